What follows belongs to an exercise in optimizing a design on an open flow for small area, a short achievable clock period and few clock cycles; a production flow would make more cautious choices. Where RTL was checked, it was by simulation tests only, not by an equivalence proof against the original. Order is by start time. A run may have started before the one above it ended, and the first run may already hold edits. Not every run is shown, and edits may drop behaviour that the tests do not exercise. Only the layout flow was run in run 1; the RTL was not checked for function there. No activity file was given, so power comes from the tool's default toggle rates.

**flow/run.sh**
```bash
#!/bin/bash
# synth_recipe.tcl (not shown) runs the flow's synth.tcl, then flattens the netlist and writes it again
# the make line also repeats each setting of config.mk as NAME=value (left out here)
make -C /OpenROAD-flow-scripts/flow DESIGN_CONFIG=/design/flow/config.mk WORK_HOME=/design/flow/orfs CLKGATE_MAP_FILE= SYNTH_SCRIPT=/design/flow/synth_recipe.tcl finish
```
**flow/config.mk**
```make
export PLATFORM = sky130hd
export DESIGN_NAME = dither_core
export DESIGN_NICKNAME = dither_core
export VERILOG_FILES = /design/flow/design.v
export SDC_FILE = /design/flow/constraint.sdc
export NUM_CORES = 4
export LEC_CHECK = 0
export CAP_MARGIN = 20
export CORE_MARGIN = 2
export CORE_UTILIZATION = 40
export PLACE_DENSITY = 0.6
export SLEW_MARGIN = 20
```
**flow/constraint.sdc**
```tcl
create_clock -name core_clock -period 40.0 [get_ports {clk}]
set_input_delay 8.0000 -clock core_clock [delete_from_list [all_inputs] [get_ports {clk}]]
set_output_delay 8.0000 -clock core_clock [all_outputs]
set_load 0.01 [all_outputs]
```
**flow/design.v**
```verilog
module dither_core (
    input             clk,
    input             rst,
    input             reg_we,
    input      [2:0]  reg_addr,
    input      [31:0] reg_wdata,
    output reg [31:0] reg_rdata,
    output     [31:0] src_addr,
    input      [7:0]  src_data,
    output     [31:0] dst_raddr,
    input      [7:0]  dst_rdata,
    output            dst_we,
    output     [31:0] dst_waddr,
    output     [7:0]  dst_wdata,
    output            rnd_take,
    input      [8:0]  rnd_data
);
    localparam OP_FIXTHR   = 4'h1;
    localparam OP_NOISETHR = 4'h2;
    localparam OP_RANDOM   = 4'h3;
    localparam OP_PATTERN  = 4'h4;
    localparam OP_ORDERED  = 4'h5;
    localparam OP_SIMPLEED = 4'h6;
    localparam OP_FSED     = 4'h7;
    localparam OP_SATADD   = 4'h8;
    localparam OP_TMRD     = 4'h9;
    localparam OP_PBRD     = 4'hA;
    localparam OP_CMPTHR   = 4'hB;
    localparam E_NONE       = 3'd0;
    localparam E_ILLEGAL    = 3'd1;
    localparam E_SELECTOR   = 3'd2;
    localparam E_DEGENERATE = 3'd3;
    localparam E_INDEX      = 3'd4;
    localparam S_IDLE = 4'd0;
    localparam S_SEED = 4'd1;
    localparam S_PIX  = 4'd2;
    localparam S_SED0 = 4'd3;
    localparam S_SED1 = 4'd4;
    localparam S_FS0  = 4'd5;
    localparam S_FS1  = 4'd6;
    localparam S_FS2  = 4'd7;
    localparam S_FS3  = 4'd8;
    localparam S_FS4  = 4'd9;
    localparam S_PR   = 4'd10;
    localparam S_PW   = 4'd11;
    localparam S_FIN  = 4'd12;
    function [7:0] sat_add;
        input [7:0] base;
        input [8:0] delta;
        reg   [9:0] s;
        begin
            s = {2'b00, base} + {delta[8], delta};
            if (s[9])
                sat_add = 8'd0;
            else if (s[8])
                sat_add = 8'd255;
            else
                sat_add = s[7:0];
        end
    endfunction
    function [7:0] tc;
        input [7:0] v;
        input [7:0] t;
        begin
            tc = (v < t) ? 8'd0 : 8'd255;
        end
    endfunction
    function [3:0] mat_side;
        input [2:0] sel;
        begin
            case (sel)
                3'd0:    mat_side = 4'd2;
                3'd1:    mat_side = 4'd4;
                3'd2:    mat_side = 4'd8;
                default: mat_side = 4'd3;
            endcase
        end
    endfunction
    function [6:0] tm;
        input [2:0] sel;
        input [2:0] r;
        input [2:0] c;
        begin
            case (sel)
                3'd0: begin
                    case ({r[0], c[0]})
                        2'b00: tm = 7'd1;
                        2'b01: tm = 7'd3;
                        2'b10: tm = 7'd4;
                        default: tm = 7'd2;
                    endcase
                end
                3'd1: begin
                    case ({r[1:0], c[1:0]})
                        4'h0: tm = 7'd1;  4'h1: tm = 7'd9;  4'h2: tm = 7'd3;  4'h3: tm = 7'd11;
                        4'h4: tm = 7'd13; 4'h5: tm = 7'd5;  4'h6: tm = 7'd15; 4'h7: tm = 7'd7;
                        4'h8: tm = 7'd4;  4'h9: tm = 7'd12; 4'hA: tm = 7'd2;  4'hB: tm = 7'd10;
                        4'hC: tm = 7'd16; 4'hD: tm = 7'd8;  4'hE: tm = 7'd14; default: tm = 7'd6;
                    endcase
                end
                3'd2: begin
                    case ({r, c})
                        6'o00: tm = 7'd1;  6'o01: tm = 7'd33; 6'o02: tm = 7'd9;  6'o03: tm = 7'd41;
                        6'o04: tm = 7'd3;  6'o05: tm = 7'd35; 6'o06: tm = 7'd11; 6'o07: tm = 7'd43;
                        6'o10: tm = 7'd49; 6'o11: tm = 7'd17; 6'o12: tm = 7'd57; 6'o13: tm = 7'd25;
                        6'o14: tm = 7'd51; 6'o15: tm = 7'd19; 6'o16: tm = 7'd59; 6'o17: tm = 7'd27;
                        6'o20: tm = 7'd13; 6'o21: tm = 7'd45; 6'o22: tm = 7'd5;  6'o23: tm = 7'd37;
                        6'o24: tm = 7'd15; 6'o25: tm = 7'd47; 6'o26: tm = 7'd7;  6'o27: tm = 7'd39;
                        6'o30: tm = 7'd61; 6'o31: tm = 7'd29; 6'o32: tm = 7'd53; 6'o33: tm = 7'd21;
                        6'o34: tm = 7'd63; 6'o35: tm = 7'd31; 6'o36: tm = 7'd55; 6'o37: tm = 7'd23;
                        6'o40: tm = 7'd4;  6'o41: tm = 7'd36; 6'o42: tm = 7'd12; 6'o43: tm = 7'd44;
                        6'o44: tm = 7'd2;  6'o45: tm = 7'd34; 6'o46: tm = 7'd10; 6'o47: tm = 7'd42;
                        6'o50: tm = 7'd52; 6'o51: tm = 7'd20; 6'o52: tm = 7'd60; 6'o53: tm = 7'd28;
                        6'o54: tm = 7'd50; 6'o55: tm = 7'd18; 6'o56: tm = 7'd58; 6'o57: tm = 7'd26;
                        6'o60: tm = 7'd16; 6'o61: tm = 7'd48; 6'o62: tm = 7'd8;  6'o63: tm = 7'd40;
                        6'o64: tm = 7'd14; 6'o65: tm = 7'd46; 6'o66: tm = 7'd6;  6'o67: tm = 7'd38;
                        6'o70: tm = 7'd64; 6'o71: tm = 7'd32; 6'o72: tm = 7'd56; 6'o73: tm = 7'd24;
                        6'o74: tm = 7'd62; 6'o75: tm = 7'd30; 6'o76: tm = 7'd54; default: tm = 7'd22;
                    endcase
                end
                3'd3: tm = {3'd0, grow(1'b0, r[1:0], c[1:0])};
                default: tm = {3'd0, grow(1'b1, r[1:0], c[1:0])};
            endcase
        end
    endfunction
    function [3:0] grow;
        input       bank;
        input [1:0] r;
        input [1:0] c;
        begin
            if (!bank) begin
                case ({r, c})
                    4'h0: grow = 4'd8; 4'h1: grow = 4'd3; 4'h2: grow = 4'd4;
                    4'h4: grow = 4'd6; 4'h5: grow = 4'd1; 4'h6: grow = 4'd2;
                    4'h8: grow = 4'd7; 4'h9: grow = 4'd5; default: grow = 4'd9;
                endcase
            end else begin
                case ({r, c})
                    4'h0: grow = 4'd1; 4'h1: grow = 4'd7; 4'h2: grow = 4'd4;
                    4'h4: grow = 4'd5; 4'h5: grow = 4'd8; 4'h6: grow = 4'd3;
                    4'h8: grow = 4'd6; 4'h9: grow = 4'd2; default: grow = 4'd9;
                endcase
            end
        end
    endfunction
    function [7:0] pb;
        input       bank;
        input [3:0] k;
        input [1:0] r;
        input [1:0] c;
        begin
            pb = (grow(bank, r, c) <= k) ? 8'd255 : 8'd0;
        end
    endfunction
    function [8:0] fs_frac;
        input [3:0] k;
        input [8:0] e;
        reg signed [12:0] p;
        reg signed [12:0] q;
        begin
            p = $signed({{4{e[8]}}, e}) * $signed({9'd0, k});
            if (p < 0)
                q = -((-p) >>> 4);
            else
                q = p >>> 4;
            fs_frac = q[8:0];
        end
    endfunction
    function [8:0] qerr;
        input [7:0] v;
        begin
            if (v < 8'd127)
                qerr = {1'b0, v};
            else
                qerr = {1'b0, v} - 9'd255;
        end
    endfunction
    function [3:0] bucket;
        input [11:0] s;
        begin
            if      (s <= 12'd225)  bucket = 4'd0;
            else if (s <= 12'd450)  bucket = 4'd1;
            else if (s <= 12'd675)  bucket = 4'd2;
            else if (s <= 12'd900)  bucket = 4'd3;
            else if (s <= 12'd1125) bucket = 4'd4;
            else if (s <= 12'd1350) bucket = 4'd5;
            else if (s <= 12'd1575) bucket = 4'd6;
            else if (s <= 12'd1800) bucket = 4'd7;
            else if (s <= 12'd2025) bucket = 4'd8;
            else                    bucket = 4'd9;
        end
    endfunction
    reg [31:0] cmd;
    reg [15:0] width;
    reg [15:0] height;
    reg [7:0]  res;
    reg        busy, done, err, ovr;
    reg [2:0]  code;
    reg [3:0]  state;
    reg [15:0] px, py;         
    reg [31:0] addr;           
    reg [31:0] wrow;           
    reg [8:0]  err_r;          
    reg [11:0] psum;           
    reg [3:0]  pk;             
    reg [1:0]  pr, pc;         
    wire [3:0] op   = cmd[3:0];
    wire [2:0] sel  = cmd[6:4];
    wire [3:0] w_op = reg_wdata[3:0];
    reg [31:0] w_mask;
    reg        w_legal;
    always @(*) begin
        w_legal = 1'b1;
        case (w_op)
            OP_FIXTHR:   w_mask = 32'hFFFF_00FF;
            OP_NOISETHR: w_mask = 32'hFF00_00FF;
            OP_RANDOM:   w_mask = 32'hFFFF_FFFF;
            OP_PATTERN:  w_mask = 32'hFFFF_FF8F;
            OP_ORDERED:  w_mask = 32'hFFFF_FF8F;
            OP_SIMPLEED: w_mask = 32'hFFFF_FFFF;
            OP_FSED:     w_mask = 32'hFFFF_FFFF;
            OP_SATADD:   w_mask = 32'hFE00_00FF;
            OP_TMRD:     w_mask = 32'hFF00_008F;
            OP_PBRD:     w_mask = 32'hFFF0_F08F;
            OP_CMPTHR:   w_mask = 32'hFF00_00FF;
            default: begin
                w_mask  = 32'hFFFF_FFFF;
                w_legal = 1'b0;
            end
        endcase
        if ((reg_wdata & w_mask) != {28'd0, w_op})
            w_legal = 1'b0;
    end
    wire [2:0] w_sel   = reg_wdata[6:4];
    wire [7:0] w_f1    = reg_wdata[15:8];
    wire [7:0] w_f2    = reg_wdata[23:16];
    wire [8:0] w_delta = reg_wdata[24:16];
    wire [3:0] w_idx   = reg_wdata[11:8];
    wire [1:0] w_r     = reg_wdata[17:16];
    wire [1:0] w_c     = reg_wdata[19:18];
    wire [3:0] w_n     = mat_side(w_sel);
    wire [7:0] w_row   = w_f1 % w_n;
    wire [7:0] w_col   = w_f2 % w_n;
    wire       w_filter = (w_op >= OP_FIXTHR) && (w_op <= OP_FSED);
    wire [7:0]  thr_t   = cmd[15:8];
    wire [3:0]  ord_n   = mat_side(sel);
    wire [15:0] ord_x   = px % ord_n;
    wire [15:0] ord_y   = py % ord_n;
    wire [6:0]  ord_e   = tm(sel, ord_y[2:0], ord_x[2:0]);
    wire [14:0] ord_prod = src_data * (ord_n * ord_n);
    wire [14:0] ord_s   = ord_prod / 15'd255;
    wire signed [10:0] noisy = $signed({3'b000, src_data}) + $signed({{2{rnd_data[8]}}, rnd_data});
    reg [7:0] pix_out;
    always @(*) begin
        case (op)
            OP_NOISETHR: pix_out = (noisy < $signed({3'b000, thr_t})) ? 8'd0 : 8'd255;
            OP_RANDOM:   pix_out = tc(src_data, rnd_data[7:0]);
            OP_ORDERED:  pix_out = (ord_s < {8'd0, ord_e}) ? 8'd0 : 8'd255;
            default:     pix_out = tc(src_data, thr_t);
        endcase
    end
    wire last_col = (px == width - 16'd1);
    wire last_row = (py == height - 16'd1);
    wire fs_diffuses = !last_row && (px != 16'd0) && !last_col;
    wire [16:0] px2 = {1'b0, px} + 17'd2;
    wire [16:0] py2 = {1'b0, py} + 17'd2;
    wire win_next_x = (px2 + 17'd2 <= {1'b0, width});
    wire win_next_y = (py2 + 17'd2 <= {1'b0, height});
    reg [31:0] raddr_c;
    reg        we_c;
    reg [31:0] waddr_c;
    reg [7:0]  wdata_c;
    wire [31:0] w32 = {16'd0, width};
    always @(*) begin
        raddr_c = addr;
        we_c    = 1'b0;
        waddr_c = addr;
        wdata_c = 8'd0;
        case (state)
            S_SEED: begin
                we_c    = 1'b1;
                wdata_c = src_data;
            end
            S_PIX: begin
                we_c    = 1'b1;
                wdata_c = pix_out;
            end
            S_SED0, S_FS0: begin
                we_c    = 1'b1;
                wdata_c = (dst_rdata < 8'd127) ? 8'd0 : 8'd255;
            end
            S_SED1: begin
                raddr_c = addr + 32'd1;
                waddr_c = raddr_c;
                we_c    = 1'b1;
                wdata_c = sat_add(dst_rdata, err_r);
            end
            S_FS1: begin
                raddr_c = addr + 32'd1;
                waddr_c = raddr_c;
                we_c    = 1'b1;
                wdata_c = sat_add(dst_rdata, fs_frac(4'd7, err_r));
            end
            S_FS2: begin
                raddr_c = addr + w32;
                waddr_c = raddr_c;
                we_c    = 1'b1;
                wdata_c = sat_add(dst_rdata, fs_frac(4'd5, err_r));
            end
            S_FS3: begin
                raddr_c = addr + w32 - 32'd1;
                waddr_c = raddr_c;
                we_c    = 1'b1;
                wdata_c = sat_add(dst_rdata, fs_frac(4'd3, err_r));
            end
            S_FS4: begin
                raddr_c = addr + w32 + 32'd1;
                waddr_c = raddr_c;
                we_c    = 1'b1;
                wdata_c = sat_add(dst_rdata, fs_frac(4'd1, err_r));
            end
            S_PW: begin
                we_c    = 1'b1;
                wdata_c = pb(sel[0], pk, pr, pc);
            end
            default: ;
        endcase
    end
    assign src_addr  = addr;
    assign dst_raddr = raddr_c;
    assign dst_we    = we_c;
    assign dst_waddr = waddr_c;
    assign dst_wdata = wdata_c;
    assign rnd_take  = (state == S_PIX) && ((op == OP_NOISETHR) || (op == OP_RANDOM));
    always @(*) begin
        case (reg_addr)
            3'd0:    reg_rdata = cmd;
            3'd1:    reg_rdata = {25'd0, code, ovr, err, done, busy};
            3'd2:    reg_rdata = {16'd0, width};
            3'd3:    reg_rdata = {16'd0, height};
            3'd4:    reg_rdata = {24'd0, res};
            default: reg_rdata = 32'd0;
        endcase
    end
    task pat_advance;
        begin
            if (win_next_x) begin
                px   <= px2[15:0];
                wrow <= wrow + 32'd2;
                addr <= wrow + 32'd2;
                state <= S_PR;
            end else if (win_next_y) begin
                px   <= 16'd1;
                py   <= py2[15:0];
                wrow <= wrow - {16'd0, px} + 32'd1 + w32 + w32;
                addr <= wrow - {16'd0, px} + 32'd1 + w32 + w32;
                state <= S_PR;
            end else begin
                state <= S_FIN;
            end
            pr   <= 2'd0;
            pc   <= 2'd0;
            psum <= 12'd0;
        end
    endtask
    task pix_advance;
        input [3:0] next_state;
        begin
            if (last_col) begin
                px <= 16'd0;
                if (last_row)
                    state <= S_FIN;
                else begin
                    py    <= py + 16'd1;
                    state <= next_state;
                end
            end else begin
                px    <= px + 16'd1;
                state <= next_state;
            end
            addr <= addr + 32'd1;
        end
    endtask
    always @(posedge clk) begin
        if (rst) begin
            cmd    <= 32'd0;
            width  <= 16'd0;
            height <= 16'd0;
            res    <= 8'd0;
            busy   <= 1'b0;
            done   <= 1'b0;
            err    <= 1'b0;
            ovr    <= 1'b0;
            code   <= E_NONE;
            state  <= S_IDLE;
            px     <= 16'd0;
            py     <= 16'd0;
            addr   <= 32'd0;
            wrow   <= 32'd0;
            err_r  <= 9'd0;
            psum   <= 12'd0;
            pk     <= 4'd0;
            pr     <= 2'd0;
            pc     <= 2'd0;
        end else begin
            if (reg_we) begin
                case (reg_addr)
                    3'd0: begin
                        if (busy) begin
                            ovr <= 1'b1;
                        end else begin
                            cmd  <= reg_wdata;
                            done <= 1'b0;
                            err  <= 1'b0;
                            code <= E_NONE;
                            ovr  <= 1'b0;
                            if (!w_legal) begin
                                err <= 1'b1; code <= E_ILLEGAL; done <= 1'b1;
                            end else if (!w_filter) begin
                                case (w_op)
                                    OP_SATADD: begin
                                        res  <= sat_add(w_f1, w_delta);
                                        done <= 1'b1;
                                    end
                                    OP_CMPTHR: begin
                                        res  <= tc(w_f2, w_f1);
                                        done <= 1'b1;
                                    end
                                    OP_TMRD: begin
                                        if (w_sel > 3'd4) begin
                                            err <= 1'b1; code <= E_SELECTOR; done <= 1'b1;
                                        end else begin
                                            res  <= {1'b0, tm(w_sel, w_row[2:0], w_col[2:0])};
                                            done <= 1'b1;
                                        end
                                    end
                                    default: begin  
                                        if (w_sel > 3'd1) begin
                                            err <= 1'b1; code <= E_SELECTOR; done <= 1'b1;
                                        end else if (w_idx > 4'd9 || w_r == 2'd3 || w_c == 2'd3) begin
                                            err <= 1'b1; code <= E_INDEX; done <= 1'b1;
                                        end else begin
                                            res  <= pb(w_sel[0], w_idx, w_r, w_c);
                                            done <= 1'b1;
                                        end
                                    end
                                endcase
                            end else begin
                                if ((w_op == OP_PATTERN && w_sel > 3'd1) ||
                                    (w_op == OP_ORDERED && w_sel > 3'd4)) begin
                                    err <= 1'b1; code <= E_SELECTOR; done <= 1'b1;
                                end else if (width == 16'd0 || height == 16'd0) begin
                                    err <= 1'b1; code <= E_DEGENERATE; done <= 1'b1;
                                end else begin
                                    busy  <= 1'b1;
                                    state <= S_SEED;
                                    px    <= 16'd0;
                                    py    <= 16'd0;
                                    addr  <= 32'd0;
                                end
                            end
                        end
                    end
                    3'd2: begin
                        if (busy) ovr <= 1'b1;
                        else      width <= reg_wdata[15:0];
                    end
                    3'd3: begin
                        if (busy) ovr <= 1'b1;
                        else      height <= reg_wdata[15:0];
                    end
                    default: ;
                endcase
            end
            case (state)
                S_SEED: begin
                    if (last_col && last_row) begin
                        px <= 16'd0;
                        py <= 16'd0;
                        addr <= 32'd0;
                        case (op)
                            OP_SIMPLEED: state <= S_SED0;
                            OP_FSED:     state <= S_FS0;
                            OP_PATTERN: begin
                                px   <= 16'd1;
                                py   <= 16'd1;
                                wrow <= 32'd0;
                                pr   <= 2'd0;
                                pc   <= 2'd0;
                                psum <= 12'd0;
                                if (width < 16'd3 || height < 16'd3)
                                    state <= S_FIN;
                                else
                                    state <= S_PR;
                            end
                            default:     state <= S_PIX;
                        endcase
                    end else begin
                        if (last_col) begin
                            px <= 16'd0;
                            py <= py + 16'd1;
                        end else begin
                            px <= px + 16'd1;
                        end
                        addr <= addr + 32'd1;
                    end
                end
                S_PIX: pix_advance(S_PIX);
                S_SED0: begin
                    err_r <= qerr(dst_rdata);
                    if (!last_col)
                        state <= S_SED1;
                    else
                        pix_advance(S_SED0);
                end
                S_SED1: pix_advance(S_SED0);
                S_FS0: begin
                    err_r <= qerr(dst_rdata);
                    if (fs_diffuses)
                        state <= S_FS1;
                    else
                        pix_advance(S_FS0);
                end
                S_FS1: state <= S_FS2;
                S_FS2: state <= S_FS3;
                S_FS3: state <= S_FS4;
                S_FS4: pix_advance(S_FS0);
                S_PR: begin
                    if (pc == 2'd2) begin
                        pc   <= 2'd0;
                        addr <= addr + w32 - 32'd2;
                        if (pr == 2'd2) begin
                            pr    <= 2'd0;
                            pk    <= bucket(psum + {4'd0, src_data});
                            addr  <= wrow;
                            state <= S_PW;
                        end else begin
                            pr <= pr + 2'd1;
                        end
                    end else begin
                        pc   <= pc + 2'd1;
                        addr <= addr + 32'd1;
                    end
                    psum <= psum + {4'd0, src_data};
                end
                S_PW: begin
                    if (pc == 2'd2) begin
                        pc   <= 2'd0;
                        addr <= addr + w32 - 32'd2;
                        if (pr == 2'd2)
                            pat_advance;
                        else
                            pr <= pr + 2'd1;
                    end else begin
                        pc   <= pc + 2'd1;
                        addr <= addr + 32'd1;
                    end
                end
                S_FIN: begin
                    busy  <= 1'b0;
                    done  <= 1'b1;
                    state <= S_IDLE;
                end
                default: ;
            endcase
        end
    end
endmodule
```
==> impl_summary.txt, run 1 <==
----------------------------------------------------
[Run status]
  Outcome ... no timing/DRC/antenna violations

[Die]
  Number of placement rows ... 122
  Effective utilization at floorplan ... 40.3%
  Die outline width ... 338 microns
  Area enclosed by the die boundary ... 114000 sq um
  Count of boundary I/O pins ... around 200
  Die height ... 338 microns
  Core Box Area ... 111000 sq um

[Finish]
  Total number of nets in the final design ... 7157
  Antenna cell count ... 0
  Signed area change from the synthesized netlist to the final layout ... 12.6%
  Fillcell total ... 11500
  Fraction of layout instances using a drive strength above 1 ... 7.76%
  Area occupied by registers ... between 4000 and 5000 sq um
  Util after Layout ... 45.4%
  Area of the multi-input gates ... around 38000 sq um

[Clock network]
  Clock tree from TritonCTS ... done
  Cts-stage hold buffer count ... 0
  Count of H-tree levels built during CTS ... 1
  Root buf cell ... sky130_fd_sc_hd__clkbuf_16
  Number of buffers inserted during clock tree synthesis ... 27
  Sink count of the clock tree ... 208
  Max Buffers Root-to-Sink ... 3
  Worst-path clk slew ... 0.06 ns
  Worst-Skew Late Latency ... roughly 0.58 ns

[Timing]
  Achievable frequency ... approximately 0.026 GHz
  Worst relative slew slack ... 22.1%
  Number of setup violations in the final report ... 0
  Final Hold Vio Count ... 0
  Worst clock skew ... around 0.031 ns
  Minimum clock period ... 38.34 ns
  Slew @ Worst Pin ... 1.15 ns
  Count of final max-slew check failures ... 0
  Final worst path period share ... around 96%

[Logic synthesis]
  Number of synthesized flops with an enable pin ... 0
  Cell type with the highest aggregate area in the netlist ... sky130_fd_sc_hd__ha_1
  Number of warnings issued by yosys ... 1
  Post-synthesis instance total ... about 6400
  Post-Syn Area per Cell ... 7.01 sq um
  Ranking of synthesized cells by area ... sky130_fd_sc_hd__ha_1 15%, sky130_fd_sc_hd__dfxtp_1 9.3%, sky130_fd_sc_hd__a21oi_1 6.5%
  Synth top area share ... 15.4%
  Netlist Area Pre-Place ... 44700 sq um
  Asr flop ratio synth ... 0%
  Sequential area share after synthesis ... a little under a tenth
  Netlist cell types ... 130
  Prevailing post-synth register cell ... sky130_fd_sc_hd__dfxtp_1
  Seq cells post-synth ... 208

[Detailed routing]
  Antenna viol nets, final ... 0
  Routed vias/inst ... 5.99
  Starting DRT DRC Count ... about 4300
  Number of vias in the routed layout ... 47800
  Final routed wirelength across all metal layers ... 165000 microns
  Number of design rule violations left after detail routing ... 0
  First-pass iteration count of the detailed router ... 6
  Routed length per placed instance ... 20.7 microns

[GRT]
  GRT Residual Overflow ... 0
  GRT Util Overall ... 27.3%
  Initial antenna violation count ... 2
  Vias in the first global route ... 44700
  Maximum number of pins on one net before global-route repair ... 118
  Wire length of the first global-routing pass ... 256000 microns

[Worst setup path]
  Register-to-Register Path Depth ... 29
  Register-to-register path setup slack ... 32.49 ns
  Worst path max stage delay ... just under 0.6 ns
  Startpoint Class ... flip-flop
  Required time at the worst-slack endpoint ... 32.00 ns
  Cell type of the slowest stage on the worst timing path ... sky130_fd_sc_hd__or4_4
  Crit-path max FO ... 9
  Worst R2R End ... px[11]
  Type of the worst setup path ... reg2out
  Data arrival time of the critical path ... 30.34 ns
  Reg-to-reg critical path startpoint ... px[3]
  Sort of element at the end of the critical path ... output pin

[Placed design]
  Placed wire-length estimate after detailed placement ... approximately 130000 microns
  Final GP Congestion ... around 0.94
  Total of buffers placed on input and output ports ... 200

[Job]
  Max Cap Violations ... 0

[Min path]
  Class of the most critical hold timing path ... reg2reg
  Hold path startpoint ... cmd[30]
  Hold Path Stages ... 2
  Hold path endpoint ... cmd[30]

----------------------------------------------------
## Yosys cell counts, types with 37 or more instances
cell type	number
sky130_fd_sc_hd__a22oi_1	72
sky130_fd_sc_hd__o22ai_1	49
sky130_fd_sc_hd__a31oi_1	64
sky130_fd_sc_hd__and3_1	51
sky130_fd_sc_hd__nor2b_1	56
sky130_fd_sc_hd__a21oi_1	584
sky130_fd_sc_hd__mux2i_1	99
sky130_fd_sc_hd__o21a_1	99
sky130_fd_sc_hd__o21bai_1	82
sky130_fd_sc_hd__nor4_1	46
sky130_fd_sc_hd__or3_1	44
sky130_fd_sc_hd__a21o_1	91
sky130_fd_sc_hd__clkbuf_1	258
sky130_fd_sc_hd__nand2_1	526
sky130_fd_sc_hd__a221oi_1	38
sky130_fd_sc_hd__fa_1	66
sky130_fd_sc_hd__xor2_1	166
sky130_fd_sc_hd__mux2_2	41
sky130_fd_sc_hd__inv_1	425
sky130_fd_sc_hd__o211ai_1	60
sky130_fd_sc_hd__nor2_1	691
sky130_fd_sc_hd__dfxtp_1	208
sky130_fd_sc_hd__nor3_1	206
sky130_fd_sc_hd__xnor2_1	326
sky130_fd_sc_hd__ha_1	550
sky130_fd_sc_hd__and2_1	93
sky130_fd_sc_hd__nand4_1	54
sky130_fd_sc_hd__o21ai_0	413
sky130_fd_sc_hd__nand2b_1	72
sky130_fd_sc_hd__nand3_1	151
sky130_fd_sc_hd__o31ai_1	51
sky130_fd_sc_hd__a211oi_1	70
sky130_fd_sc_hd__or2_2	37
## sequential cells by signal, summed over array words and instances (netlist names)
| signal | flops |
|---|---|
| err | 1 |
| psum | 12 |
| py | 16 |
| busy | 1 |
| ovr | 1 |
| done | 1 |
| cmd | 32 |
| res | 8 |
| code | 3 |
| pk | 4 |
| wrow | 32 |
| pc | 2 |
| width | 16 |
| addr | 32 |
| pr | 2 |
| err_r | 9 |
| height | 16 |
| px | 16 |
| state | 4 |
## what timing repair did
item | in CTS | in global routing
pin swaps | 5 | 34
setup buffers | 5 | 55
resized for setup | 29 | 118
setup endpoints to repair | 8 | 8
## per-stage QoR
stage / TNS [ns] / worst slack [ns] / std cells / hold slack (ns) / cell area, sq um
2_1_floorplan: 0 / 1.98 / 6382 / 0.432 / 44700
3_3_place_gp: 0 / 0.290 / 7876 / 0.440 / 48200
3_5_place_dp: -4.56 / -0.589 / 7876 / 0.446 / 48200
4_1_cts: 0 / 0.0244 / 7927 / 0.455 / 49400
5_1_grt: -1.55 / -0.212 / 7983 / 0.470 / 50300
6_report: 0 / 1.66 / 7983 / 0.452 / 50300
## area by class of cell
type	instances	share of cell area, %
multi-input cells	5426	76.1
flip-flops and latches	208	8.29
repair buffers	383	6.72
well taps	1488	3.70
inverters	432	3.22
clock buffers	37	1.56
clock inverters	9	0.403
## how the worst max path moves through the flow
stage / start / endpoint / cells after the start
after floorplan: cmd[4] / dst_wdata[0] / 141
after global placement: cmd[4] / dst_wdata[7] / 140
after detailed placement: cmd[4] / dst_wdata[4] / 139
after CTS: cmd[4] / dst_wdata[4] / 140
after global routing: cmd[4] / dst_wdata[4] / 147
final: cmd[4] / dst_wdata[4] / 141
## cell usage in the layout, fill, tap and decap left out, drive strengths merged, types with 152 or more instances in the layout
master,Yosys,final
xor2,167,167
o21ai,435,435
buf,58,183
dfxtp,208,208
nor3,208,208
ha,550,550
inv,428,428
nand3,152,152
nand2,527,527
xnor2,327,327
a21oi,591,591
clkdlybuf4s50,0,199
nor2,694,694
## metal layers
metal	up-vias	global-route usage, %	part of all wire [%]
met1	22600	36.9	45
li1	23200	-	-
met5	-	0	0
met4	0	7.86	3.0
met3	270	2.62	6.4
met2	1705	45.8	46
## critical path: cells and delay by family (launching register included)
family	cells	cell delay, ns
flip-flops	1	0.41
AND/OR/NAND/NOR	42	8.21
buffers and inverters	8	1.38
multiplexers	4	1.11
adder cells (fa/ha/maj)	15	4.43
AO/OA/AOI/OAI	72	14.14
## cell families (layout without fill, tap and decap cells)
group                      count (synthesis)  after routing  share of synthesized area (%)
and+or+nand+nor                         2150           2150                           23.1
buffers and inverters                    748            861                           6.64
muxes                                    145            145                           3.42
DFF                                      208            208                           9.31
adders and majority gates                618            618                           18.4
AOI/OAI and AO/OA                       2008           2008                           29.4
xor gates and xnor gates                 494            494                           9.71
other                                      2             11                         0.0168
Power of run 1 is left out: the tool's default activity adds up to more than one toggle a clock period on the data nets, which glitch-free logic cannot reach.
==> run 2, diff against run 1 <==
==> flow/design.v (replaced) <==
module dither_core (
    input             clk,
    input             rst,
    input             reg_we,
    input      [2:0]  reg_addr,
    input      [31:0] reg_wdata,
    output reg [31:0] reg_rdata,
    output     [31:0] src_addr,
    input      [7:0]  src_data,
    output     [31:0] dst_raddr,
    input      [7:0]  dst_rdata,
    output            dst_we,
    output     [31:0] dst_waddr,
    output     [7:0]  dst_wdata,
    output            rnd_take,
    input      [8:0]  rnd_data
);
    localparam OP_FIXTHR   = 4'h1;
    localparam OP_NOISETHR = 4'h2;
    localparam OP_RANDOM   = 4'h3;
    localparam OP_PATTERN  = 4'h4;
    localparam OP_ORDERED  = 4'h5;
    localparam OP_SIMPLEED = 4'h6;
    localparam OP_FSED     = 4'h7;
    localparam OP_SATADD   = 4'h8;
    localparam OP_TMRD     = 4'h9;
    localparam OP_PBRD     = 4'hA;
    localparam OP_CMPTHR   = 4'hB;
    localparam E_NONE       = 3'd0;
    localparam E_ILLEGAL    = 3'd1;
    localparam E_SELECTOR   = 3'd2;
    localparam E_DEGENERATE = 3'd3;
    localparam E_INDEX      = 3'd4;
    localparam [2:0] X_IDLE = 3'd0;
    localparam [2:0] X_RUN  = 3'd1;    
    localparam [2:0] X_LAST = 3'd2;    
    localparam [2:0] X_FPRO = 3'd3;    
    localparam [2:0] X_FA   = 3'd4;    
    localparam [2:0] X_FB   = 3'd5;    
    localparam [2:0] X_PAT  = 3'd6;    
    localparam [1:0] B_L = 2'd0;       
    localparam [1:0] B_U = 2'd1;       
    localparam [1:0] B_D = 2'd2;       
    localparam [1:0] M_STAY = 2'd0;
    localparam [1:0] M_INC  = 2'd1;
    localparam [1:0] M_B    = 2'd2;
    localparam [5:0] P_F1 = 6'd0,  P_F2 = 6'd1,  P_F3 = 6'd2,  P_F4 = 6'd3,
                     P_F5 = 6'd4,  P_F6 = 6'd5,  P_F7 = 6'd6,  P_F8 = 6'd7,
                     P_F9 = 6'd8,  P_S1F = 6'd9,
                     P_I1 = 6'd10, P_I2 = 6'd11, P_I3 = 6'd12, P_I4 = 6'd13,
                     P_I5 = 6'd14, P_I6 = 6'd15, P_S1I = 6'd16,
                     P_S1B = 6'd17, P_S2 = 6'd18, P_S2B = 6'd19, P_S3 = 6'd20,
                     P_S4 = 6'd21, P_L1 = 6'd22, P_L2O = 6'd23, P_L2OLB = 6'd24,
                     P_U3 = 6'd25, P_U4 = 6'd26, P_L2E = 6'd27, P_L3E = 6'd28,
                     P_L4E = 6'd29, P_L5E = 6'd30, P_V5 = 6'd31, P_V6 = 6'd32,
                     P_V7 = 6'd33, P_V8 = 6'd34;
    function [7:0] sat_add;
        input [7:0] base;
        input [8:0] d;
        reg   [9:0] sum;
        begin
            sum = {2'b00, base} + {d[8], d};
            if (sum[9])
                sat_add = 8'd0;
            else if (sum[8])
                sat_add = 8'd255;
            else
                sat_add = sum[7:0];
        end
    endfunction
    function [6:0] tm;
        input [2:0] sel;
        input [2:0] r;
        input [2:0] c;
        begin
            case (sel)
                3'd0: begin
                    case ({r[0], c[0]})
                        2'b00: tm = 7'd1;
                        2'b01: tm = 7'd3;
                        2'b10: tm = 7'd4;
                        default: tm = 7'd2;
                    endcase
                end
                3'd1: begin
                    case ({r[1:0], c[1:0]})
                        4'h0: tm = 7'd1;  4'h1: tm = 7'd9;  4'h2: tm = 7'd3;  4'h3: tm = 7'd11;
                        4'h4: tm = 7'd13; 4'h5: tm = 7'd5;  4'h6: tm = 7'd15; 4'h7: tm = 7'd7;
                        4'h8: tm = 7'd4;  4'h9: tm = 7'd12; 4'hA: tm = 7'd2;  4'hB: tm = 7'd10;
                        4'hC: tm = 7'd16; 4'hD: tm = 7'd8;  4'hE: tm = 7'd14; default: tm = 7'd6;
                    endcase
                end
                3'd2: begin
                    case ({r, c})
                        6'o00: tm = 7'd1;  6'o01: tm = 7'd33; 6'o02: tm = 7'd9;  6'o03: tm = 7'd41;
                        6'o04: tm = 7'd3;  6'o05: tm = 7'd35; 6'o06: tm = 7'd11; 6'o07: tm = 7'd43;
                        6'o10: tm = 7'd49; 6'o11: tm = 7'd17; 6'o12: tm = 7'd57; 6'o13: tm = 7'd25;
                        6'o14: tm = 7'd51; 6'o15: tm = 7'd19; 6'o16: tm = 7'd59; 6'o17: tm = 7'd27;
                        6'o20: tm = 7'd13; 6'o21: tm = 7'd45; 6'o22: tm = 7'd5;  6'o23: tm = 7'd37;
                        6'o24: tm = 7'd15; 6'o25: tm = 7'd47; 6'o26: tm = 7'd7;  6'o27: tm = 7'd39;
                        6'o30: tm = 7'd61; 6'o31: tm = 7'd29; 6'o32: tm = 7'd53; 6'o33: tm = 7'd21;
                        6'o34: tm = 7'd63; 6'o35: tm = 7'd31; 6'o36: tm = 7'd55; 6'o37: tm = 7'd23;
                        6'o40: tm = 7'd4;  6'o41: tm = 7'd36; 6'o42: tm = 7'd12; 6'o43: tm = 7'd44;
                        6'o44: tm = 7'd2;  6'o45: tm = 7'd34; 6'o46: tm = 7'd10; 6'o47: tm = 7'd42;
                        6'o50: tm = 7'd52; 6'o51: tm = 7'd20; 6'o52: tm = 7'd60; 6'o53: tm = 7'd28;
                        6'o54: tm = 7'd50; 6'o55: tm = 7'd18; 6'o56: tm = 7'd58; 6'o57: tm = 7'd26;
                        6'o60: tm = 7'd16; 6'o61: tm = 7'd48; 6'o62: tm = 7'd8;  6'o63: tm = 7'd40;
                        6'o64: tm = 7'd14; 6'o65: tm = 7'd46; 6'o66: tm = 7'd6;  6'o67: tm = 7'd38;
                        6'o70: tm = 7'd64; 6'o71: tm = 7'd32; 6'o72: tm = 7'd56; 6'o73: tm = 7'd24;
                        6'o74: tm = 7'd62; 6'o75: tm = 7'd30; 6'o76: tm = 7'd54; default: tm = 7'd22;
                    endcase
                end
                3'd3: begin
                    case ({r[1:0], c[1:0]})
                        4'h0: tm = 7'd8; 4'h1: tm = 7'd3; 4'h2: tm = 7'd4;
                        4'h4: tm = 7'd6; 4'h5: tm = 7'd1; 4'h6: tm = 7'd2;
                        4'h8: tm = 7'd7; 4'h9: tm = 7'd5; default: tm = 7'd9;
                    endcase
                end
                default: begin
                    case ({r[1:0], c[1:0]})
                        4'h0: tm = 7'd1; 4'h1: tm = 7'd7; 4'h2: tm = 7'd4;
                        4'h4: tm = 7'd5; 4'h5: tm = 7'd8; 4'h6: tm = 7'd3;
                        4'h8: tm = 7'd6; 4'h9: tm = 7'd2; default: tm = 7'd9;
                    endcase
                end
            endcase
        end
    endfunction
    function [1:0] mod3;
        input [7:0] x;
        reg   [3:0] t;
        begin
            t = {2'b00, x[1:0]} + {2'b00, x[3:2]} + {2'b00, x[5:4]} + {2'b00, x[7:6]};
            case (t)
                4'd0, 4'd3, 4'd6, 4'd9, 4'd12: mod3 = 2'd0;
                4'd1, 4'd4, 4'd7, 4'd10:       mod3 = 2'd1;
                default:                       mod3 = 2'd2;
            endcase
        end
    endfunction
    function [7:0] ord_thr;
        input [2:0] sel;
        input [6:0] t;
        begin
            case (sel)
                3'd0:    ord_thr = (t[2])   ? 8'd255 : {t[1:0], 6'd0};
                3'd1:    ord_thr = (t[4])   ? 8'd255 : {t[3:0], 4'd0};
                3'd2:    ord_thr = (t[6])   ? 8'd255 : {t[5:0], 2'd0};
                default: begin
                    case (t[3:0])
                        4'd1: ord_thr = 8'd29;
                        4'd2: ord_thr = 8'd57;
                        4'd3: ord_thr = 8'd85;
                        4'd4: ord_thr = 8'd114;
                        4'd5: ord_thr = 8'd142;
                        4'd6: ord_thr = 8'd170;
                        4'd7: ord_thr = 8'd199;
                        4'd8: ord_thr = 8'd227;
                        default: ord_thr = 8'd255;
                    endcase
                end
            endcase
        end
    endfunction
    function [7:0] qerr;
        input [7:0] v;
        begin
            if (v < 8'd127)
                qerr = v;
            else
                qerr = v + 8'd1;     
        end
    endfunction
    function [8:0] fs_frac;
        input [3:0] k;
        input [7:0] e;
        reg signed [12:0] p;
        reg signed [12:0] q;
        begin
            p = $signed({{5{e[7]}}, e}) * $signed({9'd0, k});
            q = (p + (p[12] ? 13'sd15 : 13'sd0)) >>> 4;
            fs_frac = q[8:0];
        end
    endfunction
    function [3:0] bucket;
        input [11:0] sm;
        begin
            if      (sm <= 12'd225)  bucket = 4'd0;
            else if (sm <= 12'd450)  bucket = 4'd1;
            else if (sm <= 12'd675)  bucket = 4'd2;
            else if (sm <= 12'd900)  bucket = 4'd3;
            else if (sm <= 12'd1125) bucket = 4'd4;
            else if (sm <= 12'd1350) bucket = 4'd5;
            else if (sm <= 12'd1575) bucket = 4'd6;
            else if (sm <= 12'd1800) bucket = 4'd7;
            else if (sm <= 12'd2025) bucket = 4'd8;
            else                     bucket = 4'd9;
        end
    endfunction
    reg [31:0] cmd;
    reg [15:0] width;
    reg [15:0] height;
    reg [7:0]  res;
    reg        busy, done, err, ovr;
    reg [2:0]  code;
    reg [2:0]  xst;
    reg [5:0]  pst;
    reg [1:0]  pend;           
    reg [31:0] a;
    reg [15:0] xr;             
    reg [15:0] yr;             
    reg [1:0]  xs;             
    reg        row0;           
    reg [2:0]  xm, ym;         
    reg [7:0]  s;              
    reg        wbit;           
    reg        wen;            
    reg [7:0]  e;              
    reg [7:0]  va, vb;         
    reg [7:0]  t1;             
    reg [11:0] psum;
    reg [9:0]  csum;
    reg [3:0]  pk;
    wire [3:0] op  = cmd[3:0];
    wire [2:0] sel = cmd[6:4];
    wire [7:0] thr_t = cmd[15:8];
    wire [3:0] w_op = reg_wdata[3:0];
    reg [31:0] w_mask;
    reg        w_legal;
    always @(*) begin
        w_legal = 1'b1;
        case (w_op)
            OP_FIXTHR:   w_mask = 32'hFFFF_00FF;
            OP_NOISETHR: w_mask = 32'hFF00_00FF;
            OP_RANDOM:   w_mask = 32'hFFFF_FFFF;
            OP_PATTERN:  w_mask = 32'hFFFF_FF8F;
            OP_ORDERED:  w_mask = 32'hFFFF_FF8F;
            OP_SIMPLEED: w_mask = 32'hFFFF_FFFF;
            OP_FSED:     w_mask = 32'hFFFF_FFFF;
            OP_SATADD:   w_mask = 32'hFE00_00FF;
            OP_TMRD:     w_mask = 32'hFF00_008F;
            OP_PBRD:     w_mask = 32'hFFF0_F08F;
            OP_CMPTHR:   w_mask = 32'hFF00_00FF;
            default: begin
                w_mask  = 32'hFFFF_FFFF;
                w_legal = 1'b0;
            end
        endcase
        if ((reg_wdata & w_mask) != {28'd0, w_op})
            w_legal = 1'b0;
    end
    wire [2:0] w_sel   = reg_wdata[6:4];
    wire [7:0] w_f1    = reg_wdata[15:8];
    wire [7:0] w_f2    = reg_wdata[23:16];
    wire [8:0] w_delta = reg_wdata[24:16];
    wire [3:0] w_idx   = reg_wdata[11:8];
    wire [1:0] w_r     = reg_wdata[17:16];
    wire [1:0] w_c     = reg_wdata[19:18];
    wire       w_filter = (w_op >= OP_FIXTHR) && (w_op <= OP_FSED);
    reg [2:0] w_row, w_col;
    always @(*) begin
        case (w_sel)
            3'd0:    begin w_row = {2'b00, w_f1[0]};   w_col = {2'b00, w_f2[0]};   end
            3'd1:    begin w_row = {1'b0, w_f1[1:0]};  w_col = {1'b0, w_f2[1:0]};  end
            3'd2:    begin w_row = w_f1[2:0];          w_col = w_f2[2:0];          end
            default: begin w_row = {1'b0, mod3(w_f1)}; w_col = {1'b0, mod3(w_f2)}; end
        endcase
    end
    wire lw    = (xr[15:3] == 13'd0) && (xr[2:0] <= 3'd4);    
    wire lb    = (yr[15:3] == 13'd0) && (yr[2:0] <= 3'd4);    
    wire w_odd = width[0];
    wire h_odd = height[0];
    reg        p_we;           
    reg        p_copy;         
    reg [1:0]  p_r, p_c;       
    reg [1:0]  p_b;
    reg [1:0]  p_mv;
    reg [5:0]  p_nx;
    always @(*) begin
        p_we = 1'b0; p_copy = 1'b0; p_r = 2'd1; p_c = 2'd2;
        p_b = B_L; p_mv = M_STAY; p_nx = pst;
        case (pst)
            P_F1: begin p_we = (pend != 2'd0); p_copy = pend[1];
                        p_mv = M_INC; p_nx = P_F2; end
            P_F2: begin p_mv = M_INC; p_nx = P_F3; end
            P_F3: begin p_b = B_D; p_mv = M_B; p_nx = P_F4; end
            P_F4: begin p_b = B_D; p_mv = M_B; p_nx = P_F5; end
            P_F5: begin p_b = B_L; p_mv = M_B; p_nx = P_F6; end
            P_F6: begin p_b = B_U; p_mv = M_B; p_nx = P_F7; end
            P_F7: begin p_b = B_L; p_mv = M_B; p_nx = P_F8; end
            P_F8: begin p_b = B_D; p_mv = M_B; p_nx = P_F9; end
            P_F9: begin p_mv = M_STAY; p_nx = P_S1F; end
            P_S1F: begin p_we = 1'b1; p_r = 2'd1; p_c = 2'd0; p_b = B_U; p_mv = M_B;
                         p_nx = lb ? P_S1B : P_S2; end
            P_I1: begin p_b = B_U; p_mv = M_B; p_nx = P_I2; end
            P_I2: begin p_mv = M_INC; p_nx = P_I3; end
            P_I3: begin p_b = B_D; p_mv = M_B; p_nx = P_I4; end
            P_I4: begin p_b = B_D; p_mv = M_B; p_nx = P_I5; end
            P_I5: begin p_b = B_L; p_mv = M_B; p_nx = P_I6; end
            P_I6: begin p_b = B_U; p_mv = M_B; p_nx = P_S1I; end
            P_S1I: begin p_we = 1'b1; p_r = 2'd1; p_c = 2'd0; p_b = B_L; p_mv = M_B;
                         p_nx = lb ? P_S1B : P_S2; end
            P_S1B: begin p_we = 1'b1; p_r = 2'd2; p_c = 2'd0; p_b = B_D; p_mv = M_STAY;
                         p_nx = P_S2; end
            P_S2: begin p_we = 1'b1; p_r = 2'd0; p_c = 2'd0; p_b = B_U; p_mv = M_INC;
                        p_nx = lb ? P_S2B : P_S3; end
            P_S2B: begin p_we = 1'b1; p_r = 2'd2; p_c = 2'd1; p_b = B_D; p_mv = M_STAY;
                         p_nx = P_S3; end
            P_S3: begin p_we = 1'b1; p_r = 2'd0; p_c = 2'd1; p_b = B_U; p_mv = M_INC;
                        p_nx = lw ? P_L1 : P_S4; end
            P_S4: begin p_we = 1'b1; p_r = 2'd1; p_c = 2'd1; p_b = B_L; p_mv = M_INC;
                        p_nx = P_I1; end
            P_L1: begin p_we = 1'b1; p_r = 2'd1; p_c = 2'd1; p_b = B_L; p_mv = M_STAY;
                        p_nx = w_odd ? (lb ? P_L2OLB : P_L2O) : P_L2E; end
            P_L2O: begin p_we = 1'b1; p_r = 2'd0; p_c = 2'd2; p_b = B_U; p_mv = M_INC;
                         p_nx = P_F1; end
            P_L2OLB: begin p_we = 1'b1; p_r = 2'd0; p_c = 2'd2; p_b = B_U; p_mv = M_STAY;
                           p_nx = P_U3; end
            P_U3: begin p_we = 1'b1; p_r = 2'd2; p_c = 2'd2; p_b = B_D; p_mv = M_B;
                        p_nx = P_U4; end
            P_U4: begin p_we = 1'b1; p_r = 2'd1; p_c = 2'd2; p_b = B_U; p_mv = M_INC;
                        p_nx = P_F1; end
            P_L2E: begin p_we = 1'b1; p_r = 2'd0; p_c = 2'd2; p_b = B_U; p_mv = M_B;
                         p_nx = P_L3E; end
            P_L3E: begin p_we = 1'b1; p_r = 2'd1; p_c = 2'd2; p_b = B_D; p_mv = M_INC;
                         p_nx = P_L4E; end
            P_L4E: begin p_b = B_D; p_mv = M_B; p_nx = lb ? P_V5 : P_L5E; end
            P_L5E: begin p_we = 1'b1; p_copy = 1'b1; p_b = B_U; p_mv = M_INC;
                         p_nx = P_F1; end
            P_V5: begin p_we = 1'b1; p_copy = 1'b1; p_b = B_U; p_mv = M_STAY;
                        p_nx = P_V6; end
            P_V6: begin p_b = B_D; p_mv = M_B; p_nx = P_V7; end
            P_V7: begin p_we = 1'b1; p_copy = 1'b1; p_b = B_U; p_mv = M_STAY;
                        p_nx = P_V8; end
            P_V8: begin p_we = 1'b1; p_r = 2'd2; p_c = 2'd2; p_b = B_L; p_mv = M_INC;
                        p_nx = P_F1; end
            default: ;
        endcase
    end
    reg [2:0] rom_sel, rom_r, rom_c;
    always @(*) begin
        if (xst == X_PAT) begin
            rom_sel = sel[0] ? 3'd4 : 3'd3;
            rom_r   = {1'b0, p_r};
            rom_c   = {1'b0, p_c};
        end else if (busy) begin
            rom_sel = sel;
            rom_r   = ym;
            rom_c   = xm;
        end else if (w_op == OP_PBRD) begin
            rom_sel = w_sel[0] ? 3'd4 : 3'd3;
            rom_r   = {1'b0, w_r};
            rom_c   = {1'b0, w_c};
        end else begin
            rom_sel = w_sel;
            rom_r   = w_row;
            rom_c   = w_col;
        end
    end
    wire [6:0] rom_v  = tm(rom_sel, rom_r, rom_c);
    wire [3:0] pb_k   = (xst == X_PAT) ? pk : w_idx;
    wire       pb_bit = ({3'd0, pb_k} >= rom_v);
    wire [2:0] nm1 = (sel == 3'd0) ? 3'd1 : (sel == 3'd1) ? 3'd3 : (sel == 3'd2) ? 3'd7 : 3'd2;
    wire [7:0] othr = ord_thr(sel, rom_v);
    wire signed [10:0] noisy = $signed({3'b000, src_data}) + $signed({{2{rnd_data[8]}}, rnd_data});
    wire [7:0] sed_v = sat_add(src_data, {e[7], e});
    reg pix_bit;
    always @(*) begin
        case (op)
            OP_NOISETHR: pix_bit = !(noisy < $signed({3'b000, thr_t}));
            OP_RANDOM:   pix_bit = (src_data >= rnd_data[7:0]);
            OP_ORDERED:  pix_bit = (src_data >= othr);
            OP_SIMPLEED: pix_bit = (sed_v >= 8'd127);
            default:     pix_bit = (src_data >= thr_t);
        endcase
    end
    wire x_ge1 = (xs != 2'd0);
    wire x_ge2 = xs[1];
    wire xr_ge2 = (xr[15:1] != 15'd0);                     
    wire xr_ge3 = (xr[15:2] != 14'd0) || (xr[1:0] == 2'd3);  
    wire yr_ge2 = (yr[15:1] != 15'd0);                     
    wire [8:0] c1 = x_ge2 ? fs_frac(4'd1, qerr(vb)) : 9'd0;
    wire [8:0] c5 = (x_ge1 && xr_ge2) ? fs_frac(4'd5, qerr(va)) : 9'd0;
    wire [7:0] t1_n = sat_add(sat_add(s, c1), c5);
    wire       fa_we = xr_ge3;
    wire [8:0] c3 = (!row0 && xr_ge3) ? fs_frac(4'd3, qerr(va)) : 9'd0;
    wire [8:0] c7 = fs_frac(4'd7, e);
    wire [7:0] fb_p = sat_add(row0 ? s : t1, c3);
    wire [7:0] fb_v = sat_add(fb_p, c7);
    wire       fb_o = (fb_v >= 8'd127);
    wire       fb_dif = x_ge1 && xr_ge2 && yr_ge2;
    reg [1:0] bsel;
    always @(*) begin
        case (xst)
            X_FA:    bsel = B_U;
            X_PAT:   bsel = p_b;
            default: bsel = B_L;
        endcase
    end
    wire [31:0] wext = {16'd0, width};
    wire [31:0] opnd = (bsel == B_D) ? wext : (bsel == B_U) ? ~wext : 32'hFFFF_FFFF;
    wire        cin  = (bsel == B_U);
    wire [32:0] bsum = {a, 1'b1} + {opnd, cin};
    wire [31:0] b    = bsum[32:1];
    reg        we_c;
    reg [7:0]  wd_c;
    always @(*) begin
        we_c = 1'b0;
        wd_c = {8{wbit}};
        case (xst)
            X_RUN, X_LAST: begin
                we_c = wen;
                wd_c = (op == OP_PATTERN) ? s : {8{wbit}};
            end
            X_FA: begin
                we_c = fa_we;
                wd_c = {8{dst_rdata >= 8'd127}};
            end
            X_FB: begin
                we_c = 1'b1;
                wd_c = fb_dif ? fb_v : {8{fb_o}};
            end
            X_PAT: begin
                we_c = p_we;
                wd_c = p_copy ? s : {8{pb_bit}};
            end
            default: ;
        endcase
    end
    assign src_addr  = a;
    assign dst_raddr = b;
    assign dst_waddr = b;
    assign dst_we    = we_c;
    assign dst_wdata = wd_c;
    assign rnd_take  = (xst == X_RUN) && ((op == OP_NOISETHR) || (op == OP_RANDOM));
    always @(*) begin
        case (reg_addr)
            3'd0:    reg_rdata = cmd;
            3'd1:    reg_rdata = {25'd0, code, ovr, err, done, busy};
            3'd2:    reg_rdata = {16'd0, width};
            3'd3:    reg_rdata = {16'd0, height};
            3'd4:    reg_rdata = {24'd0, res};
            default: reg_rdata = 32'd0;
        endcase
    end
    wire last_col = (xr == 16'd1);
    wire last_row = (yr == 16'd1);
    wire [2:0] xm_n = (xm == nm1) ? 3'd0 : xm + 3'd1;
    wire [2:0] ym_n = (ym == nm1) ? 3'd0 : ym + 3'd1;
    wire start_ok = reg_we && (reg_addr == 3'd0) && !busy && w_legal && w_filter &&
                    !((w_op == OP_PATTERN && w_sel > 3'd1) || (w_op == OP_ORDERED && w_sel > 3'd4)) &&
                    (width != 16'd0) && (height != 16'd0);
    always @(posedge clk) begin
        if (start_ok) begin
            a    <= 32'd0;
            xr   <= width;
            yr   <= height;
            xs   <= 2'd0;
            row0 <= 1'b1;
            xm   <= 3'd0;
            ym   <= 3'd0;
            e    <= 8'd0;
            wen  <= 1'b0;
            pend <= 2'd0;
            pst  <= P_F1;
        end else begin
            case (xst)
                X_RUN: begin
                    a    <= a + 32'd1;
                    s    <= src_data;
                    wbit <= pix_bit;
                    wen  <= 1'b1;
                    if (last_col) begin
                        xr <= width;
                        yr <= yr - 16'd1;
                        xm <= 3'd0;
                        ym <= ym_n;
                        e  <= 8'd0;
                    end else begin
                        xr <= xr - 16'd1;
                        xm <= xm_n;
                        e  <= qerr(sed_v);
                    end
                end
                X_FPRO: begin
                    a <= a + 32'd1;
                    s <= src_data;
                end
                X_FA: begin
                    vb <= va;
                    va <= dst_rdata;
                    t1 <= t1_n;
                end
                X_FB: begin
                    a <= a + 32'd1;
                    s <= src_data;
                    e <= fb_dif ? qerr(fb_v) : 8'd0;
                    if (last_col) begin
                        xr   <= width;
                        yr   <= yr - 16'd1;
                        xs   <= 2'd0;
                        row0 <= 1'b0;
                    end else begin
                        xr <= xr - 16'd1;
                        xs <= xs[1] ? 2'd2 : xs + 2'd1;
                    end
                end
                X_PAT: begin
                    s   <= src_data;
                    pst <= p_nx;
                    case (p_mv)
                        M_INC: a <= a + 32'd1;
                        M_B:   a <= b;
                        default: ;
                    endcase
                    case (pst)
                        P_F1: psum <= {4'd0, src_data};
                        P_I1: psum <= {2'd0, csum} + {4'd0, src_data};
                        P_F2, P_F3, P_F4, P_F5, P_F6, P_F7, P_F8,
                        P_I2, P_I3, P_I4, P_I5:
                              psum <= psum + {4'd0, src_data};
                        default: ;
                    endcase
                    case (pst)
                        P_F3, P_I3: csum <= {2'd0, src_data};
                        P_F4, P_F5, P_I4, P_I5: csum <= csum + {2'd0, src_data};
                        default: ;
                    endcase
                    if (pst == P_F9 || pst == P_I6)
                        pk <= bucket(psum + {4'd0, src_data});
                    if (pst == P_F1)
                        pend <= 2'd0;
                    if (pst == P_S4)
                        xr <= xr - 16'd2;
                    if (pst == P_L2O || pst == P_L5E) begin
                        xr   <= width;
                        yr   <= yr - 16'd2;
                        pend <= (pst == P_L2O) ? 2'd1 : 2'd2;
                    end
                    if (pst == P_U4 || pst == P_V8) begin
                        xr  <= width;
                        yr  <= 16'd1;
                        wen <= (pst == P_V8);
                    end
                end
                default: ;
            endcase
        end
    end
    always @(posedge clk) begin
        if (rst) begin
            cmd    <= 32'd0;
            width  <= 16'd0;
            height <= 16'd0;
            res    <= 8'd0;
            busy   <= 1'b0;
            done   <= 1'b0;
            err    <= 1'b0;
            ovr    <= 1'b0;
            code   <= E_NONE;
            xst    <= X_IDLE;
        end else begin
            if (reg_we) begin
                case (reg_addr)
                    3'd0: begin
                        if (busy) begin
                            ovr <= 1'b1;
                        end else begin
                            cmd  <= reg_wdata;
                            done <= 1'b0;
                            err  <= 1'b0;
                            code <= E_NONE;
                            ovr  <= 1'b0;
                            if (!w_legal) begin
                                err <= 1'b1; code <= E_ILLEGAL; done <= 1'b1;
                            end else if (!w_filter) begin
                                case (w_op)
                                    OP_SATADD: begin
                                        res  <= sat_add(w_f1, w_delta);
                                        done <= 1'b1;
                                    end
                                    OP_CMPTHR: begin
                                        res  <= (w_f2 < w_f1) ? 8'd0 : 8'd255;
                                        done <= 1'b1;
                                    end
                                    OP_TMRD: begin
                                        if (w_sel > 3'd4) begin
                                            err <= 1'b1; code <= E_SELECTOR; done <= 1'b1;
                                        end else begin
                                            res  <= {1'b0, rom_v};
                                            done <= 1'b1;
                                        end
                                    end
                                    default: begin  
                                        if (w_sel > 3'd1) begin
                                            err <= 1'b1; code <= E_SELECTOR; done <= 1'b1;
                                        end else if (w_idx > 4'd9 || w_r == 2'd3 || w_c == 2'd3) begin
                                            err <= 1'b1; code <= E_INDEX; done <= 1'b1;
                                        end else begin
                                            res  <= {8{pb_bit}};
                                            done <= 1'b1;
                                        end
                                    end
                                endcase
                            end else begin
                                if ((w_op == OP_PATTERN && w_sel > 3'd1) ||
                                    (w_op == OP_ORDERED && w_sel > 3'd4)) begin
                                    err <= 1'b1; code <= E_SELECTOR; done <= 1'b1;
                                end else if (width == 16'd0 || height == 16'd0) begin
                                    err <= 1'b1; code <= E_DEGENERATE; done <= 1'b1;
                                end else begin
                                    busy <= 1'b1;
                                    if (w_op == OP_FSED)
                                        xst <= X_FPRO;
                                    else if (w_op == OP_PATTERN && width >= 16'd3 && height >= 16'd3)
                                        xst <= X_PAT;
                                    else
                                        xst <= X_RUN;
                                end
                            end
                        end
                    end
                    3'd2: begin
                        if (busy) ovr <= 1'b1;
                        else      width <= reg_wdata[15:0];
                    end
                    3'd3: begin
                        if (busy) ovr <= 1'b1;
                        else      height <= reg_wdata[15:0];
                    end
                    default: ;
                endcase
            end
            case (xst)
                X_RUN: begin
                    if (last_col && last_row)
                        xst <= X_LAST;
                end
                X_LAST: begin
                    busy <= 1'b0;
                    done <= 1'b1;
                    xst  <= X_IDLE;
                end
                X_FPRO: xst <= X_FB;
                X_FA:   xst <= X_FB;
                X_FB: begin
                    if (last_col && last_row) begin
                        busy <= 1'b0;
                        done <= 1'b1;
                        xst  <= X_IDLE;
                    end else if (last_col || !row0) begin
                        xst <= X_FA;
                    end
                end
                X_PAT: begin
                    if (pst == P_U4) begin
                        if (h_odd) begin
                            busy <= 1'b0;
                            done <= 1'b1;
                            xst  <= X_IDLE;
                        end else
                            xst <= X_RUN;
                    end else if (pst == P_V8) begin
                        xst <= h_odd ? X_LAST : X_RUN;
                    end
                end
                default: ;
            endcase
        end
    end
endmodule
==> impl_summary.txt, run 2 <==
----------------------------------------------------
[Power]
  Power, Total ... 1.64 mW
  Pwr per Cell Area ... 59.0 nW/um^2
  Leakage power summed over all cells ... 10.8 nW
  IR Drop Worst-Case VDD ... 0.0000881 V

[Die]
  Die height ... 250 microns (-26%)
  Number of placement rows ... 90 (-26%)
  Count of boundary I/O pins ... 201 (unchanged)
  Area enclosed by the die boundary ... 62500 sq um (-45%)
  Die outline width ... 250 microns (-26%)
  Core Box Area ... 60100 sq um (-46%)
  Effective utilization at floorplan ... 40.2% (-0.097 points)

[Logic synthesis]
  Cell type with the highest aggregate area in the netlist ... sky130_fd_sc_hd__ha_1
  Synth top cells by count ... 383 x sky130_fd_sc_hd__nand2_1, 322 x sky130_fd_sc_hd__a21oi_1, 266 x sky130_fd_sc_hd__nor2_1
  Sequential area share after synthesis ... 22.9% (+14 points)
  Area share of xor/xnor cells in the synthesized design ... 6.15% (-3.6 points)
  Post-synthesis instance total ... 3144 (-51%)
  Prevailing post-synth register cell ... sky130_fd_sc_hd__dfxtp_1
  Netlist Area Pre-Place ... 24200 sq um (-46%)
  Combinational family with the most area after synthesis ... compound AO/OA/AOI/OAI gates
  Post-synthesis compound-gate area fraction ... 26.6% (-2.7 points)
  Netlist cell types ... 109 (-16%)
  Multiplexer share of the synthesized area ... 2.34% (-1.1 points)
  Most numerous cell in the Yosys netlist ... sky130_fd_sc_hd__nand2_1
  Number of warnings issued by yosys ... 1 (unchanged)
  Synth top area share ... 12.5% (-2.9 points)
  Simple-gate portion of the synthesized area ... 21.1% (-2.0 points)
  Ranking of synthesized cells by area ... sky130_fd_sc_hd__ha_1 13%, sky130_fd_sc_hd__dfxtp_1 12%, sky130_fd_sc_hd__edfxtp_1 11%
  Fraction of the mapped netlist area in adder cells ... 14.7% (-3.6 points)
  Seq cells post-synth ... 231 (+11%)
  Asr flop ratio synth ... 0% (unchanged)
  Post-Syn Area per Cell ... 7.70 sq um (+9.7%)
  Number of synthesized flops with an enable pin ... 91 (+91)

[Worst setup path]
  Sort of element at the end of the critical path ... output pin
  Crit-path max FO ... 14 (+5)
  Required time at the worst-slack endpoint ... 32.00 ns (about the same)
  Register-to-register path setup slack ... 30.23 ns (-2.26 ns)
  Register-to-Register Path Depth ... 42 (+45%)
  Startpoint Class ... input port
  Type of the worst setup path ... in2out
  Worst R2R End ... e[5]
  Data arrival time of the critical path ... 15.35 ns (-14.99 ns)
  Reg-to-reg critical path startpoint ... va[0]

[Timing]
  Number of setup violations in the final report ... 0 (unchanged)
  Worst relative slew slack ... 27.8% (+5.7 points)
  Minimum clock period ... 23.35 ns (-14.98 ns)
  Count of final max-slew check failures ... 0 (unchanged)
  Worst clock skew ... 0.0271 ns (-0.00433 ns)
  Achievable frequency ... 0.0428 GHz (+64%)
  Unrepaired setup endpoints after global routing ... false
  Final Hold Vio Count ... 0 (unchanged)
  Slew @ Worst Pin ... 1.07 ns (-0.0789 ns)
  Sum of negative setup slack ... 0 ns (unchanged)
  Final worst path period share ... 58.4% (-37 points)

[GRT]
  Maximum number of pins on one net before global-route repair ... 83 (-30%)
  GRT Util Overall ... 24.9% (-2.4 points)
  Initial antenna violation count ... 2 (unchanged)
  GRT Residual Overflow ... 0 (unchanged)
  Wire length of the first global-routing pass ... 126000 microns (-51%)
  Vias in the first global route ... 23000 (-49%)

[Placed design]
  Final GP Congestion ... 0.926 (-1.9%)
  Number of placed instances, taps included ... 4009 (-49%)
  Placed wire-length estimate after detailed placement ... 62900 microns (-51%)
  Total of buffers placed on input and output ports ... 200 (unchanged)

[Clock network]
  Worst-path clk slew ... 0.06 ns (about the same)
  Cts-stage hold buffer count ... 0 (unchanged)
  Post-CTS sizing ... 0 (-100%)
  Clock tree from TritonCTS ... done
  Number of buffers inserted during clock tree synthesis ... 30 (+11%)
  Max Buffers Root-to-Sink ... 3 (unchanged)
  Root buf cell ... sky130_fd_sc_hd__clkbuf_16
  Worst-Skew Late Latency ... 0.58 ns (about the same)
  Sink count of the clock tree ... 231 (+11%)
  Count of H-tree levels built during CTS ... 1 (unchanged)
  Post CTS Setup Buffer Count ... 0 (-5)

[Min path]
  Hold path endpoint ... cmd[21]
  Hold path startpoint ... cmd[21]
  Class of the most critical hold timing path ... reg2reg
  Hold Path Stages ... 2 (unchanged)

[Detailed routing]
  Routed vias/inst ... 5.91 (-1.3%)
  Final routed wirelength across all metal layers ... 81000 microns (-51%)
  Routed length per placed instance ... 19.9 microns (-3.9%)
  Number of design rule violations left after detail routing ... 0 (unchanged)
  Antenna viol nets, final ... 0 (unchanged)
  First-pass iteration count of the detailed router ... 6 (unchanged)
  Number of vias in the routed layout ... 24000 (-50%)
  Starting DRT DRC Count ... 2248 (-48%)

[Run status]
  Outcome ... no timing/DRC/antenna violations

[Finish]
  Antenna cell count ... 0 (unchanged)
  Most common cell after layout, fill and taps aside ... sky130_fd_sc_hd__nand2_1
  Signed area change from the synthesized netlist to the final layout ... 15.1%
  Largest regs ... a (32), cmd (32)
  Most used cells in the layout excluding fill and tap cells ... 382 x sky130_fd_sc_hd__nand2_1, 321 x sky130_fd_sc_hd__a21oi_1, 264 x sky130_fd_sc_hd__nor2_1
  Fraction of layout instances using a drive strength above 1 ... 5.66% (-2.1 points)
  Cell Count, Final, Fillers Out ... 4066 (-49%)
  Total number of nets in the final design ... 3591 (-50%)

[Job]
  Max Cap Violations ... 0 (unchanged)

----------------------------------------------------
==> run 2: area by class of cell <==
type	instances	area [sq um]
clock inverter	13	170
inverter	187	708
fill	5990	32300
tap	782	978
multi-input combinational	2567	17200
clock buffer	43	926
sequential	231	5540
timing repair buffer	243	2320
==> run 2: stage by stage <==
stage	cell area (sq um)	worst slack (ns)	util, %	hold WS, ns
after global placement	26800	16.88	44.5	0.441
after floorplan	24200	19.11	-	0.432
after global routing	27900	16.40	46.3	0.482
after detailed placement	26800	16.75	44.5	0.449
after CTS	27800	16.76	46.3	0.457
final	27900	16.65	46.3	0.459
==> run 2: worst max-delay path, cell delays in order <==
cell	delay (ns)
sky130_fd_sc_hd__clkdlybuf4s50_1	0.77
sky130_fd_sc_hd__fa_1	0.60
sky130_fd_sc_hd__fa_1	0.46
sky130_fd_sc_hd__ha_1	0.23
sky130_fd_sc_hd__fa_1	0.57
sky130_fd_sc_hd__nand2_1	0.08
sky130_fd_sc_hd__o221a_2	0.24
sky130_fd_sc_hd__o221ai_1	0.27
sky130_fd_sc_hd__a21o_1	0.49
sky130_fd_sc_hd__inv_2	0.21
sky130_fd_sc_hd__ha_1	0.28
sky130_fd_sc_hd__o21ai_0	0.25
sky130_fd_sc_hd__o21bai_1	0.18
sky130_fd_sc_hd__o31a_1	0.33
sky130_fd_sc_hd__ha_1	0.28
sky130_fd_sc_hd__nand2b_1	0.14
sky130_fd_sc_hd__a21o_1	0.17
sky130_fd_sc_hd__a21o_1	0.17
sky130_fd_sc_hd__a21oi_1	0.18
sky130_fd_sc_hd__nor3_2	0.16
sky130_fd_sc_hd__o21ai_1	0.20
sky130_fd_sc_hd__nand2_1	0.17
sky130_fd_sc_hd__a221o_1	0.43
sky130_fd_sc_hd__clkdlybuf4s50_1	0.48
==> run 2: cell families after synthesis <==
kind of cell / Yosys count
simple gates: 1080
flops: 231
fa+ha+maj: 270
xor+xnor: 167
buf+inv: 346
mux: 50
compound gates: 1000
==> run 2: how the worst max path moves through the flow <==
stage,depth (start not counted),from,end
2_1_floorplan,22,reg_wdata[17],dst_wdata[0]
3_3_place_gp,23,reg_wdata[8],dst_wdata[5]
3_5_place_dp,24,reg_wdata[8],dst_wdata[5]
4_1_cts,24,reg_wdata[8],dst_wdata[5]
5_1_grt,24,reg_wdata[8],dst_wdata[5]
6_report,24,reg_wdata[8],dst_wdata[5]
==> run 2: power by group <==
part / total, mW / switching [mW] / internal, mW
Combinational: 1.06 / 0.641 / 0.421
Sequential: 0.288 / 0.0267 / 0.261
Clock: 0.295 / 0.114 / 0.181
==> run 2: per-layer routing <==
| layer | wire, microns | vias to the layer above | track usage (%) |
|---|---|---|---|
| li1 | - | 11600 | - |
| met1 | 35600 | 11400 | 32.9 |
| met2 | 37700 | 847 | 41.8 |
| met3 | 5230 | 145 | 3.78 |
| met4 | 2340 | 2 | 7.32 |
| met5 | 9 | - | 0 |
Testbench counts for the RTL of run 2, summed over its fixed seeds: cycles 93,702.
==> run 3, diff against run 2 <==
--- a/flow/design.v
+++ b/flow/design.v
@@ -163,45 +163,82 @@
             endcase
         end
     endfunction
-    function [7:0] qerr;
-        input [7:0] v;
+    function [7:0] sa_pm;
+        input [7:0] base;
+        input       neg;
+        input [7:0] f;
+        reg   [8:0] sum;
         begin
-            if (v < 8'd127)
-                qerr = v;
+            sum = {1'b0, base} + {1'b0, f ^ {8{neg}}} + {8'd0, neg};
+            if (sum[8] ^ neg)
+                sa_pm = {8{~neg}};
             else
-                qerr = v + 8'd1;     
+                sa_pm = sum[7:0];
+        end
+    endfunction
+    function qneg;
+        input [7:0] v;
+        begin
+            qneg = (v > 8'd126);
+        end
+    endfunction
+    function [7:0] qmag;
+        input [7:0] v;
+        begin
+            qmag = (v > 8'd126) ? ~v : v;
+        end
+    endfunction
+    function [7:0] fs1;
+        input [7:0] m;
+        begin
+            fs1 = {4'd0, m[7:4]};
+        end
+    endfunction
+    function [7:0] fs3;
+        input [7:0] m;
+        reg [9:0] p;
+        begin
+            p = {2'b00, m} + {1'b0, m, 1'b0};
+            fs3 = {2'b00, p[9:4]};
         end
     endfunction
-    function [8:0] fs_frac;
-        input [3:0] k;
-        input [7:0] e;
-        reg signed [12:0] p;
-        reg signed [12:0] q;
+    function [7:0] fs5;
+        input [7:0] m;
+        reg [10:0] p;
         begin
-            p = $signed({{5{e[7]}}, e}) * $signed({9'd0, k});
-            q = (p + (p[12] ? 13'sd15 : 13'sd0)) >>> 4;
-            fs_frac = q[8:0];
+            p = {3'b000, m} + {1'b0, m, 2'b00};
+            fs5 = {1'b0, p[10:4]};
         end
     endfunction
-    function [3:0] bucket;
-        input [11:0] sm;
+    function [7:0] fs7;
+        input [7:0] m;
+        reg [10:0] p;
         begin
-            if      (sm <= 12'd225)  bucket = 4'd0;
-            else if (sm <= 12'd450)  bucket = 4'd1;
-            else if (sm <= 12'd675)  bucket = 4'd2;
-            else if (sm <= 12'd900)  bucket = 4'd3;
-            else if (sm <= 12'd1125) bucket = 4'd4;
-            else if (sm <= 12'd1350) bucket = 4'd5;
-            else if (sm <= 12'd1575) bucket = 4'd6;
-            else if (sm <= 12'd1800) bucket = 4'd7;
-            else if (sm <= 12'd2025) bucket = 4'd8;
-            else                     bucket = 4'd9;
+            p = {m, 3'b000} - {3'b000, m};
+            fs7 = {1'b0, p[10:4]};
+        end
+    endfunction
+    function [11:0] g225;
+        input [3:0] g;
+        begin
+            case (g)
+                4'd1: g225 = 12'd225;
+                4'd2: g225 = 12'd450;
+                4'd3: g225 = 12'd675;
+                4'd4: g225 = 12'd900;
+                4'd5: g225 = 12'd1125;
+                4'd6: g225 = 12'd1350;
+                4'd7: g225 = 12'd1575;
+                4'd8: g225 = 12'd1800;
+                default: g225 = 12'd2025;
+            endcase
         end
     endfunction
     reg [31:0] cmd;
     reg [15:0] width;
     reg [15:0] height;
     reg [7:0]  res;
+    reg        res_pend;       
     reg        busy, done, err, ovr;
     reg [2:0]  code;
     reg [2:0]  xst;
@@ -216,12 +253,12 @@
     reg [7:0]  s;              
     reg        wbit;           
     reg        wen;            
-    reg [7:0]  e;              
+    reg        en;             
+    reg [7:0]  em;             
     reg [7:0]  va, vb;         
     reg [7:0]  t1;             
     reg [11:0] psum;
     reg [9:0]  csum;
-    reg [3:0]  pk;
     wire [3:0] op  = cmd[3:0];
     wire [2:0] sel = cmd[6:4];
     wire [7:0] thr_t = cmd[15:8];
@@ -258,13 +295,15 @@
     wire [1:0] w_r     = reg_wdata[17:16];
     wire [1:0] w_c     = reg_wdata[19:18];
     wire       w_filter = (w_op >= OP_FIXTHR) && (w_op <= OP_FSED);
-    reg [2:0] w_row, w_col;
+    wire [7:0] c_f1 = cmd[15:8];
+    wire [7:0] c_f2 = cmd[23:16];
+    reg [2:0] c_row, c_col;
     always @(*) begin
-        case (w_sel)
-            3'd0:    begin w_row = {2'b00, w_f1[0]};   w_col = {2'b00, w_f2[0]};   end
-            3'd1:    begin w_row = {1'b0, w_f1[1:0]};  w_col = {1'b0, w_f2[1:0]};  end
-            3'd2:    begin w_row = w_f1[2:0];          w_col = w_f2[2:0];          end
-            default: begin w_row = {1'b0, mod3(w_f1)}; w_col = {1'b0, mod3(w_f2)}; end
+        case (sel)
+            3'd0:    begin c_row = {2'b00, c_f1[0]};   c_col = {2'b00, c_f2[0]};   end
+            3'd1:    begin c_row = {1'b0, c_f1[1:0]};  c_col = {1'b0, c_f2[1:0]};  end
+            3'd2:    begin c_row = c_f1[2:0];          c_col = c_f2[2:0];          end
+            default: begin c_row = {1'b0, mod3(c_f1)}; c_col = {1'b0, mod3(c_f2)}; end
         endcase
     end
     wire lw    = (xr[15:3] == 13'd0) && (xr[2:0] <= 3'd4);    
@@ -348,23 +387,23 @@
             rom_sel = sel;
             rom_r   = ym;
             rom_c   = xm;
-        end else if (w_op == OP_PBRD) begin
-            rom_sel = w_sel[0] ? 3'd4 : 3'd3;
-            rom_r   = {1'b0, w_r};
-            rom_c   = {1'b0, w_c};
+        end else if (op == OP_PBRD) begin
+            rom_sel = sel[0] ? 3'd4 : 3'd3;
+            rom_r   = {1'b0, cmd[17:16]};
+            rom_c   = {1'b0, cmd[19:18]};
         end else begin
-            rom_sel = w_sel;
-            rom_r   = w_row;
-            rom_c   = w_col;
+            rom_sel = sel;
+            rom_r   = c_row;
+            rom_c   = c_col;
         end
     end
     wire [6:0] rom_v  = tm(rom_sel, rom_r, rom_c);
-    wire [3:0] pb_k   = (xst == X_PAT) ? pk : w_idx;
-    wire       pb_bit = ({3'd0, pb_k} >= rom_v);
+    wire       pb_bit = (xst == X_PAT) ? (psum > g225(rom_v[3:0])) : ({3'd0, cmd[11:8]} >= rom_v);
+    wire [7:0] rom_res = (op == OP_TMRD) ? {1'b0, rom_v} : {8{pb_bit}};
     wire [2:0] nm1 = (sel == 3'd0) ? 3'd1 : (sel == 3'd1) ? 3'd3 : (sel == 3'd2) ? 3'd7 : 3'd2;
     wire [7:0] othr = ord_thr(sel, rom_v);
     wire signed [10:0] noisy = $signed({3'b000, src_data}) + $signed({{2{rnd_data[8]}}, rnd_data});
-    wire [7:0] sed_v = sat_add(src_data, {e[7], e});
+    wire [7:0] sed_v = sa_pm(src_data, en, em);
     reg pix_bit;
     always @(*) begin
         case (op)
@@ -380,14 +419,14 @@
     wire xr_ge2 = (xr[15:1] != 15'd0);                     
     wire xr_ge3 = (xr[15:2] != 14'd0) || (xr[1:0] == 2'd3);  
     wire yr_ge2 = (yr[15:1] != 15'd0);                     
-    wire [8:0] c1 = x_ge2 ? fs_frac(4'd1, qerr(vb)) : 9'd0;
-    wire [8:0] c5 = (x_ge1 && xr_ge2) ? fs_frac(4'd5, qerr(va)) : 9'd0;
-    wire [7:0] t1_n = sat_add(sat_add(s, c1), c5);
+    wire [7:0] c1 = x_ge2 ? fs1(qmag(vb)) : 8'd0;
+    wire [7:0] c5 = (x_ge1 && xr_ge2) ? fs5(qmag(va)) : 8'd0;
+    wire [7:0] t1_n = sa_pm(sa_pm(s, qneg(vb), c1), qneg(va), c5);
     wire       fa_we = xr_ge3;
-    wire [8:0] c3 = (!row0 && xr_ge3) ? fs_frac(4'd3, qerr(va)) : 9'd0;
-    wire [8:0] c7 = fs_frac(4'd7, e);
-    wire [7:0] fb_p = sat_add(row0 ? s : t1, c3);
-    wire [7:0] fb_v = sat_add(fb_p, c7);
+    wire [7:0] c3 = (!row0 && xr_ge3) ? fs3(qmag(va)) : 8'd0;
+    wire [7:0] c7 = fs7(em);
+    wire [7:0] fb_p = sa_pm(row0 ? s : t1, qneg(va), c3);
+    wire [7:0] fb_v = sa_pm(fb_p, en, c7);
     wire       fb_o = (fb_v >= 8'd127);
     wire       fb_dif = x_ge1 && xr_ge2 && yr_ge2;
     reg [1:0] bsel;
@@ -440,7 +479,7 @@
             3'd1:    reg_rdata = {25'd0, code, ovr, err, done, busy};
             3'd2:    reg_rdata = {16'd0, width};
             3'd3:    reg_rdata = {16'd0, height};
-            3'd4:    reg_rdata = {24'd0, res};
+            3'd4:    reg_rdata = {24'd0, res_pend ? rom_res : res};
             default: reg_rdata = 32'd0;
         endcase
     end
@@ -460,7 +499,8 @@
             row0 <= 1'b1;
             xm   <= 3'd0;
             ym   <= 3'd0;
-            e    <= 8'd0;
+            en   <= 1'b0;
+            em   <= 8'd0;
             wen  <= 1'b0;
             pend <= 2'd0;
             pst  <= P_F1;
@@ -476,11 +516,12 @@
                         yr <= yr - 16'd1;
                         xm <= 3'd0;
                         ym <= ym_n;
-                        e  <= 8'd0;
+                        em <= 8'd0;
                     end else begin
                         xr <= xr - 16'd1;
                         xm <= xm_n;
-                        e  <= qerr(sed_v);
+                        en <= qneg(sed_v);
+                        em <= qmag(sed_v);
                     end
                 end
                 X_FPRO: begin
@@ -495,7 +536,8 @@
                 X_FB: begin
                     a <= a + 32'd1;
                     s <= src_data;
-                    e <= fb_dif ? qerr(fb_v) : 8'd0;
+                    en <= qneg(fb_v);
+                    em <= fb_dif ? qmag(fb_v) : 8'd0;
                     if (last_col) begin
                         xr   <= width;
                         yr   <= yr - 16'd1;
@@ -518,7 +560,7 @@
                         P_F1: psum <= {4'd0, src_data};
                         P_I1: psum <= {2'd0, csum} + {4'd0, src_data};
                         P_F2, P_F3, P_F4, P_F5, P_F6, P_F7, P_F8,
-                        P_I2, P_I3, P_I4, P_I5:
+                        P_I2, P_I3, P_I4, P_I5, P_F9, P_I6:
                               psum <= psum + {4'd0, src_data};
                         default: ;
                     endcase
@@ -527,8 +569,6 @@
                         P_F4, P_F5, P_I4, P_I5: csum <= csum + {2'd0, src_data};
                         default: ;
                     endcase
-                    if (pst == P_F9 || pst == P_I6)
-                        pk <= bucket(psum + {4'd0, src_data});
                     if (pst == P_F1)
                         pend <= 2'd0;
                     if (pst == P_S4)
@@ -554,6 +594,7 @@
             width  <= 16'd0;
             height <= 16'd0;
             res    <= 8'd0;
+            res_pend <= 1'b0;
             busy   <= 1'b0;
             done   <= 1'b0;
             err    <= 1'b0;
@@ -561,6 +602,10 @@
             code   <= E_NONE;
             xst    <= X_IDLE;
         end else begin
+            if (res_pend) begin
+                res      <= rom_res;
+                res_pend <= 1'b0;
+            end
             if (reg_we) begin
                 case (reg_addr)
                     3'd0: begin
@@ -588,7 +633,7 @@
                                         if (w_sel > 3'd4) begin
                                             err <= 1'b1; code <= E_SELECTOR; done <= 1'b1;
                                         end else begin
-                                            res  <= {1'b0, rom_v};
+                                            res_pend <= 1'b1;
                                             done <= 1'b1;
                                         end
                                     end
@@ -598,7 +643,7 @@
                                         end else if (w_idx > 4'd9 || w_r == 2'd3 || w_c == 2'd3) begin
                                             err <= 1'b1; code <= E_INDEX; done <= 1'b1;
                                         end else begin
-                                            res  <= {8{pb_bit}};
+                                            res_pend <= 1'b1;
                                             done <= 1'b1;
                                         end
                                     end
==> impl_summary.txt, run 3 <==
----------------------------------------------------
[Timing]
  Final Hold Vio Count ... 0 (unchanged)
  Minimum clock period ... 18.75 ns (-4.60 ns)
  Unrepaired setup endpoints after global routing ... false
  Count of final max-slew check failures ... 0 (unchanged)
  Final worst path period share ... 46.9% (-11 points)
  Final Worst Setup Slack ... 21.25 ns (+4.60 ns)
  Number of setup violations in the final report ... 0 (unchanged)
  Worst relative slew slack ... 28.6% (+0.83 points)
  Slew @ Worst Pin ... 1.06 ns (-0.00999 ns)
  Worst clock skew ... 0.0170 ns (-0.0101 ns)
  Achievable frequency ... 0.0533 GHz (+25%)
  Sum of negative setup slack ... 0 ns (unchanged)

[Logic synthesis]
  Most numerous cell in the Yosys netlist ... sky130_fd_sc_hd__nor2_1
  Cell type with the highest aggregate area in the netlist ... sky130_fd_sc_hd__dfxtp_1
  Synth top cells by count ... 334 x sky130_fd_sc_hd__nor2_1, 307 x sky130_fd_sc_hd__a21oi_1, 295 x sky130_fd_sc_hd__nand2_1
  Synth top area share ... 12.4% (-0.12 points)
  Netlist Area Pre-Place ... 22900 sq um (-5.2%)
  Prevailing post-synth register cell ... sky130_fd_sc_hd__dfxtp_1
  Number of synthesized flops with an enable pin ... 87 (-4.4%)
  Post-synthesis instance total ... 2998 (-4.6%)
  Number of warnings issued by yosys ... 1 (unchanged)
  Ranking of synthesized cells by area ... sky130_fd_sc_hd__dfxtp_1 12%, sky130_fd_sc_hd__edfxtp_1 11%, sky130_fd_sc_hd__ha_1 11%
  Asr flop ratio synth ... 0% (unchanged)
  Netlist cell types ... 105 (-3.7%)
  Post-Syn Area per Cell ... 7.65 sq um (-0.62%)
  Seq cells post-synth ... 229 (-0.87%)
  Sequential area share after synthesis ... 23.8% (+0.92 points)

[GRT]
  Vias in the first global route ... 21500 (-6.5%)
  GRT Residual Overflow ... 0 (unchanged)
  GRT Util Overall ... 25.6% (+0.72 points)
  Initial antenna violation count ... 0 (-2)
  Maximum number of pins on one net before global-route repair ... 84 (+1.2%)
  Wire length of the first global-routing pass ... 123000 microns (-2.7%)

[Detailed routing]
  Number of design rule violations left after detail routing ... 0 (unchanged)
  Number of vias in the routed layout ... 22800 (-5.1%)
  Routed length per placed instance ... 20.3 microns (+2.1%)
  First-pass iteration count of the detailed router ... 6 (unchanged)
  Starting DRT DRC Count ... 2025 (-9.9%)
  Final routed wirelength across all metal layers ... 78500 microns (-3.0%)
  Routed vias/inst ... 5.90 (-0.10%)
  Antenna viol nets, final ... 0 (unchanged)

[Placed design]
  Dpl ws ... 21.33 ns (+4.58 ns)
  Placed wire-length estimate after detailed placement ... 59000 microns (-6.2%)
  Total of buffers placed on input and output ports ... 200 (unchanged)
  Final GP Congestion ... 0.982 (+6.1%)

[Finish]
  Fillcell total ... 5557 (-7.2%)
  Fraction of layout instances using a drive strength above 1 ... 5.76% (+0.10 points)
  Antenna cell count ... 0 (unchanged)
  Most common cell after layout, fill and taps aside ... sky130_fd_sc_hd__nor2_1
  Util after Layout ... 46.8% (+0.45 points)
  Area occupied by registers ... 5460 sq um (-1.4%)
  Most used cells in the layout excluding fill and tap cells ... 333 x sky130_fd_sc_hd__nor2_1, 307 x sky130_fd_sc_hd__a21oi_1, 295 x sky130_fd_sc_hd__nand2_1
  Area of the multi-input gates ... 16100 sq um (-6.5%)
  Largest regs ... a (32), cmd (32)
  Signed area change from the synthesized netlist to the final layout ... 15.2% (about the same)
  Total number of nets in the final design ... 3360 (-6.4%)

[Clock network]
  Max Buffers Root-to-Sink ... 3 (unchanged)
  Clock tree from TritonCTS ... done
  Cts-stage hold buffer count ... 0 (unchanged)
  Sink count of the clock tree ... 229 (-0.87%)
  Worst-Skew Late Latency ... 0.60 ns (+0.02 ns)
  Worst-path clk slew ... 0.06 ns (about the same)
  Count of H-tree levels built during CTS ... 1 (unchanged)
  Number of buffers inserted during clock tree synthesis ... 29 (-3.3%)
  Root buf cell ... sky130_fd_sc_hd__clkbuf_16
  Post CTS Setup Buffer Count ... 0 (unchanged)
  Post-CTS sizing ... 0 (unchanged)

[Min path]
  Hold Path Stages ... 2 (unchanged)
  Class of the most critical hold timing path ... reg2reg

[Worst setup path]
  Register-to-Register Path Depth ... 35 (-17%)
  Startpoint Class ... input port
  Required time at the worst-slack endpoint ... 32.00 ns (about the same)
  Type of the worst setup path ... in2out
  Crit-path max FO ... 21 (+7)
  Data arrival time of the critical path ... 10.75 ns (-4.60 ns)
  Sort of element at the end of the critical path ... output pin

[Power]
  IR Drop Worst-Case VDD ... 0.0000748 V (-15%)
  Pwr per Cell Area ... 40.0 nW/um^2 (-32%)
  Leakage power summed over all cells ... 10.3 nW (-4.8%)
  Power, Total ... 1.06 mW (-36%)

[Die]
  Count of boundary I/O pins ... 201 (unchanged)
  Core Box Area ... 56500 sq um (-6.0%)
  Effective utilization at floorplan ... 40.6% (+0.35 points)
  Die height ... 243 microns (-2.6%)
  Die outline width ... 243 microns (-2.6%)
  Number of placement rows ... 87 (-3.3%)
  Area enclosed by the die boundary ... 59300 sq um (-5.2%)

[Job]
  Max Cap Violations ... 0 (unchanged)

[Run status]
  Outcome ... no timing/DRC/antenna violations

----------------------------------------------------
==> run 3: report_power, final <==
group          total, mW  switching, mW  internal [mW]
Combinational      0.490          0.280          0.210
Sequential         0.265         0.0150          0.250
Clock              0.301          0.117          0.184
==> run 3: cells by family (layout without fill, tap and decap cells) <==
logic type / count (synthesis) / after routing / synth area share (%)
AO/OA/AOI/OAI: 920 / 920 / 25.5
XOR/XNOR: 159 / 159 / 6.11
adder cells (fa/ha/maj): 227 / 227 / 12.9
buffers and inverters: 337 / 444 / 6.20
flip-flops: 229 / 229 / 23.8
multiplexers: 75 / 75 / 3.80
AND/OR/NAND/NOR: 1051 / 1051 / 21.8
==> run 3: area by class of cell <==
class	count	area share [%]
flip-flops and latches	229	20.6
well taps	756	3.58
clock buffers	34	2.94
repair buffers	239	8.66
clock inverters	20	1.10
inverters	151	2.14
multi-input cells	2432	60.9
==> run 3: through the flow <==
stage,std cells,hold slack [ns],area (sq um)
5_1_grt,3861,0.488,26400
3_3_place_gp,3806,0.441,25300
2_1_floorplan,2998,0.421,22900
6_report,3861,0.456,26400
3_5_place_dp,3806,0.445,25300
4_1_cts,3860,0.454,26400
==> run 3: worst paths after layout <==
path,startpoint,endpoint,slack [ns]
worst min register to register,cmd[7],cmd[7],0.46
worst min-delay path,cmd[7],cmd[7],0.46
worst max-delay path,reg_addr[1],reg_rdata[7],21.25
worst max register to register,cmd[17],res[5],30.60
==> run 3: critical path: stages <==
cell and delay (ns):
sky130_fd_sc_hd__clkdlybuf4s50_1 0.83, sky130_fd_sc_hd__nor2_1 0.80, sky130_fd_sc_hd__nand2_1 0.22, sky130_fd_sc_hd__o21ai_0 0.29, sky130_fd_sc_hd__clkdlybuf4s50_1 0.61
==> run 3: routing by layer <==
layer	track usage, %	share of wire [%]	vias up
met5	0	0	-
met4	9.22	3.7	0
met3	2.91	5.9	155
met2	42.1	46	807
met1	34.6	44	10800
li1	-	-	11000
Testbench counts for the RTL of run 3, summed over its fixed seeds: cycles 93,702.
==> run 4, diff against run 3 <==
--- a/flow/design.v
+++ b/flow/design.v
@@ -54,12 +54,37 @@
                      P_U3 = 6'd25, P_U4 = 6'd26, P_L2E = 6'd27, P_L3E = 6'd28,
                      P_L4E = 6'd29, P_L5E = 6'd30, P_V5 = 6'd31, P_V6 = 6'd32,
                      P_V7 = 6'd33, P_V8 = 6'd34;
+    function [32:0] radd;
+        input [31:0] x;
+        input [31:0] y;
+        input        c;
+        integer      i;
+        reg          cc;
+        reg   [31:0] sm;
+        begin
+            cc = c;
+            for (i = 0; i < 32; i = i + 1) begin
+                sm[i] = x[i] ^ y[i] ^ cc;
+                cc    = (x[i] & y[i]) | (x[i] & cc) | (y[i] & cc);
+            end
+            radd = {cc, sm};
+        end
+    endfunction
+    function ge12;
+        input [11:0] x;
+        input [11:0] y;
+        reg   [32:0] r;
+        begin
+            r = radd({20'd0, x}, {20'd0, ~y}, 1'b1);
+            ge12 = r[12];
+        end
+    endfunction
     function [7:0] sat_add;
         input [7:0] base;
         input [8:0] d;
         reg   [9:0] sum;
         begin
-            sum = {2'b00, base} + {d[8], d};
+            sum = radd({22'd0, base}, {{23{d[8]}}, d}, 1'b0);
             if (sum[9])
                 sat_add = 8'd0;
             else if (sum[8])
@@ -131,7 +156,8 @@
         input [7:0] x;
         reg   [3:0] t;
         begin
-            t = {2'b00, x[1:0]} + {2'b00, x[3:2]} + {2'b00, x[5:4]} + {2'b00, x[7:6]};
+            t = radd({28'd0, radd({30'd0, x[1:0]}, {30'd0, x[3:2]}, 1'b0)},
+                     {28'd0, radd({30'd0, x[5:4]}, {30'd0, x[7:6]}, 1'b0)}, 1'b0);
             case (t)
                 4'd0, 4'd3, 4'd6, 4'd9, 4'd12: mod3 = 2'd0;
                 4'd1, 4'd4, 4'd7, 4'd10:       mod3 = 2'd1;
@@ -169,7 +195,7 @@
         input [7:0] f;
         reg   [8:0] sum;
         begin
-            sum = {1'b0, base} + {1'b0, f ^ {8{neg}}} + {8'd0, neg};
+            sum = radd({24'd0, base}, {24'd0, f ^ {8{neg}}}, neg);
             if (sum[8] ^ neg)
                 sa_pm = {8{~neg}};
             else
@@ -179,13 +205,13 @@
     function qneg;
         input [7:0] v;
         begin
-            qneg = (v > 8'd126);
+            qneg = v[7] | (&v[6:0]);
         end
     endfunction
     function [7:0] qmag;
         input [7:0] v;
         begin
-            qmag = (v > 8'd126) ? ~v : v;
+            qmag = (v[7] | (&v[6:0])) ? ~v : v;
         end
     endfunction
     function [7:0] fs1;
@@ -198,7 +224,7 @@
         input [7:0] m;
         reg [9:0] p;
         begin
-            p = {2'b00, m} + {1'b0, m, 1'b0};
+            p = radd({24'd0, m}, {23'd0, m, 1'b0}, 1'b0);
             fs3 = {2'b00, p[9:4]};
         end
     endfunction
@@ -206,7 +232,7 @@
         input [7:0] m;
         reg [10:0] p;
         begin
-            p = {3'b000, m} + {1'b0, m, 2'b00};
+            p = radd({24'd0, m}, {22'd0, m, 2'b00}, 1'b0);
             fs5 = {1'b0, p[10:4]};
         end
     endfunction
@@ -214,7 +240,7 @@
         input [7:0] m;
         reg [10:0] p;
         begin
-            p = {m, 3'b000} - {3'b000, m};
+            p = radd({21'd0, m, 3'b000}, ~{24'd0, m}, 1'b1);
             fs7 = {1'b0, p[10:4]};
         end
     endfunction
@@ -255,10 +281,12 @@
     reg        wen;            
     reg        en;             
     reg [7:0]  em;             
-    reg [7:0]  va, vb;         
-    reg [7:0]  t1;             
-    reg [11:0] psum;
-    reg [9:0]  csum;
+    reg [23:0] q;
+    wire [7:0]  va   = q[7:0];
+    wire [7:0]  vb   = q[15:8];
+    wire [7:0]  t1   = q[23:16];
+    wire [11:0] psum = q[11:0];
+    wire [9:0]  csum = q[21:12];
     wire [3:0] op  = cmd[3:0];
     wire [2:0] sel = cmd[6:4];
     wire [7:0] thr_t = cmd[15:8];
@@ -294,7 +322,7 @@
     wire [3:0] w_idx   = reg_wdata[11:8];
     wire [1:0] w_r     = reg_wdata[17:16];
     wire [1:0] w_c     = reg_wdata[19:18];
-    wire       w_filter = (w_op >= OP_FIXTHR) && (w_op <= OP_FSED);
+    wire       w_filter = (w_op != 4'd0) && !w_op[3];
     wire [7:0] c_f1 = cmd[15:8];
     wire [7:0] c_f2 = cmd[23:16];
     reg [2:0] c_row, c_col;
@@ -306,8 +334,8 @@
             default: begin c_row = {1'b0, mod3(c_f1)}; c_col = {1'b0, mod3(c_f2)}; end
         endcase
     end
-    wire lw    = (xr[15:3] == 13'd0) && (xr[2:0] <= 3'd4);    
-    wire lb    = (yr[15:3] == 13'd0) && (yr[2:0] <= 3'd4);    
+    wire lw    = (xr[15:3] == 13'd0) && !(xr[2] && (xr[1] || xr[0]));    
+    wire lb    = (yr[15:3] == 13'd0) && !(yr[2] && (yr[1] || yr[0]));    
     wire w_odd = width[0];
     wire h_odd = height[0];
     reg        p_we;           
@@ -398,20 +426,21 @@
         end
     end
     wire [6:0] rom_v  = tm(rom_sel, rom_r, rom_c);
-    wire       pb_bit = (xst == X_PAT) ? (psum > g225(rom_v[3:0])) : ({3'd0, cmd[11:8]} >= rom_v);
+    wire       pb_bit = (xst == X_PAT) ? !ge12(g225(rom_v[3:0]), psum) : ge12({8'd0, cmd[11:8]}, {5'd0, rom_v});
     wire [7:0] rom_res = (op == OP_TMRD) ? {1'b0, rom_v} : {8{pb_bit}};
     wire [2:0] nm1 = (sel == 3'd0) ? 3'd1 : (sel == 3'd1) ? 3'd3 : (sel == 3'd2) ? 3'd7 : 3'd2;
     wire [7:0] othr = ord_thr(sel, rom_v);
-    wire signed [10:0] noisy = $signed({3'b000, src_data}) + $signed({{2{rnd_data[8]}}, rnd_data});
+    wire [32:0] noisy = radd({24'd0, src_data}, {{23{rnd_data[8]}}, rnd_data}, 1'b0);
+    wire [32:0] nmt   = radd({21'd0, noisy[10:0]}, {21'd0, ~{3'b000, thr_t}}, 1'b1);
     wire [7:0] sed_v = sa_pm(src_data, en, em);
     reg pix_bit;
     always @(*) begin
         case (op)
-            OP_NOISETHR: pix_bit = !(noisy < $signed({3'b000, thr_t}));
-            OP_RANDOM:   pix_bit = (src_data >= rnd_data[7:0]);
-            OP_ORDERED:  pix_bit = (src_data >= othr);
-            OP_SIMPLEED: pix_bit = (sed_v >= 8'd127);
-            default:     pix_bit = (src_data >= thr_t);
+            OP_NOISETHR: pix_bit = !nmt[10];
+            OP_RANDOM:   pix_bit = ge12({4'd0, src_data}, {4'd0, rnd_data[7:0]});
+            OP_ORDERED:  pix_bit = ge12({4'd0, src_data}, {4'd0, othr});
+            OP_SIMPLEED: pix_bit = qneg(sed_v);
+            default:     pix_bit = ge12({4'd0, src_data}, {4'd0, thr_t});
         endcase
     end
     wire x_ge1 = (xs != 2'd0);
@@ -421,13 +450,16 @@
     wire yr_ge2 = (yr[15:1] != 15'd0);                     
     wire [7:0] c1 = x_ge2 ? fs1(qmag(vb)) : 8'd0;
     wire [7:0] c5 = (x_ge1 && xr_ge2) ? fs5(qmag(va)) : 8'd0;
-    wire [7:0] t1_n = sa_pm(sa_pm(s, qneg(vb), c1), qneg(va), c5);
     wire       fa_we = xr_ge3;
     wire [7:0] c3 = (!row0 && xr_ge3) ? fs3(qmag(va)) : 8'd0;
     wire [7:0] c7 = fs7(em);
-    wire [7:0] fb_p = sa_pm(row0 ? s : t1, qneg(va), c3);
-    wire [7:0] fb_v = sa_pm(fb_p, en, c7);
-    wire       fb_o = (fb_v >= 8'd127);
+    wire       fa    = (xst == X_FA);
+    wire [7:0] sa_b  = (fa || row0) ? s : t1;
+    wire [7:0] sa_o1 = sa_pm(sa_b, fa ? qneg(vb) : qneg(va), fa ? c1 : c3);
+    wire [7:0] sa_o2 = sa_pm(sa_o1, fa ? qneg(va) : en, fa ? c5 : c7);
+    wire [7:0] t1_n  = sa_o2;
+    wire [7:0] fb_v  = sa_o2;
+    wire       fb_o = qneg(fb_v);
     wire       fb_dif = x_ge1 && xr_ge2 && yr_ge2;
     reg [1:0] bsel;
     always @(*) begin
@@ -437,11 +469,14 @@
             default: bsel = B_L;
         endcase
     end
-    wire [31:0] wext = {16'd0, width};
-    wire [31:0] opnd = (bsel == B_D) ? wext : (bsel == B_U) ? ~wext : 32'hFFFF_FFFF;
-    wire        cin  = (bsel == B_U);
-    wire [32:0] bsum = {a, 1'b1} + {opnd, cin};
-    wire [31:0] b    = bsum[32:1];
+    wire [15:0] opnd_lo = (bsel == B_D) ? width : (bsel == B_U) ? ~width : 16'hFFFF;
+    wire        cin     = (bsel == B_U);
+    wire [32:0] b_lo    = radd({16'd0, a[15:0]}, {16'd0, opnd_lo}, cin);
+    wire [32:0] hi_inc  = radd({16'd0, a[31:16]}, 32'd0, 1'b1);
+    wire [32:0] hi_dec  = radd({16'd0, a[31:16]}, {16'd0, 16'hFFFF}, 1'b0);
+    wire [15:0] b_hi    = (bsel == B_D) ? (b_lo[16] ? hi_inc[15:0] : a[31:16])
+                                        : (b_lo[16] ? a[31:16] : hi_dec[15:0]);
+    wire [31:0] b       = {b_hi, b_lo[15:0]};
     reg        we_c;
     reg [7:0]  wd_c;
     always @(*) begin
@@ -454,7 +489,7 @@
             end
             X_FA: begin
                 we_c = fa_we;
-                wd_c = {8{dst_rdata >= 8'd127}};
+                wd_c = {8{qneg(dst_rdata)}};
             end
             X_FB: begin
                 we_c = 1'b1;
@@ -485,11 +520,20 @@
     end
     wire last_col = (xr == 16'd1);
     wire last_row = (yr == 16'd1);
-    wire [2:0] xm_n = (xm == nm1) ? 3'd0 : xm + 3'd1;
-    wire [2:0] ym_n = (ym == nm1) ? 3'd0 : ym + 3'd1;
+    wire [32:0] xm_i = radd({29'd0, xm}, 32'd0, 1'b1);
+    wire [32:0] ym_i = radd({29'd0, ym}, 32'd0, 1'b1);
+    wire [2:0] xm_n = (xm == nm1) ? 3'd0 : xm_i[2:0];
+    wire [2:0] ym_n = (ym == nm1) ? 3'd0 : ym_i[2:0];
+    wire [32:0] lo_inc = radd({16'd0, a[15:0]}, 32'd0, 1'b1);
+    wire [31:0] a_inc  = {lo_inc[16] ? hi_inc[15:0] : a[31:16], lo_inc[15:0]};
+    wire        dec2  = (xst == X_PAT);
+    wire [32:0] xr_d  = radd({16'd0, xr}, {16'd0, 14'h3FFF, ~dec2, 1'b1}, dec2);
+    wire [32:0] yr_d  = radd({16'd0, yr}, {16'd0, 14'h3FFF, ~dec2, 1'b1}, dec2);
     wire start_ok = reg_we && (reg_addr == 3'd0) && !busy && w_legal && w_filter &&
-                    !((w_op == OP_PATTERN && w_sel > 3'd1) || (w_op == OP_ORDERED && w_sel > 3'd4)) &&
+                    !((w_op == OP_PATTERN && (w_sel[2] | w_sel[1])) || (w_op == OP_ORDERED && (w_sel[2] & (w_sel[1] | w_sel[0])))) &&
                     (width != 16'd0) && (height != 16'd0);
+    wire [32:0] ps_add = radd({20'd0, (pst == P_I1) ? {2'd0, csum} : psum}, {24'd0, src_data}, 1'b0);
+    wire [32:0] cs_add = radd({22'd0, csum}, {24'd0, src_data}, 1'b0);
     always @(posedge clk) begin
         if (start_ok) begin
             a    <= 32'd0;
@@ -507,44 +551,42 @@
         end else begin
             case (xst)
                 X_RUN: begin
-                    a    <= a + 32'd1;
+                    a    <= a_inc[31:0];
                     s    <= src_data;
                     wbit <= pix_bit;
                     wen  <= 1'b1;
                     if (last_col) begin
                         xr <= width;
-                        yr <= yr - 16'd1;
+                        yr <= yr_d[15:0];
                         xm <= 3'd0;
                         ym <= ym_n;
                         em <= 8'd0;
                     end else begin
-                        xr <= xr - 16'd1;
+                        xr <= xr_d[15:0];
                         xm <= xm_n;
                         en <= qneg(sed_v);
                         em <= qmag(sed_v);
                     end
                 end
                 X_FPRO: begin
-                    a <= a + 32'd1;
+                    a <= a_inc[31:0];
                     s <= src_data;
                 end
                 X_FA: begin
-                    vb <= va;
-                    va <= dst_rdata;
-                    t1 <= t1_n;
+                    q <= {t1_n, va, dst_rdata};
                 end
                 X_FB: begin
-                    a <= a + 32'd1;
+                    a <= a_inc[31:0];
                     s <= src_data;
                     en <= qneg(fb_v);
                     em <= fb_dif ? qmag(fb_v) : 8'd0;
                     if (last_col) begin
                         xr   <= width;
-                        yr   <= yr - 16'd1;
+                        yr   <= yr_d[15:0];
                         xs   <= 2'd0;
                         row0 <= 1'b0;
                     end else begin
-                        xr <= xr - 16'd1;
+                        xr <= xr_d[15:0];
                         xs <= xs[1] ? 2'd2 : xs + 2'd1;
                     end
                 end
@@ -552,30 +594,30 @@
                     s   <= src_data;
                     pst <= p_nx;
                     case (p_mv)
-                        M_INC: a <= a + 32'd1;
+                        M_INC: a <= a_inc[31:0];
                         M_B:   a <= b;
                         default: ;
                     endcase
                     case (pst)
-                        P_F1: psum <= {4'd0, src_data};
-                        P_I1: psum <= {2'd0, csum} + {4'd0, src_data};
+                        P_F1: q[11:0] <= {4'd0, src_data};
+                        P_I1: q[11:0] <= ps_add[11:0];
                         P_F2, P_F3, P_F4, P_F5, P_F6, P_F7, P_F8,
                         P_I2, P_I3, P_I4, P_I5, P_F9, P_I6:
-                              psum <= psum + {4'd0, src_data};
+                              q[11:0] <= ps_add[11:0];
                         default: ;
                     endcase
                     case (pst)
-                        P_F3, P_I3: csum <= {2'd0, src_data};
-                        P_F4, P_F5, P_I4, P_I5: csum <= csum + {2'd0, src_data};
+                        P_F3, P_I3: q[21:12] <= {2'd0, src_data};
+                        P_F4, P_F5, P_I4, P_I5: q[21:12] <= cs_add[9:0];
                         default: ;
                     endcase
                     if (pst == P_F1)
                         pend <= 2'd0;
                     if (pst == P_S4)
-                        xr <= xr - 16'd2;
+                        xr <= xr_d[15:0];
                     if (pst == P_L2O || pst == P_L5E) begin
                         xr   <= width;
-                        yr   <= yr - 16'd2;
+                        yr   <= yr_d[15:0];
                         pend <= (pst == P_L2O) ? 2'd1 : 2'd2;
                     end
                     if (pst == P_U4 || pst == P_V8) begin
@@ -626,11 +668,11 @@
                                         done <= 1'b1;
                                     end
                                     OP_CMPTHR: begin
-                                        res  <= (w_f2 < w_f1) ? 8'd0 : 8'd255;
+                                        res  <= {8{ge12({4'd0, w_f2}, {4'd0, w_f1})}};
                                         done <= 1'b1;
                                     end
                                     OP_TMRD: begin
-                                        if (w_sel > 3'd4) begin
+                                        if ((w_sel[2] & (w_sel[1] | w_sel[0]))) begin
                                             err <= 1'b1; code <= E_SELECTOR; done <= 1'b1;
                                         end else begin
                                             res_pend <= 1'b1;
@@ -638,9 +680,9 @@
                                         end
                                     end
                                     default: begin  
-                                        if (w_sel > 3'd1) begin
+                                        if ((w_sel[2] | w_sel[1])) begin
                                             err <= 1'b1; code <= E_SELECTOR; done <= 1'b1;
-                                        end else if (w_idx > 4'd9 || w_r == 2'd3 || w_c == 2'd3) begin
+                                        end else if ((w_idx[3] & (w_idx[2] | w_idx[1])) || w_r == 2'd3 || w_c == 2'd3) begin
                                             err <= 1'b1; code <= E_INDEX; done <= 1'b1;
                                         end else begin
                                             res_pend <= 1'b1;
@@ -649,8 +691,8 @@
                                     end
                                 endcase
                             end else begin
-                                if ((w_op == OP_PATTERN && w_sel > 3'd1) ||
-                                    (w_op == OP_ORDERED && w_sel > 3'd4)) begin
+                                if ((w_op == OP_PATTERN && (w_sel[2] | w_sel[1])) ||
+                                    (w_op == OP_ORDERED && (w_sel[2] & (w_sel[1] | w_sel[0])))) begin
                                     err <= 1'b1; code <= E_SELECTOR; done <= 1'b1;
                                 end else if (width == 16'd0 || height == 16'd0) begin
                                     err <= 1'b1; code <= E_DEGENERATE; done <= 1'b1;
@@ -658,7 +700,7 @@
                                     busy <= 1'b1;
                                     if (w_op == OP_FSED)
                                         xst <= X_FPRO;
-                                    else if (w_op == OP_PATTERN && width >= 16'd3 && height >= 16'd3)
+                                    else if (w_op == OP_PATTERN && ((|width[15:2]) || (&width[1:0])) && ((|height[15:2]) || (&height[1:0])))
                                         xst <= X_PAT;
                                     else
                                         xst <= X_RUN;
--- a/flow/config.mk
+++ b/flow/config.mk
@@ -5,6 +5,7 @@
 export SDC_FILE = /design/flow/constraint.sdc
 export NUM_CORES = 4
 export LEC_CHECK = 0
+export ABC_AREA = 1
 export CAP_MARGIN = 20
 export CORE_MARGIN = 2
 export CORE_UTILIZATION = 40
==> impl_summary.txt, run 4 <==
----------------------------------------------------
[Run status]
  Outcome ... no timing/DRC/antenna violations

[Placed design]
  Number of placed instances, taps included ... 3403 (-11%)
  Placed cell areas ... 21500 sq um (-15%)
  Placed wire-length estimate after detailed placement ... 51900 microns (-12%)
  Final GP Congestion ... 0.965 (-1.8%)
  Total of buffers placed on input and output ports ... 200 (unchanged)

[Logic synthesis]
  Netlist Area Pre-Place ... 19100 sq um (-17%)
  Ranking of synthesized cells by area ... sky130_fd_sc_hd__dfxtp_1 15%, sky130_fd_sc_hd__edfxtp_1 10%, sky130_fd_sc_hd__ha_1 9.4%
  Combinational family with the most area after synthesis ... simple AND/OR/NAND/NOR gates
  Number of warnings issued by yosys ... 1 (unchanged)
  Multiplexer share of the synthesized area ... 0.262% (-3.5 points)
  Post-synthesis compound-gate area fraction ... 21.1% (-4.4 points)
  Post-synthesis instance total ... 2682 (-11%)
  Netlist cell types ... 67 (-36%)
  Sequential area share after synthesis ... 25.1% (+1.3 points)
  Synth top cells by count ... 479 x sky130_fd_sc_hd__nand2_1, 413 x sky130_fd_sc_hd__inv_1, 299 x sky130_fd_sc_hd__o21ai_0
  Number of synthesized flops with an enable pin ... 65 (-25%)
  Synth top area share ... 14.9% (+2.5 points)
  Most numerous cell in the Yosys netlist ... sky130_fd_sc_hd__nand2_1
  Area share of xor/xnor cells in the synthesized design ... 2.52% (-3.6 points)
  Simple-gate portion of the synthesized area ... 21.2% (-0.58 points)
  Cell type with the highest aggregate area in the netlist ... sky130_fd_sc_hd__dfxtp_1
  Post-Syn Area per Cell ... 7.11 sq um (-7.0%)
  Fraction of the mapped netlist area in adder cells ... 17.9% (+5.0 points)
  Seq cells post-synth ... 207 (-9.6%)
  Prevailing post-synth register cell ... sky130_fd_sc_hd__dfxtp_1
  Asr flop ratio synth ... 0% (unchanged)

[Detailed routing]
  Number of design rule violations left after detail routing ... 0 (unchanged)
  Antenna viol nets, final ... 0 (unchanged)
  Number of vias in the routed layout ... 19200 (-16%)
  First-pass iteration count of the detailed router ... 6 (unchanged)
  Routed vias/inst ... 5.57 (-5.7%)
  Starting DRT DRC Count ... 1769 (-13%)
  Final routed wirelength across all metal layers ... 66600 microns (-15%)
  Routed length per placed instance ... 19.3 microns (-5.2%)

[Worst setup path]
  Sort of element at the end of the critical path ... output pin
  Type of the worst setup path ... reg2out
  Most prevalent standard cell on the critical path ... sky130_fd_sc_hd__fa_1
  Crit-path max FO ... 55 (+160%)
  Required time at the worst-slack endpoint ... 32.00 ns (about the same)
  Data arrival time of the critical path ... 11.80 ns (+1.05 ns)
  Worst path max stage delay ... 0.87 ns (+0.04 ns)
  Startpoint Class ... flip-flop
  Dominant delay contributor by cell family on the critical path ... adder cells
  Cell type of the slowest stage on the worst timing path ... sky130_fd_sc_hd__clkinv_2
  Sum of buffers and inverters on the critical path ... 6 (+4)
  Register-to-register path setup slack ... 28.94 ns (-1.66 ns)

[Clock network]
  Post-CTS sizing ... 0 (unchanged)
  Worst-path clk slew ... 0.07 ns (about the same)
  Count of H-tree levels built during CTS ... 1 (unchanged)
  Max Buffers Root-to-Sink ... 3 (unchanged)
  Cts-stage hold buffer count ... 0 (unchanged)
  Sink count of the clock tree ... 207 (-9.6%)
  Worst-Skew Late Latency ... 0.58 ns (-0.02 ns)
  Post CTS Setup Buffer Count ... 0 (unchanged)
  Root buf cell ... sky130_fd_sc_hd__clkbuf_16
  Clock tree from TritonCTS ... done
  Number of buffers inserted during clock tree synthesis ... 26 (-10%)

[Timing]
  Final worst path period share ... 49.5% (+2.6 points)
  Unrepaired setup endpoints after global routing ... false
  Hold slack ... 0.457 ns (+0.000858 ns)
  Sum of negative setup slack ... 0 ns (unchanged)
  Minimum clock period ... 19.80 ns (+1.05 ns)
  Worst relative slew slack ... 30.9% (+2.3 points)
  Worst clock skew ... 0.0229 ns (+0.00591 ns)
  Final Hold Vio Count ... 0 (unchanged)
  Slew @ Worst Pin ... 1.03 ns (-0.0381 ns)
  Achievable frequency ... 0.0505 GHz (-5.3%)
  Number of setup violations in the final report ... 0 (unchanged)
  Count of final max-slew check failures ... 0 (unchanged)

[Finish]
  Total number of nets in the final design ... 3102 (-7.7%)
  Most common cell after layout, fill and taps aside ... sky130_fd_sc_hd__nand2_1
  Cell Count, Final, Fillers Out ... 3451 (-11%)
  Most used cells in the layout excluding fill and tap cells ... 479 x sky130_fd_sc_hd__nand2_1, 413 x sky130_fd_sc_hd__inv_1, 299 x sky130_fd_sc_hd__o21ai_0
  Fraction of layout instances using a drive strength above 1 ... 5.18% (-0.58 points)
  Antenna cell count ... 0 (unchanged)
  Summed area of non-filler cells in the final layout ... 22400 sq um (-15%)
  Util after Layout ... 47.2% (+0.40 points)
  Largest regs ... a (32), cmd (32), q (24)
  Signed area change from the synthesized netlist to the final layout ... 17.3%

[Min path]
  Class of the most critical hold timing path ... reg2reg

[Die]
  Area enclosed by the die boundary ... 49500 sq um (-17%)
  Core Box Area ... 47400 sq um (-16%)
  Die height ... 222 microns (-8.6%)
  Count of boundary I/O pins ... 201 (unchanged)
  Effective utilization at floorplan ... 40.2% (-0.37 points)
  Number of placement rows ... 80 (-8.0%)
  Die outline width ... 222 microns (-8.6%)

[Power]
  Fraction of power consumed by sequential logic ... 25.4% (+0.3 points)
  Power dissipated by switching net loads ... 0.478 mW (+16%)
  Leakage power summed over all cells ... 10.2 nW (-0.80%)
  Pwr per Cell Area ... 49.8 nW/um^2 (+25%)
  Clock share of power ... 22.6% (-5.9 points)
  Pint ... 0.636 mW (-1.2%)
  IR Drop Worst-Case VDD ... 0.0000534 V (-29%)
  Relative contribution of combinational cells to total power ... 52.0% (+5.6 points)
  Proportion of total power due to net switching ... 42.9% (+3.9 points)

[GRT]
  Vias in the first global route ... 18400 (-14%)
  Maximum number of pins on one net before global-route repair ... 56 (-33%)
  GRT Residual Overflow ... 0 (unchanged)
  Wire length of the first global-routing pass ... 104000 microns (-15%)
  Initial antenna violation count ... 0 (unchanged)
  GRT Util Overall ... 26.3% (+0.74 points)

[Job]
  Max Cap Violations ... 0 (unchanged)

----------------------------------------------------
## run 4: changes by cell type after synthesis, moves of 59 or more
cell and change:
sky130_fd_sc_hd__nand2_1 +184, sky130_fd_sc_hd__a21oi_1 -129, sky130_fd_sc_hd__o21ai_0 +103, sky130_fd_sc_hd__nor2_1 -144, sky130_fd_sc_hd__nand3_1 +61, sky130_fd_sc_hd__fa_1 +61
sky130_fd_sc_hd__xnor2_1 -77, sky130_fd_sc_hd__inv_1 +267, sky130_fd_sc_hd__a21o_1 -59
## run 4: power groups by stage
| stage | clock (mW) | combinational (mW) | sequential [mW] |
|---|---|---|---|
| 4_1_cts | 0.254 | 0.579 | 0.283 |
| 3_3_place_gp | 0 | 0.565 | 0.286 |
| 3_5_place_dp | 0 | 0.576 | 0.287 |
| 2_1_floorplan | 0 | 0.372 | 0.279 |
| 6_report | 0.251 | 0.580 | 0.283 |
| 5_1_grt | 0.262 | 0.653 | 0.287 |
## run 4: cells by family (layout without fill, tap and decap cells)
group           Yosys count  after routing
fa+ha+maj               226            226
simple gates            928            928
flops                   207            207
compound gates          699            699
xor+xnor                 54             54
buf+inv                 563            717
mux                       5              5
## run 4: routing by layer
layer	share of wire [%]	GRT usage [%]
met5	0	0
met4	4.2	10.0
met3	6.2	2.98
met2	46	43.3
met1	44	35.6
## run 4: worst min-delay path, stage by stage, from the launching register on
cell and delay [ns]:
sky130_fd_sc_hd__dfxtp_1 0.30, sky130_fd_sc_hd__inv_1 0.06, sky130_fd_sc_hd__a21oi_1 0.05
## run 4: path summary, 6_finish.rpt
path | startpoint | end | cells past startpoint
worst min register to register | cmd[24] | cmd[24] | 2
worst max-delay path | xst[0] | dst_waddr[16] | 29
worst max register to register | xst[0] | a[16] | 30
worst min-delay path | cmd[24] | cmd[24] | 2
## run 4: metrics by stage
stage / power (mW) / setup slack (ns)
CTS: 1.12 / 20.27
finish: 1.11 / 20.20
floorplan: 0.651 / 22.89
detailed placement: 0.863 / 20.91
global route: 1.20 / 19.62
global placement: 0.851 / 21.12
## run 4: cell type report
class / count / area [sq um]
inverter: 445 / 1680
fill: 4845 / 25100
sequential: 207 / 4790
multi-input combinational: 1912 / 12000
clock inverter: 10 / 114
tap: 615 / 769
timing repair buffer: 224 / 2180
clock buffer: 38 / 808
Testbench counts for the RTL of run 4, summed over its fixed seeds: cycles 93,702.
==> run 5, diff against run 4 <==
--- a/flow/design.v
+++ b/flow/design.v
@@ -282,6 +282,8 @@
     reg        en;             
     reg [7:0]  em;             
     reg [23:0] q;
+    reg        c3n;            
+    reg [4:0]  c3m;            
     wire [7:0]  va   = q[7:0];
     wire [7:0]  vb   = q[15:8];
     wire [7:0]  t1   = q[23:16];
@@ -451,11 +453,12 @@
     wire [7:0] c1 = x_ge2 ? fs1(qmag(vb)) : 8'd0;
     wire [7:0] c5 = (x_ge1 && xr_ge2) ? fs5(qmag(va)) : 8'd0;
     wire       fa_we = xr_ge3;
-    wire [7:0] c3 = (!row0 && xr_ge3) ? fs3(qmag(va)) : 8'd0;
-    wire [7:0] c7 = fs7(em);
+    wire [7:0] c3 = row0 ? 8'd0 : {3'd0, c3m};
+    wire [7:0] c7 = em;                
     wire       fa    = (xst == X_FA);
+    wire [7:0] c3_n  = fs3(qmag(dst_rdata));
     wire [7:0] sa_b  = (fa || row0) ? s : t1;
-    wire [7:0] sa_o1 = sa_pm(sa_b, fa ? qneg(vb) : qneg(va), fa ? c1 : c3);
+    wire [7:0] sa_o1 = sa_pm(sa_b, fa ? qneg(vb) : c3n, fa ? c1 : c3);
     wire [7:0] sa_o2 = sa_pm(sa_o1, fa ? qneg(va) : en, fa ? c5 : c7);
     wire [7:0] t1_n  = sa_o2;
     wire [7:0] fb_v  = sa_o2;
@@ -471,7 +474,10 @@
     end
     wire [15:0] opnd_lo = (bsel == B_D) ? width : (bsel == B_U) ? ~width : 16'hFFFF;
     wire        cin     = (bsel == B_U);
-    wire [32:0] b_lo    = radd({16'd0, a[15:0]}, {16'd0, opnd_lo}, cin);
+    wire [32:0] b_l8    = radd({24'd0, a[7:0]}, {24'd0, opnd_lo[7:0]}, cin);
+    wire [32:0] b_h80   = radd({24'd0, a[15:8]}, {24'd0, opnd_lo[15:8]}, 1'b0);
+    wire [32:0] b_h81   = radd({24'd0, a[15:8]}, {24'd0, opnd_lo[15:8]}, 1'b1);
+    wire [16:0] b_lo    = {b_l8[8] ? b_h81[8:0] : b_h80[8:0], b_l8[7:0]};
     wire [32:0] hi_inc  = radd({16'd0, a[31:16]}, 32'd0, 1'b1);
     wire [32:0] hi_dec  = radd({16'd0, a[31:16]}, {16'd0, 16'hFFFF}, 1'b0);
     wire [15:0] b_hi    = (bsel == B_D) ? (b_lo[16] ? hi_inc[15:0] : a[31:16])
@@ -573,13 +579,15 @@
                     s <= src_data;
                 end
                 X_FA: begin
-                    q <= {t1_n, va, dst_rdata};
+                    q   <= {t1_n, va, dst_rdata};
+                    c3n <= qneg(dst_rdata);
+                    c3m <= xr_ge3 ? c3_n[4:0] : 5'd0;
                 end
                 X_FB: begin
                     a <= a_inc[31:0];
                     s <= src_data;
                     en <= qneg(fb_v);
-                    em <= fb_dif ? qmag(fb_v) : 8'd0;
+                    em <= fb_dif ? fs7(qmag(fb_v)) : 8'd0;
                     if (last_col) begin
                         xr   <= width;
                         yr   <= yr_d[15:0];
==> flow/flow/run.sh (new file) <==
#!/bin/bash
# The standard layout (standard.sh, unchanged synthesis and steps) with two
# settings of the ORFS flow changed:
#  - the port buffers are plain buf_2 cells instead of the flow's default delay
#    cells (every input and output port still gets its buffer);
#  - clock tree synthesis builds the tree from clkbuf_4/clkbuf_8 cells and
#    inserts no dummy loads.
set -euo pipefail
export BUFFER_PORTS_ARGS="-buffer_cell sky130_fd_sc_hd__buf_2"
export CTS_ARGS="-sink_clustering_enable -repair_clock_nets -buf_list {sky130_fd_sc_hd__clkbuf_4 sky130_fd_sc_hd__clkbuf_8} -dont_use_dummy_load"
bash standard.sh > standard.log 2>&1
==> flow/standard.sh (new file) <==
#!/bin/bash
# synth_recipe.tcl (not shown) runs the flow's synth.tcl, then flattens the netlist and writes it again
# the make line also repeats each setting of config.mk as NAME=value (left out here)
make -C /OpenROAD-flow-scripts/flow DESIGN_CONFIG=/design/flow/config.mk WORK_HOME=/design/flow/orfs CLKGATE_MAP_FILE= SYNTH_SCRIPT=/design/flow/synth_recipe.tcl "${@:-finish}"
removed: flow/run.sh
==> impl_summary.txt, run 5 <==
----------------------------------------------------
[Worst setup path]
  Data arrival time of the critical path ... 10.09 ns (-1.71 ns)
  Required time at the worst-slack endpoint ... 32.00 ns (about the same)
  Dominant delay contributor by cell family on the critical path ... adder cells
  Type of the worst setup path ... reg2out
  Startpoint Class ... flip-flop
  Register-to-Register Path Depth ... 53 (+77%)
  Cell type of the slowest stage on the worst timing path ... sky130_fd_sc_hd__o21ai_1
  Sum of buffers and inverters on the critical path ... 13 (+7)
  Worst R2R End ... em[5]
  Worst path max stage delay ... 0.49 ns (-0.38 ns)
  Reg-to-reg critical path startpoint ... xst[2]
  Sort of element at the end of the critical path ... output pin
  Register-to-register path setup slack ... 29.64 ns (+0.70 ns)
  Crit-path max FO ... 12 (-78%)
  Most prevalent standard cell on the critical path ... sky130_fd_sc_hd__fa_1

[Job]
  Max Cap Violations ... 0 (unchanged)

[Placed design]
  Placed wire-length estimate after detailed placement ... 53600 microns (+3.3%)
  Number of placed instances, taps included ... 3617 (+6.3%)
  Placed cell areas ... 21200 sq um (-1.1%)
  Total of buffers placed on input and output ports ... 200 (unchanged)
  Dpl ws ... 21.94 ns (+1.02 ns)
  Final GP Congestion ... 0.932 (-3.3%)

[Min path]
  Hold path startpoint ... cmd[27]
  Hold Path Stages ... 2 (unchanged)
  Hold path endpoint ... cmd[27]
  Class of the most critical hold timing path ... reg2reg

[Finish]
  Most common cell after layout, fill and taps aside ... sky130_fd_sc_hd__nand2_1
  Util after Layout ... 44.6% (-2.6 points)
  Total number of nets in the final design ... 3282 (+5.8%)
  Area occupied by registers ... 4970 sq um (+3.8%)
  Cell Count, Final, Fillers Out ... 3664 (+6.2%)
  Summed area of non-filler cells in the final layout ... 21900 sq um (-2.3%)
  Fillcell total ... 5117 (+5.6%)
  Area of the multi-input gates ... 12600 sq um (+4.3%)
  Largest regs ... a (32), cmd (32), q (24)
  Signed area change from the synthesized netlist to the final layout ... 9.88%
  Most used cells in the layout excluding fill and tap cells ... 568 x sky130_fd_sc_hd__nand2_1, 435 x sky130_fd_sc_hd__inv_1, 273 x sky130_fd_sc_hd__o21ai_0
  Fraction of layout instances using a drive strength above 1 ... 12.0% (+6.8 points)

[Logic synthesis]
  Ranking of synthesized cells by area ... sky130_fd_sc_hd__dfxtp_1 14%, sky130_fd_sc_hd__edfxtp_1 11%, sky130_fd_sc_hd__nand2_1 11%
  Seq cells post-synth ... 213 (+2.9%)
  Sequential area share after synthesis ... 25.0% (-0.13 points)
  Post-synthesis compound-gate area fraction ... 19.1% (-2.0 points)
  Netlist Area Pre-Place ... 19900 sq um (+4.3%)
  Simple-gate portion of the synthesized area ... 24.7% (+3.5 points)
  Synth top area share ... 14.3% (-0.61 points)
  Multiplexer share of the synthesized area ... 0.258% (-0.0045 points)
  Netlist cell types ... 67 (unchanged)
  Most numerous cell in the Yosys netlist ... sky130_fd_sc_hd__nand2_1
  Post-synthesis instance total ... 2864 (+6.8%)
  Prevailing post-synth register cell ... sky130_fd_sc_hd__dfxtp_1
  Fraction of the mapped netlist area in adder cells ... 16.2% (-1.7 points)
  Cell type with the highest aggregate area in the netlist ... sky130_fd_sc_hd__dfxtp_1
  Post-Syn Area per Cell ... 6.95 sq um (-2.3%)
  Number of warnings issued by yosys ... 1 (unchanged)
  Asr flop ratio synth ... 0% (unchanged)
  Synth top cells by count ... 568 x sky130_fd_sc_hd__nand2_1, 437 x sky130_fd_sc_hd__inv_1, 273 x sky130_fd_sc_hd__o21ai_0
  Number of synthesized flops with an enable pin ... 71 (+9.2%)
  Area share of xor/xnor cells in the synthesized design ... 2.68% (+0.16 points)
  Combinational family with the most area after synthesis ... simple AND/OR/NAND/NOR gates

[Timing]
  Worst relative slew slack ... 24.8% (-6.2 points)
  Final worst path period share ... 45.2% (-4.3 points)
  Worst clock skew ... 0.0944 ns (+0.0715 ns)
  Sum of negative setup slack ... 0 ns (unchanged)
  Final Hold Vio Count ... 0 (unchanged)
  Count of final max-slew check failures ... 0 (unchanged)
  Slew @ Worst Pin ... 1.12 ns (+0.0976 ns)
  Final Worst Setup Slack ... 21.91 ns (+1.71 ns)
  Number of setup violations in the final report ... 0 (unchanged)
  Hold slack ... 0.455 ns (-0.00182 ns)
  Minimum clock period ... 18.09 ns (-1.71 ns)
  Achievable frequency ... 0.0553 GHz (+9.5%)
  Unrepaired setup endpoints after global routing ... false

[Detailed routing]
  Starting DRT DRC Count ... 1849 (+4.5%)
  Number of vias in the routed layout ... 20300 (+5.7%)
  Number of design rule violations left after detail routing ... 0 (unchanged)
  Routed vias/inst ... 5.54 (-0.48%)
  Antenna viol nets, final ... 0 (unchanged)
  Routed length per placed instance ... 19.1 microns (-0.95%)
  Final routed wirelength across all metal layers ... 70000 microns (+5.2%)
  First-pass iteration count of the detailed router ... 6 (unchanged)

[Clock network]
  Max Buffers Root-to-Sink ... 3 (unchanged)
  Cts-stage hold buffer count ... 0 (unchanged)
  Worst-Skew Late Latency ... 0.64 ns (+0.06 ns)
  Post CTS Setup Buffer Count ... 0 (unchanged)
  Worst-path clk slew ... 0.05 ns (-0.02 ns)
  Sink count of the clock tree ... 213 (+2.9%)
  Clock tree from TritonCTS ... done
  Post-CTS sizing ... 0 (unchanged)
  Count of H-tree levels built during CTS ... 2 (+1)
  Number of buffers inserted during clock tree synthesis ... 44 (+69%)
  Root buf cell ... sky130_fd_sc_hd__clkbuf_8

[Die]
  Effective utilization at floorplan ... 40.6% (+0.36 points)
  Count of boundary I/O pins ... 201 (unchanged)
  Number of placement rows ... 81 (+1.3%)
  Core Box Area ... 49100 sq um (+3.4%)
  Die outline width ... 227 microns (+2.1%)
  Area enclosed by the die boundary ... 51600 sq um (+4.2%)
  Die height ... 227 microns (+2.1%)

[Power]
  Pwr per Cell Area ... 53.9 nW/um^2 (+8.4%)
  Leakage power summed over all cells ... 10.7 nW (+4.5%)
  Power, Total ... 1.18 mW (+5.9%)
  IR Drop Worst-Case VDD ... 0.0000600 V (+12%)

[GRT]
  GRT Util Overall ... 26.8% (+0.50 points)
  Maximum number of pins on one net before global-route repair ... 63 (+13%)
  Wire length of the first global-routing pass ... 107000 microns (+3.4%)
  GRT Residual Overflow ... 0 (unchanged)
  Initial antenna violation count ... 1 (+1)
  Vias in the first global route ... 18800 (+1.8%)

[Run status]
  Outcome ... no timing/DRC/antenna violations

----------------------------------------------------
[run 5: logic make-up after synthesis]
logic type	Yosys count
simple gates	1122
buf+inv	586
fa+ha+maj	218
flops	213
compound gates	660
mux	5
xor+xnor	60
[run 5: cell type report]
type	instances	area share [%]
multi-input cells	2065	57.4
flip-flops and latches	213	22.7
inverters	457	7.86
repair buffers	220	5.39
well taps	664	3.80
clock buffers	44	2.77
diodes	1	0.0114
[run 5: worst register-to-register path: cells and delay by family, from the launching register on]
| family | cells | cell delay, ns |
|---|---|---|
| fa+ha+maj | 16 | 4.86 |
| simple gates | 15 | 1.90 |
| compound gates | 8 | 1.60 |
| buf+inv | 12 | 1.04 |
| xor+xnor | 2 | 0.46 |
| flops | 1 | 0.43 |
[run 5: power breakdown]
| group | total (mW) | internal, mW | switching, mW |
|---|---|---|---|
| Sequential | 0.298 | 0.262 | 0.0360 |
| Combinational | 0.688 | 0.248 | 0.440 |
| Clock | 0.194 | 0.0962 | 0.0976 |
[run 5: metal layers]
| layer | vias up | GRT usage [%] | wire (microns) |
|---|---|---|---|
| li1 | 9733 | - | - |
| met1 | 9641 | 35.3 | 30000 |
| met4 | 0 | 10.9 | 2640 |
| met3 | 144 | 3.10 | 4310 |
| met5 | - | 0 | 0 |
| met2 | 775 | 44.9 | 33100 |
[run 5: how the worst max path moves through the flow]
stage	from	end	slack, ns	cells after the start
after floorplan	reg_addr[0]	reg_rdata[10]	22.86	7
after global placement	reg_addr[0]	reg_rdata[1]	22.02	9
after detailed placement	reg_addr[0]	reg_rdata[1]	21.94	9
after CTS	reg_addr[0]	reg_rdata[2]	21.93	9
after global routing	xst[2]	dst_wdata[6]	21.29	47
final	xst[2]	dst_wdata[6]	21.91	47
Testbench counts for the RTL of run 5, summed over its fixed seeds: cycles 93,702.
==> run 6, diff against run 5 <==
==> flow/run.sh (new file) <==
#!/bin/bash
# synth_recipe.tcl (not shown) runs the flow's synth.tcl, then flattens the netlist and writes it again
# the make line also repeats each setting of config.mk as NAME=value (left out here)
make -C /OpenROAD-flow-scripts/flow DESIGN_CONFIG=/design/flow/config.mk WORK_HOME=/design/flow/orfs CLKGATE_MAP_FILE= SYNTH_SCRIPT=/design/flow/synth_recipe.tcl finish
--- a/flow/config.mk
+++ b/flow/config.mk
@@ -9,5 +9,6 @@
 export CAP_MARGIN = 20
 export CORE_MARGIN = 2
 export CORE_UTILIZATION = 40
+export CTS_BUF_LIST = sky130_fd_sc_hd__clkbuf_4 sky130_fd_sc_hd__clkbuf_8
 export PLACE_DENSITY = 0.6
 export SLEW_MARGIN = 20
removed: flow/flow/run.sh
removed: flow/standard.sh
==> impl_summary.txt, run 6 <==
----------------------------------------------------
[Finish]
  Fraction of layout instances using a drive strength above 1 ... 6.57% (-5.4 points)
  Largest regs ... a (32), cmd (32), q (24)
  Signed area change from the synthesized netlist to the final layout ... 17.2%
  Antenna cell count ... 0 (-1)
  Total number of nets in the final design ... 3288 (+0.18%)
  Most common cell after layout, fill and taps aside ... sky130_fd_sc_hd__nand2_1
  Most used cells in the layout excluding fill and tap cells ... 568 x sky130_fd_sc_hd__nand2_1, 434 x sky130_fd_sc_hd__inv_1, 273 x sky130_fd_sc_hd__o21ai_0

[GRT]
  GRT Util Overall ... 27.5% (+0.63 points)
  Wire length of the first global-routing pass ... 110000 microns (+2.4%)
  GRT Residual Overflow ... 0 (unchanged)
  Maximum number of pins on one net before global-route repair ... 65 (+3.2%)
  Initial antenna violation count ... 0 (-1)
  Vias in the first global route ... 19400 (+3.3%)

[Worst setup path]
  Type of the worst setup path ... in2out
  Sum of buffers and inverters on the critical path ... 5 (-8)
  Worst R2R End ... em[5]
  Register-to-register path setup slack ... 29.57 ns (-0.07 ns)
  Dominant delay contributor by cell family on the critical path ... buffers and inverters
  Crit-path max FO ... 11 (-1)
  Most prevalent standard cell on the critical path ... sky130_fd_sc_hd__inv_1
  Cell type of the slowest stage on the worst timing path ... sky130_fd_sc_hd__nor2_1
  Startpoint Class ... input port
  Sort of element at the end of the critical path ... output pin
  Required time at the worst-slack endpoint ... 32.00 ns (about the same)
  CP Depth ... 10 (-79%)
  Worst path max stage delay ... 0.62 ns (+0.13 ns)
  Reg-to-reg critical path startpoint ... xst[2]
  Critical path, cell by cell ... clkdlybuf4s50_1, inv_1, nor2_1, inv_1, nor2_1, inv_1, o22ai_1, a221oi_1, nand2_1, clkdlybuf4s50_1
  Data arrival time of the critical path ... 10.79 ns (+0.70 ns)
  Register-to-Register Path Depth ... 53 (unchanged)

[Clock network]
  Sink count of the clock tree ... 213 (unchanged)
  Count of H-tree levels built during CTS ... 2 (unchanged)
  Post CTS Setup Buffer Count ... 0 (unchanged)
  Root buf cell ... sky130_fd_sc_hd__clkbuf_8
  Worst-Skew Late Latency ... 0.65 ns (about the same)
  Cts-stage hold buffer count ... 0 (unchanged)
  Max Buffers Root-to-Sink ... 3 (unchanged)
  Worst-path clk slew ... 0.05 ns (about the same)
  Post-CTS sizing ... 0 (unchanged)
  Clock tree from TritonCTS ... done
  Number of buffers inserted during clock tree synthesis ... 44 (unchanged)

[Power]
  Pwr per Cell Area ... 57.2 nW/um^2 (+6.1%)
  Power, Total ... 1.34 mW (+13%)
  IR Drop Worst-Case VDD ... 0.0000839 V (+40%)
  Leakage power summed over all cells ... 10.8 nW (+1.3%)

[Timing]
  Worst relative slew slack ... 27.7% (+2.9 points)
  Sum of negative setup slack ... 0 ns (unchanged)
  Minimum clock period ... 18.79 ns (+0.703 ns)
  Achievable frequency ... 0.0532 GHz (-3.7%)
  Final Hold Vio Count ... 0 (unchanged)
  Unrepaired setup endpoints after global routing ... false
  Worst clock skew ... 0.0368 ns (-0.0576 ns)
  Slew @ Worst Pin ... 1.08 ns (-0.0430 ns)
  Count of final max-slew check failures ... 0 (unchanged)
  Number of setup violations in the final report ... 0 (unchanged)
  Final worst path period share ... 47.0% (+1.8 points)

[Logic synthesis]
  Synth top cells by count ... 568 x sky130_fd_sc_hd__nand2_1, 437 x sky130_fd_sc_hd__inv_1, 273 x sky130_fd_sc_hd__o21ai_0
  Post-synthesis compound-gate area fraction ... 19.1% (unchanged)
  Number of warnings issued by yosys ... 1 (unchanged)
  Seq cells post-synth ... 213 (unchanged)
  Asr flop ratio synth ... 0% (unchanged)
  Combinational family with the most area after synthesis ... simple AND/OR/NAND/NOR gates
  Sequential area share after synthesis ... 25.0% (unchanged)
  Synth top area share ... 14.3% (unchanged)
  Multiplexer share of the synthesized area ... 0.258% (unchanged)
  Post-synthesis instance total ... 2864 (unchanged)
  Cell type with the highest aggregate area in the netlist ... sky130_fd_sc_hd__dfxtp_1
  Area share of xor/xnor cells in the synthesized design ... 2.68% (unchanged)
  Netlist Area Pre-Place ... 19900 sq um (unchanged)
  Simple-gate portion of the synthesized area ... 24.7% (unchanged)
  Ranking of synthesized cells by area ... sky130_fd_sc_hd__dfxtp_1 14%, sky130_fd_sc_hd__edfxtp_1 11%, sky130_fd_sc_hd__nand2_1 11%
  Fraction of the mapped netlist area in adder cells ... 16.2% (unchanged)
  Number of synthesized flops with an enable pin ... 71 (unchanged)
  Prevailing post-synth register cell ... sky130_fd_sc_hd__dfxtp_1
  Netlist cell types ... 67 (unchanged)
  Post-Syn Area per Cell ... 6.95 sq um (unchanged)
  Most numerous cell in the Yosys netlist ... sky130_fd_sc_hd__nand2_1

[Detailed routing]
  Number of vias in the routed layout ... 20300 (+0.24%)
  Routed length per placed instance ... 19.4 microns (+1.3%)
  Antenna viol nets, final ... 0 (unchanged)
  First-pass iteration count of the detailed router ... 6 (unchanged)
  Final routed wirelength across all metal layers ... 71700 microns (+2.5%)
  Starting DRT DRC Count ... 1527 (-17%)
  Routed vias/inst ... 5.49 (-0.89%)
  Number of design rule violations left after detail routing ... 0 (unchanged)

[Run status]
  Outcome ... no timing/DRC/antenna violations

[Die]
  Die height ... 227 microns (unchanged)
  Count of boundary I/O pins ... 201 (unchanged)
  Area enclosed by the die boundary ... 51600 sq um (unchanged)
  Die outline width ... 227 microns (unchanged)
  Number of placement rows ... 81 (unchanged)
  Effective utilization at floorplan ... 40.6% (unchanged)
  Core Box Area ... 49100 sq um (unchanged)

[Min path]
  Hold path endpoint ... cmd[30]
  Hold path startpoint ... cmd[30]
  Class of the most critical hold timing path ... reg2reg
  Hold Path Stages ... 2 (unchanged)

[Placed design]
  Placed wire-length estimate after detailed placement ... 55000 microns (+2.6%)
  Final GP Congestion ... 0.944 (+1.3%)
  Total of buffers placed on input and output ports ... 200 (unchanged)

[Job]
  Max Cap Violations ... 0 (unchanged)

----------------------------------------------------
-- run 6: report_power, final --
group          switching, mW  leakage (nW)  internal [mW]
registers             0.0372          1.81          0.261
clock network          0.117         0.540          0.161
logic                  0.450          8.44          0.309
-- run 6: per-layer routing --
| metal | global-route usage (%) | vias up | part of all wire (%) |
|---|---|---|---|
| met5 | 0 | - | 0 |
| met4 | 11.9 | 0 | 4.4 |
| met3 | 3.24 | 173 | 5.7 |
| met2 | 46.0 | 776 | 47 |
| met1 | 35.7 | 9600 | 43 |
| li1 | - | 9793 | - |
-- run 6: how the worst max path moves through the flow --
stage / from / to / slack [ns]
after CTS: reg_addr[0] / reg_rdata[2] / 21.15
after detailed placement: reg_addr[0] / reg_rdata[2] / 21.17
final: reg_addr[1] / reg_rdata[2] / 21.21
after floorplan: reg_addr[0] / reg_rdata[10] / 22.86
after global routing: xst[2] / dst_wdata[6] / 20.91
after global placement: reg_addr[0] / reg_rdata[1] / 21.29
-- run 6: final cells by class --
cell class,instances,area [sq um]
Fill cell,5018,25700
Multi-Input combinational cell,2065,12600
Sequential cell,213,4970
Timing Repair Buffer,226,2200
Inverter,457,1720
Tap cell,664,831
Clock buffer,60,782
Clock inverter,21,254
-- run 6: cell families after synthesis --
kind of cell | Yosys count
adders and majority gates | 218
buffers and inverters | 586
xor gates and xnor gates | 60
AOI/OAI and AO/OA | 660
DFF | 213
and+or+nand+nor | 1122
muxes | 5
-- run 6: worst reg2reg max path: cells and delay by family, from the launching register on --
family                   cells  cell delay, ns
adder cells (fa/ha/maj)     16            4.86
AND/OR/NAND/NOR             15            1.92
AO/OA/AOI/OAI                8            1.64
buffers and inverters       12            1.05
flip-flops                   1            0.44
XOR/XNOR                     2            0.44
-- run 6: per-stage QoR --
stage | hold WS, ns | worst slack [ns] | instance area, sq um | std cells | util [%]
2_1_floorplan | 0.430 | 22.86 | 19900 | 2864 | -
3_3_place_gp | 0.447 | 21.29 | 22300 | 3625 | 45.4
3_5_place_dp | 0.451 | 21.17 | 22300 | 3625 | 45.4
4_1_cts | 0.459 | 21.15 | 23300 | 3706 | 47.6
5_1_grt | 0.487 | 20.91 | 23300 | 3706 | 47.6
6_report | 0.459 | 21.21 | 23300 | 3706 | 47.6
==> run 7, diff against run 6 <==
==> flow/flow/run.sh (new file) <==
#!/bin/bash
# The standard layout (standard.sh, unchanged synthesis and steps) with two
# settings of the ORFS flow changed:
#  - the port buffers are plain buf_2 cells instead of the flow's default delay
#    cells (every input and output port still gets its buffer);
#  - clock tree synthesis builds the tree from clkbuf_4/clkbuf_8 cells and
#    inserts no dummy loads.
set -euo pipefail
export BUFFER_PORTS_ARGS="-buffer_cell sky130_fd_sc_hd__buf_2"
export CTS_ARGS="-sink_clustering_enable -repair_clock_nets -buf_list {sky130_fd_sc_hd__clkbuf_4 sky130_fd_sc_hd__clkbuf_8} -dont_use_dummy_load"
bash standard.sh > standard.log 2>&1
==> flow/standard.sh (new file) <==
#!/bin/bash
# synth_recipe.tcl (not shown) runs the flow's synth.tcl, then flattens the netlist and writes it again
# the make line also repeats each setting of config.mk as NAME=value (left out here)
make -C /OpenROAD-flow-scripts/flow DESIGN_CONFIG=/design/flow/config.mk WORK_HOME=/design/flow/orfs CLKGATE_MAP_FILE= SYNTH_SCRIPT=/design/flow/synth_recipe.tcl "${@:-finish}"
--- a/flow/config.mk
+++ b/flow/config.mk
@@ -8,7 +8,6 @@
 export ABC_AREA = 1
 export CAP_MARGIN = 20
 export CORE_MARGIN = 2
-export CORE_UTILIZATION = 40
-export CTS_BUF_LIST = sky130_fd_sc_hd__clkbuf_4 sky130_fd_sc_hd__clkbuf_8
-export PLACE_DENSITY = 0.6
-export SLEW_MARGIN = 20
+export CORE_UTILIZATION = 60
+export PLACE_DENSITY = 0.75
+export SLEW_MARGIN = 60
removed: flow/run.sh
==> impl_summary.txt, run 7 <==
----------------------------------------------------
[Clock network]
  Count of H-tree levels built during CTS ... 2 (unchanged)
  Sink count of the clock tree ... 213 (unchanged)
  Cts-stage hold buffer count ... 0 (unchanged)
  Number of buffers inserted during clock tree synthesis ... 41 (-6.8%)
  Post CTS Setup Buffer Count ... 0 (unchanged)
  Clock tree from TritonCTS ... done
  Worst-Skew Late Latency ... 0.60 ns (-0.05 ns)
  Max Buffers Root-to-Sink ... 3 (unchanged)
  Worst-path clk slew ... 0.06 ns (about the same)
  Post-CTS sizing ... 0 (unchanged)
  Root buf cell ... sky130_fd_sc_hd__clkbuf_8

[Power]
  IR Drop Worst-Case VDD ... 0.0000619 V (-26%)
  Leakage power summed over all cells ... 10.7 nW (-1.3%)
  Power, Total ... 1.17 mW (-13%)
  Pwr per Cell Area ... 53.8 nW/um^2 (-6.0%)

[Finish]
  Largest regs ... a (32), cmd (32), q (24)
  Total number of nets in the final design ... 3282 (-0.18%)
  Most common cell after layout, fill and taps aside ... sky130_fd_sc_hd__nand2_1
  Antenna cell count ... 0 (unchanged)
  Fraction of layout instances using a drive strength above 1 ... 12.6% (+6.1 points)
  Most used cells in the layout excluding fill and tap cells ... 566 x sky130_fd_sc_hd__nand2_1, 432 x sky130_fd_sc_hd__inv_1, 271 x sky130_fd_sc_hd__o21ai_0
  Signed area change from the synthesized netlist to the final layout ... 8.82%

[Worst setup path]
  Type of the worst setup path ... reg2out
  Data arrival time of the critical path ... 9.88 ns (-0.91 ns)
  Cell type of the slowest stage on the worst timing path ... sky130_fd_sc_hd__dfxtp_1
  Startpoint Class ... flip-flop
  Reg-to-reg critical path startpoint ... xst[2]
  Worst path max stage delay ... 0.43 ns (-0.19 ns)
  Most prevalent standard cell on the critical path ... sky130_fd_sc_hd__fa_1
  Crit-path max FO ... 12 (+1)
  Sort of element at the end of the critical path ... output pin
  Register-to-Register Path Depth ... 55 (+3.8%)
  Worst R2R End ... em[5]
  Required time at the worst-slack endpoint ... 32.00 ns (about the same)
  Register-to-register path setup slack ... 29.77 ns (+0.20 ns)

[Logic synthesis]
  Netlist cell types ... 67 (unchanged)
  Cell type with the highest aggregate area in the netlist ... sky130_fd_sc_hd__dfxtp_1
  Most numerous cell in the Yosys netlist ... sky130_fd_sc_hd__nand2_1
  Ranking of synthesized cells by area ... sky130_fd_sc_hd__dfxtp_1 14%, sky130_fd_sc_hd__edfxtp_1 11%, sky130_fd_sc_hd__nand2_1 11%
  Sequential area share after synthesis ... 25.0% (unchanged)
  Netlist Area Pre-Place ... 19900 sq um (unchanged)
  Combinational family with the most area after synthesis ... simple AND/OR/NAND/NOR gates
  Number of warnings issued by yosys ... 1 (unchanged)
  Multiplexer share of the synthesized area ... 0.258% (unchanged)
  Synth top cells by count ... 568 x sky130_fd_sc_hd__nand2_1, 437 x sky130_fd_sc_hd__inv_1, 273 x sky130_fd_sc_hd__o21ai_0
  Area share of xor/xnor cells in the synthesized design ... 2.68% (unchanged)
  Synth top area share ... 14.3% (unchanged)
  Post-synthesis compound-gate area fraction ... 19.1% (unchanged)
  Post-synthesis instance total ... 2864 (unchanged)
  Fraction of the mapped netlist area in adder cells ... 16.2% (unchanged)
  Asr flop ratio synth ... 0% (unchanged)
  Prevailing post-synth register cell ... sky130_fd_sc_hd__dfxtp_1
  Simple-gate portion of the synthesized area ... 24.7% (unchanged)
  Number of synthesized flops with an enable pin ... 71 (unchanged)
  Seq cells post-synth ... 213 (unchanged)
  Post-Syn Area per Cell ... 6.95 sq um (unchanged)

[Job]
  Max Cap Violations ... 0 (unchanged)

[Detailed routing]
  Starting DRT DRC Count ... 2314 (+52%)
  First-pass iteration count of the detailed router ... 7 (+1)
  Routed vias/inst ... 6.00 (+9.4%)
  Routed length per placed instance ... 18.8 microns (-2.8%)
  Number of design rule violations left after detail routing ... 0 (unchanged)
  Antenna viol nets, final ... 0 (unchanged)
  Final routed wirelength across all metal layers ... 64800 microns (-9.7%)
  Number of vias in the routed layout ... 20700 (+1.5%)

[Timing]
  Achievable frequency ... 0.0559 GHz (+5.1%)
  Hold slack ... 0.454 ns (-0.00554 ns)
  Count of final max-slew check failures ... 0 (unchanged)
  Sum of negative setup slack ... 0 ns (unchanged)
  Unrepaired setup endpoints after global routing ... false
  Final worst path period share ... 44.7% (-2.3 points)
  Minimum clock period ... 17.88 ns (-0.917 ns)
  Slew @ Worst Pin ... 0.556 ns (-0.525 ns)
  Worst clock skew ... 0.0779 ns (+0.0411 ns)
  Final Hold Vio Count ... 0 (unchanged)
  Worst relative slew slack ... 62.6% (+35 points)
  Number of setup violations in the final report ... 0 (unchanged)
  Final Worst Setup Slack ... 22.12 ns (+0.917 ns)

[GRT]
  Maximum number of pins on one net before global-route repair ... 56 (-14%)
  Vias in the first global route ... 18700 (-3.5%)
  GRT Util Overall ... 36.5% (+9.0 points)
  GRT Residual Overflow ... 0 (unchanged)
  Wire length of the first global-routing pass ... 99300 microns (-9.7%)
  Initial antenna violation count ... 0 (unchanged)

[Die]
  Count of boundary I/O pins ... 201 (unchanged)
  Number of placement rows ... 66 (-19%)
  Core Box Area ... 32600 sq um (-34%)
  Die outline width ... 186 microns (-18%)
  Area enclosed by the die boundary ... 34600 sq um (-33%)
  Die height ... 186 microns (-18%)
  Effective utilization at floorplan ... 61.0% (+20 points)

[Min path]
  Class of the most critical hold timing path ... reg2reg
  Hold path endpoint ... cmd[25]
  Hold path startpoint ... cmd[25]
  Hold Path Stages ... 2 (unchanged)

[Placed design]
  Dpl ws ... 22.30 ns (+1.13 ns)
  Total of buffers placed on input and output ports ... 200 (unchanged)
  Placed wire-length estimate after detailed placement ... 49400 microns (-10%)
  Final GP Congestion ... 0.999 (+5.8%)

[Run status]
  Outcome ... no timing/DRC/antenna violations

----------------------------------------------------
==> run 7: logic make-up (layout without fill, tap and decap cells) <==
| family | count (synthesis) | count (layout) |
|---|---|---|
| and+or+nand+nor | 1122 | 1122 |
| muxes | 5 | 5 |
| DFF | 213 | 213 |
| xor gates and xnor gates | 60 | 60 |
| AOI/OAI and AO/OA | 660 | 660 |
| buffers and inverters | 586 | 721 |
| adders and majority gates | 218 | 218 |
==> run 7: layout make-up <==
class                           count  area [sq um]
Timing Repair Buffer              223          1180
Fill cell                        2936         11000
Tap cell                          442           553
Clock buffer                       41           564
Multi-Input combinational cell   2065         12700
Sequential cell                   213          4980
Inverter                          457          1730
==> run 7: where the power goes <==
part | internal [mW] | switching, mW | total [mW]
clock | 0.0900 | 0.0904 | 0.180
combinational | 0.249 | 0.439 | 0.687
sequential | 0.262 | 0.0365 | 0.298
==> run 7: per-layer routing <==
layer  part of all wire (%)  up-vias  GRT usage, %  wire length (microns)
li1                       -     9743             -                      -
met1                     41     9607          48.3                  26300
met2                     45     1129          58.7                  29200
met3                    9.8      175          6.64                   6360
met4                    4.5        0          15.7                   2900
met5                      0        -             0                      0
==> run 7: critical path: cells and delay by family (launching register included) <==
kind / cells / cell delay, ns
flops: 1 / 0.43
compound gates: 5 / 0.72
simple gates: 15 / 2.21
fa+ha+maj: 14 / 4.36
buf+inv: 14 / 1.35
xor+xnor: 1 / 0.23
==> run 7: worst max path at each step <==
stage,from,end,slack [ns],cells after the start
2_1_floorplan,reg_addr[0],reg_rdata[10],22.86,7
3_3_place_gp,reg_addr[2],reg_rdata[0],22.22,9
3_5_place_dp,dst_rdata[4],dst_wdata[4],22.30,11
4_1_cts,xst[2],dst_wdata[6],22.22,49
5_1_grt,xst[2],dst_wdata[6],21.52,49
6_report,xst[2],dst_wdata[6],22.12,49
==> run 7: per-stage QoR <==
stage,std cells,util (%),cell area (sq um)
after floorplan,2864,-,19900
after global placement,3396,64.2,20900
after detailed placement,3400,64.5,21000
after CTS,3441,66.3,21600
after global routing,3441,66.4,21700
final,3441,66.4,21700
==> run 8, diff against run 7 <==
==> flow/flow/run.sh (replaced) <==
#!/bin/bash
# The standard layout (standard.sh, unchanged synthesis and steps) with these
# ORFS settings changed:
#  - the port buffers are plain buf_2 cells instead of the flow's default delay
#    cells (every input and output port still gets its buffer);
#  - clock tree synthesis builds the tree from clkbuf_4/clkbuf_8 cells and
#    inserts no dummy loads;
#  - repair_timing keeps working on paths until their slack is 22.5 ns, so the
#    register-port and port-to-port paths get sized up.
set -euo pipefail
export BUFFER_PORTS_ARGS="-buffer_cell sky130_fd_sc_hd__buf_2"
export CTS_ARGS="-sink_clustering_enable -repair_clock_nets -buf_list {sky130_fd_sc_hd__clkbuf_4 sky130_fd_sc_hd__clkbuf_8} -dont_use_dummy_load"
export SETUP_SLACK_MARGIN=22.5
bash standard.sh > standard.log 2>&1
--- a/flow/config.mk
+++ b/flow/config.mk
@@ -8,6 +8,6 @@
 export ABC_AREA = 1
 export CAP_MARGIN = 20
 export CORE_MARGIN = 2
-export CORE_UTILIZATION = 60
-export PLACE_DENSITY = 0.75
-export SLEW_MARGIN = 60
+export CORE_UTILIZATION = 40
+export PLACE_DENSITY = 0.6
+export SLEW_MARGIN = 20
==> impl_summary.txt, run 8 <==
----------------------------------------------------
[Run status]
  Outcome ... no timing/DRC/antenna violations

[Finish]
  Fillcell total ... 5089 (+73%)
  Largest regs ... a (32), cmd (32), q (24)
  Most common cell after layout, fill and taps aside ... sky130_fd_sc_hd__nand2_1
  Fraction of layout instances using a drive strength above 1 ... 13.3% (+0.67 points)
  Total number of nets in the final design ... 3296 (+0.43%)
  Summed area of non-filler cells in the final layout ... 22100 sq um (+2.3%)
  Signed area change from the synthesized netlist to the final layout ... 11.3%
  Most used cells in the layout excluding fill and tap cells ... 562 x sky130_fd_sc_hd__nand2_1, 430 x sky130_fd_sc_hd__inv_1, 273 x sky130_fd_sc_hd__o21ai_0

[GRT]
  Met2 usage in global routing ... 44.9% (-14 points)
  Vias in the first global route ... 18900 (+0.80%)
  Wire length of the first global-routing pass ... 108000 microns (+8.8%)
  Grt met1 use ... 35.5% (-13 points)
  GRT Util Overall ... 27.0% (-9.5 points)
  Most used routing layer in global routing ... met2
  Initial antenna violation count ... 1 (+1)
  GRT Residual Overflow ... 0 (unchanged)
  Met3 usage ... 3.28% (-3.4 points)
  Maximum number of pins on one net before global-route repair ... 63 (+13%)

[Worst setup path]
  Sort of element at the end of the critical path ... output pin
  Data arrival time of the critical path ... 9.42 ns (-0.46 ns)
  Required time at the worst-slack endpoint ... 32.00 ns (about the same)
  Cell type of the slowest stage on the worst timing path ... sky130_fd_sc_hd__clkinvlp_4
  Worst path max stage delay ... 0.22 ns (-0.21 ns)
  Worst R2R End ... em[5]
  Reg-to-reg critical path startpoint ... xst[2]
  Critical path, cell by cell ... buf_2, nor2_1, inv_1, nor2_4, clkinvlp_4, o22ai_1, a221oi_1, nand2_1, buf_2
  Startpoint Class ... input port
  Crit-path max FO ... 7 (-5)
  Most prevalent standard cell on the critical path ... sky130_fd_sc_hd__buf_2
  Register-to-Register Path Depth ... 55 (unchanged)
  Type of the worst setup path ... in2out
  Register-to-register path setup slack ... 30.47 ns (+0.70 ns)

[Placed design]
  Placed cell areas ... 21200 sq um (+0.82%)
  Total of buffers placed on input and output ports ... 200 (unchanged)
  Final GP Congestion ... 0.932 (-6.7%)
  Placed wire-length estimate after detailed placement ... 53600 microns (+8.5%)

[Logic synthesis]
  Prevailing post-synth register cell ... sky130_fd_sc_hd__dfxtp_1
  Asr flop ratio synth ... 0% (unchanged)
  Number of warnings issued by yosys ... 1 (unchanged)
  Synth top cells by count ... 568 x sky130_fd_sc_hd__nand2_1, 437 x sky130_fd_sc_hd__inv_1, 273 x sky130_fd_sc_hd__o21ai_0
  Cell type with the highest aggregate area in the netlist ... sky130_fd_sc_hd__dfxtp_1
  Sequential area share after synthesis ... 25.0% (unchanged)
  Netlist Area Pre-Place ... 19900 sq um (unchanged)
  Most numerous cell in the Yosys netlist ... sky130_fd_sc_hd__nand2_1
  Seq cells post-synth ... 213 (unchanged)
  Synth top area share ... 14.3% (unchanged)
  Post-synthesis instance total ... 2864 (unchanged)
  Post-Syn Area per Cell ... 6.95 sq um (unchanged)
  Netlist cell types ... 67 (unchanged)
  Ranking of synthesized cells by area ... sky130_fd_sc_hd__dfxtp_1 14%, sky130_fd_sc_hd__edfxtp_1 11%, sky130_fd_sc_hd__nand2_1 11%
  Number of synthesized flops with an enable pin ... 71 (unchanged)

[Timing]
  Number of setup violations in the final report ... 0 (unchanged)
  Sum of negative setup slack ... 0 ns (unchanged)
  Slew @ Worst Pin ... 1.08 ns (+0.526 ns)
  Achievable frequency ... 0.0574 GHz (+2.6%)
  Final worst path period share ... 43.6% (-1.1 points)
  Final Hold Vio Count ... 0 (unchanged)
  Worst clock skew ... 0.0897 ns (+0.0118 ns)
  Unrepaired setup endpoints after global routing ... true
  Count of final max-slew check failures ... 0 (unchanged)
  Worst relative slew slack ... 27.3% (-35 points)
  Minimum clock period ... 17.42 ns (-0.456 ns)

[Clock network]
  Sink count of the clock tree ... 213 (unchanged)
  Clock tree from TritonCTS ... done
  Root buf cell ... sky130_fd_sc_hd__clkbuf_8
  Count of H-tree levels built during CTS ... 2 (unchanged)
  Worst-Skew Late Latency ... 0.64 ns (+0.04 ns)
  Worst-path clk slew ... 0.05 ns (about the same)
  Number of buffers inserted during clock tree synthesis ... 44 (+7.3%)
  Max Buffers Root-to-Sink ... 3 (unchanged)

[Die]
  Area enclosed by the die boundary ... 51600 sq um (+49%)
  Core Box Area ... 49100 sq um (+50%)
  Die outline width ... 227 microns (+22%)
  Count of boundary I/O pins ... 201 (unchanged)
  Number of placement rows ... 81 (+23%)
  Effective utilization at floorplan ... 40.6% (-20 points)
  Die height ... 227 microns (+22%)

[Detailed routing]
  Number of design rule violations left after detail routing ... 0 (unchanged)
  Antenna viol nets, final ... 0 (unchanged)
  Routed vias/inst ... 5.52 (-8.0%)
  Routed length per placed instance ... 19.1 microns (+1.7%)
  First-pass iteration count of the detailed router ... 6 (-1)
  Final routed wirelength across all metal layers ... 70400 microns (+8.7%)
  Starting DRT DRC Count ... 1827 (-21%)
  Number of vias in the routed layout ... 20300 (-1.6%)

[Power]
  Pwr per Cell Area ... 54.1 nW/um^2 (+0.46%)
  Leakage power summed over all cells ... 10.8 nW (+0.93%)
  IR Drop Worst-Case VDD ... 0.0000586 V (-5.3%)

[Min path]
  Hold Path Stages ... 2 (unchanged)
  Class of the most critical hold timing path ... reg2reg
  Hold path startpoint ... cmd[27]
  Hold path endpoint ... cmd[27]

[Job]
  Max Cap Violations ... 0 (unchanged)

----------------------------------------------------
-- run 8: cell type report --
class | instances | area (sq um) | share of cell area (%)
Multi-Input combinational cell | 2065 | 12700 | 57.4
Sequential cell | 213 | 4980 | 22.5
Inverter | 457 | 1730 | 7.80
Timing Repair Buffer | 233 | 1290 | 5.84
Tap cell | 664 | 831 | 3.75
Clock buffer | 44 | 606 | 2.73
Timing Repair inverter | 1 | 7.51 | 0.0339
Antenna cell | 1 | 2.50 | 0.0113
-- run 8: logic make-up (layout without fill, tap and decap cells) --
kind of cell             count (synthesis)  after routing  share of synthesized area (%)
AO/OA/AOI/OAI                          660            660                           19.1
XOR/XNOR                                60             60                           2.68
adder cells (fa/ha/maj)                218            218                           16.2
buffers and inverters                  586            735                           12.1
flip-flops                             213            213                           25.0
multiplexers                             5              5                          0.258
other                                    0              1                              0
AND/OR/NAND/NOR                       1122           1122                           24.7
-- run 8: metal layers --
metal / wire length (microns) / vias to the layer above / share of wire [%]
li1: - / 9762 / -
met2: 32900 / 749 / 47
met5: 0 / - / 0
met3: 4180 / 163 / 5.9
met4: 2900 / 0 / 4.1
met1: 30500 / 9646 / 43
-- run 8: where the power goes --
part / leakage [nW] / switching, mW / internal [mW]
clock: 0.316 / 0.0969 / 0.0962
sequential: 1.81 / 0.0361 / 0.262
combinational: 8.63 / 0.449 / 0.258
total: 10.8 / 0.582 / 0.616
-- run 8: how the worst max path moves through the flow --
| stage | startpoint | to | slack, ns | depth (start not counted) |
|---|---|---|---|---|
| after CTS | reg_addr[2] | reg_rdata[1] | 22.51 | 9 |
| after global routing | q[10] | dst_wdata[6] | 22.39 | 51 |
| after detailed placement | reg_addr[0] | reg_rdata[1] | 21.94 | 9 |
| after floorplan | reg_addr[0] | reg_rdata[10] | 22.86 | 7 |
| after global placement | reg_addr[0] | reg_rdata[1] | 22.02 | 9 |
| final | reg_addr[2] | reg_rdata[1] | 22.58 | 9 |
-- run 8: per-stage QoR --
stage	power [mW]	hold WS [ns]	worst slack [ns]	utilization [%]	cells
3_5_place_dp	0.986	0.451	21.94	43.3	3617
6_report	1.20	0.455	22.58	45.2	3678
5_1_grt	1.31	0.467	22.39	45.2	3678
4_1_cts	1.19	0.459	22.51	44.7	3666
2_1_floorplan	0.808	0.430	22.86	-	2864
3_3_place_gp	0.973	0.443	22.02	43.3	3617
-- run 8: worst max-delay path, delay by kind of cell --
family                 cells  cell delay (ns)
buffers and inverters      4             0.64
AND/OR/NAND/NOR            3             0.52
AO/OA/AOI/OAI              2             0.26
-- run 8: timing repair --
action | CTS | global route
setup buffers | 4 | 10
gates cloned | 1 | 0
pin swaps | 0 | 6
hold buffers | 0 | 0
setup endpoints to repair | 40 | 18
gates resized for setup | 19 | 22
==> run 9, diff against run 8 <==
--- a/flow/flow/run.sh
+++ b/flow/flow/run.sh
@@ -5,10 +5,10 @@
 #    cells (every input and output port still gets its buffer);
 #  - clock tree synthesis builds the tree from clkbuf_4/clkbuf_8 cells and
 #    inserts no dummy loads;
-#  - repair_timing keeps working on paths until their slack is 22.5 ns, so the
+#  - repair_timing keeps working on paths until their slack is 23.5 ns, so the
 #    register-port and port-to-port paths get sized up.
 set -euo pipefail
 export BUFFER_PORTS_ARGS="-buffer_cell sky130_fd_sc_hd__buf_2"
 export CTS_ARGS="-sink_clustering_enable -repair_clock_nets -buf_list {sky130_fd_sc_hd__clkbuf_4 sky130_fd_sc_hd__clkbuf_8} -dont_use_dummy_load"
-export SETUP_SLACK_MARGIN=22.5
+export SETUP_SLACK_MARGIN=23.5
 bash standard.sh > standard.log 2>&1
==> impl_summary.txt, run 9 <==
----------------------------------------------------
[Power]
  Fraction of power consumed by sequential logic ... 24.4% (-0.5 points)
  Relative contribution of combinational cells to total power ... 59.8% (+0.8 points)
  Power dissipated by switching net loads ... 0.595 mW (+2.3%)
  Pwr per Cell Area ... 52.5 nW/um^2 (-3.0%)
  Pint ... 0.628 mW (+2.0%)
  Leakage power summed over all cells ... 11.2 nW (+4.1%)
  IR Drop Worst-Case VDD ... 0.0000470 V (-20%)
  Clock share of power ... 15.8% (-0.3 points)
  Proportion of total power due to net switching ... 48.7% (+0.080 points)

[Logic synthesis]
  Asr flop ratio synth ... 0% (unchanged)
  Netlist Area Pre-Place ... 19900 sq um (unchanged)
  Prevailing post-synth register cell ... sky130_fd_sc_hd__dfxtp_1
  Seq cells post-synth ... 213 (unchanged)
  Netlist cell types ... 67 (unchanged)
  Synth top cells by count ... 568 x sky130_fd_sc_hd__nand2_1, 437 x sky130_fd_sc_hd__inv_1, 273 x sky130_fd_sc_hd__o21ai_0
  Number of warnings issued by yosys ... 1 (unchanged)
  Sequential area share after synthesis ... 25.0% (unchanged)
  Post-Syn Area per Cell ... 6.95 sq um (unchanged)
  Number of synthesized flops with an enable pin ... 71 (unchanged)
  Synth top area share ... 14.3% (unchanged)
  Post-synthesis instance total ... 2864 (unchanged)
  Cell type with the highest aggregate area in the netlist ... sky130_fd_sc_hd__dfxtp_1
  Ranking of synthesized cells by area ... sky130_fd_sc_hd__dfxtp_1 14%, sky130_fd_sc_hd__edfxtp_1 11%, sky130_fd_sc_hd__nand2_1 11%
  Most numerous cell in the Yosys netlist ... sky130_fd_sc_hd__nand2_1

[Die]
  Die height ... 227 microns (unchanged)
  Core Box Area ... 49100 sq um (unchanged)
  Number of placement rows ... 81 (unchanged)
  Count of boundary I/O pins ... 201 (unchanged)
  Area enclosed by the die boundary ... 51600 sq um (unchanged)
  Effective utilization at floorplan ... 40.6% (unchanged)
  Die outline width ... 227 microns (unchanged)

[Detailed routing]
  Number of design rule violations left after detail routing ... 0 (unchanged)
  Routed length per placed instance ... 19.3 microns (+0.91%)
  Number of vias in the routed layout ... 20700 (+1.9%)
  Starting DRT DRC Count ... 1775 (-2.8%)
  First-pass iteration count of the detailed router ... 6 (unchanged)
  Routed vias/inst ... 5.55 (+0.42%)
  Final routed wirelength across all metal layers ... 72100 microns (+2.4%)
  Antenna viol nets, final ... 0 (unchanged)

[GRT]
  Maximum number of pins on one net before global-route repair ... 63 (unchanged)
  Vias in the first global route ... 19500 (+3.2%)
  Wire length of the first global-routing pass ... 109000 microns (+1.2%)
  Initial antenna violation count ... 0 (-1)
  GRT Util Overall ... 27.2% (+0.25 points)
  GRT Residual Overflow ... 0 (unchanged)

[Worst setup path]
  Startpoint Class ... input port
  Capturing element of the worst setup path ... dst_wdata[0]
  Launching element of the worst setup path ... dst_rdata[5]
  Required time at the worst-slack endpoint ... 32.00 ns (about the same)
  Sort of element at the end of the critical path ... output pin
  Register-to-register path setup slack ... 30.67 ns (+0.20 ns)
  Data arrival time of the critical path ... 9.30 ns (-0.12 ns)
  Worst R2R End ... em[5]
  Register-to-Register Path Depth ... 53 (-3.6%)
  Reg-to-reg critical path startpoint ... xst[2]
  Type of the worst setup path ... in2out
  Crit-path max FO ... 8 (+1)

[Timing]
  Count of final max-slew check failures ... 0 (unchanged)
  Unrepaired setup endpoints after global routing ... true
  Sum of negative setup slack ... 0 ns (unchanged)
  Number of setup violations in the final report ... 0 (unchanged)
  Worst clock skew ... 0.0766 ns (-0.0131 ns)
  Worst relative slew slack ... 29.3% (+2.0 points)
  Slew @ Worst Pin ... 1.05 ns (-0.0283 ns)
  Final Hold Vio Count ... 0 (unchanged)
  Achievable frequency ... 0.0578 GHz (+0.72%)
  Final worst path period share ... 43.2% (-0.31 points)
  Minimum clock period ... 17.30 ns (-0.124 ns)

[Finish]
  Antenna cell count ... 0 (-1)
  Fillcell total ... 4932 (-3.1%)
  Signed area change from the synthesized netlist to the final layout ... 17.1%
  Largest regs ... a (32), cmd (32), q (24)
  Fraction of layout instances using a drive strength above 1 ... 17.0% (+3.7 points)
  Area occupied by registers ... 4980 sq um (about the same)
  Most used cells in the layout excluding fill and tap cells ... 550 x sky130_fd_sc_hd__nand2_1, 423 x sky130_fd_sc_hd__inv_1, 262 x sky130_fd_sc_hd__o21ai_0
  Most common cell after layout, fill and taps aside ... sky130_fd_sc_hd__nand2_1
  Total number of nets in the final design ... 3351 (+1.7%)
  Area of the multi-input gates ... 13100 sq um (+3.2%)
  Util after Layout ... 47.5% (+2.4 points)

[Run status]
  Outcome ... no timing/DRC/antenna violations

[Clock network]
  Number of buffers inserted during clock tree synthesis ... 45 (+2.3%)
  Cts-stage hold buffer count ... 0 (unchanged)
  Count of H-tree levels built during CTS ... 2 (unchanged)
  Sink count of the clock tree ... 213 (unchanged)
  Worst-Skew Late Latency ... 0.64 ns (about the same)
  Root buf cell ... sky130_fd_sc_hd__clkbuf_8
  Max Buffers Root-to-Sink ... 3 (unchanged)
  Clock tree from TritonCTS ... done
  Worst-path clk slew ... 0.06 ns (about the same)

[Placed design]
  Final GP Congestion ... 0.948 (+1.6%)
  Placed wire-length estimate after detailed placement ... 54100 microns (+0.95%)
  Total of buffers placed on input and output ports ... 200 (unchanged)

[Job]
  Max Cap Violations ... 0 (unchanged)

[Min path]
  Class of the most critical hold timing path ... reg2reg

----------------------------------------------------
-- run 9: timing repair --
action | 4_1_cts | 5_1_grt
pin swaps | 33 | 32
resized for setup | 112 | 52
endpoints found under the setup margin | 72 | 72
cloned | 4 | 2
setup buffers | 27 | 34
endpoints found under the hold margin | 0 | 0
-- run 9: cells by family after synthesis --
logic type / count (synthesis) / synth area share (%)
AOI/OAI and AO/OA: 660 / 19.1
muxes: 5 / 0.258
buffers and inverters: 586 / 12.1
xor gates and xnor gates: 60 / 2.68
DFF: 213 / 25.0
adders and majority gates: 218 / 16.2
and+or+nand+nor: 1122 / 24.7
-- run 9: metrics by stage --
| stage | instance area, sq um | total power, mW | cells | hold slack (ns) | worst slack, ns |
|---|---|---|---|---|---|
| 2_1_floorplan | 20200 | 0.810 | 2864 | 0.444 | 23.07 |
| 3_3_place_gp | 21400 | 0.976 | 3619 | 0.457 | 22.39 |
| 3_5_place_dp | 21400 | 0.991 | 3620 | 0.462 | 22.32 |
| 4_1_cts | 22800 | 1.20 | 3696 | 0.471 | 22.80 |
| 5_1_grt | 23300 | 1.32 | 3732 | 0.516 | 22.58 |
| 6_report | 23300 | 1.22 | 3732 | 0.471 | 22.70 |
-- run 9: layout make-up --
class                           count  area share, %
Sequential cell                   213           21.4
Timing Repair Buffer              286           8.68
Tap cell                          664           3.56
Inverter                          457           7.51
Clock buffer                       45           2.66
Multi-Input combinational cell   2067           56.2
-- run 9: worst min-delay path by stage --
stage / start / endpoint / slack (ns) / cells past startpoint
after floorplan: ovr / ovr / 0.44 / 2
after global placement: row0 / row0 / 0.46 / 2
after detailed placement: code[1] / code[1] / 0.46 / 2
after CTS: code[1] / code[1] / 0.47 / 2
after global routing: code[2] / code[2] / 0.52 / 2
final: row0 / row0 / 0.47 / 2
-- run 9: worst max-delay path: stages --
cell	delay (ns)
sky130_fd_sc_hd__buf_8	0.10
sky130_fd_sc_hd__ha_4	0.14
sky130_fd_sc_hd__nand4_1	0.07
sky130_fd_sc_hd__nor2_2	0.05
sky130_fd_sc_hd__nor2_2	0.15
sky130_fd_sc_hd__inv_2	0.08
sky130_fd_sc_hd__nand2_4	0.14
sky130_fd_sc_hd__o21ai_2	0.07
sky130_fd_sc_hd__a31oi_1	0.17
sky130_fd_sc_hd__nand3_1	0.12
sky130_fd_sc_hd__buf_2	0.19
-- run 9: power by group through the flow --
stage	Clock, mW	Combinational, mW	Sequential, mW
final	0.193	0.732	0.298
after global routing	0.205	0.817	0.302
after CTS	0.198	0.709	0.297
after detailed placement	0	0.690	0.301
after global placement	0	0.677	0.300
after floorplan	0	0.514	0.296
-- run 9: metal layers --
metal / share of wire [%] / GRT usage, %
met5: 0 / 0
met4: 4.5 / 11.8
met3: 6.8 / 4.69
met2: 47 / 45.4
met1: 42 / 34.8
==> run 10, diff against run 9 <==
--- a/flow/design.v
+++ b/flow/design.v
@@ -282,8 +282,6 @@
     reg        en;             
     reg [7:0]  em;             
     reg [23:0] q;
-    reg        c3n;            
-    reg [4:0]  c3m;            
     wire [7:0]  va   = q[7:0];
     wire [7:0]  vb   = q[15:8];
     wire [7:0]  t1   = q[23:16];
@@ -453,15 +451,13 @@
     wire [7:0] c1 = x_ge2 ? fs1(qmag(vb)) : 8'd0;
     wire [7:0] c5 = (x_ge1 && xr_ge2) ? fs5(qmag(va)) : 8'd0;
     wire       fa_we = xr_ge3;
-    wire [7:0] c3 = row0 ? 8'd0 : {3'd0, c3m};
+    wire [7:0] c3 = xr_ge3 ? fs3(qmag(dst_rdata)) : 8'd0;
     wire [7:0] c7 = em;                
     wire       fa    = (xst == X_FA);
-    wire [7:0] c3_n  = fs3(qmag(dst_rdata));
-    wire [7:0] sa_b  = (fa || row0) ? s : t1;
-    wire [7:0] sa_o1 = sa_pm(sa_b, fa ? qneg(vb) : c3n, fa ? c1 : c3);
-    wire [7:0] sa_o2 = sa_pm(sa_o1, fa ? qneg(va) : en, fa ? c5 : c7);
-    wire [7:0] t1_n  = sa_o2;
-    wire [7:0] fb_v  = sa_o2;
+    wire [7:0] sa_o1 = sa_pm((fa || row0) ? s : t1, fa ? qneg(vb) : en, fa ? c1 : c7);
+    wire [7:0] sa_o2 = sa_pm(sa_o1, qneg(va), c5);
+    wire [7:0] t1_n  = sa_pm(sa_o2, qneg(dst_rdata), c3);
+    wire [7:0] fb_v  = sa_o1;
     wire       fb_o = qneg(fb_v);
     wire       fb_dif = x_ge1 && xr_ge2 && yr_ge2;
     reg [1:0] bsel;
@@ -580,8 +576,6 @@
                 end
                 X_FA: begin
                     q   <= {t1_n, va, dst_rdata};
-                    c3n <= qneg(dst_rdata);
-                    c3m <= xr_ge3 ? c3_n[4:0] : 5'd0;
                 end
                 X_FB: begin
                     a <= a_inc[31:0];
--- a/flow/config.mk
+++ b/flow/config.mk
@@ -8,6 +8,6 @@
 export ABC_AREA = 1
 export CAP_MARGIN = 20
 export CORE_MARGIN = 2
-export CORE_UTILIZATION = 40
-export PLACE_DENSITY = 0.6
+export CORE_UTILIZATION = 60
+export PLACE_DENSITY = 0.75
 export SLEW_MARGIN = 20
==> impl_summary.txt, run 10 <==
----------------------------------------------------
[Clock network]
  Count of H-tree levels built during CTS ... 2 (unchanged)
  Sink count of the clock tree ... 207 (-2.8%)
  Root buf cell ... sky130_fd_sc_hd__clkbuf_8
  Worst-path clk slew ... 0.04 ns (-0.02 ns)
  Max Buffers Root-to-Sink ... 3 (unchanged)
  Worst-Skew Late Latency ... 0.60 ns (-0.04 ns)
  Number of buffers inserted during clock tree synthesis ... 40 (-11%)
  Clock tree from TritonCTS ... done

[Detailed routing]
  Number of design rule violations left after detail routing ... 0 (unchanged)
  Number of vias in the routed layout ... 21000 (+1.6%)
  First-pass iteration count of the detailed router ... 7 (+1)
  Routed length per placed instance ... 19.6 microns (+1.4%)
  Routed vias/inst ... 6.10 (+9.9%)
  Final routed wirelength across all metal layers ... 67600 microns (-6.3%)
  Starting DRT DRC Count ... 2462 (+39%)
  Antenna viol nets, final ... 0 (unchanged)

[GRT]
  Maximum number of pins on one net before global-route repair ... 52 (-17%)
  GRT Residual Overflow ... 0 (unchanged)
  Vias in the first global route ... 19500 (-0.077%)
  GRT Util Overall ... 38.5% (+11 points)
  Wire length of the first global-routing pass ... 104000 microns (-5.0%)
  Initial antenna violation count ... 0 (unchanged)

[Timing]
  Slew @ Worst Pin ... 1.07 ns (+0.0199 ns)
  Final Hold Vio Count ... 0 (unchanged)
  Achievable frequency ... 0.0583 GHz (+0.88%)
  Number of setup violations in the final report ... 0 (unchanged)
  Minimum clock period ... 17.15 ns (-0.150 ns)
  Worst clock skew ... 0.0942 ns (+0.0176 ns)
  Count of final max-slew check failures ... 0 (unchanged)
  Final worst path period share ... 42.9% (-0.38 points)
  Final Worst Setup Slack ... 22.85 ns (+0.150 ns)
  Worst relative slew slack ... 28.0% (-1.3 points)
  Sum of negative setup slack ... 0 ns (unchanged)
  Unrepaired setup endpoints after global routing ... true

[Worst setup path]
  Worst R2R End ... q[19]
  Crit-path max FO ... 8 (unchanged)
  Reg-to-reg critical path startpoint ... xst[2]
  Register-to-register path setup slack ... 28.36 ns (-2.31 ns)
  Startpoint Class ... input port
  Sort of element at the end of the critical path ... output pin
  Required time at the worst-slack endpoint ... 32.00 ns (about the same)
  Type of the worst setup path ... in2out
  Register-to-Register Path Depth ... 54 (+1.9%)
  Data arrival time of the critical path ... 9.15 ns (-0.15 ns)

[Logic synthesis]
  Seq cells post-synth ... 207 (-2.8%)
  Sequential area share after synthesis ... 24.2% (-0.82 points)
  Synth top cells by count ... 579 x sky130_fd_sc_hd__nand2_1, 395 x sky130_fd_sc_hd__inv_1, 262 x sky130_fd_sc_hd__o21ai_0
  Post-synthesis instance total ... 2839 (-0.87%)
  Netlist cell types ... 73 (+9.0%)
  Post-Syn Area per Cell ... 6.99 sq um (+0.54%)
  Combinational family with the most area after synthesis ... simple AND/OR/NAND/NOR gates
  Most numerous cell in the Yosys netlist ... sky130_fd_sc_hd__nand2_1
  Synth top area share ... 14.3% (+0.048 points)
  Post-synthesis compound-gate area fraction ... 19.0% (-0.056 points)
  Asr flop ratio synth ... 0% (unchanged)
  Number of synthesized flops with an enable pin ... 65 (-8.5%)
  Area share of xor/xnor cells in the synthesized design ... 2.78% (+0.10 points)
  Number of warnings issued by yosys ... 1 (unchanged)
  Simple-gate portion of the synthesized area ... 25.4% (+0.75 points)
  Netlist Area Pre-Place ... 19800 sq um (-0.33%)
  Prevailing post-synth register cell ... sky130_fd_sc_hd__dfxtp_1
  Cell type with the highest aggregate area in the netlist ... sky130_fd_sc_hd__dfxtp_1
  Fraction of the mapped netlist area in adder cells ... 17.1% (+0.92 points)
  Multiplexer share of the synthesized area ... 0.101% (-0.16 points)
  Ranking of synthesized cells by area ... sky130_fd_sc_hd__dfxtp_1 14%, sky130_fd_sc_hd__nand2_1 11%, sky130_fd_sc_hd__edfxtp_1 9.8%

[Finish]
  Largest regs ... a (32), cmd (32), q (24)
  Area of the multi-input gates ... 13300 sq um (+1.7%)
  Area occupied by registers ... 4790 sq um (-3.7%)
  Fraction of layout instances using a drive strength above 1 ... 16.2% (-0.79 points)
  Summed area of non-filler cells in the final layout ... 22600 sq um (-3.2%)
  Cell Count, Final, Fillers Out ... 3449 (-7.6%)
  Fillcell total ... 2834 (-43%)
  Most common cell after layout, fill and taps aside ... sky130_fd_sc_hd__nand2_1
  Total number of nets in the final design ... 3299 (-1.6%)
  Signed area change from the synthesized netlist to the final layout ... 13.8%
  Antenna cell count ... 0 (unchanged)
  Util after Layout ... 69.4% (+22 points)
  Most used cells in the layout excluding fill and tap cells ... 568 x sky130_fd_sc_hd__nand2_1, 387 x sky130_fd_sc_hd__inv_1, 254 x sky130_fd_sc_hd__o21ai_0

[Placed design]
  Dpl ws ... 22.48 ns (+0.160 ns)
  Placed wire-length estimate after detailed placement ... 50900 microns (-5.9%)
  Number of placed instances, taps included ... 3379 (-6.7%)
  Total of buffers placed on input and output ports ... 200 (unchanged)
  Final GP Congestion ... 1.01 (+7.1%)
  Placed cell areas ... 21200 sq um (-0.85%)

[Power]
  Leakage power summed over all cells ... 10.8 nW (-3.9%)
  Pwr per Cell Area ... 58.9 nW/um^2 (+12%)
  IR Drop Worst-Case VDD ... 0.000110 V (+130%)

[Die]
  Die outline width ... 186 microns (-18%)
  Die height ... 186 microns (-18%)
  Effective utilization at floorplan ... 61.0% (+20 points)
  Count of boundary I/O pins ... 201 (unchanged)
  Number of placement rows ... 66 (-19%)
  Core Box Area ... 32500 sq um (-34%)
  Area enclosed by the die boundary ... 34500 sq um (-33%)

[Min path]
  Hold path startpoint ... row0
  Hold path endpoint ... row0
  Class of the most critical hold timing path ... reg2reg
  Hold Path Stages ... 2 (unchanged)

[Job]
  Max Cap Violations ... 0 (unchanged)

[Run status]
  Outcome ... no timing/DRC/antenna violations

----------------------------------------------------
run 10: metrics by stage:
step | hold WS (ns) | power [mW]
after floorplan | 0.440 | 0.908
after global placement | 0.450 | 1.10
after detailed placement | 0.461 | 1.13
after CTS | 0.468 | 1.31
after global routing | 0.501 | 1.45
final | 0.469 | 1.33
run 10: cell type report:
class                   count  area share (%)
clock buffers              40            2.44
repair inverters            3           0.211
well taps                 442            2.45
inverters                 433            7.47
repair buffers            243            7.11
multi-input cells        2081            59.1
flip-flops and latches    207            21.2
run 10: worst max path at each step:
stage | from | to | slack [ns] | cells past startpoint
after detailed placement | dst_rdata[4] | dst_wdata[5] | 22.48 | 11
after floorplan | dst_rdata[4] | dst_wdata[6] | 22.95 | 9
after global placement | dst_rdata[4] | dst_wdata[6] | 22.60 | 11
final | dst_rdata[5] | dst_wdata[5] | 22.85 | 11
after global routing | dst_rdata[5] | dst_wdata[4] | 22.81 | 11
after CTS | dst_rdata[5] | dst_wdata[6] | 22.89 | 11
run 10: cell families after synthesis:
kind of cell / Yosys count
AND/OR/NAND/NOR: 1140
flip-flops: 207
XOR/XNOR: 63
buffers and inverters: 551
adder cells (fa/ha/maj): 227
multiplexers: 2
AO/OA/AOI/OAI: 649
run 10: what timing repair did:
item,CTS,global route
hold buffers,0,0
gates resized for setup,85,18
setup buffers,22,5
gates cloned,3,0
pin swaps,25,3
endpoints found under the setup margin,40,72
run 10: power by group:
group / switching [mW] / internal, mW / leakage (nW)
combinational: 0.531 / 0.316 / 8.72
clock: 0.0895 / 0.0879 / 0.288
sequential: 0.0418 / 0.264 / 1.75
total: 0.662 / 0.668 / 10.8
run 10: routing by layer:
layer | vias to the layer above | global-route usage, % | wire length, microns
li1 | 9749 | - | -
met1 | 9804 | 49.7 | 26600
met2 | 1230 | 63.0 | 30900
met3 | 247 | 6.89 | 6860
met4 | 0 | 17.4 | 3250
met5 | - | 0 | 0
run 10: worst max-delay path, cell delays in order:
cell and delay, ns:
sky130_fd_sc_hd__buf_8 0.10, sky130_fd_sc_hd__ha_4 0.16, sky130_fd_sc_hd__nand2_4 0.06, sky130_fd_sc_hd__nor4_4 0.04
sky130_fd_sc_hd__nor2_4 0.14, sky130_fd_sc_hd__inv_6 0.06, sky130_fd_sc_hd__nand2_8 0.10, sky130_fd_sc_hd__o21ai_2 0.07
sky130_fd_sc_hd__a21oi_2 0.16, sky130_fd_sc_hd__nand3_1 0.09, sky130_fd_sc_hd__buf_2 0.17
Testbench counts for the RTL of run 10, summed over its fixed seeds: cycles 93,702.
==> run 11, diff against run 10 <==
--- a/flow/flow/run.sh
+++ b/flow/flow/run.sh
@@ -5,10 +5,10 @@
 #    cells (every input and output port still gets its buffer);
 #  - clock tree synthesis builds the tree from clkbuf_4/clkbuf_8 cells and
 #    inserts no dummy loads;
-#  - repair_timing keeps working on paths until their slack is 23.5 ns, so the
+#  - repair_timing keeps working on paths until their slack is 22.5 ns, so the
 #    register-port and port-to-port paths get sized up.
 set -euo pipefail
 export BUFFER_PORTS_ARGS="-buffer_cell sky130_fd_sc_hd__buf_2"
 export CTS_ARGS="-sink_clustering_enable -repair_clock_nets -buf_list {sky130_fd_sc_hd__clkbuf_4 sky130_fd_sc_hd__clkbuf_8} -dont_use_dummy_load"
-export SETUP_SLACK_MARGIN=23.5
+export SETUP_SLACK_MARGIN=22.5
 bash standard.sh > standard.log 2>&1
==> impl_summary.txt, run 11 <==
----------------------------------------------------
[Run status]
  Outcome ... no timing/DRC/antenna violations

[Finish]
  Most used cells in the layout excluding fill and tap cells ... 578 x sky130_fd_sc_hd__nand2_1, 394 x sky130_fd_sc_hd__inv_1, 261 x sky130_fd_sc_hd__o21ai_0
  Signed area change from the synthesized netlist to the final layout ... 8.40%
  Util after Layout ... 66.1% (-3.3 points)
  Fraction of layout instances using a drive strength above 1 ... 13.3% (-2.9 points)
  Largest regs ... a (32), cmd (32), q (24)
  Summed area of non-filler cells in the final layout ... 21500 sq um (-4.7%)
  Most common cell after layout, fill and taps aside ... sky130_fd_sc_hd__nand2_1
  Total number of nets in the final design ... 3268 (-0.94%)
  Antenna cell count ... 0 (unchanged)

[Timing]
  Count of final max-slew check failures ... 0 (unchanged)
  Final Worst Setup Slack ... 22.61 ns (-0.242 ns)
  Worst relative slew slack ... 28.0% (+0.061 points)
  Unrepaired setup endpoints after global routing ... true
  Final worst path period share ... 43.5% (+0.60 points)
  Slew @ Worst Pin ... 1.08 ns (+0.00453 ns)
  Number of setup violations in the final report ... 0 (unchanged)
  Sum of negative setup slack ... 0 ns (unchanged)
  Minimum clock period ... 17.39 ns (+0.242 ns)
  Final Hold Vio Count ... 0 (unchanged)
  Achievable frequency ... 0.0575 GHz (-1.4%)
  Worst clock skew ... 0.0683 ns (-0.0259 ns)

[Worst setup path]
  Sum of buffers and inverters on the critical path ... 3 (unchanged)
  Type of the worst setup path ... in2out
  Critical path, cell by cell ... buf_2, ha_1, nand2_1, nor4_2, nor2_2, inv_4, nand2_2, o21ai_0, a21oi_1, nand3_1, buf_2
  Worst path max stage delay ... 0.19 ns (+0.02 ns)
  Reg-to-reg critical path startpoint ... xst[2]
  Sort of element at the end of the critical path ... output pin
  Dominant delay contributor by cell family on the critical path ... simple AND/OR/NAND/NOR gates
  Most prevalent standard cell on the critical path ... sky130_fd_sc_hd__buf_2
  CP Depth ... 11 (unchanged)
  Worst R2R End ... q[21]
  Crit-path max FO ... 11 (+3)
  Data arrival time of the critical path ... 9.39 ns (+0.24 ns)
  Startpoint Class ... input port
  Cell type of the slowest stage on the worst timing path ... sky130_fd_sc_hd__ha_1
  Launching element of the worst setup path ... dst_rdata[4]
  Register-to-Register Path Depth ... 52 (-3.7%)
  Register-to-register path setup slack ... 28.31 ns (-0.05 ns)
  Capturing element of the worst setup path ... dst_wdata[1]
  Required time at the worst-slack endpoint ... 32.00 ns (about the same)

[Die]
  Number of placement rows ... 66 (unchanged)
  Area enclosed by the die boundary ... 34500 sq um (unchanged)
  Die height ... 186 microns (unchanged)
  Count of boundary I/O pins ... 201 (unchanged)
  Die outline width ... 186 microns (unchanged)
  Core Box Area ... 32500 sq um (unchanged)
  Effective utilization at floorplan ... 61.0% (unchanged)

[Logic synthesis]
  Post-Syn Area per Cell ... 6.99 sq um (unchanged)
  Seq cells post-synth ... 207 (unchanged)
  Number of synthesized flops with an enable pin ... 65 (unchanged)
  Asr flop ratio synth ... 0% (unchanged)
  Netlist cell types ... 73 (unchanged)
  Cell type with the highest aggregate area in the netlist ... sky130_fd_sc_hd__dfxtp_1
  Most numerous cell in the Yosys netlist ... sky130_fd_sc_hd__nand2_1
  Sequential area share after synthesis ... 24.2% (unchanged)
  Number of warnings issued by yosys ... 1 (unchanged)
  Post-synthesis instance total ... 2839 (unchanged)
  Synth top area share ... 14.3% (unchanged)
  Netlist Area Pre-Place ... 19800 sq um (unchanged)
  Synth top cells by count ... 579 x sky130_fd_sc_hd__nand2_1, 395 x sky130_fd_sc_hd__inv_1, 262 x sky130_fd_sc_hd__o21ai_0
  Prevailing post-synth register cell ... sky130_fd_sc_hd__dfxtp_1
  Ranking of synthesized cells by area ... sky130_fd_sc_hd__dfxtp_1 14%, sky130_fd_sc_hd__nand2_1 11%, sky130_fd_sc_hd__edfxtp_1 9.8%

[Clock network]
  Cts-stage hold buffer count ... 0 (unchanged)
  Worst-Skew Late Latency ... 0.60 ns (about the same)
  Count of H-tree levels built during CTS ... 2 (unchanged)
  Root buf cell ... sky130_fd_sc_hd__clkbuf_8
  Sink count of the clock tree ... 207 (unchanged)
  Number of buffers inserted during clock tree synthesis ... 41 (+2.5%)
  Worst-path clk slew ... 0.05 ns (about the same)
  Clock tree from TritonCTS ... done
  Max Buffers Root-to-Sink ... 3 (unchanged)

[Power]
  IR Drop Worst-Case VDD ... 0.000108 V (-1.5%)
  Pwr per Cell Area ... 61.7 nW/um^2 (+4.7%)
  Relative contribution of combinational cells to total power ... 63.4% (-0.3 points)
  Power dissipated by switching net loads ... 0.662 mW (about the same)
  Proportion of total power due to net switching ... 49.9% (+0.11 points)
  Leakage power summed over all cells ... 10.5 nW (-2.7%)
  Clock share of power ... 13.6% (+0.3 points)
  Pint ... 0.665 mW (-0.44%)
  Fraction of power consumed by sequential logic ... 23.0% (about the same)

[Job]
  Max Cap Violations ... 0 (unchanged)

[GRT]
  Wire length of the first global-routing pass ... 103000 microns (-0.86%)
  Vias in the first global route ... 19400 (-0.14%)
  Initial antenna violation count ... 0 (unchanged)
  GRT Residual Overflow ... 0 (unchanged)
  Maximum number of pins on one net before global-route repair ... 75 (+44%)
  GRT Util Overall ... 38.2% (-0.34 points)

[Placed design]
  Total of buffers placed on input and output ports ... 200 (unchanged)
  Placed cell areas ... 20900 sq um (-1.7%)
  Placed wire-length estimate after detailed placement ... 51000 microns (+0.12%)
  Final GP Congestion ... 1.00 (-1.3%)
  Dpl ws ... 22.08 ns (-0.394 ns)

[Detailed routing]
  Routed length per placed instance ... 19.4 microns (-1.0%)
  Starting DRT DRC Count ... 2031 (-18%)
  Antenna viol nets, final ... 0 (unchanged)
  Number of vias in the routed layout ... 20600 (-2.2%)
  Number of design rule violations left after detail routing ... 0 (unchanged)
  Final routed wirelength across all metal layers ... 66300 microns (-1.9%)
  Routed vias/inst ... 6.02 (-1.3%)
  First-pass iteration count of the detailed router ... 6 (-1)

[Min path]
  Class of the most critical hold timing path ... reg2reg
  Hold path startpoint ... cmd[28]

----------------------------------------------------
[run 11: cells by family (layout without fill, tap and decap cells)]
kind of cell | count (synthesis) | after routing | share of synthesized area [%]
and+or+nand+nor | 1140 | 1140 | 25.4
AOI/OAI and AO/OA | 649 | 649 | 19.0
buffers and inverters | 551 | 688 | 11.4
adders and majority gates | 227 | 227 | 17.1
DFF | 207 | 207 | 24.2
xor gates and xnor gates | 63 | 63 | 2.78
muxes | 2 | 2 | 0.101
[run 11: layout make-up]
cell class	instances	area, sq um
fill	2976	11000
multi-input combinational	2081	12800
timing repair buffer	214	1110
tap	442	553
sequential	207	4790
inverter	433	1640
clock buffer	41	564
[run 11: timing repair]
item | in CTS | in global routing
setup buffers | 1 | 0
pin swaps | 1 | 0
setup endpoints to repair | 40 | 9
gates resized for setup | 5 | 5
[run 11: power groups by stage]
stage	combinational (mW)	sequential [mW]	clock, mW
4_1_cts	0.831	0.304	0.180
3_5_place_dp	0.822	0.308	0
2_1_floorplan	0.603	0.303	0
3_3_place_gp	0.797	0.306	0
6_report	0.841	0.305	0.181
5_1_grt	0.951	0.309	0.188
[run 11: tightest hold or removal path, cell delays in order (launching register included)]
cell and delay (ns):
sky130_fd_sc_hd__dfxtp_1 0.29, sky130_fd_sc_hd__inv_1 0.06, sky130_fd_sc_hd__a21oi_1 0.06
[run 11: per-layer routing]
metal	up-vias	GRT usage (%)	share of wire, %
met5	-	0	0
met4	0	17.1	4.7
met3	206	6.98	9.7
met2	1107	62.3	45
met1	9572	49.3	40
li1	9687	-	-
[run 11: metrics by stage]
step	hold slack, ns	total power, mW	cells
floorplan	0.430	0.905	2839
global placement	0.452	1.10	3376
detailed placement	0.454	1.13	3376
CTS	0.462	1.32	3418
global route	0.484	1.45	3418
finish	0.460	1.33	3418
[run 11: how the worst min path moves through the flow]
| stage | cells after the start | end | slack (ns) |
|---|---|---|---|
| 2_1_floorplan | 2 | cmd[24] | 0.43 |
| 3_3_place_gp | 2 | row0 | 0.45 |
| 3_5_place_dp | 2 | cmd[25] | 0.45 |
| 4_1_cts | 2 | cmd[25] | 0.46 |
| 5_1_grt | 2 | cmd[28] | 0.48 |
| 6_report | 2 | cmd[28] | 0.46 |
==> run 12, diff against run 11 <==
==> flow/flow/run.sh (replaced) <==
#!/bin/bash
# The standard layout (standard.sh, unchanged synthesis and steps) with these
# ORFS settings changed:
#  - the port buffers are plain buf_1 cells instead of the flow's default delay
#    cells (every input and output port still gets its buffer);
#  - clock tree synthesis builds the tree from clkbuf_4/clkbuf_8 cells and
#    inserts no dummy loads;
#  - repair_timing keeps working on paths until their slack is 22.5 ns, so the
#    register-port and port-to-port paths get sized up.
set -euo pipefail
export BUFFER_PORTS_ARGS="-buffer_cell sky130_fd_sc_hd__buf_1"
export CTS_ARGS="-sink_clustering_enable -repair_clock_nets -buf_list {sky130_fd_sc_hd__clkbuf_4 sky130_fd_sc_hd__clkbuf_8} -dont_use_dummy_load"
export SETUP_SLACK_MARGIN=22.5
bash standard.sh > standard.log 2>&1
==> impl_summary.txt, run 12 <==
----------------------------------------------------
[Logic synthesis]
  Sequential area share after synthesis ... 24.2% (unchanged)
  Synth top area share ... 14.3% (unchanged)
  Ranking of synthesized cells by area ... sky130_fd_sc_hd__dfxtp_1 14%, sky130_fd_sc_hd__nand2_1 11%, sky130_fd_sc_hd__edfxtp_1 9.8%
  Number of warnings issued by yosys ... 1 (unchanged)
  Netlist Area Pre-Place ... 19800 sq um (unchanged)
  Post-Syn Area per Cell ... 6.99 sq um (unchanged)
  Post-synthesis instance total ... 2839 (unchanged)
  Asr flop ratio synth ... 0% (unchanged)
  Prevailing post-synth register cell ... sky130_fd_sc_hd__dfxtp_1
  Number of synthesized flops with an enable pin ... 65 (unchanged)
  Synth top cells by count ... 579 x sky130_fd_sc_hd__nand2_1, 395 x sky130_fd_sc_hd__inv_1, 262 x sky130_fd_sc_hd__o21ai_0
  Cell type with the highest aggregate area in the netlist ... sky130_fd_sc_hd__dfxtp_1
  Most numerous cell in the Yosys netlist ... sky130_fd_sc_hd__nand2_1
  Seq cells post-synth ... 207 (unchanged)
  Netlist cell types ... 73 (unchanged)

[Finish]
  Fillcell total ... 3081 (+3.5%)
  Largest regs ... a (32), cmd (32), q (24)
  Fraction of layout instances using a drive strength above 1 ... 7.15% (-6.1 points)
  Total number of nets in the final design ... 3286 (+0.55%)
  Most common cell after layout, fill and taps aside ... sky130_fd_sc_hd__nand2_1
  Util after Layout ... 65.8% (-0.25 points)
  Antenna cell count ... 0 (unchanged)
  Most used cells in the layout excluding fill and tap cells ... 578 x sky130_fd_sc_hd__nand2_1, 394 x sky130_fd_sc_hd__inv_1, 261 x sky130_fd_sc_hd__o21ai_0
  Signed area change from the synthesized netlist to the final layout ... 7.99%

[Worst setup path]
  Type of the worst setup path ... in2out
  Startpoint Class ... input port
  Crit-path max FO ... 12 (+1)
  Register-to-Register Path Depth ... 54 (+3.8%)
  Data arrival time of the critical path ... 9.49 ns (+0.10 ns)
  Required time at the worst-slack endpoint ... 32.00 ns (about the same)
  Register-to-register path setup slack ... 28.41 ns (+0.10 ns)
  Sort of element at the end of the critical path ... output pin

[Detailed routing]
  Routed metal-1 wirelength ... 26900 microns (+1.1%)
  First-pass iteration count of the detailed router ... 7 (+1)
  Number of design rule violations left after detail routing ... 0 (unchanged)
  Final routed wirelength across all metal layers ... 65500 microns (-1.1%)
  Routed length on met3 ... 6120 microns (-4.4%)
  Detail Route met2 WL ... 29200 microns (-3.0%)
  Antenna viol nets, final ... 0 (unchanged)
  Routed length per placed instance ... 19.1 microns (-1.6%)
  Routed vias/inst ... 5.95 (-1.1%)
  Top metal layer carrying routed signals ... met4
  Number of vias in the routed layout ... 20500 (-0.55%)
  Starting DRT DRC Count ... 1982 (-2.4%)

[Die]
  Core Box Area ... 32500 sq um (unchanged)
  Die outline width ... 186 microns (unchanged)
  Effective utilization at floorplan ... 61.0% (unchanged)
  Count of boundary I/O pins ... 201 (unchanged)
  Number of placement rows ... 66 (unchanged)
  Area enclosed by the die boundary ... 34500 sq um (unchanged)
  Die height ... 186 microns (unchanged)

[Clock network]
  Max Buffers Root-to-Sink ... 3 (unchanged)
  Worst-path clk slew ... 0.05 ns (about the same)
  Clock tree from TritonCTS ... done
  Root buf cell ... sky130_fd_sc_hd__clkbuf_8
  Number of buffers inserted during clock tree synthesis ... 41 (unchanged)
  Sink count of the clock tree ... 207 (unchanged)
  Count of H-tree levels built during CTS ... 2 (unchanged)
  Worst-Skew Late Latency ... 0.59 ns (about the same)

[Run status]
  Outcome ... no timing/DRC/antenna violations

[Power]
  IR Drop Worst-Case VDD ... 0.000113 V (+4.8%)
  Power dissipated by switching net loads ... 0.663 mW (about the same)
  Relative contribution of combinational cells to total power ... 63.0% (-0.4 points)
  Pwr per Cell Area ... 61.3 nW/um^2 (-0.62%)
  Clock share of power ... 13.6% (about the same)
  Fraction of power consumed by sequential logic ... 23.3% (+0.3 points)
  Proportion of total power due to net switching ... 50.4% (+0.54 points)
  Leakage power summed over all cells ... 9.97 nW (-4.8%)
  Pint ... 0.651 mW (-2.1%)

[Job]
  Max Cap Violations ... 0 (unchanged)

[Timing]
  Achievable frequency ... 0.0572 GHz (-0.58%)
  Minimum clock period ... 17.49 ns (+0.102 ns)
  Worst clock skew ... 0.0756 ns (+0.00727 ns)
  Number of setup violations in the final report ... 0 (unchanged)
  Final worst path period share ... 43.7% (+0.25 points)
  Unrepaired setup endpoints after global routing ... true
  Sum of negative setup slack ... 0 ns (unchanged)
  Worst relative slew slack ... 32.5% (+4.5 points)
  Slew @ Worst Pin ... 1.01 ns (-0.0696 ns)
  Count of final max-slew check failures ... 0 (unchanged)
  Final Hold Vio Count ... 0 (unchanged)

[GRT]
  Vias in the first global route ... 19300 (-0.45%)
  Maximum number of pins on one net before global-route repair ... 75 (unchanged)
  Initial antenna violation count ... 1 (+1)
  Wire length of the first global-routing pass ... 102000 microns (-0.86%)
  GRT Util Overall ... 37.8% (-0.36 points)
  GRT Residual Overflow ... 0 (unchanged)

[Min path]
  Hold Path Stages ... 2 (unchanged)
  Class of the most critical hold timing path ... reg2reg

[Placed design]
  Total of buffers placed on input and output ports ... 200 (unchanged)
  Placed wire-length estimate after detailed placement ... 50500 microns (-0.93%)
  Final GP Congestion ... 1.01 (+1.1%)

----------------------------------------------------
run 12: cell count changes in the layout (fill, tap and decap cells not counted):
cell / before / now
sky130_fd_sc_hd__buf_1: 0 / 200
sky130_fd_sc_hd__buf_16: 0 / 1
sky130_fd_sc_hd__buf_2: 200 / 0
sky130_fd_sc_hd__buf_4: 14 / 30
sky130_fd_sc_hd__buf_6: 0 / 1
sky130_fd_sc_hd__clkinv_4: 0 / 1
sky130_fd_sc_hd__inv_4: 4 / 3
sky130_fd_sc_hd__o22ai_1: 25 / 24
sky130_fd_sc_hd__o22ai_2: 0 / 1
run 12: timing repair:
action                     4_1_cts  5_1_grt
setup buffers                    1        9
hold buffers                     0        0
resized for setup                6        7
pin swaps                        1        1
setup endpoints to repair       40       11
run 12: power groups by stage:
stage	sequential [mW]	clock [mW]	combinational [mW]
after floorplan	0.303	0	0.603
after global placement	0.307	0	0.779
after detailed placement	0.309	0	0.803
after CTS	0.305	0.181	0.814
after global routing	0.311	0.189	0.930
final	0.306	0.179	0.828
run 12: path summary, 6_finish.rpt:
kind | end | startpoint
min reg2reg | cmd[27] | cmd[27]
max reg2reg | q[19] | xst[2]
max | reg_rdata[15] | reg_addr[2]
min | cmd[27] | cmd[27]
run 12: per-stage QoR:
step | std cells | hold WS [ns] | power (mW) | worst slack, ns | cell area (sq um)
6_report | 3436 | 0.450 | 1.31 | 22.51 | 21400
4_1_cts | 3426 | 0.456 | 1.30 | 22.51 | 21300
3_5_place_dp | 3384 | 0.449 | 1.11 | 22.07 | 20700
5_1_grt | 3436 | 0.470 | 1.43 | 22.45 | 21400
3_3_place_gp | 3384 | 0.448 | 1.09 | 22.10 | 20700
2_1_floorplan | 2839 | 0.430 | 0.905 | 22.70 | 19800
run 12: area by class of cell:
cell class | count | area (sq um) | area share [%]
multi-input cells | 2081 | 12900 | 60.0
flip-flops and latches | 207 | 4790 | 22.4
inverters | 433 | 1640 | 7.66
repair buffers | 232 | 1010 | 4.74
clock buffers | 41 | 564 | 2.63
well taps | 442 | 553 | 2.58
run 12: cells by family (layout without fill, tap and decap cells):
logic type               count (synthesis)  count (layout)  synth area share [%]
AND/OR/NAND/NOR                       1140            1140                  25.4
AO/OA/AOI/OAI                          649             649                  19.0
buffers and inverters                  551             706                  11.4
adder cells (fa/ha/maj)                227             227                  17.1
flip-flops                             207             207                  24.2
XOR/XNOR                                63              63                  2.78
multiplexers                             2               2                 0.101
run 12: worst max-delay path, cell delays in order:
cell and delay [ns]:
sky130_fd_sc_hd__buf_1 0.12, sky130_fd_sc_hd__nor2_1 0.16, sky130_fd_sc_hd__inv_1 0.10, sky130_fd_sc_hd__nor2_1 0.12, sky130_fd_sc_hd__buf_6 0.20, sky130_fd_sc_hd__clkinvlp_4 0.22
sky130_fd_sc_hd__buf_4 0.19, sky130_fd_sc_hd__o221ai_1 0.19, sky130_fd_sc_hd__buf_1 0.19
run 12: per-layer routing:
layer	vias up	track usage, %
li1	9719	-
met5	-	0
met2	1094	60.6
met3	213	7.18
met4	0	18.3
met1	9432	49.1
==> run 13, diff against run 12 <==
--- a/flow/design.v
+++ b/flow/design.v
@@ -537,14 +537,25 @@
     wire [32:0] ps_add = radd({20'd0, (pst == P_I1) ? {2'd0, csum} : psum}, {24'd0, src_data}, 1'b0);
     wire [32:0] cs_add = radd({22'd0, csum}, {24'd0, src_data}, 1'b0);
     always @(posedge clk) begin
+        s    <= src_data;
+        wbit <= pix_bit;
+        if (start_ok) begin
+            xm <= 3'd0;
+            ym <= 3'd0;
+        end else if (last_col) begin
+            xm <= 3'd0;
+            ym <= ym_n;
+        end else begin
+            xm <= xm_n;
+        end
+    end
+    always @(posedge clk) begin
         if (start_ok) begin
             a    <= 32'd0;
             xr   <= width;
             yr   <= height;
             xs   <= 2'd0;
             row0 <= 1'b1;
-            xm   <= 3'd0;
-            ym   <= 3'd0;
             en   <= 1'b0;
             em   <= 8'd0;
             wen  <= 1'b0;
@@ -554,32 +565,25 @@
             case (xst)
                 X_RUN: begin
                     a    <= a_inc[31:0];
-                    s    <= src_data;
-                    wbit <= pix_bit;
                     wen  <= 1'b1;
                     if (last_col) begin
                         xr <= width;
                         yr <= yr_d[15:0];
-                        xm <= 3'd0;
-                        ym <= ym_n;
                         em <= 8'd0;
                     end else begin
                         xr <= xr_d[15:0];
-                        xm <= xm_n;
                         en <= qneg(sed_v);
                         em <= qmag(sed_v);
                     end
                 end
                 X_FPRO: begin
                     a <= a_inc[31:0];
-                    s <= src_data;
                 end
                 X_FA: begin
                     q   <= {t1_n, va, dst_rdata};
                 end
                 X_FB: begin
                     a <= a_inc[31:0];
-                    s <= src_data;
                     en <= qneg(fb_v);
                     em <= fb_dif ? fs7(qmag(fb_v)) : 8'd0;
                     if (last_col) begin
@@ -593,7 +597,6 @@
                     end
                 end
                 X_PAT: begin
-                    s   <= src_data;
                     pst <= p_nx;
                     case (p_mv)
                         M_INC: a <= a_inc[31:0];
==> flow/flow/run.sh (replaced) <==
#!/bin/bash
# The standard layout (standard.sh, unchanged synthesis and steps) with these
# ORFS settings changed:
#  - the port buffers are plain buf_2 cells instead of the flow's default delay
#    cells (every input and output port still gets its buffer);
#  - clock tree synthesis builds the tree from clkbuf_4/clkbuf_8 cells and
#    inserts no dummy loads;
#  - repair_timing keeps working on paths until their slack is 22.5 ns, so the
#    register-port and port-to-port paths get sized up.
set -euo pipefail
export BUFFER_PORTS_ARGS="-buffer_cell sky130_fd_sc_hd__buf_2"
export CTS_ARGS="-sink_clustering_enable -repair_clock_nets -buf_list {sky130_fd_sc_hd__clkbuf_4 sky130_fd_sc_hd__clkbuf_8} -dont_use_dummy_load"
export SETUP_SLACK_MARGIN=22.5
bash standard.sh > standard.log 2>&1
==> impl_summary.txt, run 13 <==
----------------------------------------------------
[Worst setup path]
  Dominant delay contributor by cell family on the critical path ... buffers and inverters
  Startpoint Class ... input port
  Required time at the worst-slack endpoint ... 32.00 ns (about the same)
  Type of the worst setup path ... in2out
  Crit-path max FO ... 3 (-9)
  Sort of element at the end of the critical path ... output pin
  CP Depth ... 9 (unchanged)
  Most prevalent standard cell on the critical path ... sky130_fd_sc_hd__buf_2
  Sum of buffers and inverters on the critical path ... 3 (-3)
  Reg-to-reg critical path startpoint ... xst[2]
  Worst R2R End ... q[21]
  Worst path max stage delay ... 0.34 ns (+0.12 ns)
  Cell type of the slowest stage on the worst timing path ... sky130_fd_sc_hd__a221oi_1
  Register-to-register path setup slack ... 28.09 ns (-0.32 ns)
  Critical path, cell by cell ... buf_2, ha_2, nand2_2, nor4_2, nor2_2, clkinvlp_4, a221oi_1, nand3_1, buf_2
  Register-to-Register Path Depth ... 52 (-3.7%)
  Data arrival time of the critical path ... 9.44 ns (-0.05 ns)

[Timing]
  Minimum clock period ... 17.44 ns (-0.0468 ns)
  Number of setup violations in the final report ... 0 (unchanged)
  Final worst path period share ... 43.6% (-0.12 points)
  Count of final max-slew check failures ... 0 (unchanged)
  Unrepaired setup endpoints after global routing ... false
  Worst clock skew ... 0.0689 ns (-0.00669 ns)
  Achievable frequency ... 0.0573 GHz (+0.27%)
  Final Hold Vio Count ... 0 (unchanged)
  Sum of negative setup slack ... 0 ns (unchanged)
  Worst relative slew slack ... 23.2% (-9.3 points)
  Slew @ Worst Pin ... 1.14 ns (+0.132 ns)

[GRT]
  Vias in the first global route ... 19500 (+1.1%)
  GRT Util Overall ... 39.9% (+2.1 points)
  Met3 usage ... 9.95% (+2.8 points)
  Maximum number of pins on one net before global-route repair ... 74 (-1.3%)
  GRT Residual Overflow ... 0 (unchanged)
  Initial antenna violation count ... 2 (+1)
  Most used routing layer in global routing ... met2
  Grt met1 use ... 50.7% (+1.6 points)
  Wire length of the first global-routing pass ... 107000 microns (+4.4%)
  Met2 usage in global routing ... 64.4% (+3.8 points)

[Logic synthesis]
  Prevailing post-synth register cell ... sky130_fd_sc_hd__dfxtp_1
  Post-Syn Area per Cell ... 6.86 sq um (-1.8%)
  Cell type with the highest aggregate area in the netlist ... sky130_fd_sc_hd__dfxtp_1
  Ranking of synthesized cells by area ... sky130_fd_sc_hd__dfxtp_1 15%, sky130_fd_sc_hd__nand2_1 11%, sky130_fd_sc_hd__ha_1 9.7%
  Seq cells post-synth ... 207 (unchanged)
  Sequential area share after synthesis ... 23.8% (-0.33 points)
  Number of synthesized flops with an enable pin ... 56 (-14%)
  Number of warnings issued by yosys ... 1 (unchanged)
  Most numerous cell in the Yosys netlist ... sky130_fd_sc_hd__nand2_1
  Netlist Area Pre-Place ... 19700 sq um (-0.53%)
  Netlist cell types ... 67 (-8.2%)
  Asr flop ratio synth ... 0% (unchanged)
  Synth top area share ... 15.3% (+0.99 points)
  Post-synthesis instance total ... 2876 (+1.3%)
  Synth top cells by count ... 565 x sky130_fd_sc_hd__nand2_1, 413 x sky130_fd_sc_hd__inv_1, 270 x sky130_fd_sc_hd__o21ai_0

[Job]
  Max Cap Violations ... 0 (unchanged)

[Min path]
  Hold Path Stages ... 2 (unchanged)
  Hold path startpoint ... cmd[25]
  Class of the most critical hold timing path ... reg2reg
  Hold path endpoint ... cmd[25]

[Placed design]
  Total of buffers placed on input and output ports ... 200 (unchanged)
  Placed wire-length estimate after detailed placement ... 52900 microns (+4.8%)
  Number of placed instances, taps included ... 3407 (+0.68%)
  Final GP Congestion ... 0.996 (-1.6%)

[Power]
  Leakage power summed over all cells ... 10.6 nW (+6.6%)
  Pwr per Cell Area ... 74.9 nW/um^2 (+22%)
  IR Drop Worst-Case VDD ... 0.0000884 V (-22%)

[Finish]
  Most common cell after layout, fill and taps aside ... sky130_fd_sc_hd__nand2_1
  Signed area change from the synthesized netlist to the final layout ... 8.79%
  Fraction of layout instances using a drive strength above 1 ... 12.2% (+5.1 points)
  Most used cells in the layout excluding fill and tap cells ... 563 x sky130_fd_sc_hd__nand2_1, 411 x sky130_fd_sc_hd__inv_1, 270 x sky130_fd_sc_hd__o21ai_0
  Fillcell total ... 3026 (-1.8%)
  Largest regs ... a (32), cmd (32), q (24)
  Area occupied by registers ... 4700 sq um (-1.9%)
  Area of the multi-input gates ... 12800 sq um (-0.44%)
  Cell Count, Final, Fillers Out ... 3456 (+0.58%)
  Total number of nets in the final design ... 3305 (+0.58%)

[Die]
  Count of boundary I/O pins ... 201 (unchanged)
  Number of placement rows ... 66 (unchanged)
  Core Box Area ... 32500 sq um (-0.25%)
  Die height ... 185 microns (-0.26%)
  Effective utilization at floorplan ... 60.8% (-0.17 points)
  Area enclosed by the die boundary ... 34400 sq um (-0.52%)
  Die outline width ... 185 microns (-0.26%)

[Detailed routing]
  Routed vias/inst ... 6.12 (+2.8%)
  Antenna viol nets, final ... 0 (unchanged)
  Number of vias in the routed layout ... 21200 (+3.4%)
  Routed length per placed instance ... 20.0 microns (+5.0%)
  Starting DRT DRC Count ... 2329 (+18%)
  Final routed wirelength across all metal layers ... 69200 microns (+5.6%)
  Number of design rule violations left after detail routing ... 0 (unchanged)
  First-pass iteration count of the detailed router ... 6 (-1)

[Clock network]
  Clock tree from TritonCTS ... done
  Number of buffers inserted during clock tree synthesis ... 41 (unchanged)
  Worst-path clk slew ... 0.05 ns (about the same)
  Max Buffers Root-to-Sink ... 3 (unchanged)
  Worst-Skew Late Latency ... 0.57 ns (-0.02 ns)
  Count of H-tree levels built during CTS ... 2 (unchanged)
  Root buf cell ... sky130_fd_sc_hd__clkbuf_8
  Sink count of the clock tree ... 207 (unchanged)

[Run status]
  Outcome ... no timing/DRC/antenna violations

----------------------------------------------------
run 13: cell count changes after synthesis, moves of 11 or more:
cell / before / now
sky130_fd_sc_hd__nand3_1: 174 / 210
sky130_fd_sc_hd__nor2_1: 215 / 236
sky130_fd_sc_hd__a21oi_1: 180 / 198
sky130_fd_sc_hd__inv_1: 395 / 413
sky130_fd_sc_hd__nand2_1: 579 / 565
sky130_fd_sc_hd__inv_2: 28 / 16
sky130_fd_sc_hd__o211ai_1: 30 / 18
sky130_fd_sc_hd__a21oi_2: 12 / 1
sky130_fd_sc_hd__a31oi_1: 36 / 25
sky130_fd_sc_hd__nand3_2: 15 / 4
run 13: per-layer routing:
| layer | up-vias | routed length, microns |
|---|---|---|
| met3 | 251 | 8180 |
| met2 | 1319 | 31000 |
| li1 | 9758 | - |
| met5 | - | 0 |
| met4 | 0 | 3260 |
| met1 | 9824 | 26700 |
run 13: cell families after synthesis:
family	after synthesis	share of synthesized area, %
DFF	207	23.8
AOI/OAI and AO/OA	638	18.4
and+or+nand+nor	1171	25.9
buffers and inverters	565	11.7
adders and majority gates	229	17.3
xor gates and xnor gates	66	2.93
run 13: how the worst max path moves through the flow:
stage / startpoint / endpoint
final: dst_rdata[4] / dst_wdata[7]
after global routing: dst_rdata[4] / dst_wdata[3]
after CTS: reg_addr[0] / reg_rdata[14]
after detailed placement: reg_addr[0] / reg_rdata[14]
after global placement: reg_addr[0] / reg_rdata[14]
after floorplan: dst_rdata[4] / dst_wdata[3]
run 13: stage by stage:
| step | area, sq um | utilization [%] | setup slack (ns) | power, mW | hold WS [ns] |
|---|---|---|---|---|---|
| 6_report | 21500 | 66.1 | 22.56 | 1.61 | 0.459 |
| 5_1_grt | 21500 | 66.1 | 22.48 | 1.75 | 0.476 |
| 3_5_place_dp | 20800 | 64.0 | 22.03 | 1.40 | 0.449 |
| 4_1_cts | 21400 | 65.8 | 22.43 | 1.59 | 0.458 |
| 2_1_floorplan | 19700 | - | 22.62 | 1.10 | 0.430 |
| 3_3_place_gp | 20800 | 64.0 | 22.08 | 1.37 | 0.441 |
run 13: final cells by class:
cell class / count / share of cell area [%]
multi-input combinational: 2104 / 59.6
sequential: 207 / 21.9
inverter: 439 / 7.75
timing repair buffer: 222 / 5.51
clock buffer: 41 / 2.63
tap: 442 / 2.58
antenna: 1 / 0.0117
run 13: worst reg2reg max path, delay by kind of cell (launching register included):
kind / cells / cell delay (ns)
AOI/OAI and AO/OA: 9 / 1.24
buffers and inverters: 10 / 1.02
DFF: 1 / 0.55
and+or+nand+nor: 12 / 2.01
adders and majority gates: 21 / 6.86
run 13: what timing repair did:
action,CTS,global route
gates resized for setup,6,10
hold buffers,0,0
setup endpoints to repair,40,51
setup buffers,2,4
hold endpoints to repair,0,0
pin swaps,1,3
run 13: power by group:
| group | internal [mW] | switching [mW] | total [mW] |
|---|---|---|---|
| Combinational | 0.401 | 0.701 | 1.10 |
| Clock | 0.0901 | 0.0901 | 0.180 |
| Sequential | 0.280 | 0.0465 | 0.327 |
Testbench counts for the RTL of run 13, summed over its fixed seeds: cycles 93,702.
==> run 14, diff against run 13 <==
--- a/flow/config.mk
+++ b/flow/config.mk
@@ -8,6 +8,6 @@
 export ABC_AREA = 1
 export CAP_MARGIN = 20
 export CORE_MARGIN = 2
-export CORE_UTILIZATION = 60
-export PLACE_DENSITY = 0.75
+export CORE_UTILIZATION = 75
+export PLACE_DENSITY = 0.85
 export SLEW_MARGIN = 20
==> impl_summary.txt, run 14 <==
----------------------------------------------------
[Run status]
  Outcome ... no timing/DRC/antenna violations

[Detailed routing]
  Routed length per placed instance ... 20.8 microns (+3.8%)
  Antenna viol nets, final ... 0 (unchanged)
  Starting DRT DRC Count ... 3528 (+51%)
  Routed vias/inst ... 6.63 (+8.3%)
  Number of design rule violations left after detail routing ... 0 (unchanged)
  Number of vias in the routed layout ... 22200 (+4.8%)
  Final routed wirelength across all metal layers ... 69500 microns (+0.46%)
  First-pass iteration count of the detailed router ... 9 (+3)

[Finish]
  Fillcell total ... 1739 (-43%)
  Total number of nets in the final design ... 3298 (-0.21%)
  Fraction of layout instances using a drive strength above 1 ... 11.9% (-0.30 points)
  Largest regs ... a (32), cmd (32), q (24)
  Most common cell after layout, fill and taps aside ... sky130_fd_sc_hd__nand2_1
  Summed area of non-filler cells in the final layout ... 21200 sq um (-1.1%)
  Signed area change from the synthesized netlist to the final layout ... 7.58%
  Util after Layout ... 81.9% (+16 points)
  Cell Count, Final, Fillers Out ... 3344 (-3.2%)
  Most used cells in the layout excluding fill and tap cells ... 563 x sky130_fd_sc_hd__nand2_1, 412 x sky130_fd_sc_hd__inv_1, 269 x sky130_fd_sc_hd__o21ai_0

[Die]
  Die height ... 166 microns (-10%)
  Die outline width ... 166 microns (-10%)
  Effective utilization at floorplan ... 76.2% (+15 points)
  Count of boundary I/O pins ... 201 (unchanged)
  Core Box Area ... 25900 sq um (-20%)
  Area enclosed by the die boundary ... 27600 sq um (-20%)
  Number of placement rows ... 59 (-11%)

[Clock network]
  Worst-path clk slew ... 0.06 ns (about the same)
  Max Buffers Root-to-Sink ... 3 (unchanged)
  Worst-Skew Late Latency ... 0.57 ns (about the same)
  Clock tree from TritonCTS ... done
  Sink count of the clock tree ... 207 (unchanged)
  Count of H-tree levels built during CTS ... 2 (unchanged)
  Root buf cell ... sky130_fd_sc_hd__clkbuf_8
  Number of buffers inserted during clock tree synthesis ... 37 (-9.8%)

[Worst setup path]
  Required time at the worst-slack endpoint ... 32.00 ns (about the same)
  Crit-path max FO ... 10 (+7)
  Worst path max stage delay ... 0.24 ns (-0.10 ns)
  Critical path, cell by cell ... buf_2, nor2_1, inv_1, nor2_4, clkinv_2, nor2_1, a221oi_1, nand2_1, buf_2
  Register-to-Register Path Depth ... 52 (unchanged)
  Dominant delay contributor by cell family on the critical path ... simple AND/OR/NAND/NOR gates
  Cell type of the slowest stage on the worst timing path ... sky130_fd_sc_hd__nor2_4
  Sum of buffers and inverters on the critical path ... 4 (+1)
  Data arrival time of the critical path ... 9.43 ns (about the same)
  CP Depth ... 9 (unchanged)
  Type of the worst setup path ... in2out
  Startpoint Class ... input port
  Sort of element at the end of the critical path ... output pin

[Logic synthesis]
  Number of synthesized flops with an enable pin ... 56 (unchanged)
  Asr flop ratio synth ... 0% (unchanged)
  Netlist cell types ... 67 (unchanged)
  Prevailing post-synth register cell ... sky130_fd_sc_hd__dfxtp_1
  Synth top area share ... 15.3% (unchanged)
  Most numerous cell in the Yosys netlist ... sky130_fd_sc_hd__nand2_1
  Ranking of synthesized cells by area ... sky130_fd_sc_hd__dfxtp_1 15%, sky130_fd_sc_hd__nand2_1 11%, sky130_fd_sc_hd__ha_1 9.7%
  Seq cells post-synth ... 207 (unchanged)
  Synth top cells by count ... 565 x sky130_fd_sc_hd__nand2_1, 413 x sky130_fd_sc_hd__inv_1, 270 x sky130_fd_sc_hd__o21ai_0
  Cell type with the highest aggregate area in the netlist ... sky130_fd_sc_hd__dfxtp_1
  Post-synthesis instance total ... 2876 (unchanged)
  Sequential area share after synthesis ... 23.8% (unchanged)
  Number of warnings issued by yosys ... 1 (unchanged)
  Netlist Area Pre-Place ... 19700 sq um (unchanged)
  Post-Syn Area per Cell ... 6.86 sq um (unchanged)

[Power]
  Pwr per Cell Area ... 75.8 nW/um^2 (+1.1%)
  Leakage power summed over all cells ... 10.6 nW (-0.47%)
  IR Drop Worst-Case VDD ... 0.0000992 V (+12%)

[Timing]
  Sum of negative setup slack ... 0 ns (unchanged)
  Final Hold Vio Count ... 0 (unchanged)
  Worst clock skew ... 0.0505 ns (-0.0184 ns)
  Final worst path period share ... 43.6% (about the same)
  Worst relative slew slack ... 17.4% (-5.9 points)
  Minimum clock period ... 17.43 ns (-0.0145 ns)
  Unrepaired setup endpoints after global routing ... true
  Slew @ Worst Pin ... 1.23 ns (+0.0874 ns)
  Hold slack ... 0.470 ns (+0.0114 ns)
  Count of final max-slew check failures ... 0 (unchanged)
  Number of setup violations in the final report ... 0 (unchanged)
  Achievable frequency ... 0.0574 GHz (about the same)

[Min path]
  Class of the most critical hold timing path ... reg2reg
  Hold Path Stages ... 2 (unchanged)

[Placed design]
  Number of placed instances, taps included ... 3300 (-3.1%)
  Placed cell areas ... 20600 sq um (-0.68%)
  Total of buffers placed on input and output ports ... 200 (unchanged)
  Final GP Congestion ... 1.03 (+3.2%)
  Placed wire-length estimate after detailed placement ... 51700 microns (-2.3%)

[GRT]
  Initial antenna violation count ... 5 (+3)
  Wire length of the first global-routing pass ... 108000 microns (+1.6%)
  GRT Residual Overflow ... 0 (unchanged)
  Maximum number of pins on one net before global-route repair ... 77 (+4.1%)
  Vias in the first global route ... 21100 (+8.1%)
  GRT Util Overall ... 48.6% (+8.6 points)

[Job]
  Max Cap Violations ... 0 (unchanged)

----------------------------------------------------
==> run 14: cell counts after synthesis <==
No cell type changed its count.
==> run 14: area by class of cell <==
| cell class | count | area [sq um] | area share, % |
|---|---|---|---|
| antenna | 3 | 7.51 | 0.0354 |
| clock buffer | 37 | 509 | 2.40 |
| inverter | 439 | 1660 | 7.83 |
| multi-input combinational | 2104 | 12800 | 60.2 |
| sequential | 207 | 4700 | 22.2 |
| tap | 335 | 419 | 1.97 |
| timing repair buffer | 219 | 1140 | 5.39 |
==> run 14: through the flow <==
stage               setup slack, ns  total power, mW
floorplan                     22.62             1.10
global placement              22.16             1.34
detailed placement            22.06             1.39
CTS                           22.52             1.57
global route                  22.51             1.72
finish                        22.57             1.61
==> run 14: where the power goes <==
part	switching [mW]	leakage (nW)	internal, mW
clock	0.0877	0.266	0.0817
combinational	0.707	8.56	0.404
sequential	0.0471	1.75	0.280
==> run 14: kinds of logic after synthesis <==
logic type,Yosys count,share of synthesized area (%)
compound gates,638,18.4
xor+xnor,66,2.93
fa+ha+maj,229,17.3
buf+inv,565,11.7
flops,207,23.8
simple gates,1171,25.9
==> run 14: worst paths after layout <==
check | from | end | slack [ns]
hold reg to reg | code[2] | code[2] | 0.47
hold / removal | code[2] | code[2] | 0.47
setup reg to reg | xst[2] | q[16] | 28.24
setup / recovery | reg_addr[2] | reg_rdata[7] | 22.57
==> run 14: worst reg2reg max path, delay by kind of cell (launching register included) <==
family / cells / cell delay, ns
flops: 1 / 0.55
simple gates: 11 / 1.70
fa+ha+maj: 21 / 6.92
buf+inv: 10 / 0.92
compound gates: 10 / 1.45
==> run 14: repair_timing <==
item	in CTS	in global routing
gates cloned	0	0
endpoints found under the hold margin	0	0
setup endpoints to repair	40	48
hold buffers	0	0
pin swaps	1	1
resized for setup	6	8
setup buffers	2	2
==> run 14: per-layer routing <==
metal	track usage, %	part of all wire (%)	wire length (microns)	vias to the layer above
met2	78.0	44	30400	1976
met1	58.1	33	23100	9920
met5	0	0.045	31	-
li1	-	-	-	9763
met4	31.5	8.1	5600	4
met3	12.4	15	10400	505

[re-timing with driven ports]
Ports are ideal in the flow. The routed layouts listed here were re-timed in OpenROAD. Step 1: set_driving_cell puts a clkbuf_16 on clk and a buf_2 on each other input, an assumption about the parent block. Step 2 times the ports against the registers' clock, not the clock port: input delays grow and output delays shrink by t, the midpoint of the rising clock arrivals with the driver on. Three values: no drivers, after step 1, after step 2; two values: the first two.
run	t (ns)	slack for setup (ns)	clock arrival spread, ns	pins driven straight from the clock port
run 1	0.636	1.665 / 1.595 / 2.231	0.031 / 0.032	1
run 2	0.633	16.650 / 16.626 / 16.626	0.029 / 0.029	1
run 3	0.661	21.250 / 21.218 / 21.218	0.017 / 0.017	1
run 4	0.626	20.197 / 20.140 / 20.766	0.026 / 0.026	1
run 5	0.647	21.909 / 21.852 / 21.934	0.095 / 0.094	1
run 6	0.686	21.206 / 21.166 / 21.166	0.037 / 0.037	1
run 7	0.609	22.123 / 22.073 / 22.170	0.086 / 0.086	1
run 8	0.648	22.579 / 22.557 / 22.557	0.089 / 0.089	1
run 9	0.654	22.703 / 22.662 / 22.662	0.077 / 0.077	1
run 10	0.603	22.854 / 22.811 / 22.811	0.094 / 0.094	1
run 11	0.617	22.612 / 22.591 / 22.591	0.068 / 0.068	1
run 12	0.603	22.510 / 22.490 / 22.490	0.076 / 0.076	1
run 13	0.590	22.557 / 22.538 / 22.538	0.068 / 0.069	1
run 14	0.593	22.571 / 22.542 / 22.542	0.051 / 0.050	1
After both steps setup and hold are still met in every run listed. The setup slack of run 10, which loses most, moves by -0.043 ns with the drivers and by -0.043 ns with both steps.
